This design comes from an exercise in tuning for small area on the open sky130 flow, not from production work. At most, simulation tests tie the RTL to the original design; equivalence was not proved. The runs stand in the order in which they began. Some may have run side by side, so a run need not build on the results above it, and the first need not be the original design. Not every run is shown, and edits may drop behaviour that the tests do not exercise. The RTL of runs 4 to 7 was laid out without a check of its function. Power figures rest on the tool's default switching activity, not on a simulated workload.

==> flow/run.sh <==
#!/bin/bash
# synth_recipe.tcl (not shown) runs the flow's synth.tcl, then flattens the netlist and writes it again
# the make line also repeats each setting of config.mk as NAME=value (left out here)
make -C /OpenROAD-flow-scripts/flow DESIGN_CONFIG=/design/flow/config.mk WORK_HOME=/design/flow/orfs CLKGATE_MAP_FILE= SYNTH_SCRIPT=/design/flow/synth_recipe.tcl finish
==> flow/config.mk <==
export PLATFORM = sky130hd
export DESIGN_NAME = xmodem_rx
export DESIGN_NICKNAME = xmodem_rx
export VERILOG_FILES = /design/flow/design.v
export SDC_FILE = /design/flow/constraint.sdc
export NUM_CORES = 4
export LEC_CHECK = 0
export CAP_MARGIN = 20
export CORE_MARGIN = 2
export CORE_UTILIZATION = 40
export SLEW_MARGIN = 20
==> flow/constraint.sdc <==
create_clock -name core_clock -period 8.0 [get_ports {clk}]
set_input_delay 1.6000 -clock core_clock [delete_from_list [all_inputs] [get_ports {clk}]]
set_output_delay 1.6000 -clock core_clock [all_outputs]
set_load 0.01 [all_outputs]
==> flow/design.v <==
module xr_fifo #(
    parameter W     = 8,
    parameter DEPTH = 4,
    parameter AW    = 2
) (
    input  wire           clk,
    input  wire           rst,
    input  wire [1:0]     push_n,    
    input  wire [W-1:0]   push_d0,
    input  wire [W-1:0]   push_d1,
    input  wire [W-1:0]   push_d2,
    input  wire           pop,
    output wire           empty,
    output wire [AW:0]    count,
    output wire [W-1:0]   head
);
    reg [W-1:0]  mem [0:DEPTH-1];
    reg [AW-1:0] rd_ptr;
    reg [AW-1:0] wr_ptr;
    reg [AW:0]   cnt;
    wire do_pop = pop && (cnt != 0);
    assign empty = (cnt == 0);
    assign count = cnt;
    assign head  = mem[rd_ptr];
    always @(posedge clk) begin
        if (rst) begin
            rd_ptr <= 0;
            wr_ptr <= 0;
            cnt    <= 0;
        end else begin
            if (push_n >= 2'd1) mem[wr_ptr]          <= push_d0;
            if (push_n >= 2'd2) mem[wr_ptr + 1'b1]   <= push_d1;
            if (push_n >= 2'd3) mem[wr_ptr + 2'd2]   <= push_d2;
            wr_ptr <= wr_ptr + push_n;
            if (do_pop) rd_ptr <= rd_ptr + 1'b1;
            cnt <= cnt + push_n - do_pop;
        end
    end
endmodule
module xr_rxring #(
    parameter CAP = 16,
    parameter AW  = 4
) (
    input  wire       clk,
    input  wire       rst,
    input  wire       push,
    input  wire [7:0] push_d,
    input  wire       consume,      
    input  wire       clr_ovf,      
    output wire       nonempty,
    output wire [7:0] head,
    output reg        overflow
);
    reg [7:0]    buf_mem [0:CAP-1];
    reg [AW-1:0] rd_off;
    reg [AW-1:0] wr_off;
    wire [AW-1:0] wr_next = (wr_off == CAP - 1) ? {AW{1'b0}} : wr_off + 1'b1;
    wire [AW-1:0] rd_next = (rd_off == CAP - 1) ? {AW{1'b0}} : rd_off + 1'b1;
    wire          full    = (wr_next == rd_off);
    assign nonempty = (rd_off != wr_off);
    assign head     = buf_mem[rd_off];
    always @(posedge clk) begin
        if (rst) begin
            rd_off   <= 0;
            wr_off   <= 0;
            overflow <= 1'b0;
        end else begin
            if (clr_ovf) overflow <= 1'b0;
            if (push) begin
                if (full) begin
                    overflow <= 1'b1;
                end else begin
                    buf_mem[wr_off] <= push_d;
                    wr_off          <= wr_next;
                end
            end
            if (consume) rd_off <= rd_next;
        end
    end
endmodule
module xmodem_rx #(
    parameter [7:0]  MAX_RETRIES = 8'd10,
    parameter [31:0] TIMEOUT     = 32'd200
) (
    input  wire        clk,
    input  wire        rst,
    input  wire        rx_valid,
    input  wire [7:0]  rx_data,
    output wire        tx_valid,
    output wire [7:0]  tx_data,
    input  wire        tx_pop,
    input  wire        tick,
    input  wire        cmd_valid,
    input  wire [7:0]  cmd_op,
    input  wire [7:0]  cmd_arg,
    output reg         rsp_valid,
    output reg  [1:0]  rsp_status,
    output reg  [31:0] rsp_data,
    output reg         buf_we,
    output reg  [9:0]  buf_addr,
    output reg  [7:0]  buf_wdata,
    output wire        irq
);
    localparam [3:0] S_IDLE = 4'd0, S_WAIT_HEADER = 4'd1, S_WAIT_SEQ = 4'd2,
                     S_WAIT_CSEQ = 4'd3, S_RECEIVE_DATA = 4'd4, S_DONE = 4'd5,
                     S_CANCELLED = 4'd6, S_FAILED = 4'd7;
    localparam [7:0] OP_REG_READ = 8'h01, OP_EV_POP = 8'h03, OP_XR_START = 8'h20,
                     OP_XR_CANCEL = 8'h21, OP_XR_CLR_OVF = 8'h22;
    localparam [1:0] ST_OK = 2'd0, ST_BUSY = 2'd1, ST_INVALID = 2'd2, ST_EMPTY = 2'd3;
    localparam [7:0] EV_FRAME = 8'h20, EV_DONE = 8'h21, EV_CANCELLED = 8'h22,
                     EV_BAD_MESSAGE = 8'h23, EV_TIMEOUT = 8'h24;
    localparam [7:0] B_SOH = 8'h01, B_STX = 8'h02, B_EOT = 8'h04, B_ACK = 8'h06,
                     B_NAK = 8'h15, B_CAN = 8'h18, B_C = 8'h43;
    localparam TXQ_CAP = 4;
    localparam EVQ_CAP = 4;
    reg [3:0]  state;
    reg        mode;
    reg        first;
    reg [7:0]  expected_seq;
    reg [7:0]  rx_seq;
    reg        size_1k;
    reg [10:0] count;
    reg [1:0]  tcount;
    reg [7:0]  trailer0;
    reg [7:0]  retry;
    reg [31:0] timer;
    reg [15:0] crc_acc;       
    reg [7:0]  sum_acc;       
    reg        tick_pend;
    wire       ring_nonempty;
    wire [7:0] ring_head;
    wire       rx_overflow;
    wire [2:0] txq_count;
    wire       txq_empty;
    wire [7:0] txq_head;
    wire [2:0]  evq_count;
    wire        evq_empty;
    wire [31:0] evq_head;
    wire [2:0] tx_room = TXQ_CAP - txq_count;
    wire [2:0] ev_room = EVQ_CAP - evq_count;
    function [15:0] step_ccitt;
        input [15:0] c;
        input [7:0]  b;
        integer i;
        reg [15:0] x;
        begin
            x = c ^ {b, 8'h00};
            for (i = 0; i < 8; i = i + 1)
                x = x[15] ? ((x << 1) ^ 16'h1021) : (x << 1);
            step_ccitt = x;
        end
    endfunction
    function is_active;
        input [3:0] s;
        is_active = (s == S_WAIT_HEADER) || (s == S_WAIT_SEQ) ||
                    (s == S_WAIT_CSEQ) || (s == S_RECEIVE_DATA);
    endfunction
    reg [3:0]  n_state;
    reg        n_mode;
    reg        n_first;
    reg [7:0]  n_expected_seq;
    reg [7:0]  n_rx_seq;
    reg        n_size_1k;
    reg [10:0] n_count;
    reg [1:0]  n_tcount;
    reg [7:0]  n_trailer0;
    reg [7:0]  n_retry;
    reg [31:0] n_timer;
    reg [15:0] n_crc_acc;
    reg [7:0]  n_sum_acc;
    reg [1:0]  tx_push_n;
    reg [7:0]  tx_push_b;
    reg        ev_push;
    reg [31:0] ev_rec;
    reg        ev_pop;
    reg        clr_ovf;
    reg        consume;
    reg        tick_done;
    reg        n_buf_we;
    reg        n_rsp_valid;
    reg [1:0]  n_rsp_status;
    reg [31:0] n_rsp_data;
    reg        byte_held;
    reg        tick_held;
    reg        check_ok;
    reg [10:0] frame_n;
    reg [1:0]  trail_n;
    reg [7:0]  b;
    wire [31:0] reg_xr_status = {rx_seq, retry, expected_seq, (timer != 32'd0),
                                 rx_overflow, first, mode, state};
    wire [31:0] reg_xr_count  = {17'd0, txq_empty, size_1k, tcount, count};
    task fail_path;
        begin
            if (retry == MAX_RETRIES) begin
                if (ev_room < 1) byte_held = 1'b1;
                else begin
                    ev_push = 1'b1;
                    ev_rec  = {16'd0, expected_seq, EV_BAD_MESSAGE};
                    n_state = S_FAILED;
                end
            end else begin
                if (tx_room < 1) byte_held = 1'b1;
                else begin
                    n_retry   = retry + 8'd1;
                    tx_push_n = 2'd1;
                    tx_push_b = (first && mode) ? B_C : B_NAK;
                    n_state   = S_WAIT_HEADER;
                end
            end
        end
    endtask
    task eot_done;
        begin
            if (tx_room < 1 || ev_room < 1) byte_held = 1'b1;
            else begin
                tx_push_n = 2'd1;
                tx_push_b = B_ACK;
                ev_push   = 1'b1;
                ev_rec    = {16'd0, expected_seq - 8'd1, EV_DONE};
                n_state   = S_DONE;
            end
        end
    endtask
    task can_cancel;
        begin
            if (ev_room < 1) byte_held = 1'b1;
            else begin
                ev_push = 1'b1;
                ev_rec  = {16'd0, expected_seq, EV_CANCELLED};
                n_state = S_CANCELLED;
            end
        end
    endtask
    always @(*) begin
        n_state        = state;
        n_mode         = mode;
        n_first        = first;
        n_expected_seq = expected_seq;
        n_rx_seq       = rx_seq;
        n_size_1k      = size_1k;
        n_count        = count;
        n_tcount       = tcount;
        n_trailer0     = trailer0;
        n_retry        = retry;
        n_timer        = timer;
        n_crc_acc      = crc_acc;
        n_sum_acc      = sum_acc;
        tx_push_n      = 2'd0;
        tx_push_b      = 8'h00;
        ev_push        = 1'b0;
        ev_rec         = 32'd0;
        ev_pop         = 1'b0;
        clr_ovf        = 1'b0;
        consume        = 1'b0;
        tick_done      = 1'b0;
        n_buf_we       = 1'b0;
        n_rsp_valid    = 1'b0;
        n_rsp_status   = ST_OK;
        n_rsp_data     = 32'd0;
        byte_held      = 1'b0;
        tick_held      = 1'b0;
        check_ok       = 1'b0;
        frame_n        = size_1k ? 11'd1024 : 11'd128;
        trail_n        = mode ? 2'd2 : 2'd1;
        b              = ring_head;
        if (cmd_valid) begin
            n_rsp_valid = 1'b1;
            case (cmd_op)
                OP_REG_READ: begin
                    case (cmd_arg)
                        8'h03:   n_rsp_data = reg_xr_status;
                        8'h04:   n_rsp_data = reg_xr_count;
                        8'h05:   n_rsp_data = timer;
                        default: n_rsp_status = ST_INVALID;
                    endcase
                end
                OP_EV_POP: begin
                    if (cmd_arg != 8'd1) n_rsp_status = ST_INVALID;
                    else if (evq_empty)  n_rsp_status = ST_EMPTY;
                    else begin
                        n_rsp_data = evq_head;
                        ev_pop     = 1'b1;
                    end
                end
                OP_XR_START: begin
                    if (cmd_arg > 8'd1)          n_rsp_status = ST_INVALID;
                    else if (is_active(state))   n_rsp_status = ST_BUSY;
                    else if (tx_room < 1)        n_rsp_status = ST_BUSY;
                    else begin
                        n_mode         = cmd_arg[0];
                        n_first        = 1'b1;
                        n_expected_seq = 8'h01;
                        n_retry        = 8'd0;
                        n_rx_seq       = 8'd0;
                        n_size_1k      = 1'b0;
                        n_count        = 11'd0;
                        n_tcount       = 2'd0;
                        tx_push_n      = 2'd1;
                        tx_push_b      = cmd_arg[0] ? B_C : B_NAK;
                        n_state        = S_WAIT_HEADER;
                        n_timer        = TIMEOUT;
                    end
                end
                OP_XR_CANCEL: begin
                    if (!is_active(state))  n_rsp_status = ST_INVALID;
                    else if (tx_room < 3)   n_rsp_status = ST_BUSY;
                    else begin
                        tx_push_n = 2'd3;
                        tx_push_b = B_CAN;
                        n_state   = S_CANCELLED;
                        n_timer   = 32'd0;
                    end
                end
                OP_XR_CLR_OVF: begin
                    clr_ovf = 1'b1;
                end
                default: n_rsp_status = ST_INVALID;
            endcase
        end else begin
            if (tick_pend) begin
                if (timer == 32'd0) begin
                    tick_done = 1'b1;
                end else if (timer > 32'd1) begin
                    n_timer   = timer - 32'd1;
                    tick_done = 1'b1;
                end else if (ev_room < 1) begin
                    tick_held = 1'b1;
                end else begin
                    n_timer   = 32'd0;
                    ev_push   = 1'b1;
                    ev_rec    = {16'd0, expected_seq, EV_TIMEOUT};
                    n_state   = S_FAILED;
                    tick_done = 1'b1;
                end
            end
            if (!tick_done && ring_nonempty) begin
                case (state)
                    S_WAIT_HEADER: begin
                        case (b)
                            B_SOH: begin
                                n_size_1k = 1'b0; n_count = 11'd0; n_tcount = 2'd0;
                                n_state   = S_WAIT_SEQ;
                            end
                            B_STX: begin
                                n_size_1k = 1'b1; n_count = 11'd0; n_tcount = 2'd0;
                                n_state   = S_WAIT_SEQ;
                            end
                            B_EOT:   eot_done;
                            B_CAN:   can_cancel;
                            default: ;    
                        endcase
                    end
                    S_WAIT_SEQ: begin
                        n_rx_seq = b;
                        n_state  = S_WAIT_CSEQ;
                    end
                    S_WAIT_CSEQ: begin
                        if (b == ~rx_seq) begin
                            n_count   = 11'd0;
                            n_tcount  = 2'd0;
                            n_crc_acc = 16'h0000;
                            n_sum_acc = 8'h00;
                            n_state   = S_RECEIVE_DATA;
                        end else begin
                            case (b)
                                B_CAN:   can_cancel;
                                B_EOT:   eot_done;
                                B_ACK:   n_state = S_WAIT_HEADER;
                                default: fail_path;
                            endcase
                        end
                    end
                    S_RECEIVE_DATA: begin
                        if (count < frame_n) begin
                            n_buf_we  = 1'b1;
                            n_count   = count + 11'd1;
                            n_crc_acc = step_ccitt(crc_acc, b);
                            n_sum_acc = sum_acc + b;
                        end else begin
                            if (tcount == 2'd0) n_trailer0 = b;
                            n_tcount = tcount + 2'd1;
                            if (tcount + 2'd1 == trail_n) begin
                                if (mode) check_ok = ({trailer0, b} == crc_acc);
                                else      check_ok = (b == sum_acc);
                                n_count  = 11'd0;
                                n_tcount = 2'd0;
                                if (rx_seq == expected_seq && check_ok) begin
                                    if (tx_room < 1 || ev_room < 1) byte_held = 1'b1;
                                    else begin
                                        ev_push        = 1'b1;
                                        ev_rec         = {5'd0, frame_n, rx_seq, EV_FRAME};
                                        n_expected_seq = expected_seq + 8'd1;
                                        n_retry        = 8'd0;
                                        n_first        = 1'b0;
                                        tx_push_n      = 2'd1;
                                        tx_push_b      = B_ACK;
                                        n_state        = S_WAIT_HEADER;
                                    end
                                end else begin
                                    fail_path;
                                end
                            end
                        end
                    end
                    default: ;    
                endcase
                if (byte_held) begin
                    n_state        = state;
                    n_first        = first;
                    n_expected_seq = expected_seq;
                    n_rx_seq       = rx_seq;
                    n_size_1k      = size_1k;
                    n_count        = count;
                    n_tcount       = tcount;
                    n_trailer0     = trailer0;
                    n_retry        = retry;
                    n_crc_acc      = crc_acc;
                    n_sum_acc      = sum_acc;
                    tx_push_n      = 2'd0;
                    ev_push        = 1'b0;
                    n_buf_we       = 1'b0;
                end else begin
                    consume = 1'b1;
                    n_timer = is_active(n_state) ? TIMEOUT : 32'd0;
                end
            end
        end
    end
    always @(posedge clk) begin
        if (rst) begin
            state        <= S_IDLE;
            mode         <= 1'b0;
            first        <= 1'b1;
            expected_seq <= 8'h01;
            rx_seq       <= 8'd0;
            size_1k      <= 1'b0;
            count        <= 11'd0;
            tcount       <= 2'd0;
            trailer0     <= 8'd0;
            retry        <= 8'd0;
            timer        <= 32'd0;
            crc_acc      <= 16'd0;
            sum_acc      <= 8'd0;
            tick_pend    <= 1'b0;
            rsp_valid    <= 1'b0;
            rsp_status   <= ST_OK;
            rsp_data     <= 32'd0;
            buf_we       <= 1'b0;
            buf_addr     <= 10'd0;
            buf_wdata    <= 8'd0;
        end else begin
            state        <= n_state;
            mode         <= n_mode;
            first        <= n_first;
            expected_seq <= n_expected_seq;
            rx_seq       <= n_rx_seq;
            size_1k      <= n_size_1k;
            count        <= n_count;
            tcount       <= n_tcount;
            trailer0     <= n_trailer0;
            retry        <= n_retry;
            timer        <= n_timer;
            crc_acc      <= n_crc_acc;
            sum_acc      <= n_sum_acc;
            tick_pend    <= (tick_pend && !tick_done) || tick;
            rsp_valid    <= n_rsp_valid;
            rsp_status   <= n_rsp_status;
            rsp_data     <= n_rsp_data;
            buf_we       <= n_buf_we;
            buf_addr     <= count[9:0];
            buf_wdata    <= ring_head;
        end
    end
    xr_rxring #(.CAP(16), .AW(4)) u_ring (
        .clk      (clk),
        .rst      (rst),
        .push     (rx_valid),
        .push_d   (rx_data),
        .consume  (consume),
        .clr_ovf  (clr_ovf),
        .nonempty (ring_nonempty),
        .head     (ring_head),
        .overflow (rx_overflow)
    );
    xr_fifo #(.W(8), .DEPTH(TXQ_CAP), .AW(2)) u_txq (
        .clk     (clk),
        .rst     (rst),
        .push_n  (tx_push_n),
        .push_d0 (tx_push_b),
        .push_d1 (tx_push_b),
        .push_d2 (tx_push_b),
        .pop     (tx_pop),
        .empty   (txq_empty),
        .count   (txq_count),
        .head    (txq_head)
    );
    xr_fifo #(.W(32), .DEPTH(EVQ_CAP), .AW(2)) u_evq (
        .clk     (clk),
        .rst     (rst),
        .push_n  ({1'b0, ev_push}),
        .push_d0 (ev_rec),
        .push_d1 (32'd0),
        .push_d2 (32'd0),
        .pop     (ev_pop),
        .empty   (evq_empty),
        .count   (evq_count),
        .head    (evq_head)
    );
    assign tx_valid = !txq_empty;
    assign tx_data  = txq_head;
    assign irq      = !evq_empty;
endmodule
==> implementation parameters, run 1 <==
Parameter                              Value

Run status
  Outcome ... timing/DRC/antenna clean

Placement
  Number of instances in the placed design ... 2617
  Post-DP Area ... ~21000 um2
  Placer's final routability congestion estimate ... 0.938
  HPWL after detailed placement ... 42300 um
  Buffers added on ports ... 91

Yosys
  Fraction of synthesized area in multiplexers ... 0.0703
  Largest area contributor in the netlist ... sky130_fd_sc_hd__edfxtp_1
  Fraction of synthesis flops using an asynchronous set or reset pin ... 0
  Post-synthesis compound-gate area fraction ... 0.158
  Synth area leaders ... sky130_fd_sc_hd__edfxtp_1 (31%), sky130_fd_sc_hd__dfxtp_1 (19%), sky130_fd_sc_hd__nor2_1 (4.2%), sky130_fd_sc_hd__mux2i_1 (4.0%), sky130_fd_sc_hd__a21oi_1 (3.1%)
  Library cell with the highest instance count after synthesis ... sky130_fd_sc_hd__nor2_1
  Netlist area before placement ... 20100 um2
  Synth cell count leaders ... sky130_fd_sc_hd__nor2_1 (227), sky130_fd_sc_hd__edfxtp_1 (208), sky130_fd_sc_hd__dfxtp_1 (194), sky130_fd_sc_hd__nand2_1 (150), sky130_fd_sc_hd__a21oi_1 (124)
  Synth Warn # ... 4
  Synth Register Bits ... about 400
  Adder-cell share of the synthesized area ... 0.0235
  Number of enable-type register cells in the synthesized netlist ... roughly 210
  Xor/xnor cell area share of the yosys netlist ... 0.0410
  Sequential area share after synthesis ... 0.505
  Simple-Gate Fraction of Synth Area ... 0.163
  Main flop type after synthesis ... sky130_fd_sc_hd__edfxtp_1
  Avg Cell Area, Syn ... 10.3 um2
  Number of distinct library cell variants in the gate-level netlist after synthesis ... 96
  Fraction of synthesized cell area taken by the top area cell type ... 0.311
  Largest family of logic cells by synthesized area ... simple AND/OR/NAND/NOR gates
  Cells after Synth ... 1949

Detailed routing
  Number of violations reported at the end of detailed-routing iteration 0 ... 1388
  Antenna violation net count after detailed routing ... 0
  Final routed wirelength across all metal layers ... around 59000 um
  Routed vias ... 15700
  Post-DR vias/cell ... 5.82
  Routed WL per cell ... 22.0 um
  Number of optimization iterations in the first detailed-route pass ... 5
  Detailed-route DRC error count ... 0

Clock network
  Post-cts hold buffer count ... 0
  Clock latency on the worst-skew pair ... 0.58 ns
  Clock tree from TritonCTS ... done
  Clk sink count ... 402
  Clock root cell ... sky130_fd_sc_hd__clkbuf_16
  Resized Gates After CTS ... 0
  Clk slew on worst S/H paths ... 0.06 ns
  CTS buffer count ... 43
  Number of setup buffers added after CTS ... 0
  H-tree lvl count ... 2
  Worst-case clock buffer depth ... 3

Pwr
  Proportion of power drawn by combinational gates ... 0.178
  Switching power of the nets ... 1530 uW
  Maximum VDD drop ... 0.144 mV
  Internal power of the cells ... 3850 uW
  Fraction of power consumed by the clock network ... 0.398
  Power density normalized to cell area ... around 230 nW/um2
  Leak pwr ... 0.00770 uW
  Switching fraction of total power ... 0.284
  Relative contribution of sequential cells to total power ... 0.424

GRT
  Via count of the first global-routing pass ... 15200
  Antenna violations before repair ... 1
  Wire length of the first global-routing pass ... 91900 um
  Most used routing layer in global routing ... met2
  Total track usage ... 0.226
  Overflow left after global routing ... 0
  M2 GR Usage ... 0.370
  Met3 capacity usage during global routing ... 0.0425
  Met1 usage ... 0.294
  Pin count of the biggest net entering global routing ... 72

Setup path
  Endpoint type of the worst setup path ... flop
  Cell at the slowest stage of the critical path ... sky130_fd_sc_hd__dfxtp_4
  Most frequent CP cell ... sky130_fd_sc_hd__inv_1
  Stage delay of the slowest cell on the critical path ... 0.84 ns
  Cell-by-cell trace of the critical path ... buf_4 -> mux2i_1 -> a22oi_1 -> a21oi_2 -> inv_1 -> ha_1 -> nor4_1 -> nand4_1 -> nand2_1 -> o21ai_0 -> a211oi_1 -> o21ai_2 -> inv_1 -> ha_1 -> inv_1 -> ha_1 -> inv_1 -> fa_1 -> xnor2_1 -> xnor2_1 -> nor2_1
  Crit path launch type ... flop
  Critical path class ... reg -> reg
  CP Data Arrival Time ... 6.58 ns
  Biggest fanout along the worst timing path ... 42
  Required arrival time at the worst endpoint ... about 8.4 ns

Floorplan
  Initial standard-cell utilization of the core ... 0.402
  Die Area ... 52000 um2
  Die boundary height ... 228 um
  Placement Rows ... 82
  Die X ... approximately 230 um
  Placeable core region ... 49900 um2
  Number of ports placed on the die boundary ... 94

STA
  Actual slew at the worst max-slew pin ... 1.11 ns
  Part of the cycle the worst path needs ... 0.769
  Fin Setup TNS ... 0 ns
  Number of pins with negative max-slew slack in the final report ... 0
  Time the worst path needs with I/O delays and setup ... between 6 and 7 ns
  Worst relative slew slack ... 0.258
  Endpoints failing hold ... 0
  Setup repair after global routing missed its margin ... false
  Clk_skew ... around 0.020 ns
  Achievable Freq ... about 0.16 GHz
  Setup-violating endpoint count in the final report ... 0

Run
  Maxcap violations ... 0

Cells and area
  Final #Nets ... 2055
  Fraction of final layout cells with drive strength greater than 1 ... 0.0820
  Area growth from synthesis to layout ... 14.5%
  Area of all placed cells without fillers ... between 20000 and 25000 um2
  Non-filler instance count after layout ... between 2000 and 3000

Worst hold path
  Hold Path Class ... reg -> reg
stage by stage:
step	worst slack, ns	hold slack, ns	util	power [uW]
4_1_cts	1.89	0.461	0.460	5400
5_1_grt	1.44	0.497	0.461	5600
6_report	1.85	0.460	0.461	5380
2_1_floorplan	3.18	0.436	-	2980
3_5_place_dp	1.91	0.453	0.430	3260
3_3_place_gp	1.99	0.445	0.430	3250
final timing paths:
path	start	endpoint	slack [ns]	cells after the start
hold reg to reg	sum_acc[2]$_SDFFE_PP0P_	sum_acc[2]$_SDFFE_PP0P_	0.46	2
hold / removal	sum_acc[2]$_SDFFE_PP0P_	sum_acc[2]$_SDFFE_PP0P_	0.46	2
setup / recovery	flop	u_txq.cnt[2]$_SDFF_PP0_	1.85	21
setup reg to reg	flop	u_txq.cnt[2]$_SDFF_PP0_	1.85	21
critical path: cells and delay by family, from the launching register on:
kind / cells / cell delay, ns
AOI/OAI and AO/OA: 5 / 1.44
xor gates and xnor gates: 2 / 0.31
adders and majority gates: 4 / 1.15
buffers and inverters: 5 / 0.92
DFF: 1 / 0.84
muxes: 1 / 0.22
and+or+nand+nor: 4 / 1.08
per-layer routing:
| layer | share of wire | vias to the layer above |
|---|---|---|
| met4 | 0.040 | 0 |
| met3 | 0.067 | 131 |
| met2 | 0.47 | 666 |
| li1 | - | 7301 |
| met5 | 0 | - |
| met1 | 0.42 | 7604 |
area by class of cell:
| cell class | instances | area [um2] |
|---|---|---|
| Clock buffer | 54 | 1180 |
| Timing Repair Buffer | 116 | 1100 |
| Antenna cell | 1 | 2.50 |
| Clock inverter | 25 | 338 |
| Tap cell | 672 | 841 |
| Multi-Input combinational cell | 1366 | 9150 |
| Sequential cell | 402 | 10100 |
| Fill cell | 4701 | 26900 |
| Inverter | 61 | 229 |
cells in the final DEF, fill, tap and decap left out, types with 16 or more instances in the layout:
master / count
sky130_fd_sc_hd__dfxtp_1: 193
sky130_fd_sc_hd__nor2b_1: 27
sky130_fd_sc_hd__or3_1: 17
sky130_fd_sc_hd__edfxtp_1: 208
sky130_fd_sc_hd__a31oi_1: 18
sky130_fd_sc_hd__a21oi_1: 124
sky130_fd_sc_hd__nor3_1: 41
sky130_fd_sc_hd__a21o_1: 16
sky130_fd_sc_hd__o22ai_1: 17
sky130_fd_sc_hd__mux2i_1: 81
sky130_fd_sc_hd__mux4_2: 25
sky130_fd_sc_hd__nand4_1: 22
sky130_fd_sc_hd__nand3_1: 63
sky130_fd_sc_hd__buf_4: 26
sky130_fd_sc_hd__o21ai_0: 70
sky130_fd_sc_hd__inv_1: 59
sky130_fd_sc_hd__nand2_1: 150
sky130_fd_sc_hd__nor4_1: 18
sky130_fd_sc_hd__ha_1: 32
sky130_fd_sc_hd__clkbuf_16: 45
sky130_fd_sc_hd__a22o_1: 20
sky130_fd_sc_hd__nor2_1: 227
sky130_fd_sc_hd__xor2_1: 26
sky130_fd_sc_hd__a22oi_1: 42
sky130_fd_sc_hd__xnor2_1: 68
sky130_fd_sc_hd__clkdlybuf4s50_1: 90
sky130_fd_sc_hd__and3_1: 21
registers in the layout (all words and copies together) (netlist names), 8 cells and up, named ones only:
signal,cells
trailer0,8
u_evq.mem,56
count,11
u_txq.mem,24
rx_seq,8
buf_addr,10
crc_acc,16
sum_acc,8
rsp_data,32
retry,8
expected_seq,8
buf_wdata,8
timer,32
u_ring.buf_mem,128
power groups by stage:
stage | registers [uW] | clock network, uW | logic, uW
after CTS | 2280 | 2180 | 939
after global placement | 2330 | 0 | 927
after global routing | 2290 | 2280 | 1030
after detailed placement | 2330 | 0 | 933
final | 2280 | 2140 | 956
after floorplan | 2280 | 0 | 701
cells by family after synthesis:
| logic type | count (synthesis) |
|---|---|
| AO/OA/AOI/OAI | 454 |
| XOR/XNOR | 94 |
| buffers and inverters | 182 |
| multiplexers | 109 |
| other | 1 |
| adder cells (fa/ha/maj) | 36 |
| flip-flops | 402 |
| AND/OR/NAND/NOR | 671 |
==> run 2, diff against run 1 <==
==> flow/design.v (replaced) <==
module xr_fifo #(
    parameter W = 2
) (
    input  wire         clk,
    input  wire         rst,
    input  wire [1:0]   push_n,    
    input  wire [W-1:0] push_d,
    input  wire         pop,
    output wire [2:0]   count,
    output wire [W-1:0] head
);
    reg [W-1:0] mem [0:3];
    reg [1:0]   rd_ptr;
    reg [1:0]   wr_ptr;
    reg [2:0]   cnt;
    wire do_pop = pop && (cnt != 3'd0);
    assign count = cnt;
    assign head  = mem[rd_ptr];
    wire [1:0] wr1 = wr_ptr + 2'd1;
    wire [1:0] wr2 = wr_ptr + 2'd2;
    always @(posedge clk) begin
        if (push_n != 2'd0) mem[wr_ptr] <= push_d;
        if (push_n[1])      mem[wr1]    <= push_d;
        if (push_n == 2'd3) mem[wr2]    <= push_d;
        if (rst) begin
            rd_ptr <= 2'd0;
            wr_ptr <= 2'd0;
            cnt    <= 3'd0;
        end else begin
            wr_ptr <= wr_ptr + push_n;
            if (do_pop) rd_ptr <= rd_ptr + 2'd1;
            cnt <= cnt + push_n - do_pop;
        end
    end
endmodule
module xr_rxring (
    input  wire       clk,
    input  wire       rst,
    input  wire       push,
    input  wire [7:0] push_d,
    input  wire       consume,      
    input  wire       clr_ovf,      
    output wire       nonempty,
    output wire [7:0] head,
    output reg        overflow
);
    reg [7:0] buf_mem [0:15];
    reg [3:0] rd_off;
    reg [3:0] wr_off;
    wire [3:0] wr_next = wr_off + 4'd1;
    wire       full    = (wr_next == rd_off);
    assign nonempty = (rd_off != wr_off);
    assign head     = buf_mem[rd_off];
    always @(posedge clk) begin
        if (push && !full) buf_mem[wr_off] <= push_d;
        if (rst) begin
            rd_off   <= 4'd0;
            wr_off   <= 4'd0;
            overflow <= 1'b0;
        end else begin
            if (push && full) overflow <= 1'b1;
            else if (clr_ovf) overflow <= 1'b0;
            if (push && !full) wr_off <= wr_next;
            if (consume) rd_off <= rd_off + 4'd1;
        end
    end
endmodule
module xmodem_rx (
    input  wire        clk,
    input  wire        rst,
    input  wire        rx_valid,
    input  wire [7:0]  rx_data,
    output wire        tx_valid,
    output wire [7:0]  tx_data,
    input  wire        tx_pop,
    input  wire        tick,
    input  wire        cmd_valid,
    input  wire [7:0]  cmd_op,
    input  wire [7:0]  cmd_arg,
    output reg         rsp_valid,
    output reg  [1:0]  rsp_status,
    output wire [31:0] rsp_data,
    output reg         buf_we,
    output reg  [9:0]  buf_addr,
    output reg  [7:0]  buf_wdata,
    output wire        irq
);
    localparam [2:0] S_IDLE = 3'd0, S_WAIT_HEADER = 3'd1, S_WAIT_SEQ = 3'd2,
                     S_WAIT_CSEQ = 3'd3, S_RECEIVE_DATA = 3'd4, S_DONE = 3'd5,
                     S_CANCELLED = 3'd6, S_FAILED = 3'd7;
    localparam [1:0] ST_OK = 2'd0, ST_BUSY = 2'd1, ST_INVALID = 2'd2, ST_EMPTY = 2'd3;
    localparam [1:0] T_NAK = 2'd0, T_C = 2'd1, T_ACK = 2'd2, T_CAN = 2'd3;
    localparam [2:0] K_FRAME128 = 3'd0, K_DONE = 3'd1, K_CANCELLED = 3'd2,
                     K_BAD = 3'd3, K_TIMEOUT = 3'd4, K_FRAME1K = 3'd5;
    localparam [7:0] TIMEOUT = 8'd200;
    reg [2:0]  state;
    reg        mode;
    reg        first;
    reg [7:0]  expected_seq;
    reg [7:0]  rx_seq;
    reg        size_1k;
    reg [10:0] count;
    reg        tcount;
    reg [3:0]  retry;
    reg [7:0]  timer;
    reg [15:0] acc;           
    reg        tick_pend;
    reg [7:0]  ev_seq;        
    reg        rsp_s, rsp_c, rsp_t, rsp_e;
    reg        rsp_snap;      
    reg [2:0]  rsp_kind;
    wire       ring_nonempty;
    wire [7:0] ring_head;
    wire       rx_overflow;
    wire [2:0] txq_count;
    wire [1:0] txq_head;
    wire [2:0] evq_count;
    wire [3:0] evq_head;
    wire tx_full  = txq_count[2];
    wire tx_lt3   = txq_count[2] | txq_count[1];
    wire txq_empty = (txq_count == 3'd0);
    wire ev_full  = evq_count[2];
    wire evq_empty = (evq_count == 3'd0);
    function [15:0] step_ccitt;
        input [15:0] c;
        input [7:0]  b;
        integer i;
        reg [15:0] x;
        begin
            x = c ^ {b, 8'h00};
            for (i = 0; i < 8; i = i + 1)
                x = x[15] ? ((x << 1) ^ 16'h1021) : (x << 1);
            step_ccitt = x;
        end
    endfunction
    wire active = (state != S_IDLE) && (state <= S_RECEIVE_DATA);
    reg [2:0]  n_state;
    reg        n_mode, n_first, n_size_1k, n_tcount;
    reg [7:0]  n_expected_seq, n_rx_seq;
    reg [10:0] n_count;
    reg [3:0]  n_retry;
    reg [7:0]  n_timer;
    reg        acc_clr, acc_en;
    reg [1:0]  tx_push_n;
    reg [1:0]  tx_push_b;
    reg        ev_push;
    reg [2:0]  ev_kind;
    reg        ev_pop, clr_ovf, consume, tick_done, tick_held, byte_held;
    reg        n_buf_we;
    reg [1:0]  n_rsp_status;
    reg        n_rsp_s, n_rsp_c, n_rsp_t, n_rsp_e;
    reg        check_ok;
    wire [7:0] b = ring_head;
    wire data_phase = size_1k ? !count[10] : !count[7];
    wire last_trailer = !mode || tcount;
    always @(*) begin
        n_state        = state;
        n_mode         = mode;
        n_first        = first;
        n_expected_seq = expected_seq;
        n_rx_seq       = rx_seq;
        n_size_1k      = size_1k;
        n_count        = count;
        n_tcount       = tcount;
        n_retry        = retry;
        n_timer        = timer;
        acc_clr        = 1'b0;
        acc_en         = 1'b0;
        tx_push_n      = 2'd0;
        tx_push_b      = T_NAK;
        ev_push        = 1'b0;
        ev_kind        = K_FRAME128;
        ev_pop         = 1'b0;
        clr_ovf        = 1'b0;
        consume        = 1'b0;
        tick_done      = 1'b0;
        tick_held      = 1'b0;
        byte_held      = 1'b0;
        n_buf_we       = 1'b0;
        n_rsp_status   = ST_OK;
        n_rsp_s        = 1'b0;
        n_rsp_c        = 1'b0;
        n_rsp_t        = 1'b0;
        n_rsp_e        = 1'b0;
        check_ok       = mode ? ({b, 8'h00} == acc) : (b == acc[7:0]);
        if (cmd_valid) begin
            case (cmd_op)
                8'h01: begin
                    case (cmd_arg)
                        8'h03:   n_rsp_s = 1'b1;
                        8'h04:   n_rsp_c = 1'b1;
                        8'h05:   n_rsp_t = 1'b1;
                        default: n_rsp_status = ST_INVALID;
                    endcase
                end
                8'h03: begin
                    if (cmd_arg != 8'd1) n_rsp_status = ST_INVALID;
                    else if (evq_empty)  n_rsp_status = ST_EMPTY;
                    else begin
                        n_rsp_e = 1'b1;
                        ev_pop  = 1'b1;
                    end
                end
                8'h20: begin
                    if (cmd_arg > 8'd1)     n_rsp_status = ST_INVALID;
                    else if (active)        n_rsp_status = ST_BUSY;
                    else if (tx_full)       n_rsp_status = ST_BUSY;
                    else begin
                        n_mode         = cmd_arg[0];
                        n_first        = 1'b1;
                        n_expected_seq = 8'h01;
                        n_retry        = 4'd0;
                        n_rx_seq       = 8'd0;
                        n_size_1k      = 1'b0;
                        n_count        = 11'd0;
                        n_tcount       = 1'b0;
                        tx_push_n      = 2'd1;
                        tx_push_b      = cmd_arg[0] ? T_C : T_NAK;
                        n_state        = S_WAIT_HEADER;
                        n_timer        = TIMEOUT;
                    end
                end
                8'h21: begin
                    if (!active)     n_rsp_status = ST_INVALID;
                    else if (tx_lt3) n_rsp_status = ST_BUSY;
                    else begin
                        tx_push_n = 2'd3;
                        tx_push_b = T_CAN;
                        n_state   = S_CANCELLED;
                        n_timer   = 8'd0;
                    end
                end
                8'h22: clr_ovf = 1'b1;
                default: n_rsp_status = ST_INVALID;
            endcase
        end else begin
            if (tick_pend) begin
                if (timer == 8'd0) begin
                    tick_done = 1'b1;
                end else if (timer != 8'd1) begin
                    n_timer   = timer - 8'd1;
                    tick_done = 1'b1;
                end else if (ev_full) begin
                    tick_held = 1'b1;
                end else begin
                    n_timer   = 8'd0;
                    ev_push   = 1'b1;
                    ev_kind   = K_TIMEOUT;
                    n_state   = S_FAILED;
                    tick_done = 1'b1;
                end
            end
            if (!tick_done && ring_nonempty) begin
                case (state)
                    S_WAIT_HEADER: begin
                        case (b)
                            8'h01, 8'h02: begin
                                n_size_1k = b[1];
                                n_state   = S_WAIT_SEQ;
                            end
                            8'h04: begin
                                if (tx_full || ev_full) byte_held = 1'b1;
                                else begin
                                    tx_push_n = 2'd1; tx_push_b = T_ACK;
                                    ev_push = 1'b1; ev_kind = K_DONE;
                                    n_state = S_DONE;
                                end
                            end
                            8'h18: begin
                                if (ev_full) byte_held = 1'b1;
                                else begin
                                    ev_push = 1'b1; ev_kind = K_CANCELLED;
                                    n_state = S_CANCELLED;
                                end
                            end
                            default: ;
                        endcase
                    end
                    S_WAIT_SEQ: begin
                        n_rx_seq = b;
                        n_state  = S_WAIT_CSEQ;
                    end
                    S_WAIT_CSEQ: begin
                        if (b == ~rx_seq) begin
                            acc_clr = 1'b1;
                            n_state = S_RECEIVE_DATA;
                        end else begin
                            case (b)
                                8'h18: begin
                                    if (ev_full) byte_held = 1'b1;
                                    else begin
                                        ev_push = 1'b1; ev_kind = K_CANCELLED;
                                        n_state = S_CANCELLED;
                                    end
                                end
                                8'h04: begin
                                    if (tx_full || ev_full) byte_held = 1'b1;
                                    else begin
                                        tx_push_n = 2'd1; tx_push_b = T_ACK;
                                        ev_push = 1'b1; ev_kind = K_DONE;
                                        n_state = S_DONE;
                                    end
                                end
                                8'h06: n_state = S_WAIT_HEADER;
                                default: begin
                                    if (retry == 4'd10) begin
                                        if (ev_full) byte_held = 1'b1;
                                        else begin
                                            ev_push = 1'b1; ev_kind = K_BAD;
                                            n_state = S_FAILED;
                                        end
                                    end else begin
                                        if (tx_full) byte_held = 1'b1;
                                        else begin
                                            n_retry   = retry + 4'd1;
                                            tx_push_n = 2'd1;
                                            tx_push_b = (first && mode) ? T_C : T_NAK;
                                            n_state   = S_WAIT_HEADER;
                                        end
                                    end
                                end
                            endcase
                        end
                    end
                    S_RECEIVE_DATA: begin
                        if (data_phase) begin
                            n_buf_we = 1'b1;
                            n_count  = count + 11'd1;
                            acc_en   = 1'b1;
                        end else if (!last_trailer) begin
                            n_tcount = 1'b1;
                            acc_en   = 1'b1;
                        end else begin
                            n_count  = 11'd0;
                            n_tcount = 1'b0;
                            if (rx_seq == expected_seq && check_ok) begin
                                if (tx_full || ev_full) byte_held = 1'b1;
                                else begin
                                    ev_push        = 1'b1;
                                    ev_kind        = size_1k ? K_FRAME1K : K_FRAME128;
                                    n_expected_seq = expected_seq + 8'd1;
                                    n_retry        = 4'd0;
                                    n_first        = 1'b0;
                                    tx_push_n      = 2'd1;
                                    tx_push_b      = T_ACK;
                                    n_state        = S_WAIT_HEADER;
                                end
                            end else if (retry == 4'd10) begin
                                if (ev_full) byte_held = 1'b1;
                                else begin
                                    ev_push = 1'b1; ev_kind = K_BAD;
                                    n_state = S_FAILED;
                                end
                            end else begin
                                if (tx_full) byte_held = 1'b1;
                                else begin
                                    n_retry   = retry + 4'd1;
                                    tx_push_n = 2'd1;
                                    tx_push_b = (first && mode) ? T_C : T_NAK;
                                    n_state   = S_WAIT_HEADER;
                                end
                            end
                        end
                    end
                    default: ;
                endcase
                if (byte_held) begin
                    n_state        = state;
                    n_first        = first;
                    n_expected_seq = expected_seq;
                    n_retry        = retry;
                    n_count        = count;
                    n_tcount       = tcount;
                end else begin
                    consume = 1'b1;
                    n_timer = ((n_state != S_IDLE) && (n_state <= S_RECEIVE_DATA)) ? TIMEOUT : 8'd0;
                end
            end
        end
    end
    wire [3:0] ev_rec = {expected_seq == 8'd1, ev_kind};
    wire ev_adv = rsp_valid && rsp_e;    
    always @(posedge clk) begin
        if (acc_clr)
            acc <= 16'h0000;
        else if (acc_en)
            acc <= mode ? step_ccitt(acc, b) : {acc[15:8], acc[7:0] + b};
        if (ev_push && evq_empty)
            ev_seq <= expected_seq;
        else if (ev_adv)
            ev_seq <= evq_head[3] ? 8'd1 : ev_seq + 8'd1;
        rsp_snap  <= n_rsp_s ? rx_overflow : txq_empty;
        rsp_kind  <= evq_head[2:0];
        buf_addr  <= count[9:0];
        buf_wdata <= ring_head;
        if (rst) begin
            state        <= S_IDLE;
            mode         <= 1'b0;
            first        <= 1'b1;
            expected_seq <= 8'h01;
            rx_seq       <= 8'd0;
            size_1k      <= 1'b0;
            count        <= 11'd0;
            tcount       <= 1'b0;
            retry        <= 4'd0;
            timer        <= 8'd0;
            tick_pend    <= 1'b0;
            rsp_valid    <= 1'b0;
            rsp_status   <= ST_OK;
            rsp_s        <= 1'b0;
            rsp_c        <= 1'b0;
            rsp_t        <= 1'b0;
            rsp_e        <= 1'b0;
            buf_we       <= 1'b0;
        end else begin
            state        <= n_state;
            mode         <= n_mode;
            first        <= n_first;
            expected_seq <= n_expected_seq;
            rx_seq       <= n_rx_seq;
            size_1k      <= n_size_1k;
            count        <= n_count;
            tcount       <= n_tcount;
            retry        <= n_retry;
            timer        <= n_timer;
            tick_pend    <= (tick_pend && !tick_done) || tick;
            rsp_valid    <= cmd_valid;
            rsp_status   <= n_rsp_status;
            rsp_s        <= n_rsp_s;
            rsp_c        <= n_rsp_c;
            rsp_t        <= n_rsp_t;
            rsp_e        <= n_rsp_e;
            buf_we       <= n_buf_we;
        end
    end
    wire        k_done  = (rsp_kind == K_DONE);
    wire [7:0]  ev_sq   = ev_seq - {7'd0, k_done};
    wire [31:0] w_status = {rx_seq, 4'd0, retry, expected_seq, timer != 8'd0,
                            rsp_snap, first, mode, 1'b0, state};
    wire [31:0] w_count  = {17'd0, rsp_snap, size_1k, 1'b0, tcount, count};
    wire [31:0] w_timer  = {24'd0, timer};
    wire [31:0] w_event  = {5'd0, rsp_kind == K_FRAME1K, 2'd0, rsp_kind == K_FRAME128,
                            7'd0, ev_sq, 5'b00100,
                            rsp_kind[2] & ~rsp_kind[0], rsp_kind[1],
                            rsp_kind[0] & ~rsp_kind[2]};
    assign rsp_data = ({32{rsp_s}} & w_status) | ({32{rsp_c}} & w_count) |
                      ({32{rsp_t}} & w_timer)  | ({32{rsp_e}} & w_event);
    xr_rxring u_ring (
        .clk      (clk),
        .rst      (rst),
        .push     (rx_valid),
        .push_d   (rx_data),
        .consume  (consume),
        .clr_ovf  (clr_ovf),
        .nonempty (ring_nonempty),
        .head     (ring_head),
        .overflow (rx_overflow)
    );
    xr_fifo #(.W(2)) u_txq (
        .clk    (clk),
        .rst    (rst),
        .push_n (tx_push_n),
        .push_d (tx_push_b),
        .pop    (tx_pop),
        .count  (txq_count),
        .head   (txq_head)
    );
    xr_fifo #(.W(4)) u_evq (
        .clk    (clk),
        .rst    (rst),
        .push_n ({1'b0, ev_push}),
        .push_d (ev_rec),
        .pop    (ev_pop),
        .count  (evq_count),
        .head   (evq_head)
    );
    assign tx_valid = !txq_empty;
    assign tx_data  = (txq_head == T_NAK) ? 8'h15 :
                      (txq_head == T_C)   ? 8'h43 :
                      (txq_head == T_ACK) ? 8'h06 : 8'h18;
    assign irq      = !evq_empty;
endmodule
==> implementation parameters, run 2 <==
Parameter                              Value

STA
  Part of the cycle the worst path needs ... 0.781
  Number of pins with negative max-slew slack in the final report ... 0
  Setup-violating endpoint count in the final report ... 0
  Setup repair after global routing missed its margin ... false
  Time the worst path needs with I/O delays and setup ... 6.25 ns
  Actual slew at the worst max-slew pin ... between 1 and 1.5 ns
  Achievable Freq ... 0.160 GHz
  Endpoints failing hold ... 0
  Worst relative slew slack ... 0.285
  Fin Setup TNS ... 0 ns
  Setup WS post-layout ... around 1.7 ns
  Clk_skew ... approximately 0.016 ns

Clock network
  Clock root cell ... sky130_fd_sc_hd__clkbuf_16
  Clock tree from TritonCTS ... done
  Clock latency on the worst-skew pair ... 0.59 ns
  Resized Gates After CTS ... 0
  Number of setup buffers added after CTS ... 0
  Clk slew on worst S/H paths ... 0.06 ns
  H-tree lvl count ... 1
  Post-cts hold buffer count ... 0
  CTS buffer count ... 31
  Worst-case clock buffer depth ... 3
  Clk sink count ... around 280

Yosys
  Largest area contributor in the netlist ... sky130_fd_sc_hd__edfxtp_1
  Library cell with the highest instance count after synthesis ... sky130_fd_sc_hd__nor2_1
  Main flop type after synthesis ... sky130_fd_sc_hd__edfxtp_1
  Synth cell count leaders ... sky130_fd_sc_hd__nor2_1 (164), sky130_fd_sc_hd__edfxtp_1 (160), sky130_fd_sc_hd__dfxtp_1 (124), sky130_fd_sc_hd__a21oi_1 (74), sky130_fd_sc_hd__nand2_1 (73)
  Sequential area share after synthesis ... 0.491
  Netlist area before placement ... 14800 um2
  Fraction of synthesized cell area taken by the top area cell type ... 0.324
  Number of distinct library cell variants in the gate-level netlist after synthesis ... 112
  Number of enable-type register cells in the synthesized netlist ... 160
  Cells after Synth ... 1405
  Synth Warn # ... 4
  Synth Register Bits ... approximately 280
  Fraction of synthesis flops using an asynchronous set or reset pin ... 0
  Avg Cell Area, Syn ... 10.6 um2
  Synth area leaders ... sky130_fd_sc_hd__edfxtp_1 (32%), sky130_fd_sc_hd__dfxtp_1 (17%), sky130_fd_sc_hd__nor2_1 (4.1%), sky130_fd_sc_hd__mux2i_1 (3.8%), sky130_fd_sc_hd__ha_1 (2.9%)

Setup path
  Worst r2r dst ... u_txq.cnt[2]$_SDFF_PP0_
  Cell at the slowest stage of the critical path ... sky130_fd_sc_hd__dfxtp_1
  Reg2reg setup slack ... 1.75 ns
  Number of logic stages on the critical path including buffering ... 22
  Critical path class ... reg -> reg
  Cell-by-cell trace of the critical path ... nor2b_1 -> a221o_1 -> o22a_1 -> inv_1 -> ha_1 -> nor4_1 -> nand2_1 -> nor4_1 -> mux2i_1 -> o31ai_4 -> and2_1 -> nor2b_1 -> nand3b_1 -> a21oi_1 -> ha_1 -> inv_1 -> ha_1 -> inv_1 -> fa_1 -> xnor2_1 -> xnor2_1 -> nor2_1
  Worst reg-to-reg path cell count ... 22
  Crit path launch type ... flop
  Stage delay of the slowest cell on the critical path ... between 0.8 and 0.9 ns
  Endpoint type of the worst setup path ... flop
  Number of buffers and inverters on the critical path ... 3
  Dominant delay contributor by cell family on the critical path ... simple AND/OR/NAND/NOR gates
  Biggest fanout along the worst timing path ... 18
  CP Data Arrival Time ... approximately 6.7 ns
  Required arrival time at the worst endpoint ... 8.44 ns

Pwr
  Maximum VDD drop ... between 0.2 and 0.25 mV
  Power density normalized to cell area ... between 200 and 300 nW/um2
  Leak pwr ... 0.00580 uW
  Power after layout ... about 4800 uW

Cells and area
  Antenna diode instance count ... 0
  Most used cells in the layout excluding fill and tap cells ... sky130_fd_sc_hd__nor2_1 (163), sky130_fd_sc_hd__edfxtp_1 (160), sky130_fd_sc_hd__dfxtp_1 (123), sky130_fd_sc_hd__clkdlybuf4s50_1 (87), sky130_fd_sc_hd__a21oi_1 (74)
  Registers with the most flip-flops ... u_ring.buf_mem: 128 flops, acc: 16 flops, u_evq.mem: 16 flops
  Most flop-heavy register ... u_ring.buf_mem
  Area growth from synthesis to layout ... 14.9%
  Filler cells ... 3458
  Final #Nets ... 1535
  Fraction of final layout cells with drive strength greater than 1 ... 0.0986
  Flip-flop count of the largest register after layout ... 128
  Area of all placed cells without fillers ... between 15000 and 20000 um2
  Most frequent standard cell in the layout excluding fill and tap cells ... sky130_fd_sc_hd__nor2_1

Floorplan
  Placement Rows ... 70
  Die Area ... roughly 39000 um2
  Die boundary height ... 197 um
  Placeable core region ... approximately 37000 um2
  Number of ports placed on the die boundary ... 94
  Initial standard-cell utilization of the core ... 0.406
  Die X ... between 150 and 200 um

GRT
  Total track usage ... 0.218
  Antenna violations before repair ... 1
  Wire length of the first global-routing pass ... 65000 um
  Via count of the first global-routing pass ... 11100
  Overflow left after global routing ... 0
  Pin count of the biggest net entering global routing ... 67

Placement
  Placer's final routability congestion estimate ... 0.909
  HPWL after detailed placement ... between 30000 and 40000 um
  Post-placement worst setup slack ... 1.78 ns
  Post-DP Area ... 16100 um2
  Buffers added on ports ... 88

Worst hold path
  Critical hold path startpoint ... count[6]$_SDFFE_PP0P_
  Worst Hold Depth ... 0
  End of the worst hold path ... buf_addr[6]$_DFF_P_
  Hold Path Class ... reg -> reg

Detailed routing
  Detailed-route DRC error count ... 0
  Antenna violation net count after detailed routing ... 0
  Final routed wirelength across all metal layers ... 42200 um
  Routed WL per cell ... 21.5 um
  Post-DR vias/cell ... 5.76
  Number of optimization iterations in the first detailed-route pass ... 7
  Routed vias ... 11300
  Number of violations reported at the end of detailed-routing iteration 0 ... 851

Run
  Maxcap violations ... 0

Run status
  Outcome ... timing/DRC/antenna clean
==> run 2: kinds of logic after synthesis <==
logic type	synth area share
DFF	0.491
muxes	0.0751
buffers and inverters	0.0404
AOI/OAI and AO/OA	0.144
adders and majority gates	0.0335
and+or+nand+nor	0.171
other	0.000253
xor gates and xnor gates	0.0453
==> run 2: metal layers <==
metal,vias up,global-route usage,routed length [um]
met5,-,0,0
met4,0,0.0952,1780
met3,97,0.0301,1880
met2,320,0.365,20200
met1,5538,0.282,18400
li1,5338,-,-
==> run 2: how the worst max path moves through the flow <==
| stage | start | endpoint | slack, ns |
|---|---|---|---|
| 6_report | flop | u_txq.cnt[2]$_SDFF_PP0_ | 1.75 |
| 5_1_grt | flop | u_txq.cnt[2]$_SDFF_PP0_ | 1.16 |
| 4_1_cts | flop | u_txq.cnt[2]$_SDFF_PP0_ | 1.73 |
| 3_5_place_dp | flop | u_txq.cnt[2]$_SDFF_PP0_ | 1.78 |
| 3_3_place_gp | flop | u_txq.cnt[2]$_SDFF_PP0_ | 1.94 |
| 2_1_floorplan | cmd_op[2] | u_txq.cnt[2]$_SDFF_PP0_ | 3.13 |
==> run 2: report_power, final <==
group | internal [uW] | switching [uW] | leakage, uW
combinational | 684 | 975 | 0.00285
clock | 796 | 606 | 0.000482
sequential | 1660 | 127 | 0.00246
==> run 2: layout make-up <==
cell class | count | area [um2] | area share
Tap cell | 468 | 586 | 0.0343
Clock inverter | 22 | 190 | 0.0111
Timing Repair Buffer | 101 | 973 | 0.0571
Multi-Input combinational cell | 994 | 7010 | 0.411
Inverter | 55 | 206 | 0.0121
Clock buffer | 35 | 811 | 0.0475
Sequential cell | 284 | 7290 | 0.427
==> run 2: per-stage QoR <==
stage,utilization,instances,hold slack [ns]
finish,0.466,1959,0.419
global placement,0.438,1902,0.399
global route,0.466,1959,0.430
floorplan,-,1409,0.372
detailed placement,0.439,1902,0.403
CTS,0.466,1959,0.410
==> run 3, diff against run 2 <==
--- a/flow/config.mk
+++ b/flow/config.mk
@@ -5,6 +5,7 @@
 export SDC_FILE = /design/flow/constraint.sdc
 export NUM_CORES = 4
 export LEC_CHECK = 0
+export ABC_AREA = 1
 export CAP_MARGIN = 20
 export CORE_MARGIN = 2
 export CORE_UTILIZATION = 40
==> implementation parameters, run 3 <==
Parameter                              Value

Run status
  Outcome ... timing/DRC/antenna clean

STA
  Endpoints failing hold ... 0
  Fin Setup TNS ... 0 ns
  Setup repair after global routing missed its margin ... false
  Clk_skew ... 0.0118 ns
  Achievable Freq ... 0.187 GHz
  Time the worst path needs with I/O delays and setup ... 5.34 ns
  Part of the cycle the worst path needs ... 0.667
  Actual slew at the worst max-slew pin ... just over 0.9 ns
  Setup-violating endpoint count in the final report ... 0
  Worst relative slew slack ... 0.387
  Number of pins with negative max-slew slack in the final report ... 0
  Setup WS post-layout ... 2.66 ns

Yosys
  Largest area contributor in the netlist ... sky130_fd_sc_hd__edfxtp_1
  Netlist area before placement ... 15100 um2
  Fraction of synthesis flops using an asynchronous set or reset pin ... 0
  Cells after Synth ... 1856
  Synth cell count leaders ... sky130_fd_sc_hd__nand2_1 (441), sky130_fd_sc_hd__inv_1 (260), sky130_fd_sc_hd__nor2_1 (197), sky130_fd_sc_hd__edfxtp_1 (160), sky130_fd_sc_hd__dfxtp_1 (124)
  Synth area leaders ... sky130_fd_sc_hd__edfxtp_1 (32%), sky130_fd_sc_hd__dfxtp_1 (16%), sky130_fd_sc_hd__nand2_1 (11%), sky130_fd_sc_hd__inv_1 (6.5%), sky130_fd_sc_hd__nor2_1 (4.9%)
  Synth Warn # ... 4
  Main flop type after synthesis ... sky130_fd_sc_hd__edfxtp_1
  Number of distinct library cell variants in the gate-level netlist after synthesis ... 61
  Library cell with the highest instance count after synthesis ... sky130_fd_sc_hd__nand2_1
  Fraction of synthesized cell area taken by the top area cell type ... 0.319
  Number of enable-type register cells in the synthesized netlist ... 160
  Avg Cell Area, Syn ... 8.11 um2
  Sequential area share after synthesis ... 0.484
  Synth Register Bits ... around 280

Pwr
  Power density normalized to cell area ... 287 nW/um2
  Leak pwr ... 0.00715 uW
  Internal power of the cells ... between 3000 and 4000 uW
  Fraction of power consumed by the clock network ... 0.296
  Switching fraction of total power ... 0.373
  Proportion of power drawn by combinational gates ... 0.333
  Relative contribution of sequential cells to total power ... 0.371
  Maximum VDD drop ... 0.186 mV
  Switching power of the nets ... 1860 uW

Placement
  Buffers added on ports ... 88
  Post-placement worst setup slack ... about 2.7 ns
  Number of instances in the placed design ... between 2000 and 2500
  Placer's final routability congestion estimate ... 0.929
  HPWL after detailed placement ... around 32000 um
  Post-DP Area ... 16300 um2

Detailed routing
  Detailed-route DRC error count ... 0
  Post-DR vias/cell ... 5.20
  Final routed wirelength across all metal layers ... approximately 43000 um
  Antenna violation net count after detailed routing ... 0
  Number of optimization iterations in the first detailed-route pass ... 5
  Routed vias ... 12900
  Number of violations reported at the end of detailed-routing iteration 0 ... 1008
  Routed WL per cell ... 17.4 um

Setup path
  Reg2reg setup slack ... 2.66 ns
  Crit path launch type ... flop
  Most frequent CP cell ... sky130_fd_sc_hd__inv_1
  Worst r2r dst ... u_txq.cnt[2]$_SDFF_PP0_
  CP Data Arrival Time ... 5.79 ns
  Cell at the slowest stage of the critical path ... sky130_fd_sc_hd__dfxtp_2
  Biggest fanout along the worst timing path ... between 50 and 60
  Endpoint type of the worst setup path ... flop
  Worst reg-to-reg path cell count ... 27
  Required arrival time at the worst endpoint ... 8.46 ns
  Critical path class ... reg -> reg
  Stage delay of the slowest cell on the critical path ... 0.75 ns

GRT
  Overflow left after global routing ... 0
  Via count of the first global-routing pass ... around 12000
  Pin count of the biggest net entering global routing ... 53
  Total track usage ... 0.218
  Antenna violations before repair ... 0
  Wire length of the first global-routing pass ... about 67000 um

Run
  Maxcap violations ... 0

Worst hold path
  Critical hold path startpoint ... count[6]$_SDFFE_PP0P_
  End of the worst hold path ... buf_addr[6]$_DFF_P_
  Worst Hold Depth ... 0
  Hold Path Class ... reg -> reg

Clock network
  H-tree lvl count ... 1
  Clk sink count ... 284
  Resized Gates After CTS ... 0
  Worst-case clock buffer depth ... 3
  Clock root cell ... sky130_fd_sc_hd__clkbuf_16
  Clock latency on the worst-skew pair ... a little under 0.6 ns
  CTS buffer count ... 31
  Clk slew on worst S/H paths ... 0.06 ns
  Number of setup buffers added after CTS ... 0
  Post-cts hold buffer count ... 0
  Clock tree from TritonCTS ... done

Floorplan
  Number of ports placed on the die boundary ... 94
  Placeable core region ... 37400 um2
  Placement Rows ... 71
  Die Area ... 39200 um2
  Die boundary height ... 198 um
  Initial standard-cell utilization of the core ... 0.403
  Die X ... 198 um

Cells and area
  Flip-flop count of the largest register after layout ... 128
  Area of all placed cells without fillers ... between 15000 and 20000 um2
  Non-filler instance count after layout ... 2472
  Antenna diode instance count ... 0
  Most used cells in the layout excluding fill and tap cells ... sky130_fd_sc_hd__nand2_1 (441), sky130_fd_sc_hd__inv_1 (260), sky130_fd_sc_hd__nor2_1 (197), sky130_fd_sc_hd__edfxtp_1 (160), sky130_fd_sc_hd__dfxtp_1 (123)
  Area growth from synthesis to layout ... 15.6%
  Registers with the most flip-flops ... u_ring.buf_mem: 128 flops, acc: 16 flops, u_evq.mem: 16 flops
  Most frequent standard cell in the layout excluding fill and tap cells ... sky130_fd_sc_hd__nand2_1
  Most flop-heavy register ... u_ring.buf_mem
  Final #Nets ... 2004
  Fraction of final layout cells with drive strength greater than 1 ... 0.0658
-- run 3: changes by cell type after synthesis, moves of 22 or more --
cell and delta:
sky130_fd_sc_hd__nor2_1 +33, sky130_fd_sc_hd__and2_1 -24, sky130_fd_sc_hd__nand3_1 +90, sky130_fd_sc_hd__nand2b_1 -22, sky130_fd_sc_hd__xnor2_1 -35, sky130_fd_sc_hd__nand2_1 +368, sky130_fd_sc_hd__inv_1 +207, sky130_fd_sc_hd__o21ai_0 +32
sky130_fd_sc_hd__mux2i_1 -56
-- run 3: metrics by stage --
step / total power, uW / hold slack, ns / utilization
after global placement: 3510 / 0.340 / 0.437
after CTS: 5010 / 0.354 / 0.465
after floorplan: 3060 / 0.331 / -
final: 5000 / 0.354 / 0.465
after global routing: 5300 / 0.361 / 0.465
after detailed placement: 3520 / 0.341 / 0.437
-- run 3: logic make-up (layout without fill, tap and decap cells) --
family,count (synthesis),after routing,share of synthesized area
adders and majority gates,39,39,0.0337
other,1,5,0.000249
buffers and inverters,330,431,0.0907
xor gates and xnor gates,34,34,0.0198
and+or+nand+nor,896,896,0.263
DFF,284,284,0.484
AOI/OAI and AO/OA,272,272,0.108
-- run 3: power groups by stage --
stage / sequential, uW / clock, uW / combinational (uW)
after CTS: 1850 / 1510 / 1650
final: 1850 / 1480 / 1660
after detailed placement: 1880 / 0 / 1650
after floorplan: 1810 / 0 / 1250
after global routing: 1870 / 1560 / 1860
after global placement: 1880 / 0 / 1630
-- run 3: how the worst max path moves through the flow --
stage | from | to | slack [ns] | cells past startpoint
final | flop | u_txq.cnt[2]$_SDFF_PP0_ | 2.66 | 27
after CTS | flop | u_txq.cnt[2]$_SDFF_PP0_ | 2.67 | 27
after global placement | flop | u_txq.cnt[2]$_SDFF_PP0_ | 2.75 | 26
after detailed placement | flop | u_txq.cnt[2]$_SDFF_PP0_ | 2.69 | 26
after floorplan | cmd_arg[7] | u_evq.cnt[2]$_SDFF_PP0_ | 3.87 | 15
after global routing | flop | u_txq.cnt[2]$_SDFF_PP0_ | 2.10 | 27
-- run 3: metal layers --
layer | share of wire | global-route usage | up-vias
met5 | 0 | 0 | -
met4 | 0.029 | 0.0691 | 0
met3 | 0.064 | 0.0291 | 78
met2 | 0.47 | 0.364 | 466
met1 | 0.44 | 0.293 | 6020
li1 | - | - | 6294
-- run 3: cell type report --
cell class | instances | area, um2
Tap cell | 511 | 639
Inverter | 273 | 1020
Fill cell | 3650 | 20000
Sequential cell | 284 | 7290
Clock inverter | 13 | 165
Multi-Input combinational cell | 1246 | 6420
Clock buffer | 45 | 891
Timing Repair Buffer | 100 | 971
-- run 3: worst max-delay path: cells and delay by family (launching register included) --
family	cells	cell delay (ns)
and+or+nand+nor	13	1.65
adders and majority gates	4	1.12
buffers and inverters	7	1.03
DFF	1	0.75
AOI/OAI and AO/OA	2	0.47
xor gates and xnor gates	1	0.17
==> run 4, diff against run 3 <==
--- a/flow/design.v
+++ b/flow/design.v
@@ -44,24 +44,32 @@
     output wire [7:0] head,
     output reg        overflow
 );
-    reg [7:0] buf_mem [0:15];
+    reg [7:0] buf_mem [1:15];
     reg [3:0] rd_off;
     reg [3:0] wr_off;
-    wire [3:0] wr_next = wr_off + 4'd1;
-    wire       full    = (wr_next == rd_off);
-    assign nonempty = (rd_off != wr_off);
+    reg       full;
+    function [3:0] lfsr_next;
+        input [3:0] s;
+        lfsr_next = {s[2:0], s[3] ^ s[2]};
+    endfunction
+    wire [3:0] wr_next = lfsr_next(wr_off);
+    wire       push_ok = push && !full;
+    assign nonempty = full || (rd_off != wr_off);
     assign head     = buf_mem[rd_off];
     always @(posedge clk) begin
-        if (push && !full) buf_mem[wr_off] <= push_d;
+        if (push_ok) buf_mem[wr_off] <= push_d;
         if (rst) begin
-            rd_off   <= 4'd0;
-            wr_off   <= 4'd0;
+            rd_off   <= 4'd1;
+            wr_off   <= 4'd1;
+            full     <= 1'b0;
             overflow <= 1'b0;
         end else begin
             if (push && full) overflow <= 1'b1;
             else if (clr_ovf) overflow <= 1'b0;
-            if (push && !full) wr_off <= wr_next;
-            if (consume) rd_off <= rd_off + 4'd1;
+            if (push_ok) wr_off <= wr_next;
+            if (consume) rd_off <= lfsr_next(rd_off);
+            if (consume)      full <= 1'b0;
+            else if (push_ok) full <= (wr_next == rd_off);
         end
     end
 endmodule
@@ -81,7 +89,7 @@
     output reg  [1:0]  rsp_status,
     output wire [31:0] rsp_data,
     output reg         buf_we,
-    output reg  [9:0]  buf_addr,
+    output wire [9:0]  buf_addr,
     output reg  [7:0]  buf_wdata,
     output wire        irq
 );
@@ -391,7 +399,6 @@
             ev_seq <= evq_head[3] ? 8'd1 : ev_seq + 8'd1;
         rsp_snap  <= n_rsp_s ? rx_overflow : txq_empty;
         rsp_kind  <= evq_head[2:0];
-        buf_addr  <= count[9:0];
         buf_wdata <= ring_head;
         if (rst) begin
             state        <= S_IDLE;
@@ -479,4 +486,5 @@
                       (txq_head == T_C)   ? 8'h43 :
                       (txq_head == T_ACK) ? 8'h06 : 8'h18;
     assign irq      = !evq_empty;
+    assign buf_addr = count[9:0] - 10'd1;
 endmodule
==> flow/flow/run.sh (new file) <==
#!/bin/bash
# Own layout flow: the standard ORFS flow with two changes.
#  1. Synthesis is the standard synthesis script, except that ABC maps
#     the combinational logic with an area-oriented script (flow/area.script)
#     instead of ORFS's delay-oriented one. Flip-flops are mapped before ABC
#     runs, so the registers (names, count, cell types) are unchanged.
#  2. Port buffers use the smallest buffer cell (buf_1); every input and
#     output port still gets its buffer.
# Each tool's full output goes to a log file in this folder.
set -euo pipefail
HERE=$(pwd)
FLOWDIR=$HERE/flow

# ORFS synthesis script with the ABC script replaced
sed 's#^\(  *\)log_cmd abc {\*}$abc_args#\1set abc_args [lreplace $abc_args 1 1 '"$FLOWDIR"'/area.script]\n\1log_cmd abc {*}$abc_args#' \
    "$FLOW_HOME/scripts/synth.tcl" > "$HERE/own_synth_orfs.tcl"
grep -q "area.script" "$HERE/own_synth_orfs.tcl"

# The standard flow's synthesis wrapper, sourcing the script above
sed 's#source \$::env(SCRIPTS_DIR)/synth.tcl#source '"$HERE"'/own_synth_orfs.tcl#' \
    "$HERE/synth_recipe.tcl" > "$HERE/own_synth.tcl"
grep -q "own_synth_orfs.tcl" "$HERE/own_synth.tcl"

bash "$HERE/standard.sh" \
    "SYNTH_SCRIPT=$HERE/own_synth.tcl" \
    "BUFFER_PORTS_ARGS=-buffer_cell sky130_fd_sc_hd__buf_1" \
    finish > "$HERE/flow_make.log" 2>&1
test -s "$HERE/out/final.def"
==> flow/flow/area.script (new file) <==
strash
dc2
dch -f
amap -m -A 8
topo
==> flow/standard.sh (new file) <==
#!/bin/bash
# synth_recipe.tcl (not shown) runs the flow's synth.tcl, then flattens the netlist and writes it again
# the make line also repeats each setting of config.mk as NAME=value (left out here)
make -C /OpenROAD-flow-scripts/flow DESIGN_CONFIG=/design/flow/config.mk WORK_HOME=/design/flow/orfs CLKGATE_MAP_FILE= SYNTH_SCRIPT=/design/flow/synth_recipe.tcl "${@:-finish}"
--- a/flow/config.mk
+++ b/flow/config.mk
@@ -5,7 +5,6 @@
 export SDC_FILE = /design/flow/constraint.sdc
 export NUM_CORES = 4
 export LEC_CHECK = 0
-export ABC_AREA = 1
 export CAP_MARGIN = 20
 export CORE_MARGIN = 2
 export CORE_UTILIZATION = 40
removed: flow/run.sh
==> implementation parameters, run 4 <==
Parameter                              Value

Run status
  Outcome ... timing/DRC/antenna clean

Clock network
  Number of setup buffers added after CTS ... 0
  Resized Gates After CTS ... 0
  H-tree lvl count ... 1
  Post-cts hold buffer count ... 0
  Clk sink count ... 267
  Worst-case clock buffer depth ... 3
  Clock latency on the worst-skew pair ... 0.56 ns
  Clock root cell ... sky130_fd_sc_hd__clkbuf_16
  Clock tree from TritonCTS ... done
  Clk slew on worst S/H paths ... 0.06 ns
  CTS buffer count ... 29

Yosys
  Netlist area before placement ... 12900 um2
  Largest family of logic cells by synthesized area ... compound AO/OA/AOI/OAI gates
  Main flop type after synthesis ... sky130_fd_sc_hd__edfxtp_1
  Post-synthesis compound-gate area fraction ... 0.221
  Adder-cell share of the synthesized area ... 0.0386
  Cells after Synth ... 1350
  Fraction of synthesized cell area taken by the top area cell type ... 0.354
  Synth Warn # ... 4
  Largest area contributor in the netlist ... sky130_fd_sc_hd__edfxtp_1
  Sequential area share after synthesis ... 0.532
  Fraction of synthesized area in multiplexers ... 0
  Synth Register Bits ... between 200 and 300
  Synth cell count leaders ... sky130_fd_sc_hd__nor2_1 (204), sky130_fd_sc_hd__clkinv_1 (169), sky130_fd_sc_hd__edfxtp_1 (152), sky130_fd_sc_hd__dfxtp_1 (115), sky130_fd_sc_hd__nand2_1 (114)
  Synth area leaders ... sky130_fd_sc_hd__edfxtp_1 (35%), sky130_fd_sc_hd__dfxtp_1 (18%), sky130_fd_sc_hd__nor2_1 (5.9%), sky130_fd_sc_hd__clkinv_1 (4.9%), sky130_fd_sc_hd__ha_1 (3.4%)
  Number of distinct library cell variants in the gate-level netlist after synthesis ... 53
  Library cell with the highest instance count after synthesis ... sky130_fd_sc_hd__nor2_1
  Number of enable-type register cells in the synthesized netlist ... 152
  Xor/xnor cell area share of the yosys netlist ... 0
  Simple-Gate Fraction of Synth Area ... 0.155
  Fraction of synthesis flops using an asynchronous set or reset pin ... 0
  Avg Cell Area, Syn ... roughly 9.6 um2

Detailed routing
  Detailed-route DRC error count ... 0
  Routed WL per cell ... approximately 19 um
  Number of optimization iterations in the first detailed-route pass ... 5
  Number of violations reported at the end of detailed-routing iteration 0 ... 1080
  Antenna violation net count after detailed routing ... 0
  Routed vias ... 11000
  Post-DR vias/cell ... 5.78
  Final routed wirelength across all metal layers ... about 37000 um

Floorplan
  Die boundary height ... 184 um
  Die Area ... 33700 um2
  Die X ... 184 um
  Number of ports placed on the die boundary ... 94
  Placement Rows ... 65
  Placeable core region ... 31600 um2
  Initial standard-cell utilization of the core ... 0.408

STA
  Clk_skew ... 0.0149 ns
  Part of the cycle the worst path needs ... 0.843
  Time the worst path needs with I/O delays and setup ... 6.75 ns
  Actual slew at the worst max-slew pin ... 1.08 ns
  Achievable Freq ... 0.148 GHz
  Worst relative slew slack ... 0.279
  Setup-violating endpoint count in the final report ... 0
  Endpoints failing hold ... 0
  Number of pins with negative max-slew slack in the final report ... 0
  Setup repair after global routing missed its margin ... false
  Fin Setup TNS ... 0 ns

Cells and area
  Flip-flop count of the largest register after layout ... 120
  Area growth from synthesis to layout ... 14.9%
  Fraction of final layout cells with drive strength greater than 1 ... 0.0438
  Antenna diode instance count ... 0
  Most used cells in the layout excluding fill and tap cells ... sky130_fd_sc_hd__nor2_1 (204), sky130_fd_sc_hd__clkinv_1 (172), sky130_fd_sc_hd__edfxtp_1 (152), sky130_fd_sc_hd__dfxtp_1 (115), sky130_fd_sc_hd__nand2_1 (114)
  Most flop-heavy register ... u_ring.buf_mem
  Multi-input gate area ... 5370 um2
  Area of all placed cells without fillers ... 14800 um2
  Final #Nets ... 1552
  Most frequent standard cell in the layout excluding fill and tap cells ... sky130_fd_sc_hd__nor2_1
  Registers with the most flip-flops ... u_ring.buf_mem: 120 flops, acc: 16 flops, u_evq.mem: 16 flops
  Register area ... between 6000 and 7000 um2
  Filler cells ... 2973

Pwr
  Relative contribution of sequential cells to total power ... 0.421
  Leak pwr ... 0.00491 uW
  Internal power of the cells ... 2660 uW
  Switching fraction of total power ... 0.321
  Maximum VDD drop ... 0.155 mV
  Fraction of power consumed by the clock network ... 0.349
  Switching power of the nets ... 1260 uW
  Power density normalized to cell area ... 264 nW/um2
  Proportion of power drawn by combinational gates ... 0.230
  Power after layout ... 3920 uW

GRT
  Met1 usage ... 0.313
  Antenna violations before repair ... 0
  Via count of the first global-routing pass ... 10300
  M2 GR Usage ... 0.343
  Met3 capacity usage during global routing ... 0.0291
  Most used routing layer in global routing ... met2
  Pin count of the biggest net entering global routing ... 48
  Total track usage ... 0.217
  Wire length of the first global-routing pass ... 57800 um
  Overflow left after global routing ... 0

Setup path
  Biggest fanout along the worst timing path ... 21
  Critical path class ... reg -> reg
  Cell at the slowest stage of the critical path ... sky130_fd_sc_hd__o22ai_1
  Most frequent CP cell ... sky130_fd_sc_hd__clkinv_1
  Endpoint type of the worst setup path ... flop
  Stage delay of the slowest cell on the critical path ... 0.81 ns
  CP Data Arrival Time ... roughly 7.2 ns
  Required arrival time at the worst endpoint ... 8.46 ns
  Crit path launch type ... flop

Placement
  Post-DP Area ... 13800 um2
  Buffers added on ports ... 88
  HPWL after detailed placement ... 26700 um
  Placer's final routability congestion estimate ... 0.934

Worst hold path
  Critical hold path startpoint ... u_txq.rd_ptr[1]$_SDFFE_PP0P_
  Hold Path Class ... reg -> reg

Run
  Maxcap violations ... 0
-- run 4: worst max-delay path: cells and delay by family (launching register included) --
| family | cells | cell delay [ns] |
|---|---|---|
| and+or+nand+nor | 9 | 1.78 |
| DFF | 1 | 0.74 |
| AOI/OAI and AO/OA | 11 | 2.92 |
| buffers and inverters | 7 | 1.18 |
-- run 4: stage by stage --
step                hold slack (ns)  setup WS (ns)   util  std cells
finish                        0.460           1.25  0.469       1909
global route                  0.477          0.461  0.469       1909
CTS                           0.459           1.29  0.469       1909
detailed placement            0.450           1.35  0.437       1855
global placement              0.439           1.56  0.437       1855
floorplan                     0.423           1.32      -       1354
-- run 4: cell families after synthesis --
| family | count (synthesis) |
|---|---|
| fa+ha+maj | 38 |
| compound gates | 414 |
| simple gates | 454 |
| other cells | 1 |
| flops | 267 |
| buf+inv | 176 |
-- run 4: path summary, 6_finish.rpt --
kind / cells past startpoint / slack, ns / end
max: 27 / 1.25 / count[9]$_SDFFE_PP0P_
min: 1 / 0.46 / u_txq.rd_ptr[1]$_SDFFE_PP0P_
max reg2reg: 27 / 1.25 / count[9]$_SDFFE_PP0P_
min reg2reg: 1 / 0.46 / u_txq.rd_ptr[1]$_SDFFE_PP0P_
-- run 4: layout make-up --
class / instances / share of cell area
multi-input cells: 911 / 0.362
repair buffers: 106 / 0.0315
flip-flops and latches: 267 / 0.463
clock buffers: 33 / 0.0500
clock inverters: 21 / 0.0163
inverters: 169 / 0.0428
well taps: 402 / 0.0339
-- run 4: power groups by stage --
stage | clock network, uW | logic, uW | registers [uW]
2_1_floorplan | 0 | 619 | 1650
3_3_place_gp | 0 | 884 | 1680
3_5_place_dp | 0 | 892 | 1680
4_1_cts | 1390 | 896 | 1650
5_1_grt | 1450 | 1020 | 1660
6_report | 1370 | 903 | 1650
-- run 4: per-layer routing --
layer / vias to the layer above / share of wire
met5: - / 0
li1: 5348 / -
met4: 0 / 0.025
met1: 5246 / 0.47
met3: 59 / 0.061
met2: 383 / 0.45
==> run 5, diff against run 4 <==
==> flow/run.sh (new file) <==
#!/bin/bash
# synth_recipe.tcl (not shown) runs the flow's synth.tcl, then flattens the netlist and writes it again
# the make line also repeats each setting of config.mk as NAME=value (left out here)
make -C /OpenROAD-flow-scripts/flow DESIGN_CONFIG=/design/flow/config.mk WORK_HOME=/design/flow/orfs CLKGATE_MAP_FILE= SYNTH_SCRIPT=/design/flow/synth_recipe.tcl finish
--- a/flow/config.mk
+++ b/flow/config.mk
@@ -8,4 +8,7 @@
 export CAP_MARGIN = 20
 export CORE_MARGIN = 2
 export CORE_UTILIZATION = 40
+export CTS_BUF_LIST = sky130_fd_sc_hd__clkbuf_8
+export CTS_CLUSTER_DIAMETER = 50
+export CTS_CLUSTER_SIZE = 12
 export SLEW_MARGIN = 20
removed: flow/flow/run.sh
removed: flow/flow/area.script
removed: flow/standard.sh
==> implementation parameters, run 5 <==
Parameter                              Value

Clock network
  CTS buffer count ... 36
  Clk sink count ... 267
  Worst-case clock buffer depth ... 3
  Clock latency on the worst-skew pair ... a little under 0.6 ns
  Clock tree from TritonCTS ... done
  Clock root cell ... sky130_fd_sc_hd__clkbuf_8
  Number of setup buffers added after CTS ... 0
  H-tree lvl count ... 2
  Resized Gates After CTS ... 0
  Post-cts hold buffer count ... 0
  Clk slew on worst S/H paths ... 0.08 ns

STA
  Part of the cycle the worst path needs ... 0.727
  Time the worst path needs with I/O delays and setup ... 5.82 ns
  Endpoints failing hold ... 0
  Fin Setup TNS ... 0 ns
  Clk_skew ... 0.0511 ns
  Actual slew at the worst max-slew pin ... approximately 1.0 ns
  Achievable Freq ... 0.172 GHz
  Setup repair after global routing missed its margin ... false
  Number of pins with negative max-slew slack in the final report ... 0
  Final hold slack ... a little over 0.5 ns
  Setup-violating endpoint count in the final report ... 0
  Worst relative slew slack ... 0.303

Yosys
  Largest area contributor in the netlist ... sky130_fd_sc_hd__edfxtp_1
  Library cell with the highest instance count after synthesis ... sky130_fd_sc_hd__nor2_1
  Number of enable-type register cells in the synthesized netlist ... between 150 and 200
  Synth area leaders ... sky130_fd_sc_hd__edfxtp_1 (32%), sky130_fd_sc_hd__dfxtp_1 (16%), sky130_fd_sc_hd__nor2_1 (4.2%), sky130_fd_sc_hd__ha_1 (3.1%), sky130_fd_sc_hd__mux2i_1 (3.0%)
  Fraction of synthesized cell area taken by the top area cell type ... 0.322
  Avg Cell Area, Syn ... 10.2 um2
  Number of distinct library cell variants in the gate-level netlist after synthesis ... 86
  Sequential area share after synthesis ... 0.484
  Fraction of synthesis flops using an asynchronous set or reset pin ... 0
  Cells after Synth ... between 1000 and 1500
  Netlist area before placement ... between 10000 and 15000 um2
  Synth Register Bits ... 267
  Synth cell count leaders ... sky130_fd_sc_hd__nor2_1 (158), sky130_fd_sc_hd__edfxtp_1 (152), sky130_fd_sc_hd__dfxtp_1 (115), sky130_fd_sc_hd__nand2_1 (100), sky130_fd_sc_hd__a21oi_1 (61)
  Synth Warn # ... 4
  Main flop type after synthesis ... sky130_fd_sc_hd__edfxtp_1

Setup path
  Cell-by-cell trace of the critical path ... mux2_2 -> o2bb2ai_1 -> or3_1 -> a2111oi_2 -> o21ai_0 -> a21o_1 -> a211oi_1 -> a311oi_1 -> a221oi_2 -> nor2b_1 -> a21o_1
  Stage delay of the slowest cell on the critical path ... 0.97 ns
  Most frequent CP cell ... sky130_fd_sc_hd__a21o_1
  Endpoint type of the worst setup path ... flop
  Biggest fanout along the worst timing path ... 35
  Dominant delay contributor by cell family on the critical path ... compound AO/OA/AOI/OAI gates
  Worst reg-to-reg path cell count ... 11
  Cell at the slowest stage of the critical path ... sky130_fd_sc_hd__dfxtp_2
  Number of logic stages on the critical path including buffering ... 11
  Crit path launch type ... flop
  Critical path class ... reg -> reg
  Required arrival time at the worst endpoint ... 8.23 ns
  CP Data Arrival Time ... 6.05 ns
  Number of buffers and inverters on the critical path ... 0

GRT
  Wire length of the first global-routing pass ... 61200 um
  Pin count of the biggest net entering global routing ... 65
  Antenna violations before repair ... 1
  Overflow left after global routing ... 0
  Total track usage ... 0.216
  Via count of the first global-routing pass ... ~11000

Floorplan
  Placeable core region ... 34700 um2
  Placement Rows ... 68
  Die boundary height ... 192 um
  Number of ports placed on the die boundary ... 94
  Die X ... 192 um
  Initial standard-cell utilization of the core ... 0.409
  Die Area ... 37000 um2

Run status
  Outcome ... timing/DRC/antenna clean

Detailed routing
  Number of optimization iterations in the first detailed-route pass ... 7
  Final routed wirelength across all metal layers ... ~40000 um
  Antenna violation net count after detailed routing ... 0
  Number of violations reported at the end of detailed-routing iteration 0 ... 888
  Routed vias ... 11000
  Routed WL per cell ... 20.6 um
  Post-DR vias/cell ... 5.68
  Detailed-route DRC error count ... 0

Worst hold path
  Worst Hold Depth ... 2
  Hold Path Class ... reg -> reg

Cells and area
  Final #Nets ... 1525
  Flip-flop count of the largest register after layout ... 120
  Most used cells in the layout excluding fill and tap cells ... sky130_fd_sc_hd__nor2_1 (158), sky130_fd_sc_hd__edfxtp_1 (152), sky130_fd_sc_hd__dfxtp_1 (112), sky130_fd_sc_hd__nand2_1 (100), sky130_fd_sc_hd__clkdlybuf4s50_1 (87)
  Most flop-heavy register ... u_ring.buf_mem
  Area growth from synthesis to layout ... 13.6%
  Registers with the most flip-flops ... u_ring.buf_mem: 120 flops, acc: 16 flops, u_evq.mem: 16 flops
  Most frequent standard cell in the layout excluding fill and tap cells ... sky130_fd_sc_hd__nor2_1
  Filler cells ... 3302
  Register area ... 6870 um2
  Fraction of final layout cells with drive strength greater than 1 ... 0.0836
  Antenna diode instance count ... 0
  Multi-input gate area ... 6780 um2

Pwr
  Leak pwr ... 0.00580 uW
  Power after layout ... 3490 uW
  Power density normalized to cell area ... approximately 220 nW/um2
  Maximum VDD drop ... 0.151 mV

Placement
  Buffers added on ports ... 88
  Placer's final routability congestion estimate ... 0.936
  HPWL after detailed placement ... 29300 um

Run
  Maxcap violations ... 0
## run 5: cell types whose count changed in the layout (fill, tap and decap cells not counted), sizes merged, moves of 38 or more
cell           delta
a221oi           -38
buf              -92
clkdlybuf4s50    +87
clkinv          -167
inv              +67
mux2i            +43
nor2             -46
o22ai            -55
xor2             +48
## run 5: worst paths after layout
| kind | start | to | slack (ns) |
|---|---|---|---|
| worst max register to register | flop | ev_seq[4]$_DFFE_PP_ | 2.18 |
| worst min-delay path | retry[3]$_SDFFE_PP0P_ | retry[3]$_SDFFE_PP0P_ | 0.51 |
| worst min register to register | retry[3]$_SDFFE_PP0P_ | retry[3]$_SDFFE_PP0P_ | 0.51 |
| worst max-delay path | flop | ev_seq[4]$_DFFE_PP_ | 2.18 |
## run 5: worst reg2reg max path, cell delays in order (launching register included)
cell and delay [ns]:
sky130_fd_sc_hd__dfxtp_2 0.97, sky130_fd_sc_hd__mux2_2 0.44, sky130_fd_sc_hd__o2bb2ai_1 0.20, sky130_fd_sc_hd__or3_1 0.49, sky130_fd_sc_hd__a2111oi_2 0.81, sky130_fd_sc_hd__o21ai_0 0.33
sky130_fd_sc_hd__a21o_1 0.28, sky130_fd_sc_hd__a211oi_1 0.27, sky130_fd_sc_hd__a311oi_1 0.10, sky130_fd_sc_hd__a221oi_2 0.56, sky130_fd_sc_hd__nor2b_1 0.69, sky130_fd_sc_hd__a21o_1 0.35
## run 5: power by group
part	leakage [uW]	internal, uW	total, uW	switching, uW
Sequential	0.00233	1520	1640	121
Clock	0.000392	495	1060	562
Combinational	0.00308	343	784	441
Total	0.00580	2360	3490	1120
## run 5: final cells by class
cell class                 count  area share
clock buffer                  38      0.0325
clock inverter                26      0.0120
inverter                      56      0.0130
multi-input combinational    996       0.421
sequential                   267       0.426
tap                          455      0.0353
timing repair buffer         100      0.0600
## run 5: logic make-up (layout without fill, tap and decap cells)
| logic type | after synthesis | count (layout) | share of synthesized area |
|---|---|---|---|
| AO/OA/AOI/OAI | 277 | 277 | 0.135 |
| XOR/XNOR | 83 | 83 | 0.0512 |
| adder cells (fa/ha/maj) | 38 | 38 | 0.0351 |
| buffers and inverters | 131 | 220 | 0.0398 |
| flip-flops | 267 | 267 | 0.484 |
| multiplexers | 78 | 78 | 0.0740 |
| other | 1 | 5 | 0.000264 |
| AND/OR/NAND/NOR | 515 | 515 | 0.181 |
## run 5: per-layer routing
metal | vias to the layer above | track usage | routed length [um]
li1 | 5223 | - | -
met1 | 5369 | 0.292 | 17800
met2 | 333 | 0.353 | 18700
met3 | 76 | 0.0326 | 2220
met4 | 2 | 0.0766 | 1150
met5 | - | 0 | 9
## run 5: through the flow
stage	cells	cell area [um2]	util	setup WS (ns)
after floorplan	1394	14200	-	3.33
after global placement	1874	15400	0.443	2.38
after detailed placement	1874	15400	0.443	2.15
after CTS	1938	16100	0.464	2.14
after global routing	1938	16100	0.464	1.86
final	1938	16100	0.464	2.18
==> run 6, diff against run 5 <==
--- a/flow/design.v
+++ b/flow/design.v
@@ -6,16 +6,23 @@
     input  wire [1:0]   push_n,    
     input  wire [W-1:0] push_d,
     input  wire         pop,
-    output wire [2:0]   count,
+    output wire         empty,
+    output wire         full,
+    output wire         two_plus,  
     output wire [W-1:0] head
 );
     reg [W-1:0] mem [0:3];
     reg [1:0]   rd_ptr;
     reg [1:0]   wr_ptr;
-    reg [2:0]   cnt;
-    wire do_pop = pop && (cnt != 3'd0);
-    assign count = cnt;
-    assign head  = mem[rd_ptr];
+    reg         full_r;
+    wire [1:0] diff   = wr_ptr - rd_ptr;
+    wire       do_pop = pop && !empty;
+    wire [1:0] wr_nx  = wr_ptr + push_n;
+    wire [1:0] rd_nx  = rd_ptr + {1'b0, do_pop};
+    assign full     = full_r;
+    assign empty    = !full_r && (diff == 2'd0);
+    assign two_plus = full_r || diff[1];
+    assign head     = mem[rd_ptr];
     wire [1:0] wr1 = wr_ptr + 2'd1;
     wire [1:0] wr2 = wr_ptr + 2'd2;
     always @(posedge clk) begin
@@ -25,11 +32,14 @@
         if (rst) begin
             rd_ptr <= 2'd0;
             wr_ptr <= 2'd0;
-            cnt    <= 3'd0;
+            full_r <= 1'b0;
         end else begin
-            wr_ptr <= wr_ptr + push_n;
-            if (do_pop) rd_ptr <= rd_ptr + 2'd1;
-            cnt <= cnt + push_n - do_pop;
+            wr_ptr <= wr_nx;
+            rd_ptr <= rd_nx;
+            if (push_n != 2'd0 && !(push_n == 2'd1 && do_pop))
+                full_r <= (wr_nx == rd_nx);
+            else if (do_pop)
+                full_r <= 1'b0;
         end
     end
 endmodule
@@ -120,15 +130,14 @@
     wire       ring_nonempty;
     wire [7:0] ring_head;
     wire       rx_overflow;
-    wire [2:0] txq_count;
     wire [1:0] txq_head;
-    wire [2:0] evq_count;
     wire [3:0] evq_head;
-    wire tx_full  = txq_count[2];
-    wire tx_lt3   = txq_count[2] | txq_count[1];
-    wire txq_empty = (txq_count == 3'd0);
-    wire ev_full  = evq_count[2];
-    wire evq_empty = (evq_count == 3'd0);
+    wire       tx_full, tx_lt3, txq_empty;
+    wire       ev_full, evq_empty;
+    function [15:0] swap16;
+        input [15:0] x;
+        swap16 = {x[7:0], x[15:8]};
+    endfunction
     function [15:0] step_ccitt;
         input [15:0] c;
         input [7:0]  b;
@@ -190,7 +199,7 @@
         n_rsp_c        = 1'b0;
         n_rsp_t        = 1'b0;
         n_rsp_e        = 1'b0;
-        check_ok       = mode ? ({b, 8'h00} == acc) : (b == acc[7:0]);
+        check_ok       = (b == acc[7:0]) && (!mode || acc[15:8] == 8'h00);
         if (cmd_valid) begin
             case (cmd_op)
                 8'h01: begin
@@ -387,18 +396,24 @@
         end
     end
     wire [3:0] ev_rec = {expected_seq == 8'd1, ev_kind};
+    wire [15:0] crc_next = swap16(step_ccitt(swap16(acc), b));
     wire ev_adv = rsp_valid && rsp_e;    
     always @(posedge clk) begin
         if (acc_clr)
             acc <= 16'h0000;
         else if (acc_en)
-            acc <= mode ? step_ccitt(acc, b) : {acc[15:8], acc[7:0] + b};
+            acc <= {crc_next[15:8], mode ? crc_next[7:0] : acc[7:0] + b};
         if (ev_push && evq_empty)
             ev_seq <= expected_seq;
         else if (ev_adv)
             ev_seq <= evq_head[3] ? 8'd1 : ev_seq + 8'd1;
         rsp_snap  <= n_rsp_s ? rx_overflow : txq_empty;
         rsp_kind  <= evq_head[2:0];
+        rsp_status <= n_rsp_status;
+        rsp_s      <= n_rsp_s;
+        rsp_c      <= n_rsp_c;
+        rsp_t      <= n_rsp_t;
+        rsp_e      <= n_rsp_e;
         buf_wdata <= ring_head;
         if (rst) begin
             state        <= S_IDLE;
@@ -413,11 +428,6 @@
             timer        <= 8'd0;
             tick_pend    <= 1'b0;
             rsp_valid    <= 1'b0;
-            rsp_status   <= ST_OK;
-            rsp_s        <= 1'b0;
-            rsp_c        <= 1'b0;
-            rsp_t        <= 1'b0;
-            rsp_e        <= 1'b0;
             buf_we       <= 1'b0;
         end else begin
             state        <= n_state;
@@ -432,11 +442,6 @@
             timer        <= n_timer;
             tick_pend    <= (tick_pend && !tick_done) || tick;
             rsp_valid    <= cmd_valid;
-            rsp_status   <= n_rsp_status;
-            rsp_s        <= n_rsp_s;
-            rsp_c        <= n_rsp_c;
-            rsp_t        <= n_rsp_t;
-            rsp_e        <= n_rsp_e;
             buf_we       <= n_buf_we;
         end
     end
@@ -468,18 +473,22 @@
         .rst    (rst),
         .push_n (tx_push_n),
         .push_d (tx_push_b),
-        .pop    (tx_pop),
-        .count  (txq_count),
-        .head   (txq_head)
+        .pop      (tx_pop),
+        .empty    (txq_empty),
+        .full     (tx_full),
+        .two_plus (tx_lt3),
+        .head     (txq_head)
     );
     xr_fifo #(.W(4)) u_evq (
         .clk    (clk),
         .rst    (rst),
         .push_n ({1'b0, ev_push}),
         .push_d (ev_rec),
-        .pop    (ev_pop),
-        .count  (evq_count),
-        .head   (evq_head)
+        .pop      (ev_pop),
+        .empty    (evq_empty),
+        .full     (ev_full),
+        .two_plus (),
+        .head     (evq_head)
     );
     assign tx_valid = !txq_empty;
     assign tx_data  = (txq_head == T_NAK) ? 8'h15 :
==> flow/flow/run.sh (new file) <==
#!/bin/bash
# Own layout flow: the standard ORFS flow with two changes.
#  1. Synthesis is the standard synthesis script, except that ABC maps
#     the combinational logic with an area-oriented script (flow/area.script)
#     instead of ORFS's delay-oriented one. Flip-flops are mapped before ABC
#     runs, so the registers (names, count, cell types) are unchanged.
#  2. Port buffers use the smallest buffer cell (buf_1); every input and
#     output port still gets its buffer.
# Each tool's full output goes to a log file in this folder.
set -euo pipefail
HERE=$(pwd)
FLOWDIR=$HERE/flow

# ORFS synthesis script with the ABC script replaced
sed 's#^\(  *\)log_cmd abc {\*}$abc_args#\1set abc_args [lreplace $abc_args 1 1 '"$FLOWDIR"'/area.script]\n\1log_cmd abc {*}$abc_args#' \
    "$FLOW_HOME/scripts/synth.tcl" > "$HERE/own_synth_orfs.tcl"
grep -q "area.script" "$HERE/own_synth_orfs.tcl"

# The standard flow's synthesis wrapper, sourcing the script above
sed 's#source \$::env(SCRIPTS_DIR)/synth.tcl#source '"$HERE"'/own_synth_orfs.tcl#' \
    "$HERE/synth_recipe.tcl" > "$HERE/own_synth.tcl"
grep -q "own_synth_orfs.tcl" "$HERE/own_synth.tcl"

bash "$HERE/standard.sh" \
    "SYNTH_SCRIPT=$HERE/own_synth.tcl" \
    "BUFFER_PORTS_ARGS=-buffer_cell sky130_fd_sc_hd__buf_1" \
    finish > "$HERE/flow_make.log" 2>&1
test -s "$HERE/out/final.def"
==> flow/flow/area.script (new file) <==
strash
dc2
dch -f
amap -m -A 8
topo
==> flow/standard.sh (new file) <==
#!/bin/bash
# synth_recipe.tcl (not shown) runs the flow's synth.tcl, then flattens the netlist and writes it again
# the make line also repeats each setting of config.mk as NAME=value (left out here)
make -C /OpenROAD-flow-scripts/flow DESIGN_CONFIG=/design/flow/config.mk WORK_HOME=/design/flow/orfs CLKGATE_MAP_FILE= SYNTH_SCRIPT=/design/flow/synth_recipe.tcl "${@:-finish}"
--- a/flow/config.mk
+++ b/flow/config.mk
@@ -9,6 +9,6 @@
 export CORE_MARGIN = 2
 export CORE_UTILIZATION = 40
 export CTS_BUF_LIST = sky130_fd_sc_hd__clkbuf_8
-export CTS_CLUSTER_DIAMETER = 50
-export CTS_CLUSTER_SIZE = 12
+export CTS_CLUSTER_DIAMETER = 60
+export CTS_CLUSTER_SIZE = 16
 export SLEW_MARGIN = 20
removed: flow/run.sh
==> implementation parameters, run 6 <==
Parameter                              Value

Yosys
  Netlist area before placement ... 12500 um2
  Fraction of synthesized cell area taken by the top area cell type ... 0.365
  Synth cell count leaders ... sky130_fd_sc_hd__nor2_1 (228), sky130_fd_sc_hd__clkinv_1 (174), sky130_fd_sc_hd__edfxtp_1 (152), sky130_fd_sc_hd__nand2_1 (111), sky130_fd_sc_hd__dfxtp_1 (107)
  Largest area contributor in the netlist ... sky130_fd_sc_hd__edfxtp_1
  Fraction of synthesis flops using an asynchronous set or reset pin ... 0
  Library cell with the highest instance count after synthesis ... sky130_fd_sc_hd__nor2_1
  Sequential area share after synthesis ... 0.536
  Number of distinct library cell variants in the gate-level netlist after synthesis ... 50
  Synth Register Bits ... 259
  Synth Warn # ... 4
  Synth area leaders ... sky130_fd_sc_hd__edfxtp_1 (36%), sky130_fd_sc_hd__dfxtp_1 (17%), sky130_fd_sc_hd__nor2_1 (6.8%), sky130_fd_sc_hd__clkinv_1 (5.2%), sky130_fd_sc_hd__nand2_1 (3.3%)
  Avg Cell Area, Syn ... between 9 and 10 um2
  Main flop type after synthesis ... sky130_fd_sc_hd__edfxtp_1
  Cells after Synth ... 1330
  Number of enable-type register cells in the synthesized netlist ... 152

Setup path
  Required arrival time at the worst endpoint ... 8.47 ns
  Cell at the slowest stage of the critical path ... sky130_fd_sc_hd__o22ai_1
  Most frequent CP cell ... sky130_fd_sc_hd__nor2_1
  Number of buffers and inverters on the critical path ... 7
  Stage delay of the slowest cell on the critical path ... 0.71 ns
  Worst r2r dst ... count[9]$_SDFFE_PP0P_
  Biggest fanout along the worst timing path ... 17
  Worst reg-to-reg path cell count ... 27
  Dominant delay contributor by cell family on the critical path ... compound AO/OA/AOI/OAI gates
  CP Data Arrival Time ... about 7.6 ns
  Crit path launch type ... flop
  Endpoint type of the worst setup path ... flop
  Critical path class ... reg -> reg
  Reg2reg setup slack ... 0.85 ns

Clock network
  Clk sink count ... between 200 and 300
  H-tree lvl count ... 1
  Clock latency on the worst-skew pair ... 0.58 ns
  Resized Gates After CTS ... 0
  Number of setup buffers added after CTS ... 0
  Clk slew on worst S/H paths ... about 0.1 ns
  Worst-case clock buffer depth ... 3
  Clock root cell ... sky130_fd_sc_hd__clkbuf_8
  Post-cts hold buffer count ... 0
  Clock tree from TritonCTS ... done
  CTS buffer count ... 25

Placement
  HPWL after detailed placement ... 26100 um
  Placer's final routability congestion estimate ... a little under 1
  Post-placement worst setup slack ... 1.17 ns
  Buffers added on ports ... 88

Pwr
  Power after layout ... 3280 uW
  Maximum VDD drop ... 0.135 mV
  Power density normalized to cell area ... 235 nW/um2
  Leak pwr ... 0.00456 uW

STA
  Setup-violating endpoint count in the final report ... 0
  Worst relative slew slack ... 0.278
  Part of the cycle the worst path needs ... 0.894
  Setup repair after global routing missed its margin ... false
  Clk_skew ... 0.0274 ns
  Endpoints failing hold ... 0
  Achievable Freq ... 0.140 GHz
  Setup WS post-layout ... ~0.85 ns
  Time the worst path needs with I/O delays and setup ... between 7 and 8 ns
  Actual slew at the worst max-slew pin ... 1.07 ns
  Fin Setup TNS ... 0 ns
  Number of pins with negative max-slew slack in the final report ... 0

Run
  Maxcap violations ... 0

Floorplan
  Placeable core region ... 30700 um2
  Die Area ... 32700 um2
  Die X ... roughly 180 um
  Initial standard-cell utilization of the core ... 0.408
  Die boundary height ... between 150 and 200 um
  Placement Rows ... 64
  Number of ports placed on the die boundary ... 94

Run status
  Outcome ... timing/DRC/antenna clean

Cells and area
  Most used cells in the layout excluding fill and tap cells ... sky130_fd_sc_hd__nor2_1 (228), sky130_fd_sc_hd__clkinv_1 (177), sky130_fd_sc_hd__edfxtp_1 (152), sky130_fd_sc_hd__nand2_1 (111), sky130_fd_sc_hd__dfxtp_1 (107)
  Flip-flop count of the largest register after layout ... 120
  Fraction of final layout cells with drive strength greater than 1 ... 0.0346
  Most frequent standard cell in the layout excluding fill and tap cells ... sky130_fd_sc_hd__nor2_1
  Final #Nets ... 1522
  Antenna diode instance count ... 0
  Registers with the most flip-flops ... u_ring.buf_mem: 120 flops, acc: 16 flops, u_evq.mem: 16 flops
  Most flop-heavy register ... u_ring.buf_mem
  Area growth from synthesis to layout ... 11.4%
  Filler cells ... 2983

GRT
  Overflow left after global routing ... 0
  Via count of the first global-routing pass ... 10200
  Antenna violations before repair ... 1
  Pin count of the biggest net entering global routing ... 54
  Total track usage ... 0.216
  Wire length of the first global-routing pass ... 56800 um

Worst hold path
  End of the worst hold path ... rsp_snap$_DFF_P_
  Worst Hold Depth ... 2
  Hold Path Class ... reg -> reg
  Critical hold path startpoint ... u_ring.overflow$_SDFFE_PP0P_

Detailed routing
  Routed vias ... approximately 11000
  Antenna violation net count after detailed routing ... 0
  Routed WL per cell ... 19.4 um
  Final routed wirelength across all metal layers ... ~36000 um
  Post-DR vias/cell ... 5.78
  Number of violations reported at the end of detailed-routing iteration 0 ... 1244
  Number of optimization iterations in the first detailed-route pass ... 9
  Detailed-route DRC error count ... 0
## run 6: cell count changes after synthesis, moves of 29 or more
cell                       previous run  this run
sky130_fd_sc_hd__clkbuf_1            53         0
sky130_fd_sc_hd__clkinv_1             0       174
sky130_fd_sc_hd__o22ai_1              3        58
sky130_fd_sc_hd__inv_1               56         0
sky130_fd_sc_hd__xor2_1              48         0
sky130_fd_sc_hd__and2_1              38         0
sky130_fd_sc_hd__o221ai_1             2        31
sky130_fd_sc_hd__nor2_1             158       228
sky130_fd_sc_hd__xnor2_1             35         0
sky130_fd_sc_hd__a221oi_1             7        42
sky130_fd_sc_hd__mux2i_1             43         0
## run 6: cell families (layout without fill, tap and decap cells)
family / count (synthesis) / after routing / synth area share
AOI/OAI and AO/OA: 396 / 396 / 0.216
adders and majority gates: 34 / 34 / 0.0346
buffers and inverters: 180 / 322 / 0.0555
DFF: 259 / 259 / 0.536
other: 1 / 5 / 0.000300
and+or+nand+nor: 460 / 460 / 0.157
## run 6: cell type report
cell class	count	area [um2]	area share
Timing Repair Buffer	103	444	0.0319
Inverter	174	653	0.0469
Clock inverter	19	155	0.0111
Multi-Input combinational cell	895	5120	0.368
Clock buffer	26	358	0.0257
Sequential cell	259	6710	0.481
Tap cell	396	495	0.0356
## run 6: worst max path at each step
stage | from | slack [ns] | depth (start not counted) | endpoint
floorplan | flop | 1.11 | 24 | u_txq.full_r$_SDFFE_PP0P_
global placement | flop | 1.27 | 27 | count[9]$_SDFFE_PP0P_
detailed placement | flop | 1.17 | 27 | count[9]$_SDFFE_PP0P_
CTS | flop | 0.99 | 27 | count[9]$_SDFFE_PP0P_
global route | flop | 0.13 | 27 | count[9]$_SDFFE_PP0P_
finish | flop | 0.85 | 27 | count[9]$_SDFFE_PP0P_
## run 6: metal layers
layer  track usage  vias up  routed length, um
met5             0        -                 19
met4        0.0545        2                839
met3        0.0286       60               2330
met2         0.348      374              16600
met1         0.309     5162              16400
li1              -     5229                  -
## run 6: tightest hold or removal path, stage by stage (launching register included)
cell	delay (ns)
sky130_fd_sc_hd__dfxtp_1	0.33
sky130_fd_sc_hd__nand2_1	0.04
sky130_fd_sc_hd__o21ai_0	0.05
## run 6: through the flow
step                      cells  cell area (um2)  hold slack (ns)  utilization
after detailed placement   1827            13400            0.435        0.438
after global routing       1872            13900            0.526        0.454
final                      1872            13900            0.455        0.454
after floorplan            1334            12500            0.419            -
after global placement     1827            13400            0.434        0.438
after CTS                  1872            13900            0.460        0.454
## run 6: report_power, final
part           internal [uW]  total, uW  switching, uW
logic                    276        841            565
registers               1500       1570           70.3
clock network            377        862            485
total                   2160       3280           1120
==> run 7, diff against run 6 <==
--- a/flow/config.mk
+++ b/flow/config.mk
@@ -9,6 +9,6 @@
 export CORE_MARGIN = 2
 export CORE_UTILIZATION = 40
 export CTS_BUF_LIST = sky130_fd_sc_hd__clkbuf_8
-export CTS_CLUSTER_DIAMETER = 60
-export CTS_CLUSTER_SIZE = 16
+export CTS_CLUSTER_DIAMETER = 50
+export CTS_CLUSTER_SIZE = 12
 export SLEW_MARGIN = 20
==> implementation parameters, run 7 <==
Parameter                              Value

Yosys
  Synth cell count leaders ... sky130_fd_sc_hd__nor2_1 (228), sky130_fd_sc_hd__clkinv_1 (174), sky130_fd_sc_hd__edfxtp_1 (152), sky130_fd_sc_hd__nand2_1 (111), sky130_fd_sc_hd__dfxtp_1 (107)
  Fraction of synthesized cell area taken by the top area cell type ... 0.365
  Largest area contributor in the netlist ... sky130_fd_sc_hd__edfxtp_1
  Netlist area before placement ... 12500 um2
  Cells after Synth ... 1330
  Avg Cell Area, Syn ... 9.40 um2
  Library cell with the highest instance count after synthesis ... sky130_fd_sc_hd__nor2_1
  Synth area leaders ... sky130_fd_sc_hd__edfxtp_1 (36%), sky130_fd_sc_hd__dfxtp_1 (17%), sky130_fd_sc_hd__nor2_1 (6.8%), sky130_fd_sc_hd__clkinv_1 (5.2%), sky130_fd_sc_hd__nand2_1 (3.3%)
  Main flop type after synthesis ... sky130_fd_sc_hd__edfxtp_1
  Fraction of synthesis flops using an asynchronous set or reset pin ... 0
  Number of distinct library cell variants in the gate-level netlist after synthesis ... 50
  Synth Warn # ... 4
  Number of enable-type register cells in the synthesized netlist ... 152
  Sequential area share after synthesis ... 0.536
  Synth Register Bits ... between 200 and 300

Cells and area
  Registers with the most flip-flops ... u_ring.buf_mem: 120 flops, acc: 16 flops, u_evq.mem: 16 flops
  Antenna diode instance count ... 0
  Filler cells ... 2981
  Flip-flop count of the largest register after layout ... 120
  Most flop-heavy register ... u_ring.buf_mem
  Final #Nets ... 1528
  Fraction of final layout cells with drive strength greater than 1 ... 0.0423
  Area growth from synthesis to layout ... 12.6%
  Most used cells in the layout excluding fill and tap cells ... sky130_fd_sc_hd__nor2_1 (228), sky130_fd_sc_hd__clkinv_1 (175), sky130_fd_sc_hd__edfxtp_1 (152), sky130_fd_sc_hd__nand2_1 (111), sky130_fd_sc_hd__dfxtp_1 (107)
  Most frequent standard cell in the layout excluding fill and tap cells ... sky130_fd_sc_hd__nor2_1

GRT
  Antenna violations before repair ... 0
  Wire length of the first global-routing pass ... 56600 um
  Overflow left after global routing ... 0
  Total track usage ... 0.215
  Pin count of the biggest net entering global routing ... 54
  Via count of the first global-routing pass ... 10200

Setup path
  Biggest fanout along the worst timing path ... 17
  Critical path class ... reg -> reg
  CP Data Arrival Time ... ~7.5 ns
  Worst setup path endpoint ... count[9]$_SDFFE_PP0P_
  Worst r2r dst ... count[9]$_SDFFE_PP0P_
  Reg2reg setup slack ... between 1 and 1.5 ns
  Endpoint type of the worst setup path ... flop
  Crit path launch type ... flop
  Worst reg-to-reg path cell count ... 27
  Required arrival time at the worst endpoint ... 8.50 ns

Clock network
  Number of setup buffers added after CTS ... 0
  Clock tree from TritonCTS ... done
  Resized Gates After CTS ... 0
  Clock latency on the worst-skew pair ... 0.62 ns
  Post-cts hold buffer count ... 0
  Clk slew on worst S/H paths ... 0.08 ns
  H-tree lvl count ... 1
  CTS buffer count ... 31
  Worst-case clock buffer depth ... 3
  Clock root cell ... sky130_fd_sc_hd__clkbuf_8
  Clk sink count ... around 260

Floorplan
  Die boundary height ... 181 um
  Die Area ... 32700 um2
  Placement Rows ... 64
  Die X ... between 150 and 200 um
  Initial standard-cell utilization of the core ... 0.408
  Placeable core region ... around 31000 um2
  Number of ports placed on the die boundary ... 94

Pwr
  Power after layout ... 3400 uW
  Proportion of power drawn by combinational gates ... 0.247
  Leak pwr ... ~0.0046 uW
  Maximum VDD drop ... ~0.15 mV
  Internal power of the cells ... 2250 uW
  Relative contribution of sequential cells to total power ... 0.463
  Power density normalized to cell area ... 241 nW/um2
  Switching power of the nets ... between 1000 and 1500 uW
  Switching fraction of total power ... 0.338
  Fraction of power consumed by the clock network ... 0.290

Placement
  Placer's final routability congestion estimate ... 0.975
  Buffers added on ports ... 88
  HPWL after detailed placement ... 26100 um

Detailed routing
  Antenna violation net count after detailed routing ... 0
  Final routed wirelength across all metal layers ... between 30000 and 40000 um
  Post-DR vias/cell ... between 5 and 6
  Number of violations reported at the end of detailed-routing iteration 0 ... 1140
  Routed vias ... 10800
  Detailed-route DRC error count ... 0
  Routed WL per cell ... 19.2 um
  Number of optimization iterations in the first detailed-route pass ... 6

Run status
  Outcome ... timing/DRC/antenna clean

STA
  Worst relative slew slack ... 0.281
  Time the worst path needs with I/O delays and setup ... 7.00 ns
  Endpoints failing hold ... 0
  Setup-violating endpoint count in the final report ... 0
  Actual slew at the worst max-slew pin ... around 1.1 ns
  Clk_skew ... between 0.03 and 0.04 ns
  Achievable Freq ... 0.143 GHz
  Part of the cycle the worst path needs ... 0.875
  Setup repair after global routing missed its margin ... false
  Number of pins with negative max-slew slack in the final report ... 0
  Fin Setup TNS ... 0 ns

Run
  Maxcap violations ... 0

Worst hold path
  Hold Path Class ... reg -> reg
-- run 7: cell counts after synthesis --
No cell type changed its count.
-- run 7: worst min path at each step --
| stage | from | cells past startpoint | to | slack, ns |
|---|---|---|---|---|
| 6_report | u_ring.overflow$_SDFFE_PP0P_ | 2 | rsp_snap$_DFF_P_ | 0.46 |
| 5_1_grt | acc[5]$_SDFFE_PP0P_ | 2 | acc[5]$_SDFFE_PP0P_ | 0.52 |
| 4_1_cts | u_ring.overflow$_SDFFE_PP0P_ | 2 | rsp_snap$_DFF_P_ | 0.47 |
| 3_5_place_dp | u_ring.overflow$_SDFFE_PP0P_ | 2 | rsp_snap$_DFF_P_ | 0.44 |
| 3_3_place_gp | u_ring.overflow$_SDFFE_PP0P_ | 2 | rsp_snap$_DFF_P_ | 0.43 |
| 2_1_floorplan | u_ring.overflow$_SDFFE_PP0P_ | 2 | rsp_snap$_DFF_P_ | 0.42 |
-- run 7: layer usage --
metal  vias up  global-route usage  wire length [um]
li1       5242                   -                 -
met1      5140               0.309             16700
met2       377               0.345             16400
met3        53              0.0323              2300
met4         0              0.0481               681
met5         -                   0                 0
-- run 7: stage by stage --
step	setup slack (ns)	instances	area, um2	util	hold slack (ns)
after floorplan	1.11	1334	12500	-	0.419
final	1.00	1884	14100	0.459	0.460
after global routing	0.183	1884	14100	0.459	0.522
after global placement	1.27	1827	13400	0.438	0.434
after CTS	1.07	1884	14100	0.459	0.469
after detailed placement	1.17	1827	13400	0.438	0.435
-- run 7: power groups by stage --
| stage | Clock [uW] | Combinational, uW | Sequential [uW] |
|---|---|---|---|
| 6_report | 984 | 841 | 1570 |
| 5_1_grt | 1060 | 946 | 1590 |
| 4_1_cts | 1010 | 837 | 1570 |
| 3_5_place_dp | 0 | 834 | 1600 |
| 3_3_place_gp | 0 | 826 | 1600 |
| 2_1_floorplan | 0 | 575 | 1600 |
-- run 7: area by class of cell --
| class | count | area [um2] | area share |
|---|---|---|---|
| Sequential cell | 259 | 6710 | 0.476 |
| Inverter | 174 | 653 | 0.0464 |
| Multi-Input combinational cell | 895 | 5120 | 0.364 |
| Clock buffer | 34 | 468 | 0.0332 |
| Clock inverter | 23 | 189 | 0.0134 |
| Tap cell | 396 | 495 | 0.0352 |
| Timing Repair Buffer | 103 | 444 | 0.0315 |
-- run 7: kinds of logic after synthesis --
| group | Yosys count | synth area share |
|---|---|---|
| AND/OR/NAND/NOR | 460 | 0.157 |
| AO/OA/AOI/OAI | 396 | 0.216 |
| flip-flops | 259 | 0.536 |
| buffers and inverters | 180 | 0.0555 |
| adder cells (fa/ha/maj) | 34 | 0.0346 |
| other | 1 | 0.000300 |
-- run 7: critical path, stage by stage (launching register included) --
cell and delay (ns):
sky130_fd_sc_hd__dfxtp_1 0.31, sky130_fd_sc_hd__buf_4 0.25, sky130_fd_sc_hd__clkinv_1 0.51, sky130_fd_sc_hd__buf_4 0.40, sky130_fd_sc_hd__a31oi_1 0.24, sky130_fd_sc_hd__o22ai_1 0.11
sky130_fd_sc_hd__o22ai_1 0.69, sky130_fd_sc_hd__clkinv_1 0.22, sky130_fd_sc_hd__nand3_1 0.16, sky130_fd_sc_hd__or4_1 0.12, sky130_fd_sc_hd__nor2_1 0.05, sky130_fd_sc_hd__nand2_1 0.17
sky130_fd_sc_hd__clkinv_1 0.11, sky130_fd_sc_hd__nor2_1 0.34, sky130_fd_sc_hd__clkinv_1 0.22, sky130_fd_sc_hd__o21ai_0 0.20, sky130_fd_sc_hd__nor2_1 0.08, sky130_fd_sc_hd__a221oi_1 0.43
sky130_fd_sc_hd__clkinv_1 0.15, sky130_fd_sc_hd__nor2_1 0.46, sky130_fd_sc_hd__a21oi_1 0.20, sky130_fd_sc_hd__a31oi_1 0.46, sky130_fd_sc_hd__nand4_1 0.23, sky130_fd_sc_hd__nor2_1 0.18
sky130_fd_sc_hd__nand2_1 0.09, sky130_fd_sc_hd__nor2_1 0.18, sky130_fd_sc_hd__a21oi_1 0.09, sky130_fd_sc_hd__a311oi_1 0.23
==> run 8, diff against run 7 <==
--- a/flow/design.v
+++ b/flow/design.v
@@ -11,36 +11,30 @@
     output wire         two_plus,  
     output wire [W-1:0] head
 );
-    reg [W-1:0] mem [0:3];
-    reg [1:0]   rd_ptr;
-    reg [1:0]   wr_ptr;
-    reg         full_r;
-    wire [1:0] diff   = wr_ptr - rd_ptr;
-    wire       do_pop = pop && !empty;
-    wire [1:0] wr_nx  = wr_ptr + push_n;
-    wire [1:0] rd_nx  = rd_ptr + {1'b0, do_pop};
-    assign full     = full_r;
-    assign empty    = !full_r && (diff == 2'd0);
-    assign two_plus = full_r || diff[1];
-    assign head     = mem[rd_ptr];
-    wire [1:0] wr1 = wr_ptr + 2'd1;
-    wire [1:0] wr2 = wr_ptr + 2'd2;
+    reg [W-1:0] sr [1:4];
+    reg [2:0]   cnt;
+    wire do_pop = pop && !empty;
+    assign empty    = (cnt == 3'd0);
+    assign full     = cnt[2];
+    assign two_plus = cnt[2] | cnt[1];
+    assign head     = sr[cnt];
     always @(posedge clk) begin
-        if (push_n != 2'd0) mem[wr_ptr] <= push_d;
-        if (push_n[1])      mem[wr1]    <= push_d;
-        if (push_n == 2'd3) mem[wr2]    <= push_d;
-        if (rst) begin
-            rd_ptr <= 2'd0;
-            wr_ptr <= 2'd0;
-            full_r <= 1'b0;
-        end else begin
-            wr_ptr <= wr_nx;
-            rd_ptr <= rd_nx;
-            if (push_n != 2'd0 && !(push_n == 2'd1 && do_pop))
-                full_r <= (wr_nx == rd_nx);
-            else if (do_pop)
-                full_r <= 1'b0;
-        end
+        case (push_n)
+            2'd1: begin
+                sr[1] <= push_d; sr[2] <= sr[1]; sr[3] <= sr[2]; sr[4] <= sr[3];
+            end
+            2'd2: begin
+                sr[1] <= push_d; sr[2] <= push_d; sr[3] <= sr[1]; sr[4] <= sr[2];
+            end
+            2'd3: begin
+                sr[1] <= push_d; sr[2] <= push_d; sr[3] <= push_d; sr[4] <= sr[1];
+            end
+            default: ;
+        endcase
+        if (rst)
+            cnt <= 3'd0;
+        else
+            cnt <= cnt + {1'b0, push_n} - {2'b00, do_pop};
     end
 endmodule
 module xr_rxring (
@@ -54,32 +48,27 @@
     output wire [7:0] head,
     output reg        overflow
 );
-    reg [7:0] buf_mem [1:15];
-    reg [3:0] rd_off;
-    reg [3:0] wr_off;
-    reg       full;
-    function [3:0] lfsr_next;
-        input [3:0] s;
-        lfsr_next = {s[2:0], s[3] ^ s[2]};
-    endfunction
-    wire [3:0] wr_next = lfsr_next(wr_off);
-    wire       push_ok = push && !full;
-    assign nonempty = full || (rd_off != wr_off);
-    assign head     = buf_mem[rd_off];
+    reg [7:0] sr [1:15];
+    reg [3:0] cnt;
+    wire full    = (cnt == 4'd15);
+    wire push_ok = push && !full;
+    assign nonempty = (cnt != 4'd0);
+    assign head     = sr[cnt];
+    integer i;
     always @(posedge clk) begin
-        if (push_ok) buf_mem[wr_off] <= push_d;
+        if (push_ok) begin
+            sr[1] <= push_d;
+            for (i = 2; i <= 15; i = i + 1)
+                sr[i] <= sr[i-1];
+        end
         if (rst) begin
-            rd_off   <= 4'd1;
-            wr_off   <= 4'd1;
-            full     <= 1'b0;
+            cnt      <= 4'd0;
             overflow <= 1'b0;
         end else begin
             if (push && full) overflow <= 1'b1;
             else if (clr_ovf) overflow <= 1'b0;
-            if (push_ok) wr_off <= wr_next;
-            if (consume) rd_off <= lfsr_next(rd_off);
-            if (consume)      full <= 1'b0;
-            else if (push_ok) full <= (wr_next == rd_off);
+            if (push_ok && !consume)      cnt <= cnt + 4'd1;
+            else if (!push_ok && consume) cnt <= cnt - 4'd1;
         end
     end
 endmodule
--- a/flow/config.mk
+++ b/flow/config.mk
@@ -9,6 +9,6 @@
 export CORE_MARGIN = 2
 export CORE_UTILIZATION = 40
 export CTS_BUF_LIST = sky130_fd_sc_hd__clkbuf_8
-export CTS_CLUSTER_DIAMETER = 50
-export CTS_CLUSTER_SIZE = 12
+export CTS_CLUSTER_DIAMETER = 60
+export CTS_CLUSTER_SIZE = 16
 export SLEW_MARGIN = 20
==> implementation parameters, run 8 <==
Parameter                              Value

Cells and area
  Flip-flop count of the largest register after layout ... 120
  Most flop-heavy register ... u_ring.sr
  Area growth from synthesis to layout ... 12.2%
  Most used cells in the layout excluding fill and tap cells ... sky130_fd_sc_hd__nor2_1 (184), sky130_fd_sc_hd__clkinv_1 (165), sky130_fd_sc_hd__edfxtp_1 (152), sky130_fd_sc_hd__dfxtp_1 (94)
  Fraction of final layout cells with drive strength greater than 1 ... 0.0434
  Multi-input gate area ... 4700 um2
  Registers with the most flip-flops ... u_ring.sr: 120 flops, acc: 16 flops, u_evq.sr: 16 flops
  Register area ... 6450 um2
  Antenna diode instance count ... 0
  Filler cells ... 2837
  Final standard cell utilization of the core ... 0.458
  Final #Nets ... ~1400
  Most frequent standard cell in the layout excluding fill and tap cells ... sky130_fd_sc_hd__nor2_1

STA
  Setup-violating endpoint count in the final report ... 0
  Time the worst path needs with I/O delays and setup ... approximately 7 ns
  Part of the cycle the worst path needs ... 0.854
  Actual slew at the worst max-slew pin ... slightly above 1 ns
  Endpoints failing hold ... 0
  Setup repair after global routing missed its margin ... false
  Fin Setup TNS ... 0 ns
  Worst relative slew slack ... 0.302
  Clk_skew ... 0.0189 ns
  Achievable Freq ... 0.146 GHz
  Number of pins with negative max-slew slack in the final report ... 0

Detailed routing
  Final routed wirelength across all metal layers ... 34000 um
  Detailed-route DRC error count ... 0
  Number of optimization iterations in the first detailed-route pass ... 8
  Post-DR vias/cell ... 5.78
  Routed WL per cell ... 19.5 um
  Antenna violation net count after detailed routing ... 0
  Routed vias ... 10100
  Number of violations reported at the end of detailed-routing iteration 0 ... 1140

Clock network
  Clk slew on worst S/H paths ... 0.10 ns
  Post-cts hold buffer count ... 0
  Worst-case clock buffer depth ... 3
  CTS buffer count ... 22
  Clock latency on the worst-skew pair ... 0.57 ns
  Clock root cell ... sky130_fd_sc_hd__clkbuf_8
  Number of setup buffers added after CTS ... 0
  Resized Gates After CTS ... 0
  Clk sink count ... 246
  Clock tree from TritonCTS ... done
  H-tree lvl count ... 1

Pwr
  Proportion of power drawn by combinational gates ... 0.362
  Switching power of the nets ... 1490 uW
  Switching fraction of total power ... 0.395
  Internal power of the cells ... 2270 uW
  Power density normalized to cell area ... about 280 nW/um2
  Leak pwr ... around 0.0044 uW
  Fraction of power consumed by the clock network ... 0.210
  Relative contribution of sequential cells to total power ... 0.428
  Maximum VDD drop ... roughly 0.24 mV

GRT
  Pin count of the biggest net entering global routing ... 74
  Total track usage ... 0.219
  Via count of the first global-routing pass ... 9295
  Overflow left after global routing ... 0
  Wire length of the first global-routing pass ... approximately 53000 um
  Antenna violations before repair ... 0

Floorplan
  Placement Rows ... 62
  Number of ports placed on the die boundary ... 94
  Placeable core region ... 28900 um2
  Die Area ... roughly 31000 um2
  Die boundary height ... 176 um
  Initial standard-cell utilization of the core ... 0.408
  Die X ... between 150 and 200 um

Yosys
  Fraction of synthesized cell area taken by the top area cell type ... 0.388
  Synth Register Bits ... 246
  Number of distinct library cell variants in the gate-level netlist after synthesis ... 50
  Netlist area before placement ... around 12000 um2
  Synth cell count leaders ... sky130_fd_sc_hd__nor2_1 (185), sky130_fd_sc_hd__clkinv_1 (165), sky130_fd_sc_hd__edfxtp_1 (152), sky130_fd_sc_hd__dfxtp_1 (94), sky130_fd_sc_hd__nand2_1 (87)
  Number of enable-type register cells in the synthesized netlist ... about 150
  Avg Cell Area, Syn ... 9.72 um2
  Synth Warn # ... 21
  Sequential area share after synthesis ... 0.547
  Synth area leaders ... sky130_fd_sc_hd__edfxtp_1 (39%), sky130_fd_sc_hd__dfxtp_1 (16%), sky130_fd_sc_hd__nor2_1 (5.9%), sky130_fd_sc_hd__clkinv_1 (5.3%), sky130_fd_sc_hd__ha_1 (3.2%)
  Largest area contributor in the netlist ... sky130_fd_sc_hd__edfxtp_1
  Cells after Synth ... between 1000 and 1500
  Library cell with the highest instance count after synthesis ... sky130_fd_sc_hd__nor2_1
  Main flop type after synthesis ... sky130_fd_sc_hd__edfxtp_1
  Fraction of synthesis flops using an asynchronous set or reset pin ... 0

Placement
  HPWL after detailed placement ... 25100 um
  Buffers added on ports ... 88
  Placer's final routability congestion estimate ... 0.920

Setup path
  Crit path launch type ... flop
  Worst r2r dst ... count[9]$_SDFFE_PP0P_
  Worst setup path startpoint ... u_ring.cnt[3]$_SDFFE_PP0P_
  CP Data Arrival Time ... 7.32 ns
  Worst reg-to-reg path cell count ... 24
  Endpoint type of the worst setup path ... flop
  Reg2reg setup slack ... ~1.2 ns
  Biggest fanout along the worst timing path ... 10
  Start of the worst register-to-register path ... u_ring.cnt[3]$_SDFFE_PP0P_
  Critical path class ... reg -> reg
  Required arrival time at the worst endpoint ... 8.49 ns
  Worst setup path endpoint ... count[9]$_SDFFE_PP0P_

Run
  Maxcap violations ... 0

Worst hold path
  Hold Path Class ... reg -> reg

Run status
  Outcome ... timing/DRC/antenna clean
[run 8: changes by cell type after synthesis, sizes merged, moves of 11 or more]
cell,before,now
nand3,15,26
nand2,111,87
a22oi,21,34
dfxtp,107,94
o22ai,58,44
a21oi,76,59
o21ai,70,56
a211oi,10,24
a221oi,42,19
o221ai,31,18
nor2b,21,8
nor2,228,185
a222oi,7,18
a31oi,24,12
[run 8: power by group through the flow]
stage | clock network, uW | registers [uW] | logic (uW)
floorplan | 0 | 1600 | 970
global placement | 0 | 1630 | 1320
detailed placement | 0 | 1630 | 1340
CTS | 819 | 1600 | 1340
global route | 860 | 1630 | 1540
finish | 791 | 1610 | 1360
[run 8: cell type report]
class	instances	share of cell area
flip-flops and latches	246	0.488
multi-input cells	798	0.356
inverters	165	0.0469
repair buffers	110	0.0376
well taps	384	0.0364
clock buffers	22	0.0229
clock inverters	18	0.0123
[run 8: layer usage]
layer  share of wire  wire (um)  track usage  vias up
li1                -          -            -     4831
met1            0.49      16700        0.348     4758
met2            0.41      14100        0.315      445
met3           0.082       2800       0.0288       46
met4           0.015        517       0.0482        0
met5               0          0            0        -
[run 8: worst max-delay path, cell delays in order (launching register included)]
cell and delay (ns):
sky130_fd_sc_hd__dfxtp_1 0.40, sky130_fd_sc_hd__clkinv_1 0.14, sky130_fd_sc_hd__nand2_1 0.14, sky130_fd_sc_hd__nor2_1 0.60
sky130_fd_sc_hd__clkinv_1 0.54, sky130_fd_sc_hd__o21ai_0 0.80, sky130_fd_sc_hd__o22ai_1 0.14, sky130_fd_sc_hd__or4_1 0.54
sky130_fd_sc_hd__nor4_1 0.40, sky130_fd_sc_hd__nor2_1 0.18, sky130_fd_sc_hd__clkinv_1 0.13, sky130_fd_sc_hd__nor2_1 0.07
sky130_fd_sc_hd__o211ai_1 0.18, sky130_fd_sc_hd__o21ai_0 0.19, sky130_fd_sc_hd__nand2_1 0.15, sky130_fd_sc_hd__clkinv_1 0.10
sky130_fd_sc_hd__a311oi_1 0.61, sky130_fd_sc_hd__clkinv_1 0.38, sky130_fd_sc_hd__nor3_1 0.27, sky130_fd_sc_hd__nand2_1 0.11
sky130_fd_sc_hd__nor2_1 0.13, sky130_fd_sc_hd__nand2_1 0.08, sky130_fd_sc_hd__nor2_1 0.18, sky130_fd_sc_hd__a21oi_1 0.09
sky130_fd_sc_hd__a311oi_1 0.19
[run 8: through the flow]
stage	total power (uW)	setup WS [ns]	instance area (um2)	hold slack (ns)	cells
6_report	3760	1.17	13200	0.447	1743
5_1_grt	4020	0.505	13200	0.448	1743
4_1_cts	3770	1.16	13200	0.445	1743
3_5_place_dp	2970	1.21	12700	0.433	1703
3_3_place_gp	2950	1.51	12700	0.430	1703
2_1_floorplan	2570	1.39	11800	0.419	1215
[run 8: cells by family after synthesis]
| group | share of synthesized area |
|---|---|
| buffers and inverters | 0.0561 |
| XOR/XNOR | 0.000744 |
| AND/OR/NAND/NOR | 0.157 |
| AO/OA/AOI/OAI | 0.200 |
| flip-flops | 0.547 |
| adder cells (fa/ha/maj) | 0.0387 |
| other | 0.000318 |
[run 8: worst min-delay path by stage]
stage | startpoint | end | slack (ns) | depth (start not counted)
finish | u_ring.sr[5][7]$_DFFE_PP_ | u_ring.sr[6][7]$_DFFE_PP_ | 0.45 | 0
global route | u_ring.sr[5][7]$_DFFE_PP_ | u_ring.sr[6][7]$_DFFE_PP_ | 0.45 | 0
CTS | u_ring.sr[5][7]$_DFFE_PP_ | u_ring.sr[6][7]$_DFFE_PP_ | 0.45 | 0
detailed placement | u_ring.sr[12][2]$_DFFE_PP_ | u_ring.sr[13][2]$_DFFE_PP_ | 0.43 | 0
global placement | u_evq.sr[2][1]$_DFFE_PP_ | u_evq.sr[3][1]$_DFFE_PP_ | 0.43 | 0
floorplan | u_ring.overflow$_SDFFE_PP0P_ | rsp_snap$_DFF_P_ | 0.42 | 2
==> run 9, diff against run 8 <==
==> flow/config.mk (replaced) <==
export PLATFORM = sky130hd
export DESIGN_NAME = xmodem_rx
export DESIGN_NICKNAME = xmodem_rx
export VERILOG_FILES = /design/flow/design.v
export SDC_FILE = /design/flow/constraint.sdc
export NUM_CORES = 4
export LEC_CHECK = 0
export CAP_MARGIN = 0
export CORE_MARGIN = 2
export CORE_UTILIZATION = 60
export CTS_BUF_LIST = sky130_fd_sc_hd__clkbuf_8
export CTS_CLUSTER_DIAMETER = 60
export CTS_CLUSTER_SIZE = 16
export SLEW_MARGIN = 0
==> implementation parameters, run 9 <==
Parameter                              Value

Setup path
  Biggest fanout along the worst timing path ... 13
  Worst reg-to-reg path cell count ... 25
  Start of the worst register-to-register path ... u_ring.cnt[1]$_SDFFE_PP0P_
  Most frequent CP cell ... sky130_fd_sc_hd__clkinv_1
  Stage delay of the slowest cell on the critical path ... 0.98 ns
  Worst setup path endpoint ... count[9]$_SDFFE_PP0P_
  Critical path class ... reg -> reg
  CP Data Arrival Time ... 7.36 ns
  Cell at the slowest stage of the critical path ... sky130_fd_sc_hd__nor3_1
  Worst setup path startpoint ... u_ring.cnt[1]$_SDFFE_PP0P_
  Reg2reg setup slack ... between 1 and 1.5 ns
  Worst r2r dst ... count[9]$_SDFFE_PP0P_
  Endpoint type of the worst setup path ... flop
  Required arrival time at the worst endpoint ... approximately 8.4 ns
  Crit path launch type ... flop

STA
  Clk_skew ... 0.0394 ns
  Endpoints failing hold ... 0
  Setup-violating endpoint count in the final report ... 0
  Actual slew at the worst max-slew pin ... 1.19 ns
  Achievable Freq ... 0.145 GHz
  Setup repair after global routing missed its margin ... false
  Number of pins with negative max-slew slack in the final report ... 0
  Fin Setup TNS ... 0 ns
  Worst relative slew slack ... 0.201
  Time the worst path needs with I/O delays and setup ... 6.91 ns
  Part of the cycle the worst path needs ... 0.864

Detailed routing
  Routed vias ... 10300
  Antenna violation net count after detailed routing ... 0
  Post-DR vias/cell ... between 6 and 7
  Number of optimization iterations in the first detailed-route pass ... 8
  Final routed wirelength across all metal layers ... 32200 um
  Routed WL per cell ... 19.9 um
  Detailed-route DRC error count ... 0
  Number of violations reported at the end of detailed-routing iteration 0 ... 1181

Cells and area
  Most frequent standard cell in the layout excluding fill and tap cells ... sky130_fd_sc_hd__nor2_1
  Filler cells ... 1605
  Most flop-heavy register ... u_ring.sr
  Final #Nets ... 1406
  Multi-input gate area ... 4690 um2
  Area growth from synthesis to layout ... 10.2%
  Register area ... 6450 um2
  Area of all placed cells without fillers ... 13000 um2
  Flip-flop count of the largest register after layout ... 120
  Most used cells in the layout excluding fill and tap cells ... sky130_fd_sc_hd__nor2_1 (185), sky130_fd_sc_hd__clkinv_1 (165), sky130_fd_sc_hd__edfxtp_1 (152), sky130_fd_sc_hd__dfxtp_1 (94)
  Antenna diode instance count ... 0
  Registers with the most flip-flops ... u_ring.sr: 120 flops, acc: 16 flops, u_evq.sr: 16 flops
  Fraction of final layout cells with drive strength greater than 1 ... 0.0369
  Non-filler instance count after layout ... 1621

Yosys
  Largest area contributor in the netlist ... sky130_fd_sc_hd__edfxtp_1
  Library cell with the highest instance count after synthesis ... sky130_fd_sc_hd__nor2_1
  Fraction of synthesis flops using an asynchronous set or reset pin ... 0
  Synth cell count leaders ... sky130_fd_sc_hd__nor2_1 (185), sky130_fd_sc_hd__clkinv_1 (165), sky130_fd_sc_hd__edfxtp_1 (152), sky130_fd_sc_hd__dfxtp_1 (94), sky130_fd_sc_hd__nand2_1 (87)
  Avg Cell Area, Syn ... 9.72 um2
  Synth area leaders ... sky130_fd_sc_hd__edfxtp_1 (39%), sky130_fd_sc_hd__dfxtp_1 (16%), sky130_fd_sc_hd__nor2_1 (5.9%), sky130_fd_sc_hd__clkinv_1 (5.3%), sky130_fd_sc_hd__ha_1 (3.2%)
  Number of distinct library cell variants in the gate-level netlist after synthesis ... 50
  Synth Register Bits ... 246
  Synth Warn # ... 21
  Fraction of synthesized cell area taken by the top area cell type ... 0.388
  Number of enable-type register cells in the synthesized netlist ... around 150
  Netlist area before placement ... 11800 um2
  Cells after Synth ... 1211
  Main flop type after synthesis ... sky130_fd_sc_hd__edfxtp_1
  Sequential area share after synthesis ... 0.547

Floorplan
  Die X ... 144 um
  Placement Rows ... 51
  Die boundary height ... around 140 um
  Initial standard-cell utilization of the core ... 0.609
  Number of ports placed on the die boundary ... 94
  Placeable core region ... 19300 um2
  Die Area ... 20800 um2

Pwr
  Proportion of power drawn by combinational gates ... 0.374
  Relative contribution of sequential cells to total power ... 0.436
  Switching power of the nets ... 1450 uW
  Fraction of power consumed by the clock network ... 0.190
  Leak pwr ... ~0.0044 uW
  Maximum VDD drop ... 0.259 mV
  Internal power of the cells ... 2220 uW
  Power density normalized to cell area ... about 280 nW/um2
  Switching fraction of total power ... 0.395

Clock network
  Resized Gates After CTS ... 0
  Worst-case clock buffer depth ... 3
  Clk sink count ... 246
  Clock tree from TritonCTS ... done
  Post-cts hold buffer count ... 0
  Clock root cell ... sky130_fd_sc_hd__clkbuf_8
  Clk slew on worst S/H paths ... ~0.10 ns
  Number of setup buffers added after CTS ... 0
  Clock latency on the worst-skew pair ... ~0.56 ns
  H-tree lvl count ... 1
  CTS buffer count ... 20

Placement
  Number of instances in the placed design ... about 1600
  Buffers added on ports ... 88
  Placer's final routability congestion estimate ... 0.971
  HPWL after detailed placement ... 23400 um
  Post-DP Area ... 12600 um2

GRT
  Met3 capacity usage during global routing ... 0.0695
  Most used routing layer in global routing ... met1
  Via count of the first global-routing pass ... 9198
  M2 GR Usage ... 0.448
  Wire length of the first global-routing pass ... 49400 um
  Pin count of the biggest net entering global routing ... 99
  Antenna violations before repair ... 0
  Overflow left after global routing ... 0
  Met1 usage ... 0.462
  Total track usage ... 0.308

Run status
  Outcome ... timing/DRC/antenna clean

Run
  Maxcap violations ... 0

Worst hold path
  Hold Path Class ... reg -> reg
  Worst Hold Depth ... 0
==> run 9: cell families after synthesis <==
kind of cell | synth area share
DFF | 0.547
AOI/OAI and AO/OA | 0.200
adders and majority gates | 0.0387
other | 0.000318
buffers and inverters | 0.0561
and+or+nand+nor | 0.157
xor gates and xnor gates | 0.000744
==> run 9: metal layers <==
metal / part of all wire / wire (um)
met3: 0.11 / 3660
met1: 0.44 / 14200
met5: 0 / 0
met4: 0.032 / 1020
met2: 0.42 / 13400
==> run 9: how the worst min path moves through the flow <==
stage                                 startpoint                         end
global placement      u_ring.sr[13][0]$_DFFE_PP_  u_ring.sr[14][0]$_DFFE_PP_
floorplan           u_ring.overflow$_SDFFE_PP0P_            rsp_snap$_DFF_P_
CTS                   u_ring.sr[12][1]$_DFFE_PP_  u_ring.sr[13][1]$_DFFE_PP_
detailed placement    u_ring.sr[14][3]$_DFFE_PP_  u_ring.sr[15][3]$_DFFE_PP_
global route           u_ring.sr[6][0]$_DFFE_PP_   u_ring.sr[7][0]$_DFFE_PP_
finish                u_ring.sr[12][1]$_DFFE_PP_  u_ring.sr[13][1]$_DFFE_PP_
==> run 9: critical path, delay by kind of cell (launching register included) <==
family          cells  cell delay [ns]
flops               1             0.59
compound gates      8             1.86
simple gates       12             3.31
buf+inv             5             1.06
==> run 9: per-stage QoR <==
stage / total power, uW / worst slack [ns] / utilization / hold slack [ns]
2_1_floorplan: 2570 / 1.39 / - / 0.419
3_3_place_gp: 2940 / 1.68 / 0.651 / 0.430
3_5_place_dp: 2960 / 1.33 / 0.651 / 0.433
4_1_cts: 3660 / 1.31 / 0.671 / 0.452
5_1_grt: 3900 / 0.544 / 0.671 / 0.466
6_report: 3670 / 1.09 / 0.671 / 0.450
==> run 9: cell type report <==
| cell class | instances | area share |
|---|---|---|
| flip-flops and latches | 246 | 0.497 |
| multi-input cells | 798 | 0.361 |
| inverters | 165 | 0.0477 |
| repair buffers | 111 | 0.0389 |
| well taps | 265 | 0.0255 |
| clock buffers | 21 | 0.0223 |
| clock inverters | 15 | 0.00742 |
==> run 9: power by group through the flow <==
stage               sequential (uW)  combinational [uW]  clock, uW
floorplan                      1600                 970          0
global placement               1620                1320          0
detailed placement             1620                1340          0
CTS                            1600                1350        713
global route                   1620                1530        755
finish                         1600                1380        697
==> run 10, diff against run 9 <==
==> flow/flow/area.script (replaced) <==
strash
balance -l; resub -K 6 -l; rewrite -l; resub -K 6 -N 2 -l; refactor -l; resub -K 8 -l; balance -l; resub -K 8 -N 2 -l; rewrite -l; resub -K 10 -l; rewrite -z -l; resub -K 10 -N 2 -l; balance -l; resub -K 12 -l; refactor -z -l; resub -K 12 -N 2 -l; rewrite -z -l; balance -l
dch -f
amap -m -A 8
topo
strash
dch -f
amap -m -A 8
topo
--- a/flow/config.mk
+++ b/flow/config.mk
@@ -7,7 +7,7 @@
 export LEC_CHECK = 0
 export CAP_MARGIN = 0
 export CORE_MARGIN = 2
-export CORE_UTILIZATION = 60
+export CORE_UTILIZATION = 70
 export CTS_BUF_LIST = sky130_fd_sc_hd__clkbuf_8
 export CTS_CLUSTER_DIAMETER = 60
 export CTS_CLUSTER_SIZE = 16
==> implementation parameters, run 10 <==
Parameter                              Value

Cells and area
  Antenna diode instance count ... 0
  Area growth from synthesis to layout ... 9.39%
  Most flop-heavy register ... u_ring.sr
  Flip-flop count of the largest register after layout ... 120
  Fraction of final layout cells with drive strength greater than 1 ... 0.0354
  Registers with the most flip-flops ... u_ring.sr: 120 flops, acc: 16 flops, u_evq.sr: 16 flops
  Most frequent standard cell in the layout excluding fill and tap cells ... sky130_fd_sc_hd__nor2_1
  Most used cells in the layout excluding fill and tap cells ... sky130_fd_sc_hd__nor2_1 (194), sky130_fd_sc_hd__clkinv_1 (152), sky130_fd_sc_hd__edfxtp_1 (152), sky130_fd_sc_hd__dfxtp_1 (94), sky130_fd_sc_hd__buf_1 (87)
  Final standard cell utilization of the core ... 0.773
  Final #Nets ... around 1400

Setup path
  Dominant delay contributor by cell family on the critical path ... compound AO/OA/AOI/OAI gates
  Required arrival time at the worst endpoint ... about 8.4 ns
  Start of the worst register-to-register path ... u_ring.cnt[1]$_SDFFE_PP0P_
  Critical path class ... reg -> reg
  Number of buffers and inverters on the critical path ... 6
  Crit path launch type ... flop
  Endpoint type of the worst setup path ... flop
  CP Data Arrival Time ... 7.20 ns
  Worst setup path startpoint ... u_ring.cnt[1]$_SDFFE_PP0P_
  Worst r2r dst ... u_ring.cnt[3]$_SDFFE_PP0P_
  Stage delay of the slowest cell on the critical path ... slightly below 0.6 ns
  Biggest fanout along the worst timing path ... 10
  Worst reg-to-reg path cell count ... 28
  Cell at the slowest stage of the critical path ... sky130_fd_sc_hd__nor2b_1
  Reg2reg setup slack ... approximately 1.2 ns
  Worst setup path endpoint ... u_ring.cnt[3]$_SDFFE_PP0P_
  Number of logic stages on the critical path including buffering ... 28

Yosys
  Number of distinct library cell variants in the gate-level netlist after synthesis ... 51
  Synth area leaders ... sky130_fd_sc_hd__edfxtp_1 (39%), sky130_fd_sc_hd__dfxtp_1 (16%), sky130_fd_sc_hd__nor2_1 (6.3%), sky130_fd_sc_hd__clkinv_1 (4.9%), sky130_fd_sc_hd__a22oi_1 (3.3%)
  Post-synthesis compound-gate area fraction ... 0.194
  Fraction of synthesis flops using an asynchronous set or reset pin ... 0
  Synth Warn # ... 21
  Largest family of logic cells by synthesized area ... compound AO/OA/AOI/OAI gates
  Simple-Gate Fraction of Synth Area ... 0.157
  Cells after Synth ... 1183
  Sequential area share after synthesis ... 0.556
  Fraction of synthesized cell area taken by the top area cell type ... 0.394
  Fraction of synthesized area in multiplexers ... 0
  Avg Cell Area, Syn ... slightly below 10 um2
  Adder-cell share of the synthesized area ... 0.0393
  Xor/xnor cell area share of the yosys netlist ... 0
  Largest area contributor in the netlist ... sky130_fd_sc_hd__edfxtp_1
  Synth cell count leaders ... sky130_fd_sc_hd__nor2_1 (194), sky130_fd_sc_hd__clkinv_1 (152), sky130_fd_sc_hd__edfxtp_1 (152), sky130_fd_sc_hd__dfxtp_1 (94), sky130_fd_sc_hd__nand2_1 (71)
  Main flop type after synthesis ... sky130_fd_sc_hd__edfxtp_1
  Library cell with the highest instance count after synthesis ... sky130_fd_sc_hd__nor2_1
  Netlist area before placement ... 11600 um2
  Synth Register Bits ... 246
  Number of enable-type register cells in the synthesized netlist ... ~150

Placement
  Placer's final routability congestion estimate ... 0.953
  Post-placement worst setup slack ... 1.48 ns
  HPWL after detailed placement ... 23500 um
  Buffers added on ports ... 88

Clock network
  Clock latency on the worst-skew pair ... around 0.53 ns
  Post-cts hold buffer count ... 0
  Number of setup buffers added after CTS ... 0
  H-tree lvl count ... 1
  Worst-case clock buffer depth ... 3
  Resized Gates After CTS ... 0
  CTS buffer count ... 19
  Clock root cell ... sky130_fd_sc_hd__clkbuf_8
  Clock tree from TritonCTS ... done
  Clk slew on worst S/H paths ... 0.11 ns
  Clk sink count ... about 250

STA
  Time the worst path needs with I/O delays and setup ... 6.77 ns
  Part of the cycle the worst path needs ... 0.846
  Clk_skew ... 0.0318 ns
  Number of pins with negative max-slew slack in the final report ... 0
  Achievable Freq ... 0.148 GHz
  Endpoints failing hold ... 0
  Actual slew at the worst max-slew pin ... around 1.2 ns
  Setup WS post-layout ... 1.23 ns
  Setup repair after global routing missed its margin ... false
  Fin Setup TNS ... 0 ns
  Setup-violating endpoint count in the final report ... 0
  Worst relative slew slack ... 0.165

GRT
  Via count of the first global-routing pass ... 9284
  Pin count of the biggest net entering global routing ... 78
  Overflow left after global routing ... 0
  Antenna violations before repair ... 0
  Wire length of the first global-routing pass ... 50000 um
  Total track usage ... 0.361

Pwr
  Fraction of power consumed by the clock network ... 0.182
  Switching fraction of total power ... 0.384
  Maximum VDD drop ... between 0.3 and 0.4 mV
  Internal power of the cells ... 2110 uW
  Power density normalized to cell area ... 269 nW/um2
  Relative contribution of sequential cells to total power ... 0.466
  Switching power of the nets ... 1310 uW
  Proportion of power drawn by combinational gates ... 0.351
  Leak pwr ... 0.00423 uW

Worst hold path
  Hold Path Class ... reg -> reg

Floorplan
  Placeable core region ... 16400 um2
  Number of ports placed on the die boundary ... 94
  Die boundary height ... 133 um
  Die Area ... 17600 um2
  Initial standard-cell utilization of the core ... 0.707
  Placement Rows ... 47
  Die X ... 133 um

Detailed routing
  Post-DR vias/cell ... 6.64
  Final routed wirelength across all metal layers ... 32100 um
  Antenna violation net count after detailed routing ... 0
  Number of violations reported at the end of detailed-routing iteration 0 ... 1768
  Routed vias ... 10300
  Number of optimization iterations in the first detailed-route pass ... 8
  Routed WL per cell ... 20.8 um
  Detailed-route DRC error count ... 0

Run
  Maxcap violations ... 0

Run status
  Outcome ... timing/DRC/antenna clean
-- run 10: cell count changes after synthesis, moves of 6 or more --
| cell | change |
|---|---|
| sky130_fd_sc_hd__nand2_1 | -16 |
| sky130_fd_sc_hd__nand4_1 | -6 |
| sky130_fd_sc_hd__nor2_1 | +9 |
| sky130_fd_sc_hd__a22oi_1 | +17 |
| sky130_fd_sc_hd__clkinv_1 | -13 |
| sky130_fd_sc_hd__a222oi_1 | -6 |
| sky130_fd_sc_hd__o221ai_1 | -9 |
| sky130_fd_sc_hd__o22ai_1 | +17 |
| sky130_fd_sc_hd__nor3_1 | +15 |
| sky130_fd_sc_hd__a21oi_1 | -6 |
-- run 10: power groups by stage --
stage / clock [uW] / combinational [uW] / sequential, uW
4_1_cts: 629 / 1170 / 1590
3_3_place_gp: 0 / 1140 / 1610
3_5_place_dp: 0 / 1170 / 1610
2_1_floorplan: 0 / 835 / 1590
5_1_grt: 668 / 1330 / 1600
6_report: 623 / 1200 / 1590
-- run 10: how the worst min path moves through the flow --
stage	start	end	slack (ns)	cells past startpoint
finish	u_ring.sr[2][0]$_DFFE_PP_	u_ring.sr[3][0]$_DFFE_PP_	0.45	0
global route	u_ring.sr[13][1]$_DFFE_PP_	u_ring.sr[14][1]$_DFFE_PP_	0.46	0
CTS	u_ring.sr[9][1]$_DFFE_PP_	u_ring.sr[10][1]$_DFFE_PP_	0.43	0
detailed placement	u_ring.sr[2][5]$_DFFE_PP_	u_ring.sr[3][5]$_DFFE_PP_	0.44	0
global placement	u_ring.sr[4][5]$_DFFE_PP_	u_ring.sr[5][5]$_DFFE_PP_	0.43	0
floorplan	u_ring.overflow$_SDFFE_PP0P_	rsp_snap$_DFF_P_	0.42	2
-- run 10: logic make-up after synthesis --
group / Yosys count
AO/OA/AOI/OAI: 331
adder cells (fa/ha/maj): 34
buffers and inverters: 158
flip-flops: 246
other: 1
AND/OR/NAND/NOR: 413
-- run 10: layout make-up --
class                      count  area (um2)
timing repair buffer         112         512
sequential                   246        6450
clock inverter                14        58.8
multi-input combinational    783        4560
clock buffer                  19         262
inverter                     152         571
tap                          220         275
fill                        1141        3720
-- run 10: metrics by stage --
step	area [um2]	cells	hold WS (ns)	power, uW
floorplan	11600	1187	0.419	2420
global placement	12400	1513	0.426	2750
detailed placement	12400	1513	0.436	2780
CTS	12700	1546	0.432	3390
global route	12700	1546	0.458	3600
finish	12700	1546	0.454	3420
-- run 10: routing by layer --
metal,track usage,part of all wire
met5,0,0
met4,0.122,0.035
met1,0.539,0.41
met2,0.541,0.44
met3,0.0621,0.11
==> run 11, diff against run 10 <==
--- a/flow/config.mk
+++ b/flow/config.mk
@@ -7,7 +7,7 @@
 export LEC_CHECK = 0
 export CAP_MARGIN = 0
 export CORE_MARGIN = 2
-export CORE_UTILIZATION = 70
+export CORE_UTILIZATION = 60
 export CTS_BUF_LIST = sky130_fd_sc_hd__clkbuf_8
 export CTS_CLUSTER_DIAMETER = 60
 export CTS_CLUSTER_SIZE = 16
==> implementation parameters, run 11 <==
Parameter                              Value

Run status
  Outcome ... timing/DRC/antenna clean

GRT
  Met1 usage ... 0.479
  Wire length of the first global-routing pass ... 48500 um
  Antenna violations before repair ... 0
  Met3 capacity usage during global routing ... 0.0476
  Via count of the first global-routing pass ... between 8000 and 9000
  M2 GR Usage ... 0.442
  Pin count of the biggest net entering global routing ... 66
  Overflow left after global routing ... 0
  Total track usage ... 0.306
  Most used routing layer in global routing ... met1

Detailed routing
  Final routed wirelength across all metal layers ... approximately 32000 um
  Antenna violation net count after detailed routing ... 0
  Routed WL per cell ... 20.0 um
  Routed vias ... 10000
  Post-DR vias/cell ... 6.31
  Number of optimization iterations in the first detailed-route pass ... 9
  Number of violations reported at the end of detailed-routing iteration 0 ... 1289
  Detailed-route DRC error count ... 0

Yosys
  Main flop type after synthesis ... sky130_fd_sc_hd__edfxtp_1
  Sequential area share after synthesis ... 0.556
  Largest area contributor in the netlist ... sky130_fd_sc_hd__edfxtp_1
  Synth cell count leaders ... sky130_fd_sc_hd__nor2_1 (194), sky130_fd_sc_hd__clkinv_1 (152), sky130_fd_sc_hd__edfxtp_1 (152), sky130_fd_sc_hd__dfxtp_1 (94), sky130_fd_sc_hd__nand2_1 (71)
  Avg Cell Area, Syn ... 9.80 um2
  Fraction of synthesis flops using an asynchronous set or reset pin ... 0
  Library cell with the highest instance count after synthesis ... sky130_fd_sc_hd__nor2_1
  Cells after Synth ... 1183
  Netlist area before placement ... roughly 12000 um2
  Number of distinct library cell variants in the gate-level netlist after synthesis ... 51
  Synth Register Bits ... between 200 and 250
  Fraction of synthesized cell area taken by the top area cell type ... 0.394
  Synth area leaders ... sky130_fd_sc_hd__edfxtp_1 (39%), sky130_fd_sc_hd__dfxtp_1 (16%), sky130_fd_sc_hd__nor2_1 (6.3%), sky130_fd_sc_hd__clkinv_1 (4.9%), sky130_fd_sc_hd__a22oi_1 (3.3%)
  Number of enable-type register cells in the synthesized netlist ... 152
  Synth Warn # ... 21

Clock network
  Post-cts hold buffer count ... 0
  Number of setup buffers added after CTS ... 0
  Worst-case clock buffer depth ... 3
  CTS buffer count ... 21
  Clock latency on the worst-skew pair ... 0.56 ns
  Clock root cell ... sky130_fd_sc_hd__clkbuf_8
  Clk slew on worst S/H paths ... 0.10 ns
  H-tree lvl count ... 1
  Clk sink count ... 246
  Resized Gates After CTS ... 0
  Clock tree from TritonCTS ... done

Floorplan
  Placement Rows ... 50
  Initial standard-cell utilization of the core ... 0.616
  Die Area ... 20500 um2
  Die X ... 143 um
  Placeable core region ... roughly 19000 um2
  Number of ports placed on the die boundary ... 94
  Die boundary height ... 143 um

Cells and area
  Final #Nets ... around 1400
  Flip-flop count of the largest register after layout ... 120
  Registers with the most flip-flops ... u_ring.sr: 120 flops, acc: 16 flops, u_evq.sr: 16 flops
  Most used cells in the layout excluding fill and tap cells ... sky130_fd_sc_hd__nor2_1 (194), sky130_fd_sc_hd__clkinv_1 (152), sky130_fd_sc_hd__edfxtp_1 (152), sky130_fd_sc_hd__dfxtp_1 (94), sky130_fd_sc_hd__buf_1 (87)
  Antenna diode instance count ... 0
  Most flop-heavy register ... u_ring.sr
  Fraction of final layout cells with drive strength greater than 1 ... 0.0406
  Area growth from synthesis to layout ... 10.4%
  Most frequent standard cell in the layout excluding fill and tap cells ... sky130_fd_sc_hd__nor2_1

Placement
  Placer's final routability congestion estimate ... 0.951
  Buffers added on ports ... slightly below 90
  HPWL after detailed placement ... 23500 um

STA
  Time the worst path needs with I/O delays and setup ... 6.86 ns
  Fin Setup TNS ... 0 ns
  Worst relative slew slack ... 0.229
  Actual slew at the worst max-slew pin ... 1.14 ns
  Setup repair after global routing missed its margin ... false
  Final hold slack ... 0.455 ns
  Endpoints failing hold ... 0
  Number of pins with negative max-slew slack in the final report ... 0
  Part of the cycle the worst path needs ... 0.858
  Setup-violating endpoint count in the final report ... 0
  Clk_skew ... roughly 0.048 ns
  Achievable Freq ... 0.146 GHz

Setup path
  Endpoint type of the worst setup path ... flop
  Cell at the slowest stage of the critical path ... sky130_fd_sc_hd__nor2b_1
  Crit path launch type ... flop
  CP Data Arrival Time ... between 7 and 8 ns
  Critical path class ... reg -> reg
  Biggest fanout along the worst timing path ... 12
  Stage delay of the slowest cell on the critical path ... 0.57 ns
  Required arrival time at the worst endpoint ... 8.47 ns

Run
  Maxcap violations ... 0

Pwr
  Maximum VDD drop ... 0.232 mV
  Leak pwr ... 0.00426 uW
  Power density normalized to cell area ... 271 nW/um2

Worst hold path
  Hold Path Class ... reg -> reg
==> run 11: cell counts after synthesis <==
No cell type changed its count.
==> run 11: kinds of logic after synthesis <==
family	synth area share
flops	0.556
simple gates	0.157
fa+ha+maj	0.0393
compound gates	0.194
other cells	0.000323
buf+inv	0.0528
==> run 11: worst max-delay path, delay by kind of cell, from the launching register on <==
kind / cells / cell delay, ns
AOI/OAI and AO/OA: 9 / 2.50
adders and majority gates: 2 / 0.52
buffers and inverters: 6 / 1.16
DFF: 1 / 0.45
and+or+nand+nor: 11 / 2.12
==> run 11: worst paths after layout <==
check	from	end	slack [ns]	cells after the start
setup reg to reg	u_ring.cnt[0]$_SDFFE_PP0P_	u_ring.cnt[3]$_SDFFE_PP0P_	1.14	28
hold / removal	u_evq.sr[2][0]$_DFFE_PP_	u_evq.sr[3][0]$_DFFE_PP_	0.45	0
hold reg to reg	u_evq.sr[2][0]$_DFFE_PP_	u_evq.sr[3][0]$_DFFE_PP_	0.45	0
setup / recovery	u_ring.cnt[0]$_SDFFE_PP0P_	u_ring.cnt[3]$_SDFFE_PP0P_	1.14	28
==> run 11: layer usage <==
| metal | up-vias | part of all wire | wire length, um |
|---|---|---|---|
| li1 | 4693 | - | - |
| met5 | - | 0 | 0 |
| met2 | 612 | 0.42 | 13500 |
| met3 | 65 | 0.11 | 3570 |
| met1 | 4669 | 0.44 | 14000 |
| met4 | 0 | 0.023 | 728 |
==> run 11: metrics by stage <==
stage	utilization	setup slack [ns]	area [um2]	cells	total power, uW
finish	0.680	1.14	12800	1591	3470
detailed placement	0.659	1.52	12400	1553	2780
floorplan	-	1.31	11600	1187	2420
global route	0.680	0.617	12800	1591	3670
global placement	0.659	1.64	12400	1553	2760
CTS	0.680	1.36	12800	1591	3460
==> run 11: area by class of cell <==
type / count / area (um2)
timing repair buffer: 112 / 512
clock buffer: 21 / 289
sequential: 246 / 6450
fill: 1530 / 6020
multi-input combinational: 783 / 4560
clock inverter: 17 / 103
inverter: 152 / 571
tap: 260 / 325
==> run 11: power by group <==
part | internal (uW) | leakage (uW) | total, uW | switching (uW)
logic | 406 | 0.00179 | 1200 | 790
registers | 1480 | 0.00224 | 1590 | 114
clock network | 258 | 0.000230 | 683 | 425
total | 2140 | 0.00426 | 3470 | 1330
==> run 12, diff against run 11 <==
--- a/flow/design.v
+++ b/flow/design.v
@@ -9,7 +9,8 @@
     output wire         empty,
     output wire         full,
     output wire         two_plus,  
-    output wire [W-1:0] head
+    output wire [W-1:0] head,
+    output reg  [W-1:0] popped     
 );
     reg [W-1:0] sr [1:4];
     reg [2:0]   cnt;
@@ -18,14 +19,19 @@
     assign full     = cnt[2];
     assign two_plus = cnt[2] | cnt[1];
     assign head     = sr[cnt];
+    always @(*) begin
+        case (cnt[1:0])
+            2'd0:    popped = sr[1];
+            2'd1:    popped = sr[2];
+            2'd2:    popped = sr[3];
+            default: popped = sr[4];
+        endcase
+    end
     always @(posedge clk) begin
         case (push_n)
             2'd1: begin
                 sr[1] <= push_d; sr[2] <= sr[1]; sr[3] <= sr[2]; sr[4] <= sr[3];
             end
-            2'd2: begin
-                sr[1] <= push_d; sr[2] <= push_d; sr[3] <= sr[1]; sr[4] <= sr[2];
-            end
             2'd3: begin
                 sr[1] <= push_d; sr[2] <= push_d; sr[3] <= push_d; sr[4] <= sr[1];
             end
@@ -115,12 +121,12 @@
     reg [7:0]  ev_seq;        
     reg        rsp_s, rsp_c, rsp_t, rsp_e;
     reg        rsp_snap;      
-    reg [2:0]  rsp_kind;
     wire       ring_nonempty;
     wire [7:0] ring_head;
     wire       rx_overflow;
     wire [1:0] txq_head;
     wire [3:0] evq_head;
+    wire [3:0] evq_popped;
     wire       tx_full, tx_lt3, txq_empty;
     wire       ev_full, evq_empty;
     function [15:0] swap16;
@@ -397,7 +403,6 @@
         else if (ev_adv)
             ev_seq <= evq_head[3] ? 8'd1 : ev_seq + 8'd1;
         rsp_snap  <= n_rsp_s ? rx_overflow : txq_empty;
-        rsp_kind  <= evq_head[2:0];
         rsp_status <= n_rsp_status;
         rsp_s      <= n_rsp_s;
         rsp_c      <= n_rsp_c;
@@ -434,6 +439,7 @@
             buf_we       <= n_buf_we;
         end
     end
+    wire [2:0]  rsp_kind = evq_popped[2:0];    
     wire        k_done  = (rsp_kind == K_DONE);
     wire [7:0]  ev_sq   = ev_seq - {7'd0, k_done};
     wire [31:0] w_status = {rx_seq, 4'd0, retry, expected_seq, timer != 8'd0,
@@ -466,7 +472,8 @@
         .empty    (txq_empty),
         .full     (tx_full),
         .two_plus (tx_lt3),
-        .head     (txq_head)
+        .head     (txq_head),
+        .popped   ()
     );
     xr_fifo #(.W(4)) u_evq (
         .clk    (clk),
@@ -477,7 +484,8 @@
         .empty    (evq_empty),
         .full     (ev_full),
         .two_plus (),
-        .head     (evq_head)
+        .head     (evq_head),
+        .popped   (evq_popped)
     );
     assign tx_valid = !txq_empty;
     assign tx_data  = (txq_head == T_NAK) ? 8'h15 :
==> flow/flow/area.script (replaced) <==
strash
balance -l; resub -K 6 -l; rewrite -l; resub -K 6 -N 2 -l; refactor -l; resub -K 8 -l; balance -l; resub -K 8 -N 2 -l; rewrite -l; resub -K 10 -l; rewrite -z -l; resub -K 10 -N 2 -l; balance -l; resub -K 12 -l; refactor -z -l; resub -K 12 -N 2 -l; rewrite -z -l; balance -l
dch -f
amap -m -A 8 -F 4
topo
strash
dch -f
amap -m -A 8 -F 4
topo
strash
dch -f
amap -m -A 8 -F 4
topo
--- a/flow/config.mk
+++ b/flow/config.mk
@@ -7,7 +7,7 @@
 export LEC_CHECK = 0
 export CAP_MARGIN = 0
 export CORE_MARGIN = 2
-export CORE_UTILIZATION = 60
+export CORE_UTILIZATION = 70
 export CTS_BUF_LIST = sky130_fd_sc_hd__clkbuf_8
 export CTS_CLUSTER_DIAMETER = 60
 export CTS_CLUSTER_SIZE = 16
==> implementation parameters, run 12 <==
Parameter                              Value

Detailed routing
  Number of optimization iterations in the first detailed-route pass ... 9
  Number of violations reported at the end of detailed-routing iteration 0 ... 1661
  Routed vias ... 10300
  Routed WL per cell ... ~21 um
  Antenna violation net count after detailed routing ... 0
  Post-DR vias/cell ... 6.74
  Detailed-route DRC error count ... 0
  Final routed wirelength across all metal layers ... 32500 um

Clock network
  Resized Gates After CTS ... 0
  Clock latency on the worst-skew pair ... approximately 0.54 ns
  Clock root cell ... sky130_fd_sc_hd__clkbuf_8
  CTS buffer count ... 20
  Clock tree from TritonCTS ... done
  Clk slew on worst S/H paths ... 0.10 ns
  H-tree lvl count ... 1
  Worst-case clock buffer depth ... 3
  Post-cts hold buffer count ... 0
  Clk sink count ... 243
  Number of setup buffers added after CTS ... 0

Yosys
  Fraction of synthesized area in multiplexers ... 0
  Synth Register Bits ... between 200 and 250
  Cells after Synth ... 1179
  Synth Warn # ... 21
  Main flop type after synthesis ... sky130_fd_sc_hd__edfxtp_1
  Adder-cell share of the synthesized area ... 0.0407
  Largest family of logic cells by synthesized area ... compound AO/OA/AOI/OAI gates
  Xor/xnor cell area share of the yosys netlist ... 0.000761
  Avg Cell Area, Syn ... 9.76 um2
  Library cell with the highest instance count after synthesis ... sky130_fd_sc_hd__nor2_1
  Synth area leaders ... sky130_fd_sc_hd__edfxtp_1 (40%), sky130_fd_sc_hd__dfxtp_1 (16%), sky130_fd_sc_hd__nor2_1 (6.1%), sky130_fd_sc_hd__clkinv_1 (5.3%), sky130_fd_sc_hd__o22ai_1 (3.5%)
  Fraction of synthesized cell area taken by the top area cell type ... 0.397
  Post-synthesis compound-gate area fraction ... 0.200
  Number of enable-type register cells in the synthesized netlist ... between 150 and 200
  Sequential area share after synthesis ... 0.555
  Synth cell count leaders ... sky130_fd_sc_hd__nor2_1 (186), sky130_fd_sc_hd__clkinv_1 (162), sky130_fd_sc_hd__edfxtp_1 (152), sky130_fd_sc_hd__dfxtp_1 (91), sky130_fd_sc_hd__o21ai_0 (67)
  Largest area contributor in the netlist ... sky130_fd_sc_hd__edfxtp_1
  Netlist area before placement ... 11500 um2
  Fraction of synthesis flops using an asynchronous set or reset pin ... 0
  Number of distinct library cell variants in the gate-level netlist after synthesis ... 46
  Simple-Gate Fraction of Synth Area ... 0.146

Cells and area
  Antenna diode instance count ... 0
  Most frequent standard cell in the layout excluding fill and tap cells ... sky130_fd_sc_hd__nor2_1
  Filler cells ... about 1100
  Area growth from synthesis to layout ... 9.36%
  Fraction of final layout cells with drive strength greater than 1 ... 0.0334
  Most flop-heavy register ... u_ring.sr
  Most used cells in the layout excluding fill and tap cells ... sky130_fd_sc_hd__nor2_1 (186), sky130_fd_sc_hd__clkinv_1 (163), sky130_fd_sc_hd__edfxtp_1 (152), sky130_fd_sc_hd__dfxtp_1 (91), sky130_fd_sc_hd__buf_1 (87)
  Registers with the most flip-flops ... u_ring.sr: 120 flops, acc: 16 flops, u_evq.sr: 16 flops
  Final #Nets ... 1368
  Register area ... 6390 um2
  Area of all placed cells without fillers ... 12600 um2
  Multi-input gate area ... 4490 um2
  Flip-flop count of the largest register after layout ... 120

Run
  Maxcap violations ... 0

GRT
  Via count of the first global-routing pass ... 9358
  Overflow left after global routing ... 0
  Total track usage ... 0.365
  Antenna violations before repair ... 0
  Pin count of the biggest net entering global routing ... 65
  Wire length of the first global-routing pass ... 50400 um

Setup path
  Dominant delay contributor by cell family on the critical path ... compound AO/OA/AOI/OAI gates
  Cell at the slowest stage of the critical path ... sky130_fd_sc_hd__o32ai_1
  Critical path class ... reg -> reg
  Endpoint type of the worst setup path ... flop
  Worst reg-to-reg path cell count ... 31
  CP Data Arrival Time ... approximately 7.4 ns
  Biggest fanout along the worst timing path ... 8
  Crit path launch type ... flop
  Required arrival time at the worst endpoint ... 8.47 ns
  Start of the worst register-to-register path ... u_ring.cnt[0]$_SDFFE_PP0P_
  Most frequent CP cell ... sky130_fd_sc_hd__nor2_1
  Worst setup path endpoint ... u_ring.cnt[3]$_SDFFE_PP0P_
  Stage delay of the slowest cell on the critical path ... 0.55 ns
  Number of buffers and inverters on the critical path ... 5
  Number of logic stages on the critical path including buffering ... 31
  Worst r2r dst ... u_ring.cnt[3]$_SDFFE_PP0P_
  Worst setup path startpoint ... u_ring.cnt[0]$_SDFFE_PP0P_
  Reg2reg setup slack ... 1.12 ns

Floorplan
  Number of ports placed on the die boundary ... 94
  Initial standard-cell utilization of the core ... 0.719
  Placeable core region ... 16000 um2
  Placement Rows ... 46
  Die Area ... between 15000 and 20000 um2
  Die X ... between 100 and 150 um
  Die boundary height ... 132 um

STA
  Clk_skew ... 0.0317 ns
  Fin Setup TNS ... 0 ns
  Setup repair after global routing missed its margin ... false
  Actual slew at the worst max-slew pin ... 1.15 ns
  Part of the cycle the worst path needs ... 0.861
  Worst relative slew slack ... 0.227
  Achievable Freq ... 0.145 GHz
  Time the worst path needs with I/O delays and setup ... between 6 and 7 ns
  Endpoints failing hold ... 0
  Setup-violating endpoint count in the final report ... 0
  Number of pins with negative max-slew slack in the final report ... 0

Worst hold path
  Critical hold path startpoint ... u_ring.sr[8][5]$_DFFE_PP_
  Hold Path Class ... reg -> reg

Pwr
  Proportion of power drawn by combinational gates ... 0.360
  Leak pwr ... 0.00419 uW
  Switching fraction of total power ... 0.384
  Internal power of the cells ... roughly 2200 uW
  Relative contribution of sequential cells to total power ... 0.449
  Power density normalized to cell area ... 279 nW/um2
  Fraction of power consumed by the clock network ... 0.191
  Maximum VDD drop ... 0.302 mV
  Switching power of the nets ... 1340 uW

Placement
  Buffers added on ports ... 88
  Post-DP Area ... 12200 um2
  HPWL after detailed placement ... 23800 um
  Placer's final routability congestion estimate ... slightly below 1

Run status
  Outcome ... timing/DRC/antenna clean
==> run 12: cell count changes after synthesis, sizes merged, moves of 7 or more <==
cell	delta
nor4	-10
o21ai	+15
o22a	+7
a211oi	-11
nor2	-8
clkinv	+10
==> run 12: kinds of logic after synthesis <==
kind of cell,Yosys count
AO/OA/AOI/OAI,344
XOR/XNOR,1
adder cells (fa/ha/maj),35
buffers and inverters,168
flip-flops,243
other,1
AND/OR/NAND/NOR,387
==> run 12: layout make-up <==
type                    instances  share of cell area
multi-input cells             772               0.357
clock buffers                  22              0.0241
repair buffers                104              0.0359
well taps                     216              0.0215
clock inverters                14             0.00557
inverters                     162              0.0483
flip-flops and latches        243               0.508
==> run 12: through the flow <==
stage	utilization	cells	worst slack, ns	total power, uW	hold WS [ns]
final	0.786	1533	1.12	3510	0.442
after global routing	0.786	1533	0.801	3680	0.462
after CTS	0.786	1533	1.38	3470	0.444
after detailed placement	0.763	1497	1.43	2820	0.435
after global placement	0.763	1497	1.87	2770	0.431
after floorplan	-	1183	1.48	2450	0.421
==> run 12: how the worst min path moves through the flow <==
stage                                 end  slack, ns  cells past startpoint
2_1_floorplan   u_ring.sr[2][1]$_DFFE_PP_       0.42                      0
3_3_place_gp    u_ring.sr[9][6]$_DFFE_PP_       0.43                      0
3_5_place_dp    u_ring.sr[5][5]$_DFFE_PP_       0.43                      0
4_1_cts         u_ring.sr[9][5]$_DFFE_PP_       0.44                      0
5_1_grt        u_ring.sr[14][0]$_DFFE_PP_       0.46                      0
6_report        u_ring.sr[9][5]$_DFFE_PP_       0.44                      0
==> run 12: worst reg2reg max path: cells and delay by family, from the launching register on <==
| family | cells | cell delay (ns) |
|---|---|---|
| and+or+nand+nor | 12 | 1.73 |
| AOI/OAI and AO/OA | 11 | 2.54 |
| buffers and inverters | 5 | 1.12 |
| adders and majority gates | 3 | 0.98 |
| DFF | 1 | 0.45 |
==> run 12: power by group through the flow <==
stage                     sequential (uW)  combinational (uW)  clock [uW]
after CTS                            1570                1230         672
final                                1570                1260         671
after global placement               1590                1180           0
after detailed placement             1590                1220           0
after floorplan                      1570                 878           0
after global routing                 1580                1380         717
==> run 12: metal layers <==
layer / global-route usage / routed length (um)
met4: 0.106 / 963
met1: 0.536 / 12700
met3: 0.0681 / 4370
met2: 0.562 / 14500
met5: 0 / 0
==> run 13, diff against run 12 <==
==> flow/flow/run.sh (replaced) <==
#!/bin/bash
set -euo pipefail
HERE=$(pwd)
FLOWDIR=$HERE/flow

# ORFS synthesis script with the ABC script replaced
sed 's#^\(  *\)log_cmd abc {\*}$abc_args#\1set abc_args [lreplace $abc_args 1 1 '"$FLOWDIR"'/area.script]\n\1log_cmd abc {*}$abc_args#' \
    "$FLOW_HOME/scripts/synth.tcl" > "$HERE/own_synth_orfs.tcl"
grep -q "area.script" "$HERE/own_synth_orfs.tcl"

# The standard flow's synthesis wrapper, sourcing the script above
sed 's#source \$::env(SCRIPTS_DIR)/synth.tcl#source '"$HERE"'/own_synth_orfs.tcl#' \
    "$HERE/synth_recipe.tcl" > "$HERE/own_synth.tcl"
grep -q "own_synth_orfs.tcl" "$HERE/own_synth.tcl"

bash "$HERE/standard.sh" \
    "SYNTH_SCRIPT=$HERE/own_synth.tcl" \
    "BUFFER_PORTS_ARGS=-buffer_cell sky130_fd_sc_hd__buf_1" \
    "CTS_ARGS=-sink_clustering_enable -repair_clock_nets -sink_clustering_size 16 -sink_clustering_max_diameter 60 -buf_list sky130_fd_sc_hd__clkbuf_8 -dont_use_dummy_load" \
    finish > "$HERE/flow_make.log" 2>&1
test -s "$HERE/out/final.def"
==> implementation parameters, run 13 <==
Parameter                              Value

Detailed routing
  Routed vias ... 10300
  Antenna violation net count after detailed routing ... 0
  Detailed-route DRC error count ... 0
  Post-DR vias/cell ... slightly below 7
  Routed WL per cell ... 21.3 um
  Final routed wirelength across all metal layers ... 32300 um
  Number of violations reported at the end of detailed-routing iteration 0 ... 1848
  Number of optimization iterations in the first detailed-route pass ... 6

Yosys
  Synth Register Bits ... about 240
  Netlist area before placement ... 11500 um2
  Avg Cell Area, Syn ... 9.76 um2
  Cells after Synth ... 1179
  Number of distinct library cell variants in the gate-level netlist after synthesis ... 46
  Synth cell count leaders ... sky130_fd_sc_hd__nor2_1 (186), sky130_fd_sc_hd__clkinv_1 (162), sky130_fd_sc_hd__edfxtp_1 (152), sky130_fd_sc_hd__dfxtp_1 (91), sky130_fd_sc_hd__o21ai_0 (67)
  Fraction of synthesis flops using an asynchronous set or reset pin ... 0
  Sequential area share after synthesis ... 0.555
  Largest area contributor in the netlist ... sky130_fd_sc_hd__edfxtp_1
  Library cell with the highest instance count after synthesis ... sky130_fd_sc_hd__nor2_1
  Number of enable-type register cells in the synthesized netlist ... about 150
  Main flop type after synthesis ... sky130_fd_sc_hd__edfxtp_1
  Synth Warn # ... 21
  Fraction of synthesized cell area taken by the top area cell type ... 0.397
  Synth area leaders ... sky130_fd_sc_hd__edfxtp_1 (40%), sky130_fd_sc_hd__dfxtp_1 (16%), sky130_fd_sc_hd__nor2_1 (6.1%), sky130_fd_sc_hd__clkinv_1 (5.3%), sky130_fd_sc_hd__o22ai_1 (3.5%)

Pwr
  Power density normalized to cell area ... 275 nW/um2
  Internal power of the cells ... 2120 uW
  Maximum VDD drop ... ~0.30 mV
  Proportion of power drawn by combinational gates ... 0.367
  Switching power of the nets ... around 1300 uW
  Relative contribution of sequential cells to total power ... 0.458
  Fraction of power consumed by the clock network ... 0.175
  Leak pwr ... between 0.004 and 0.005 uW
  Switching fraction of total power ... 0.381

Cells and area
  Area growth from synthesis to layout ... 8.52%
  Filler cells ... ~1100
  Registers with the most flip-flops ... u_ring.sr: 120 flops, acc: 16 flops, u_evq.sr: 16 flops
  Most flop-heavy register ... u_ring.sr
  Final #Nets ... 1368
  Register area ... 6390 um2
  Most frequent standard cell in the layout excluding fill and tap cells ... sky130_fd_sc_hd__nor2_1
  Final standard cell utilization of the core ... 0.780
  Fraction of final layout cells with drive strength greater than 1 ... 0.0292
  Non-filler instance count after layout ... 1517
  Antenna diode instance count ... 0
  Most used cells in the layout excluding fill and tap cells ... sky130_fd_sc_hd__nor2_1 (186), sky130_fd_sc_hd__clkinv_1 (162), sky130_fd_sc_hd__edfxtp_1 (152), sky130_fd_sc_hd__dfxtp_1 (91), sky130_fd_sc_hd__buf_1 (87)
  Multi-input gate area ... about 4500 um2
  Flip-flop count of the largest register after layout ... 120

Clock network
  Resized Gates After CTS ... 0
  Worst-case clock buffer depth ... 3
  Clk slew on worst S/H paths ... ~0.10 ns
  Number of setup buffers added after CTS ... 0
  H-tree lvl count ... 1
  CTS buffer count ... 20
  Clock latency on the worst-skew pair ... between 0.5 and 0.6 ns
  Clock root cell ... sky130_fd_sc_hd__clkbuf_8
  Clock tree from TritonCTS ... done
  Post-cts hold buffer count ... 0
  Clk sink count ... 243

Floorplan
  Placeable core region ... 16000 um2
  Initial standard-cell utilization of the core ... 0.719
  Number of ports placed on the die boundary ... 94
  Die boundary height ... 132 um
  Placement Rows ... 46
  Die X ... 132 um
  Die Area ... 17500 um2

GRT
  Via count of the first global-routing pass ... between 9000 and 10000
  Antenna violations before repair ... 0
  Wire length of the first global-routing pass ... between 50000 and 60000 um
  Overflow left after global routing ... 0
  Pin count of the biggest net entering global routing ... between 60 and 70
  Total track usage ... 0.364

STA
  Clk_skew ... 0.0455 ns
  Time the worst path needs with I/O delays and setup ... 6.86 ns
  Endpoints failing hold ... 0
  Setup repair after global routing missed its margin ... false
  Fin Setup TNS ... 0 ns
  Achievable Freq ... 0.146 GHz
  Actual slew at the worst max-slew pin ... roughly 1.1 ns
  Number of pins with negative max-slew slack in the final report ... 0
  Worst relative slew slack ... 0.236
  Final hold slack ... 0.430 ns
  Setup-violating endpoint count in the final report ... 0
  Part of the cycle the worst path needs ... 0.857
  Setup WS post-layout ... 1.14 ns

Setup path
  Reg2reg setup slack ... 1.14 ns
  Stage delay of the slowest cell on the critical path ... 0.55 ns
  Worst r2r dst ... u_ring.cnt[3]$_SDFFE_PP0P_
  Most frequent CP cell ... sky130_fd_sc_hd__nor2_1
  Critical path class ... reg -> reg
  Start of the worst register-to-register path ... u_ring.cnt[0]$_SDFFE_PP0P_
  Endpoint type of the worst setup path ... flop
  Biggest fanout along the worst timing path ... 8
  Worst reg-to-reg path cell count ... 31
  Required arrival time at the worst endpoint ... 8.46 ns
  Cell at the slowest stage of the critical path ... sky130_fd_sc_hd__o32ai_1
  CP Data Arrival Time ... 7.32 ns
  Crit path launch type ... flop

Worst hold path
  Hold Path Class ... reg -> reg
  Critical hold path startpoint ... u_ring.sr[8][5]$_DFFE_PP_
  Worst Hold Depth ... 0
  End of the worst hold path ... u_ring.sr[9][5]$_DFFE_PP_

Placement
  Post-placement worst setup slack ... 1.43 ns
  HPWL after detailed placement ... 23800 um
  Number of instances in the placed design ... 1497
  Placer's final routability congestion estimate ... 0.985
  Buffers added on ports ... 88

Run
  Maxcap violations ... 0

Run status
  Outcome ... timing/DRC/antenna clean
==> run 13: changes by cell type in the layout (fill, tap and decap cells not counted) <==
cell | before | now
sky130_fd_sc_hd__clkbuf_8 | 22 | 20
sky130_fd_sc_hd__clkinv_1 | 163 | 162
sky130_fd_sc_hd__clkinv_4 | 2 | 0
sky130_fd_sc_hd__inv_1 | 9 | 0
sky130_fd_sc_hd__inv_4 | 1 | 0
sky130_fd_sc_hd__inv_6 | 1 | 0
==> run 13: kinds of logic after synthesis <==
group	after synthesis	synth area share
AOI/OAI and AO/OA	344	0.200
xor gates and xnor gates	1	0.000762
adders and majority gates	35	0.0407
buffers and inverters	168	0.0564
DFF	243	0.555
other	1	0.000326
and+or+nand+nor	387	0.146
==> run 13: layout make-up <==
class	instances	area share
Tap cell	216	0.0216
Sequential cell	243	0.512
Clock buffer	20	0.0221
Timing Repair Buffer	104	0.0362
Multi-Input combinational cell	772	0.360
Inverter	162	0.0487
==> run 13: worst max path at each step <==
stage,cells past startpoint,start,endpoint
3_5_place_dp,31,u_ring.cnt[0]$_SDFFE_PP0P_,u_ring.cnt[3]$_SDFFE_PP0P_
2_1_floorplan,11,rx_valid,u_ring.cnt[3]$_SDFFE_PP0P_
6_report,31,u_ring.cnt[0]$_SDFFE_PP0P_,u_ring.cnt[3]$_SDFFE_PP0P_
5_1_grt,31,u_ring.cnt[0]$_SDFFE_PP0P_,u_ring.cnt[3]$_SDFFE_PP0P_
3_3_place_gp,31,u_ring.cnt[0]$_SDFFE_PP0P_,u_ring.cnt[3]$_SDFFE_PP0P_
4_1_cts,31,u_ring.cnt[0]$_SDFFE_PP0P_,u_ring.cnt[3]$_SDFFE_PP0P_
==> run 13: metrics by stage <==
stage	total power [uW]	instance area [um2]
2_1_floorplan	2450	11500
3_3_place_gp	2770	12200
3_5_place_dp	2820	12200
4_1_cts	3400	12500
5_1_grt	3610	12500
6_report	3430	12500
==> run 13: worst max-delay path, delay by kind of cell (launching register included) <==
family                     cells  cell delay [ns]
AOI/OAI and AO/OA             11             2.56
adders and majority gates      3             0.96
buffers and inverters          5             1.10
DFF                            1             0.46
and+or+nand+nor               12             1.73
==> run 13: power groups by stage <==
stage                     clock (uW)  sequential, uW  combinational, uW
after floorplan                    0            1570                878
after global placement             0            1590               1180
after CTS                        603            1570               1230
final                            600            1570               1260
after global routing             641            1580               1380
after detailed placement           0            1590               1220
==> run 13: routing by layer <==
metal,track usage,wire length (um),vias to the layer above
li1,-,-,4638
met1,0.533,12600,4732
met2,0.558,14400,800
met3,0.0688,4330,98
met4,0.110,1050,0
met5,0,0,-
==> run 14, diff against run 13 <==
--- a/flow/design.v
+++ b/flow/design.v
@@ -118,7 +118,8 @@
     reg [7:0]  timer;
     reg [15:0] acc;           
     reg        tick_pend;
-    reg [7:0]  ev_seq;        
+    reg [7:0]  ev_m1;         
+    reg        ev_started;    
     reg        rsp_s, rsp_c, rsp_t, rsp_e;
     reg        rsp_snap;      
     wire       ring_nonempty;
@@ -158,6 +159,7 @@
     reg        ev_push;
     reg [2:0]  ev_kind;
     reg        ev_pop, clr_ovf, consume, tick_done, tick_held, byte_held;
+    reg        start_ok;
     reg        n_buf_we;
     reg [1:0]  n_rsp_status;
     reg        n_rsp_s, n_rsp_c, n_rsp_t, n_rsp_e;
@@ -186,6 +188,7 @@
         clr_ovf        = 1'b0;
         consume        = 1'b0;
         tick_done      = 1'b0;
+        start_ok       = 1'b0;
         tick_held      = 1'b0;
         byte_held      = 1'b0;
         n_buf_we       = 1'b0;
@@ -218,6 +221,7 @@
                     else if (active)        n_rsp_status = ST_BUSY;
                     else if (tx_full)       n_rsp_status = ST_BUSY;
                     else begin
+                        start_ok       = 1'b1;
                         n_mode         = cmd_arg[0];
                         n_first        = 1'b1;
                         n_expected_seq = 8'h01;
@@ -393,15 +397,27 @@
     wire [3:0] ev_rec = {expected_seq == 8'd1, ev_kind};
     wire [15:0] crc_next = swap16(step_ccitt(swap16(acc), b));
     wire ev_adv = rsp_valid && rsp_e;    
+    wire [2:0]  rsp_kind  = evq_popped[2:0];    
+    wire        k_done    = (rsp_kind == K_DONE);
+    wire [7:0]  ev_m1_inc = ev_m1 + 8'd1;
+    wire [7:0]  ev_sq     = k_done ? ev_m1 : ev_m1_inc;
     always @(posedge clk) begin
         if (acc_clr)
             acc <= 16'h0000;
         else if (acc_en)
             acc <= {crc_next[15:8], mode ? crc_next[7:0] : acc[7:0] + b};
-        if (ev_push && evq_empty)
-            ev_seq <= expected_seq;
-        else if (ev_adv)
-            ev_seq <= evq_head[3] ? 8'd1 : ev_seq + 8'd1;
+        if (rst)
+            ev_m1 <= 8'd0;
+        else if (ev_adv && !evq_empty)
+            ev_m1 <= evq_head[3] ? 8'd0 : ev_m1_inc;
+        else if (evq_empty && (start_ok || (ev_adv && ev_started)))
+            ev_m1 <= 8'd0;
+        else if (evq_empty && ev_adv && (rsp_kind == K_FRAME128 || rsp_kind == K_FRAME1K))
+            ev_m1 <= ev_m1_inc;    
+        if (ev_push)
+            ev_started <= 1'b0;
+        else if (start_ok)
+            ev_started <= 1'b1;
         rsp_snap  <= n_rsp_s ? rx_overflow : txq_empty;
         rsp_status <= n_rsp_status;
         rsp_s      <= n_rsp_s;
@@ -439,9 +455,6 @@
             buf_we       <= n_buf_we;
         end
     end
-    wire [2:0]  rsp_kind = evq_popped[2:0];    
-    wire        k_done  = (rsp_kind == K_DONE);
-    wire [7:0]  ev_sq   = ev_seq - {7'd0, k_done};
     wire [31:0] w_status = {rx_seq, 4'd0, retry, expected_seq, timer != 8'd0,
                             rsp_snap, first, mode, 1'b0, state};
     wire [31:0] w_count  = {17'd0, rsp_snap, size_1k, 1'b0, tcount, count};
==> implementation parameters, run 14 <==
Parameter                              Value

Placement
  Post-placement worst setup slack ... between 1 and 1.5 ns
  HPWL after detailed placement ... between 20000 and 25000 um
  Placer's final routability congestion estimate ... 1.03
  Buffers added on ports ... between 80 and 90
  Post-DP Area ... 12200 um2

Clock network
  CTS buffer count ... 19
  H-tree lvl count ... 1
  Clk sink count ... 244
  Clk slew on worst S/H paths ... around 0.1 ns
  Clock latency on the worst-skew pair ... 0.54 ns
  Clock tree from TritonCTS ... done
  Worst-case clock buffer depth ... 3
  Clock root cell ... sky130_fd_sc_hd__clkbuf_8
  Post-cts hold buffer count ... 0
  Resized Gates After CTS ... 0
  Number of setup buffers added after CTS ... 0

STA
  Setup repair after global routing missed its margin ... false
  Setup WS post-layout ... about 1.1 ns
  Time the worst path needs with I/O delays and setup ... 6.90 ns
  Part of the cycle the worst path needs ... 0.863
  Worst relative slew slack ... 0.197
  Endpoints failing hold ... 0
  Achievable Freq ... between 0.1 and 0.15 GHz
  Number of pins with negative max-slew slack in the final report ... 0
  Clk_skew ... 0.0617 ns
  Setup-violating endpoint count in the final report ... 0
  Actual slew at the worst max-slew pin ... between 1 and 1.5 ns
  Final hold slack ... around 0.44 ns
  Fin Setup TNS ... 0 ns

Yosys
  Largest area contributor in the netlist ... sky130_fd_sc_hd__edfxtp_1
  Synth area leaders ... sky130_fd_sc_hd__edfxtp_1 (38%), sky130_fd_sc_hd__dfxtp_1 (17%), sky130_fd_sc_hd__nor2_1 (6.7%), sky130_fd_sc_hd__clkinv_1 (5.6%), sky130_fd_sc_hd__a21oi_1 (3.4%)
  Main flop type after synthesis ... sky130_fd_sc_hd__edfxtp_1
  Fraction of synthesized cell area taken by the top area cell type ... 0.376
  Netlist area before placement ... approximately 12000 um2
  Synth cell count leaders ... sky130_fd_sc_hd__nor2_1 (207), sky130_fd_sc_hd__clkinv_1 (173), sky130_fd_sc_hd__edfxtp_1 (144), sky130_fd_sc_hd__dfxtp_1 (100), sky130_fd_sc_hd__a21oi_1 (79)
  Cells after Synth ... between 1000 and 1500
  Avg Cell Area, Syn ... approximately 9.6 um2
  Synth Warn # ... 21
  Synth Register Bits ... ~240
  Fraction of synthesis flops using an asynchronous set or reset pin ... 0
  Number of enable-type register cells in the synthesized netlist ... ~140
  Library cell with the highest instance count after synthesis ... sky130_fd_sc_hd__nor2_1
  Number of distinct library cell variants in the gate-level netlist after synthesis ... 45
  Sequential area share after synthesis ... 0.549

Detailed routing
  Antenna violation net count after detailed routing ... 0
  Number of violations reported at the end of detailed-routing iteration 0 ... 1501
  Final routed wirelength across all metal layers ... 32400 um
  Number of optimization iterations in the first detailed-route pass ... 7
  Post-DR vias/cell ... around 6.7
  Detailed-route DRC error count ... 0
  Routed vias ... 10300
  Routed WL per cell ... 21.0 um

Cells and area
  Final #Nets ... between 1000 and 1500
  Flip-flop count of the largest register after layout ... 120
  Most flop-heavy register ... u_ring.sr
  Most used cells in the layout excluding fill and tap cells ... sky130_fd_sc_hd__nor2_1 (207), sky130_fd_sc_hd__clkinv_1 (173), sky130_fd_sc_hd__edfxtp_1 (144), sky130_fd_sc_hd__dfxtp_1 (100), sky130_fd_sc_hd__buf_1 (87)
  Registers with the most flip-flops ... u_ring.sr: 120 flops, acc: 16 flops, u_evq.sr: 16 flops
  Area of all placed cells without fillers ... 12500 um2
  Most frequent standard cell in the layout excluding fill and tap cells ... sky130_fd_sc_hd__nor2_1
  Area growth from synthesis to layout ... 8.26%
  Fraction of final layout cells with drive strength greater than 1 ... 0.0257
  Antenna diode instance count ... 0

Floorplan
  Initial standard-cell utilization of the core ... 0.720
  Die Area ... 17500 um2
  Placement Rows ... 46
  Die X ... 132 um
  Die boundary height ... ~130 um
  Placeable core region ... 16000 um2
  Number of ports placed on the die boundary ... 94

GRT
  Total track usage ... 0.365
  Wire length of the first global-routing pass ... a little over 50000 um
  Via count of the first global-routing pass ... 9561
  Antenna violations before repair ... 0
  Overflow left after global routing ... 0
  Pin count of the biggest net entering global routing ... slightly below 90

Pwr
  Leak pwr ... 0.00409 uW
  Power density normalized to cell area ... approximately 280 nW/um2
  Power after layout ... 3530 uW
  Maximum VDD drop ... 0.371 mV

Worst hold path
  Hold Path Class ... reg -> reg
  Worst Hold Depth ... 0

Setup path
  Cell at the slowest stage of the critical path ... sky130_fd_sc_hd__a2111oi_1
  Biggest fanout along the worst timing path ... 8
  Crit path launch type ... flop
  Critical path class ... reg -> reg
  CP Data Arrival Time ... around 7.4 ns
  Most frequent CP cell ... sky130_fd_sc_hd__nor2_1
  Worst reg-to-reg path cell count ... 29
  Endpoint type of the worst setup path ... flop
  Stage delay of the slowest cell on the critical path ... between 0.5 and 0.6 ns
  Required arrival time at the worst endpoint ... approximately 8.5 ns

Run status
  Outcome ... timing/DRC/antenna clean

Run
  Maxcap violations ... 0
-- run 14: changes by cell type in the layout (fill, tap and decap cells not counted), sizes merged, moves of 8 or more --
cell	before	now
a21oi	58	79
nor2	186	207
clkinv	162	173
dfxtp	91	100
nand3	27	18
edfxtp	152	144
nand2	66	58
nor3	62	54
-- run 14: where the power goes --
group | internal [uW] | switching (uW) | total (uW)
clock network | 214 | 376 | 590
registers | 1470 | 119 | 1590
logic | 446 | 905 | 1350
total | 2130 | 1400 | 3530
-- run 14: path summary, 6_finish.rpt --
check | end | slack [ns] | startpoint
worst min-delay path | u_ring.sr[14][1]$_DFFE_PP_ | 0.44 | u_ring.sr[13][1]$_DFFE_PP_
worst max register to register | u_ring.cnt[3]$_SDFFE_PP0P_ | 1.10 | u_ring.cnt[0]$_SDFFE_PP0P_
worst max-delay path | u_ring.cnt[3]$_SDFFE_PP0P_ | 1.10 | u_ring.cnt[0]$_SDFFE_PP0P_
worst min register to register | u_ring.sr[14][1]$_DFFE_PP_ | 0.44 | u_ring.sr[13][1]$_DFFE_PP_
-- run 14: layer usage --
layer / vias up / wire (um) / track usage
li1: 4709 / - / -
met1: 4651 / 12100 / 0.492
met2: 802 / 14800 / 0.589
met3: 145 / 3980 / 0.0638
met4: 0 / 1560 / 0.154
met5: - / 0 / 0
-- run 14: worst max-delay path: cells and delay by family, from the launching register on --
kind	cells	cell delay (ns)
buffers and inverters	5	1.11
AO/OA/AOI/OAI	11	3.03
flip-flops	1	0.43
adder cells (fa/ha/maj)	3	0.96
AND/OR/NAND/NOR	10	1.31
-- run 14: logic make-up after synthesis --
group / synth area share
AO/OA/AOI/OAI: 0.205
buffers and inverters: 0.0600
adder cells (fa/ha/maj): 0.0385
AND/OR/NAND/NOR: 0.147
other: 0.000326
flip-flops: 0.549
-- run 14: final cells by class --
cell class / count / area (um2)
inverters: 173 / 649
well taps: 216 / 270
fillers: 1104 / 3540
clock buffers: 19 / 262
flip-flops and latches: 244 / 6330
repair buffers: 100 / 422
multi-input cells: 786 / 4540
-- run 14: per-stage QoR --
step / instances / util
3_5_place_dp: 1519 / 0.763
6_report: 1538 / 0.779
2_1_floorplan: 1209 / -
3_3_place_gp: 1519 / 0.763
5_1_grt: 1538 / 0.779
4_1_cts: 1538 / 0.779
==> run 15, diff against run 14 <==
--- a/flow/flow/run.sh
+++ b/flow/flow/run.sh
@@ -16,6 +16,6 @@
 bash "$HERE/standard.sh" \
     "SYNTH_SCRIPT=$HERE/own_synth.tcl" \
     "BUFFER_PORTS_ARGS=-buffer_cell sky130_fd_sc_hd__buf_1" \
-    "CTS_ARGS=-sink_clustering_enable -repair_clock_nets -sink_clustering_size 16 -sink_clustering_max_diameter 60 -buf_list sky130_fd_sc_hd__clkbuf_8 -dont_use_dummy_load" \
+    "CTS_ARGS=-sink_clustering_enable -repair_clock_nets -sink_clustering_size 20 -sink_clustering_max_diameter 70 -buf_list sky130_fd_sc_hd__clkbuf_8 -dont_use_dummy_load" \
     finish > "$HERE/flow_make.log" 2>&1
 test -s "$HERE/out/final.def"
--- a/flow/config.mk
+++ b/flow/config.mk
@@ -9,6 +9,6 @@
 export CORE_MARGIN = 2
 export CORE_UTILIZATION = 70
 export CTS_BUF_LIST = sky130_fd_sc_hd__clkbuf_8
-export CTS_CLUSTER_DIAMETER = 60
-export CTS_CLUSTER_SIZE = 16
+export CTS_CLUSTER_DIAMETER = 70
+export CTS_CLUSTER_SIZE = 20
 export SLEW_MARGIN = 0
==> implementation parameters, run 15 <==
Parameter                              Value

Run status
  Outcome ... timing/DRC/antenna clean

Detailed routing
  Routed WL per cell ... 20.7 um
  Final routed wirelength across all metal layers ... between 30000 and 40000 um
  Post-DR vias/cell ... ~6.7
  Antenna violation net count after detailed routing ... 0
  Detailed-route DRC error count ... 0
  Number of violations reported at the end of detailed-routing iteration 0 ... 1383
  Routed vias ... 10300
  Number of optimization iterations in the first detailed-route pass ... 8

Clock network
  Clk slew on worst S/H paths ... 0.12 ns
  Clock latency on the worst-skew pair ... ~0.54 ns
  Clk sink count ... 244
  Number of setup buffers added after CTS ... 0
  Post-cts hold buffer count ... 0
  CTS buffer count ... 16
  Clock root cell ... sky130_fd_sc_hd__clkbuf_8
  Worst-case clock buffer depth ... 3
  Resized Gates After CTS ... 0
  H-tree lvl count ... 1
  Clock tree from TritonCTS ... done

Yosys
  Synth area leaders ... sky130_fd_sc_hd__edfxtp_1 (38%), sky130_fd_sc_hd__dfxtp_1 (17%), sky130_fd_sc_hd__nor2_1 (6.7%), sky130_fd_sc_hd__clkinv_1 (5.6%), sky130_fd_sc_hd__a21oi_1 (3.4%)
  Fraction of synthesized cell area taken by the top area cell type ... 0.376
  Synth Warn # ... 21
  Avg Cell Area, Syn ... ~9.6 um2
  Largest area contributor in the netlist ... sky130_fd_sc_hd__edfxtp_1
  Number of distinct library cell variants in the gate-level netlist after synthesis ... 45
  Number of enable-type register cells in the synthesized netlist ... 144
  Netlist area before placement ... approximately 12000 um2
  Library cell with the highest instance count after synthesis ... sky130_fd_sc_hd__nor2_1
  Sequential area share after synthesis ... 0.549
  Synth Register Bits ... roughly 240
  Main flop type after synthesis ... sky130_fd_sc_hd__edfxtp_1
  Fraction of synthesis flops using an asynchronous set or reset pin ... 0
  Synth cell count leaders ... sky130_fd_sc_hd__nor2_1 (207), sky130_fd_sc_hd__clkinv_1 (173), sky130_fd_sc_hd__edfxtp_1 (144), sky130_fd_sc_hd__dfxtp_1 (100), sky130_fd_sc_hd__a21oi_1 (79)
  Cells after Synth ... about 1200

Worst hold path
  Critical hold path startpoint ... u_ring.sr[4][6]$_DFFE_PP_
  Hold Path Class ... reg -> reg

Setup path
  Worst setup path startpoint ... u_ring.cnt[0]$_SDFFE_PP0P_
  Required arrival time at the worst endpoint ... 8.47 ns
  Most frequent CP cell ... sky130_fd_sc_hd__nor2_1
  Crit path launch type ... flop
  Stage delay of the slowest cell on the critical path ... slightly below 0.6 ns
  Biggest fanout along the worst timing path ... 8
  Critical path class ... reg -> reg
  Cell at the slowest stage of the critical path ... sky130_fd_sc_hd__a2111oi_1
  Endpoint type of the worst setup path ... flop
  CP Data Arrival Time ... 7.41 ns
  Start of the worst register-to-register path ... u_ring.cnt[0]$_SDFFE_PP0P_

Floorplan
  Die boundary height ... roughly 130 um
  Placement Rows ... 46
  Number of ports placed on the die boundary ... 94
  Placeable core region ... about 16000 um2
  Die Area ... 17500 um2
  Die X ... around 130 um
  Initial standard-cell utilization of the core ... 0.720

Cells and area
  Most flop-heavy register ... u_ring.sr
  Area growth from synthesis to layout ... 7.90%
  Final #Nets ... 1384
  Filler cells ... 1102
  Non-filler instance count after layout ... 1535
  Flip-flop count of the largest register after layout ... between 100 and 150
  Register area ... 6330 um2
  Registers with the most flip-flops ... u_ring.sr: 120 flops, acc: 16 flops, u_evq.sr: 16 flops
  Antenna diode instance count ... 0
  Fraction of final layout cells with drive strength greater than 1 ... 0.0235
  Multi-input gate area ... between 4000 and 5000 um2
  Most used cells in the layout excluding fill and tap cells ... sky130_fd_sc_hd__nor2_1 (207), sky130_fd_sc_hd__clkinv_1 (173), sky130_fd_sc_hd__edfxtp_1 (144), sky130_fd_sc_hd__dfxtp_1 (100), sky130_fd_sc_hd__buf_1 (87)
  Most frequent standard cell in the layout excluding fill and tap cells ... sky130_fd_sc_hd__nor2_1

STA
  Endpoints failing hold ... 0
  Worst relative slew slack ... 0.218
  Time the worst path needs with I/O delays and setup ... about 6.9 ns
  Part of the cycle the worst path needs ... 0.868
  Setup WS post-layout ... 1.06 ns
  Actual slew at the worst max-slew pin ... 1.16 ns
  Setup-violating endpoint count in the final report ... 0
  Clk_skew ... 0.0385 ns
  Setup repair after global routing missed its margin ... false
  Achievable Freq ... roughly 0.14 GHz
  Number of pins with negative max-slew slack in the final report ... 0
  Final hold slack ... 0.445 ns
  Fin Setup TNS ... 0 ns

GRT
  Antenna violations before repair ... 0
  Overflow left after global routing ... 0
  Total track usage ... 0.359
  Wire length of the first global-routing pass ... 49900 um
  Via count of the first global-routing pass ... between 9000 and 10000
  Pin count of the biggest net entering global routing ... 87

Pwr
  Power density normalized to cell area ... 280 nW/um2
  Maximum VDD drop ... 0.359 mV
  Leak pwr ... slightly above 0.004 uW

Placement
  HPWL after detailed placement ... 23300 um
  Post-placement worst setup slack ... 1.34 ns
  Buffers added on ports ... 88
  Number of instances in the placed design ... 1519
  Placer's final routability congestion estimate ... 1.03

Run
  Maxcap violations ... 0
==> run 15: kinds of logic (layout without fill, tap and decap cells) <==
family / count (synthesis) / in the layout / synth area share
adders and majority gates: 33 / 33 / 0.0385
DFF: 244 / 244 / 0.549
and+or+nand+nor: 390 / 390 / 0.147
other: 1 / 5 / 0.000326
buffers and inverters: 179 / 289 / 0.0600
AOI/OAI and AO/OA: 358 / 358 / 0.205
==> run 15: power breakdown <==
group	internal (uW)	total [uW]	leakage, uW	switching, uW
Combinational	445	1340	0.00175	897
Sequential	1470	1580	0.00221	118
Clock	182	546	0.000115	364
==> run 15: stage by stage <==
stage / total power, uW / cell area [um2] / utilization
after global routing: 3650 / 12400 / 0.776
final: 3470 / 12400 / 0.776
after floorplan: 2500 / 11500 / -
after global placement: 2850 / 12200 / 0.763
after detailed placement: 2890 / 12200 / 0.763
after CTS: 3430 / 12400 / 0.776
==> run 15: path summary, 6_finish.rpt <==
kind                                     end  slack (ns)  cells past startpoint
setup / recovery  u_ring.cnt[3]$_SDFFE_PP0P_        1.06                     29
hold / removal     u_ring.sr[5][6]$_DFFE_PP_        0.45                      0
setup reg to reg  u_ring.cnt[3]$_SDFFE_PP0P_        1.06                     29
hold reg to reg    u_ring.sr[5][6]$_DFFE_PP_        0.45                      0
==> run 15: metal layers <==
metal | global-route usage | vias to the layer above | part of all wire
li1 | - | 4701 | -
met1 | 0.476 | 4644 | 0.37
met2 | 0.573 | 785 | 0.46
met3 | 0.0780 | 130 | 0.12
met4 | 0.159 | 0 | 0.050
met5 | 0 | - | 0
==> run 15: cell type report <==
type,count,area share
Multi-Input combinational cell,786,0.365
Sequential cell,244,0.509
Inverter,173,0.0523
Timing Repair Buffer,100,0.0339
Tap cell,216,0.0218
Clock buffer,16,0.0177
==> run 15: worst max-delay path: cells and delay by family (launching register included) <==
kind	cells	cell delay (ns)
fa+ha+maj	3	0.98
simple gates	10	1.31
flops	1	0.43
compound gates	11	3.05
buf+inv	5	1.10
==> run 16, diff against run 15 <==
--- a/flow/design.v
+++ b/flow/design.v
@@ -112,7 +112,7 @@
     reg [7:0]  expected_seq;
     reg [7:0]  rx_seq;
     reg        size_1k;
-    reg [10:0] count;
+    reg [10:0] count_m1;      
     reg        tcount;
     reg [3:0]  retry;
     reg [7:0]  timer;
@@ -150,7 +150,7 @@
     reg [2:0]  n_state;
     reg        n_mode, n_first, n_size_1k, n_tcount;
     reg [7:0]  n_expected_seq, n_rx_seq;
-    reg [10:0] n_count;
+    reg [10:0] n_count_m1;
     reg [3:0]  n_retry;
     reg [7:0]  n_timer;
     reg        acc_clr, acc_en;
@@ -165,6 +165,7 @@
     reg        n_rsp_s, n_rsp_c, n_rsp_t, n_rsp_e;
     reg        check_ok;
     wire [7:0] b = ring_head;
+    wire [10:0] count = count_m1 + 11'd1;
     wire data_phase = size_1k ? !count[10] : !count[7];
     wire last_trailer = !mode || tcount;
     always @(*) begin
@@ -174,7 +175,7 @@
         n_expected_seq = expected_seq;
         n_rx_seq       = rx_seq;
         n_size_1k      = size_1k;
-        n_count        = count;
+        n_count_m1     = count_m1;
         n_tcount       = tcount;
         n_retry        = retry;
         n_timer        = timer;
@@ -228,7 +229,7 @@
                         n_retry        = 4'd0;
                         n_rx_seq       = 8'd0;
                         n_size_1k      = 1'b0;
-                        n_count        = 11'd0;
+                        n_count_m1     = 11'h7FF;
                         n_tcount       = 1'b0;
                         tx_push_n      = 2'd1;
                         tx_push_b      = cmd_arg[0] ? T_C : T_NAK;
@@ -341,13 +342,13 @@
                     S_RECEIVE_DATA: begin
                         if (data_phase) begin
                             n_buf_we = 1'b1;
-                            n_count  = count + 11'd1;
+                            n_count_m1 = count;
                             acc_en   = 1'b1;
                         end else if (!last_trailer) begin
                             n_tcount = 1'b1;
                             acc_en   = 1'b1;
                         end else begin
-                            n_count  = 11'd0;
+                            n_count_m1 = 11'h7FF;
                             n_tcount = 1'b0;
                             if (rx_seq == expected_seq && check_ok) begin
                                 if (tx_full || ev_full) byte_held = 1'b1;
@@ -385,7 +386,7 @@
                     n_first        = first;
                     n_expected_seq = expected_seq;
                     n_retry        = retry;
-                    n_count        = count;
+                    n_count_m1     = count_m1;
                     n_tcount       = tcount;
                 end else begin
                     consume = 1'b1;
@@ -432,7 +433,7 @@
             expected_seq <= 8'h01;
             rx_seq       <= 8'd0;
             size_1k      <= 1'b0;
-            count        <= 11'd0;
+            count_m1     <= 11'h7FF;
             tcount       <= 1'b0;
             retry        <= 4'd0;
             timer        <= 8'd0;
@@ -446,7 +447,7 @@
             expected_seq <= n_expected_seq;
             rx_seq       <= n_rx_seq;
             size_1k      <= n_size_1k;
-            count        <= n_count;
+            count_m1     <= n_count_m1;
             tcount       <= n_tcount;
             retry        <= n_retry;
             timer        <= n_timer;
@@ -505,5 +506,5 @@
                       (txq_head == T_C)   ? 8'h43 :
                       (txq_head == T_ACK) ? 8'h06 : 8'h18;
     assign irq      = !evq_empty;
-    assign buf_addr = count[9:0] - 10'd1;
+    assign buf_addr = count_m1[9:0];
 endmodule
--- a/flow/flow/run.sh
+++ b/flow/flow/run.sh
@@ -16,6 +16,6 @@
 bash "$HERE/standard.sh" \
     "SYNTH_SCRIPT=$HERE/own_synth.tcl" \
     "BUFFER_PORTS_ARGS=-buffer_cell sky130_fd_sc_hd__buf_1" \
-    "CTS_ARGS=-sink_clustering_enable -repair_clock_nets -sink_clustering_size 20 -sink_clustering_max_diameter 70 -buf_list sky130_fd_sc_hd__clkbuf_8 -dont_use_dummy_load" \
+    "CTS_ARGS=-sink_clustering_enable -repair_clock_nets -sink_clustering_size 16 -sink_clustering_max_diameter 60 -buf_list sky130_fd_sc_hd__clkbuf_8 -dont_use_dummy_load" \
     finish > "$HERE/flow_make.log" 2>&1
 test -s "$HERE/out/final.def"
--- a/flow/config.mk
+++ b/flow/config.mk
@@ -9,6 +9,6 @@
 export CORE_MARGIN = 2
 export CORE_UTILIZATION = 70
 export CTS_BUF_LIST = sky130_fd_sc_hd__clkbuf_8
-export CTS_CLUSTER_DIAMETER = 70
-export CTS_CLUSTER_SIZE = 20
+export CTS_CLUSTER_DIAMETER = 60
+export CTS_CLUSTER_SIZE = 16
 export SLEW_MARGIN = 0
==> implementation parameters, run 16 <==
Parameter                              Value

Detailed routing
  Routed WL per cell ... 21.1 um
  Number of optimization iterations in the first detailed-route pass ... 6
  Routed vias ... 10100
  Antenna violation net count after detailed routing ... 0
  Number of violations reported at the end of detailed-routing iteration 0 ... 1620
  Total met3 wirelength after detailed routing ... between 4000 and 5000 um
  Detailed-route DRC error count ... 0
  Final routed wirelength across all metal layers ... 31800 um
  Met1 layer wirelength in the final routing ... 12700 um
  Total length of routed met2 wires ... 14300 um
  Max Used Layer ... met4
  Post-DR vias/cell ... 6.71

Setup path
  Worst r2r dst ... u_ring.cnt[3]$_SDFFE_PP0P_
  Worst reg-to-reg path cell count ... 25
  Number of buffers and inverters on the critical path ... 5
  Endpoint type of the worst setup path ... flop
  Start of the worst register-to-register path ... u_ring.cnt[3]$_SDFFE_PP0P_
  Required arrival time at the worst endpoint ... 8.47 ns
  Reg2reg setup slack ... 1.27 ns
  Dominant delay contributor by cell family on the critical path ... simple AND/OR/NAND/NOR gates
  Critical path class ... reg -> reg
  Crit path launch type ... flop
  CP Data Arrival Time ... 7.20 ns
  Biggest fanout along the worst timing path ... 9
  Stage delay of the slowest cell on the critical path ... 0.58 ns
  Cell at the slowest stage of the critical path ... sky130_fd_sc_hd__nor2_1

Yosys
  Largest area contributor in the netlist ... sky130_fd_sc_hd__edfxtp_1
  Avg Cell Area, Syn ... 9.76 um2
  Synth cell count leaders ... sky130_fd_sc_hd__nor2_1 (168), sky130_fd_sc_hd__clkinv_1 (162), sky130_fd_sc_hd__edfxtp_1 (144), sky130_fd_sc_hd__dfxtp_1 (100), sky130_fd_sc_hd__o21ai_0 (77)
  Synth Warn # ... 21
  Synth area leaders ... sky130_fd_sc_hd__edfxtp_1 (38%), sky130_fd_sc_hd__dfxtp_1 (17%), sky130_fd_sc_hd__nor2_1 (5.5%), sky130_fd_sc_hd__clkinv_1 (5.3%), sky130_fd_sc_hd__a22oi_1 (4.1%)
  Fraction of synthesis flops using an asynchronous set or reset pin ... 0
  Main flop type after synthesis ... sky130_fd_sc_hd__edfxtp_1
  Library cell with the highest instance count after synthesis ... sky130_fd_sc_hd__nor2_1
  Fraction of synthesized cell area taken by the top area cell type ... 0.377
  Sequential area share after synthesis ... 0.551
  Cells after Synth ... 1175
  Number of distinct library cell variants in the gate-level netlist after synthesis ... 49
  Number of enable-type register cells in the synthesized netlist ... 144
  Synth Register Bits ... between 200 and 250
  Netlist area before placement ... 11500 um2

Floorplan
  Number of ports placed on the die boundary ... 94
  Die Area ... roughly 17000 um2
  Die X ... 132 um
  Die boundary height ... 132 um
  Placement Rows ... 46
  Placeable core region ... 15900 um2
  Initial standard-cell utilization of the core ... 0.720

Clock network
  Worst-case clock buffer depth ... 3
  Clk sink count ... 244
  CTS buffer count ... 20
  Clock tree from TritonCTS ... done
  Post-cts hold buffer count ... 0
  Clk slew on worst S/H paths ... 0.11 ns
  H-tree lvl count ... 1
  Number of setup buffers added after CTS ... 0
  Clock root cell ... sky130_fd_sc_hd__clkbuf_8
  Resized Gates After CTS ... 0
  Clock latency on the worst-skew pair ... 0.56 ns

Pwr
  Switching power of the nets ... 1740 uW
  Leak pwr ... 0.00410 uW
  Power after layout ... roughly 4000 uW
  Proportion of power drawn by combinational gates ... 0.453
  Power density normalized to cell area ... 330 nW/um2
  Internal power of the cells ... 2340 uW
  Fraction of power consumed by the clock network ... 0.149
  Relative contribution of sequential cells to total power ... 0.398
  Switching fraction of total power ... 0.427
  Maximum VDD drop ... 0.394 mV

STA
  Number of pins with negative max-slew slack in the final report ... 0
  Final hold slack ... roughly 0.4 ns
  Fin Setup TNS ... 0 ns
  Setup repair after global routing missed its margin ... false
  Clk_skew ... 0.0736 ns
  Setup-violating endpoint count in the final report ... 0
  Part of the cycle the worst path needs ... 0.842
  Time the worst path needs with I/O delays and setup ... 6.73 ns
  Actual slew at the worst max-slew pin ... 1.35 ns
  Endpoints failing hold ... 0
  Achievable Freq ... 0.148 GHz
  Worst relative slew slack ... 0.0934

Cells and area
  Fraction of final layout cells with drive strength greater than 1 ... 0.0288
  Non-filler instance count after layout ... 1502
  Flip-flop count of the largest register after layout ... between 100 and 150
  Most flop-heavy register ... u_ring.sr
  Final #Nets ... 1350
  Area growth from synthesis to layout ... 7.81%
  Registers with the most flip-flops ... u_ring.sr: 120 flops, acc: 16 flops, u_evq.sr: 16 flops
  Antenna diode instance count ... 0
  Most used cells in the layout excluding fill and tap cells ... sky130_fd_sc_hd__nor2_1 (168), sky130_fd_sc_hd__clkinv_1 (162), sky130_fd_sc_hd__edfxtp_1 (144), sky130_fd_sc_hd__dfxtp_1 (100), sky130_fd_sc_hd__buf_1 (87)
  Most frequent standard cell in the layout excluding fill and tap cells ... sky130_fd_sc_hd__nor2_1

GRT
  Pin count of the biggest net entering global routing ... 80
  Via count of the first global-routing pass ... 9231
  Total track usage ... 0.358
  Overflow left after global routing ... 0
  Antenna violations before repair ... 0
  Wire length of the first global-routing pass ... 49600 um

Run
  Maxcap violations ... 0

Placement
  Number of instances in the placed design ... 1482
  Buffers added on ports ... 88
  HPWL after detailed placement ... 23200 um
  Placer's final routability congestion estimate ... 1.05

Worst hold path
  Critical hold path startpoint ... u_evq.sr[2][2]$_DFFE_PP_
  End of the worst hold path ... u_evq.sr[3][2]$_DFFE_PP_
  Worst Hold Depth ... 0
  Hold Path Class ... reg -> reg

Run status
  Outcome ... timing/DRC/antenna clean
-- run 16: changes by cell type after synthesis, moves of 4 or more --
| cell | previous run | this run |
|---|---|---|
| sky130_fd_sc_hd__nor2_1 | 207 | 168 |
| sky130_fd_sc_hd__a22oi_1 | 47 | 63 |
| sky130_fd_sc_hd__o21ai_0 | 63 | 77 |
| sky130_fd_sc_hd__clkinv_1 | 173 | 162 |
| sky130_fd_sc_hd__buf_4 | 5 | 15 |
| sky130_fd_sc_hd__nor3_1 | 54 | 44 |
| sky130_fd_sc_hd__a21oi_1 | 79 | 70 |
| sky130_fd_sc_hd__a221oi_1 | 23 | 18 |
| sky130_fd_sc_hd__nor4_1 | 10 | 14 |
| sky130_fd_sc_hd__o211ai_1 | 6 | 10 |
-- run 16: how the worst max path moves through the flow --
stage               slack, ns                  startpoint  cells past startpoint                         end
detailed placement       1.60  u_ring.cnt[3]$_SDFFE_PP0P_                     25  u_ring.cnt[3]$_SDFFE_PP0P_
global placement         1.92  u_ring.cnt[3]$_SDFFE_PP0P_                     25  u_ring.cnt[3]$_SDFFE_PP0P_
finish                   1.27  u_ring.cnt[3]$_SDFFE_PP0P_                     25  u_ring.cnt[3]$_SDFFE_PP0P_
CTS                      1.57  u_ring.cnt[3]$_SDFFE_PP0P_                     25  u_ring.cnt[3]$_SDFFE_PP0P_
global route             0.78  u_ring.cnt[3]$_SDFFE_PP0P_                     25  u_ring.cnt[3]$_SDFFE_PP0P_
floorplan                1.47                    rx_valid                     11  u_ring.cnt[3]$_SDFFE_PP0P_
-- run 16: worst register-to-register path, cell delays in order (launching register included) --
cell and delay, ns:
sky130_fd_sc_hd__dfxtp_1 0.40, sky130_fd_sc_hd__or2_0 0.32, sky130_fd_sc_hd__nor2_1 0.58, sky130_fd_sc_hd__clkinv_1 0.51, sky130_fd_sc_hd__o22ai_1 0.56, sky130_fd_sc_hd__clkinv_1 0.29
sky130_fd_sc_hd__ha_1 0.44, sky130_fd_sc_hd__nor4_1 0.22, sky130_fd_sc_hd__nand4_1 0.14, sky130_fd_sc_hd__nor4_1 0.42, sky130_fd_sc_hd__clkinv_1 0.16, sky130_fd_sc_hd__nor2_1 0.14
sky130_fd_sc_hd__o21ai_0 0.10, sky130_fd_sc_hd__o21ai_0 0.49, sky130_fd_sc_hd__clkinv_1 0.19, sky130_fd_sc_hd__nand2_1 0.11, sky130_fd_sc_hd__ha_1 0.19, sky130_fd_sc_hd__clkinv_1 0.15
sky130_fd_sc_hd__ha_1 0.32, sky130_fd_sc_hd__a21oi_1 0.14, sky130_fd_sc_hd__nor2_1 0.06, sky130_fd_sc_hd__nor2_1 0.12, sky130_fd_sc_hd__nor2_1 0.05, sky130_fd_sc_hd__a211oi_1 0.30
sky130_fd_sc_hd__o21ai_0 0.13, sky130_fd_sc_hd__a21oi_1 0.14
-- run 16: final cells by class --
class,count,area (um2)
multi-input cells,757,4440
well taps,216,270
flip-flops and latches,244,6330
inverters,162,608
repair buffers,103,444
fillers,1103,3570
clock buffers,20,275
-- run 16: stage by stage --
| stage | worst slack (ns) | utilization | instance area, um2 |
|---|---|---|---|
| 5_1_grt | 0.776 | 0.776 | 12400 |
| 3_3_place_gp | 1.92 | 0.759 | 12100 |
| 4_1_cts | 1.57 | 0.776 | 12400 |
| 3_5_place_dp | 1.60 | 0.759 | 12100 |
| 2_1_floorplan | 1.47 | - | 11500 |
| 6_report | 1.27 | 0.776 | 12400 |
-- run 16: power by group through the flow --
| stage | Combinational (uW) | Clock, uW | Sequential, uW |
|---|---|---|---|
| after global routing | 2040 | 646 | 1640 |
| after floorplan | 1300 | 0 | 1610 |
| after detailed placement | 1790 | 0 | 1640 |
| final | 1850 | 610 | 1620 |
| after global placement | 1760 | 0 | 1640 |
| after CTS | 1800 | 607 | 1620 |
-- run 16: metal layers --
layer  GRT usage  vias up
met2       0.555      748
met3      0.0700       89
li1            -     4602
met4      0.0954        0
met5           0        -
met1       0.521     4632
-- run 16: cell families after synthesis --
logic type,count (synthesis),share of synthesized area
flip-flops,244,0.551
adder cells (fa/ha/maj),32,0.0375
AND/OR/NAND/NOR,351,0.136
buffers and inverters,178,0.0631
other,1,0.000327
AO/OA/AOI/OAI,369,0.212
==> run 17, diff against run 16 <==
==> flow/flow/area.script (replaced) <==
strash
balance -l; resub -K 6 -l; rewrite -l; resub -K 6 -N 2 -l; refactor -l; resub -K 8 -l; balance -l; resub -K 8 -N 2 -l; rewrite -l; resub -K 10 -l; rewrite -z -l; resub -K 10 -N 2 -l; balance -l; resub -K 12 -l; refactor -z -l; resub -K 12 -N 2 -l; rewrite -z -l; balance -l
balance -l; resub -K 6 -l; rewrite -l; resub -K 6 -N 2 -l; refactor -l; resub -K 8 -l; balance -l; resub -K 8 -N 2 -l; rewrite -l; resub -K 10 -l; rewrite -z -l; resub -K 10 -N 2 -l; balance -l; resub -K 12 -l; refactor -z -l; resub -K 12 -N 2 -l; rewrite -z -l; balance -l
&get -n
&dch -f
&nf -R 1000 -p
&put
==> implementation parameters, run 17 <==
Parameter                              Value

Clock network
  Worst-case clock buffer depth ... 3
  Clk sink count ... between 200 and 250
  Clock root cell ... sky130_fd_sc_hd__clkbuf_8
  Clock tree from TritonCTS ... done
  Post-cts hold buffer count ... 0
  H-tree lvl count ... 1
  Clk slew on worst S/H paths ... about 0.11 ns
  Resized Gates After CTS ... 0
  CTS buffer count ... 19
  Number of setup buffers added after CTS ... 0
  Clock latency on the worst-skew pair ... 0.54 ns

Run status
  Outcome ... timing/DRC/antenna clean

Detailed routing
  Antenna violation net count after detailed routing ... 0
  Final routed wirelength across all metal layers ... 29800 um
  Detailed-route DRC error count ... 0
  Routed WL per cell ... around 21 um
  Number of violations reported at the end of detailed-routing iteration 0 ... 1392
  Routed vias ... 9521
  Number of optimization iterations in the first detailed-route pass ... 6
  Post-DR vias/cell ... roughly 6.7

GRT
  Total track usage ... 0.334
  Antenna violations before repair ... 0
  Via count of the first global-routing pass ... 8864
  Wire length of the first global-routing pass ... 46800 um
  Overflow left after global routing ... 0
  Pin count of the biggest net entering global routing ... 93

Cells and area
  Filler cells ... 1170
  Registers with the most flip-flops ... u_ring.sr: 120 flops, acc: 16 flops, u_evq.sr: 16 flops
  Most used cells in the layout excluding fill and tap cells ... sky130_fd_sc_hd__edfxtp_1 (144), sky130_fd_sc_hd__nor2_1 (133), sky130_fd_sc_hd__dfxtp_1 (100), sky130_fd_sc_hd__buf_1 (87), sky130_fd_sc_hd__a21oi_1 (80)
  Antenna diode instance count ... 0
  Fraction of final layout cells with drive strength greater than 1 ... 0.0266
  Flip-flop count of the largest register after layout ... 120
  Most frequent standard cell in the layout excluding fill and tap cells ... sky130_fd_sc_hd__edfxtp_1
  Most flop-heavy register ... u_ring.sr
  Area growth from synthesis to layout ... 7.23%
  Final #Nets ... about 1300

Yosys
  Fraction of synthesis flops using an asynchronous set or reset pin ... 0
  Synth cell count leaders ... sky130_fd_sc_hd__edfxtp_1 (144), sky130_fd_sc_hd__nor2_1 (133), sky130_fd_sc_hd__dfxtp_1 (100), sky130_fd_sc_hd__a21oi_1 (80), sky130_fd_sc_hd__nand2_1 (77)
  Netlist area before placement ... 11600 um2
  Synth area leaders ... sky130_fd_sc_hd__edfxtp_1 (37%), sky130_fd_sc_hd__dfxtp_1 (17%), sky130_fd_sc_hd__nor2_1 (4.3%), sky130_fd_sc_hd__a21oi_1 (3.5%), sky130_fd_sc_hd__ha_1 (3.0%)
  Fraction of synthesized cell area taken by the top area cell type ... 0.374
  Synth Warn # ... 21
  Sequential area share after synthesis ... 0.546
  Avg Cell Area, Syn ... roughly 11 um2
  Number of distinct library cell variants in the gate-level netlist after synthesis ... 58
  Library cell with the highest instance count after synthesis ... sky130_fd_sc_hd__edfxtp_1
  Cells after Synth ... approximately 1100
  Synth Register Bits ... 244
  Number of enable-type register cells in the synthesized netlist ... 144
  Largest area contributor in the netlist ... sky130_fd_sc_hd__edfxtp_1
  Main flop type after synthesis ... sky130_fd_sc_hd__edfxtp_1

Worst hold path
  Hold Path Class ... reg -> reg

STA
  Setup-violating endpoint count in the final report ... 0
  Part of the cycle the worst path needs ... 0.830
  Achievable Freq ... 0.151 GHz
  Fin Setup TNS ... 0 ns
  Final hold slack ... approximately 0.44 ns
  Setup repair after global routing missed its margin ... false
  Number of pins with negative max-slew slack in the final report ... 0
  Endpoints failing hold ... 0
  Worst relative slew slack ... 0.164
  Actual slew at the worst max-slew pin ... approximately 1.2 ns
  Clk_skew ... between 0.04 and 0.05 ns
  Time the worst path needs with I/O delays and setup ... 6.64 ns

Setup path
  Stage delay of the slowest cell on the critical path ... 0.88 ns
  Most frequent CP cell ... sky130_fd_sc_hd__ha_1
  CP Data Arrival Time ... 7.07 ns
  Endpoint type of the worst setup path ... flop
  Reg2reg setup slack ... 1.36 ns
  Required arrival time at the worst endpoint ... between 8 and 9 ns
  Crit path launch type ... flop
  Cell at the slowest stage of the critical path ... sky130_fd_sc_hd__nor3_1
  Biggest fanout along the worst timing path ... 10
  Cell-by-cell trace of the critical path ... nand2_1 -> nor3_1 -> a222oi_1 -> nand4_1 -> o22ai_1 -> clkinv_1 -> ha_1 -> nor2_1 -> o21ai_0 -> a2111o_1 -> nor4_1 -> nand4_1 -> nor2b_1 -> and3_1 -> a21o_1 -> a21oi_1 -> o21ai_0 -> nor3_1 -> ha_1 -> clkinv_1 -> ha_1 -> fa_1 -> o21bai_1 -> a21oi_1
  Critical path class ... reg -> reg

Pwr
  Maximum VDD drop ... 0.402 mV
  Power after layout ... 3850 uW
  Power density normalized to cell area ... between 300 and 400 nW/um2
  Leak pwr ... 0.00417 uW

Floorplan
  Die X ... 133 um
  Die Area ... about 18000 um2
  Number of ports placed on the die boundary ... 94
  Placeable core region ... 16300 um2
  Die boundary height ... 133 um
  Initial standard-cell utilization of the core ... 0.708
  Placement Rows ... 47

Placement
  Buffers added on ports ... 88
  HPWL after detailed placement ... 21200 um
  Placer's final routability congestion estimate ... 1.01

Run
  Maxcap violations ... 0
run 17: cell types whose count changed after synthesis, moves of 19 or more:
cell,change
sky130_fd_sc_hd__nor2_1,-35
sky130_fd_sc_hd__xnor2_1,+26
sky130_fd_sc_hd__o21ai_0,-32
sky130_fd_sc_hd__o22ai_1,-41
sky130_fd_sc_hd__and2_0,+19
sky130_fd_sc_hd__xor2_1,+22
sky130_fd_sc_hd__nand2b_1,+19
sky130_fd_sc_hd__clkinv_1,-112
run 17: kinds of logic (layout without fill, tap and decap cells):
kind of cell               after synthesis  after routing  synth area share
muxes                                   10             10            0.0121
other                                    1              5          0.000324
AOI/OAI and AO/OA                      299            299             0.172
xor gates and xnor gates                48             48            0.0363
and+or+nand+nor                        402            402             0.170
adders and majority gates               32             32            0.0372
buffers and inverters                   65            164            0.0259
DFF                                    244            244             0.546
run 17: metal layers:
layer  vias to the layer above  share of wire  global-route usage
met5                         -              0                   0
met4                         0          0.026              0.0812
met3                        71          0.093              0.0529
met2                       568           0.47               0.543
met1                      4535           0.41               0.479
li1                       4347              -                   -
run 17: critical path: cells and delay by family, from the launching register on:
family / cells / cell delay, ns
and+or+nand+nor: 9 / 2.94
AOI/OAI and AO/OA: 9 / 1.53
adders and majority gates: 4 / 1.23
buffers and inverters: 2 / 0.24
DFF: 1 / 0.56
run 17: final timing paths:
kind / start / to / cells after the start
max: u_ring.cnt[0]$_SDFFE_PP0P_ / u_txq.cnt[2]$_SDFF_PP0_ / 24
min: u_ring.sr[8][0]$_DFFE_PP_ / u_ring.sr[9][0]$_DFFE_PP_ / 0
max reg2reg: u_ring.cnt[0]$_SDFFE_PP0P_ / u_txq.cnt[2]$_SDFF_PP0_ / 24
min reg2reg: u_ring.sr[8][0]$_DFFE_PP_ / u_ring.sr[9][0]$_DFFE_PP_ / 0
run 17: per-stage QoR:
stage	instances	cell area, um2	setup slack, ns	util
floorplan	1105	11600	1.49	-
global placement	1405	12200	1.94	0.743
detailed placement	1405	12200	1.62	0.743
CTS	1424	12400	1.61	0.759
global route	1424	12400	1.10	0.759
finish	1424	12400	1.36	0.759
run 17: cell type report:
type	instances	area (um2)	area share
multi-input combinational	796	4980	0.401
clock buffer	19	262	0.0211
timing repair buffer	95	384	0.0309
sequential	244	6330	0.510
inverter	50	188	0.0151
tap	220	275	0.0222
run 17: power by group:
part	internal (uW)	switching, uW	total (uW)
Combinational	610	1020	1630
Clock	214	377	592
Sequential	1480	146	1630
Total	2300	1540	3850
==> run 18, diff against run 17 <==
==> flow/flow/area.script (replaced) <==
strash
balance -l; resub -K 6 -l; rewrite -l; resub -K 6 -N 2 -l; refactor -l; resub -K 8 -l; balance -l; resub -K 8 -N 2 -l; rewrite -l; resub -K 10 -l; rewrite -z -l; resub -K 10 -N 2 -l; balance -l; resub -K 12 -l; refactor -z -l; resub -K 12 -N 2 -l; rewrite -z -l; balance -l
dch -f
amap -m -A 8 -F 4
topo
strash
dch -f
amap -m -A 8 -F 4
topo
strash
dch -f
amap -m -A 8 -F 4
topo
--- a/flow/config.mk
+++ b/flow/config.mk
@@ -11,4 +11,5 @@
 export CTS_BUF_LIST = sky130_fd_sc_hd__clkbuf_8
 export CTS_CLUSTER_DIAMETER = 60
 export CTS_CLUSTER_SIZE = 16
+export GPL_TIMING_DRIVEN = 0
 export SLEW_MARGIN = 0
==> implementation parameters, run 18 <==
Parameter                              Value

Run status
  Outcome ... failed layout checks
  Violated checks ... max-capacitance violations

Detailed routing
  Antenna violation net count after detailed routing ... 0
  Routed vias ... 10000
  Post-DR vias/cell ... 6.65
  Final routed wirelength across all metal layers ... 30600 um
  Number of violations reported at the end of detailed-routing iteration 0 ... between 1500 and 2000
  Detailed-route DRC error count ... 0
  Number of optimization iterations in the first detailed-route pass ... 6
  Routed WL per cell ... roughly 20 um

Setup path
  Critical path class ... reg -> reg
  Worst reg-to-reg path cell count ... 25
  Crit path launch type ... flop
  Biggest fanout along the worst timing path ... 9
  CP Data Arrival Time ... 7.89 ns
  Endpoint type of the worst setup path ... flop
  Required arrival time at the worst endpoint ... between 8 and 9 ns

Clock network
  Clk sink count ... 244
  Number of setup buffers added after CTS ... 0
  Post-cts hold buffer count ... 0
  Clock root cell ... sky130_fd_sc_hd__clkbuf_8
  Clock tree from TritonCTS ... done
  H-tree lvl count ... 1
  CTS buffer count ... 19
  Worst-case clock buffer depth ... 3
  Clock latency on the worst-skew pair ... 0.54 ns
  Resized Gates After CTS ... 0
  Clk slew on worst S/H paths ... roughly 0.10 ns

Yosys
  Avg Cell Area, Syn ... 9.76 um2
  Fraction of synthesis flops using an asynchronous set or reset pin ... 0
  Synth area leaders ... sky130_fd_sc_hd__edfxtp_1 (38%), sky130_fd_sc_hd__dfxtp_1 (17%), sky130_fd_sc_hd__nor2_1 (5.5%), sky130_fd_sc_hd__clkinv_1 (5.3%), sky130_fd_sc_hd__a22oi_1 (4.1%)
  Fraction of synthesized cell area taken by the top area cell type ... 0.377
  Main flop type after synthesis ... sky130_fd_sc_hd__edfxtp_1
  Synth cell count leaders ... sky130_fd_sc_hd__nor2_1 (168), sky130_fd_sc_hd__clkinv_1 (162), sky130_fd_sc_hd__edfxtp_1 (144), sky130_fd_sc_hd__dfxtp_1 (100), sky130_fd_sc_hd__o21ai_0 (77)
  Library cell with the highest instance count after synthesis ... sky130_fd_sc_hd__nor2_1
  Largest area contributor in the netlist ... sky130_fd_sc_hd__edfxtp_1
  Number of enable-type register cells in the synthesized netlist ... 144
  Synth Warn # ... 21
  Number of distinct library cell variants in the gate-level netlist after synthesis ... 49
  Cells after Synth ... about 1200
  Sequential area share after synthesis ... 0.551
  Netlist area before placement ... 11500 um2
  Synth Register Bits ... 244

Cells and area
  Most flop-heavy register ... u_ring.sr
  Register area ... 6330 um2
  Multi-input gate area ... 4470 um2
  Flip-flop count of the largest register after layout ... 120
  Final standard cell utilization of the core ... 0.783
  Final #Nets ... 1356
  Registers with the most flip-flops ... u_ring.sr: 120 flops, acc: 16 flops, u_evq.sr: 16 flops
  Area growth from synthesis to layout ... 8.76%
  Most frequent standard cell in the layout excluding fill and tap cells ... sky130_fd_sc_hd__nor2_1
  Antenna diode instance count ... 0
  Filler cells ... ~1100
  Non-filler instance count after layout ... 1508
  Fraction of final layout cells with drive strength greater than 1 ... 0.0364
  Most used cells in the layout excluding fill and tap cells ... sky130_fd_sc_hd__nor2_1 (168), sky130_fd_sc_hd__clkinv_1 (162), sky130_fd_sc_hd__edfxtp_1 (144), sky130_fd_sc_hd__dfxtp_1 (100), sky130_fd_sc_hd__buf_1 (88)

Worst hold path
  Hold Path Class ... reg -> reg
  Worst Hold Depth ... 0

Placement
  Buffers added on ports ... 88
  Placer's final routability congestion estimate ... approximately 0.96
  Number of instances in the placed design ... 1488
  HPWL after detailed placement ... 22300 um

STA
  Worst relative slew slack ... 0.00808
  Time the worst path needs with I/O delays and setup ... 7.42 ns
  Actual slew at the worst max-slew pin ... 1.48 ns
  Number of pins with negative max-slew slack in the final report ... 0
  Setup-violating endpoint count in the final report ... 0
  Setup repair after global routing missed its margin ... false
  Achievable Freq ... around 0.13 GHz
  Final hold slack ... ~0.44 ns
  Endpoints failing hold ... 0
  Clk_skew ... 0.0366 ns
  Fin Setup TNS ... 0 ns
  Part of the cycle the worst path needs ... 0.928

Floorplan
  Die Area ... 17400 um2
  Number of ports placed on the die boundary ... 94
  Initial standard-cell utilization of the core ... 0.720
  Die X ... 132 um
  Placement Rows ... 46
  Die boundary height ... 132 um
  Placeable core region ... 15900 um2

GRT
  M2 GR Usage ... 0.528
  Antenna violations before repair ... 0
  Met1 usage ... 0.501
  Pin count of the biggest net entering global routing ... 47
  Via count of the first global-routing pass ... between 9000 and 10000
  Overflow left after global routing ... 0
  Wire length of the first global-routing pass ... 47800 um
  Met3 capacity usage during global routing ... 0.0681
  Most used routing layer in global routing ... met2
  Total track usage ... 0.346

Pwr
  Leak pwr ... 0.00414 uW
  Relative contribution of sequential cells to total power ... 0.398
  Power density normalized to cell area ... 326 nW/um2
  Switching fraction of total power ... 0.428
  Fraction of power consumed by the clock network ... 0.146
  Maximum VDD drop ... 0.479 mV
  Switching power of the nets ... ~1700 uW
  Power after layout ... 4060 uW
  Proportion of power drawn by combinational gates ... 0.456
  Internal power of the cells ... 2320 uW

Run
  Maxcap violations ... 1
[run 18: changes by cell type after synthesis, moves of 16 or more]
cell / delta
sky130_fd_sc_hd__nand2b_1: -19
sky130_fd_sc_hd__clkinv_1: +112
sky130_fd_sc_hd__o22ai_1: +41
sky130_fd_sc_hd__and2_0: -19
sky130_fd_sc_hd__o21ai_0: +32
sky130_fd_sc_hd__nor2_1: +35
sky130_fd_sc_hd__a22oi_1: +18
sky130_fd_sc_hd__xnor2_1: -26
sky130_fd_sc_hd__nand2_1: -16
sky130_fd_sc_hd__xor2_1: -22
[run 18: logic make-up after synthesis]
kind of cell	share of synthesized area
other	0.000327
AND/OR/NAND/NOR	0.136
flip-flops	0.551
adder cells (fa/ha/maj)	0.0375
buffers and inverters	0.0631
AO/OA/AOI/OAI	0.212
[run 18: worst paths after layout]
check	startpoint	end	slack (ns)
worst min register to register	u_ring.sr[11][0]$_DFFE_PP_	u_ring.sr[12][0]$_DFFE_PP_	0.44
worst max-delay path	u_ring.cnt[3]$_SDFFE_PP0P_	u_ring.cnt[3]$_SDFFE_PP0P_	0.58
worst min-delay path	u_ring.sr[11][0]$_DFFE_PP_	u_ring.sr[12][0]$_DFFE_PP_	0.44
worst max register to register	u_ring.cnt[3]$_SDFFE_PP0P_	u_ring.cnt[3]$_SDFFE_PP0P_	0.58
[run 18: power by group through the flow]
stage / sequential (uW) / combinational, uW / clock, uW
floorplan: 1610 / 1300 / 0
global placement: 1630 / 1740 / 0
detailed placement: 1640 / 1790 / 0
CTS: 1610 / 1800 / 596
global route: 1630 / 2040 / 640
finish: 1620 / 1850 / 595
[run 18: stage by stage]
step	instance area, um2	worst slack (ns)
final	12500	0.576
after CTS	12500	0.937
after global routing	12500	0.308
after global placement	12100	-0.0770
after detailed placement	12200	0.946
after floorplan	11500	1.47
[run 18: layout make-up]
class                   count  share of cell area
repair buffers             94              0.0338
multi-input cells         757               0.359
inverters                 162              0.0487
well taps                 216              0.0217
flip-flops and latches    244               0.507
clock buffers              19              0.0210
plain buffers              16             0.00933
[run 18: worst max-delay path: stages, from the launching register on]
cell                       delay (ns)
sky130_fd_sc_hd__dfxtp_1         0.41
sky130_fd_sc_hd__or2_0           0.33
sky130_fd_sc_hd__nor2_1          0.74
sky130_fd_sc_hd__clkinv_1        0.67
sky130_fd_sc_hd__o22ai_1         0.71
sky130_fd_sc_hd__clkinv_1        0.43
sky130_fd_sc_hd__ha_1            0.50
sky130_fd_sc_hd__nor4_1          0.22
sky130_fd_sc_hd__nand4_1         0.14
sky130_fd_sc_hd__nor4_1          0.41
sky130_fd_sc_hd__clkinv_1        0.16
sky130_fd_sc_hd__nor2_1          0.14
sky130_fd_sc_hd__o21ai_0         0.09
sky130_fd_sc_hd__o21ai_0         0.50
sky130_fd_sc_hd__clkinv_1        0.20
sky130_fd_sc_hd__nand2_1         0.16
sky130_fd_sc_hd__ha_1            0.21
sky130_fd_sc_hd__clkinv_1        0.14
sky130_fd_sc_hd__ha_1            0.32
sky130_fd_sc_hd__a21oi_1         0.14
sky130_fd_sc_hd__nor2_1          0.05
sky130_fd_sc_hd__nor2_1          0.13
sky130_fd_sc_hd__nor2_1          0.06
sky130_fd_sc_hd__a211oi_1        0.23
sky130_fd_sc_hd__o21ai_0         0.11
sky130_fd_sc_hd__a21oi_1         0.13
[run 18: metal layers]
metal,vias up,share of wire
li1,4625,-
met1,4602,0.40
met2,705,0.44
met3,90,0.13
met4,0,0.033
met5,-,0
==> run 19, diff against run 18 <==
--- a/flow/config.mk
+++ b/flow/config.mk
@@ -7,9 +7,8 @@
 export LEC_CHECK = 0
 export CAP_MARGIN = 0
 export CORE_MARGIN = 2
-export CORE_UTILIZATION = 70
+export CORE_UTILIZATION = 80
 export CTS_BUF_LIST = sky130_fd_sc_hd__clkbuf_8
 export CTS_CLUSTER_DIAMETER = 60
 export CTS_CLUSTER_SIZE = 16
-export GPL_TIMING_DRIVEN = 0
 export SLEW_MARGIN = 0
==> implementation parameters, run 19 <==
Parameter                              Value

Run status
  Outcome ... timing/DRC/antenna clean

STA
  Time the worst path needs with I/O delays and setup ... 7.15 ns
  Setup repair after global routing missed its margin ... false
  Actual slew at the worst max-slew pin ... about 1.2 ns
  Final hold slack ... ~0.44 ns
  Setup-violating endpoint count in the final report ... 0
  Number of pins with negative max-slew slack in the final report ... 0
  Achievable Freq ... 0.140 GHz
  Worst relative slew slack ... 0.212
  Clk_skew ... between 0.02 and 0.03 ns
  Fin Setup TNS ... 0 ns
  Part of the cycle the worst path needs ... 0.893
  Endpoints failing hold ... 0

Setup path
  Critical path class ... reg -> reg
  CP Data Arrival Time ... 7.63 ns
  Endpoint type of the worst setup path ... flop
  Crit path launch type ... flop
  Required arrival time at the worst endpoint ... 8.48 ns
  Biggest fanout along the worst timing path ... 9
  Reg2reg setup slack ... 0.85 ns

Pwr
  Power density normalized to cell area ... approximately 340 nW/um2
  Leak pwr ... 0.00410 uW
  Power after layout ... 4200 uW
  Maximum VDD drop ... ~0.46 mV

GRT
  Most used routing layer in global routing ... met2
  Met3 capacity usage during global routing ... 0.240
  Total track usage ... 0.498
  Overflow left after global routing ... 0
  Via count of the first global-routing pass ... 10300
  Wire length of the first global-routing pass ... 56900 um
  M2 GR Usage ... 0.715
  Pin count of the biggest net entering global routing ... 71
  Antenna violations before repair ... 2
  Met1 usage ... 0.610

Cells and area
  Flip-flop count of the largest register after layout ... 120
  Final standard cell utilization of the core ... 0.884
  Most frequent standard cell in the layout excluding fill and tap cells ... sky130_fd_sc_hd__nor2_1
  Most used cells in the layout excluding fill and tap cells ... sky130_fd_sc_hd__nor2_1 (168), sky130_fd_sc_hd__clkinv_1 (162), sky130_fd_sc_hd__edfxtp_1 (144), sky130_fd_sc_hd__dfxtp_1 (100), sky130_fd_sc_hd__buf_1 (87)
  Final #Nets ... 1349
  Area growth from synthesis to layout ... 7.34%
  Fraction of final layout cells with drive strength greater than 1 ... 0.0280
  Area of all placed cells without fillers ... 12300 um2
  Most flop-heavy register ... u_ring.sr
  Registers with the most flip-flops ... u_ring.sr: 120 flops, acc: 16 flops, u_evq.sr: 16 flops

Placement
  Buffers added on ports ... 88
  Placer's final routability congestion estimate ... 1.10
  Post-DP Area ... 12000 um2
  HPWL after detailed placement ... 25700 um

Detailed routing
  Post-DR vias/cell ... ~7.6
  Routed WL per cell ... 25.0 um
  Final routed wirelength across all metal layers ... roughly 37000 um
  Routed vias ... 11200
  Antenna violation net count after detailed routing ... 0
  Number of optimization iterations in the first detailed-route pass ... 12
  Number of violations reported at the end of detailed-routing iteration 0 ... 3028
  Detailed-route DRC error count ... 0

Clock network
  Worst-case clock buffer depth ... 3
  Clock tree from TritonCTS ... done
  Clock latency on the worst-skew pair ... 0.55 ns
  Number of setup buffers added after CTS ... 0
  Post-cts hold buffer count ... 0
  Clock root cell ... sky130_fd_sc_hd__clkbuf_8
  H-tree lvl count ... 1
  Clk sink count ... between 200 and 250
  Clk slew on worst S/H paths ... 0.11 ns
  Resized Gates After CTS ... 0
  CTS buffer count ... 19

Yosys
  Number of distinct library cell variants in the gate-level netlist after synthesis ... between 40 and 50
  Largest area contributor in the netlist ... sky130_fd_sc_hd__edfxtp_1
  Library cell with the highest instance count after synthesis ... sky130_fd_sc_hd__nor2_1
  Netlist area before placement ... 11500 um2
  Avg Cell Area, Syn ... 9.76 um2
  Synth area leaders ... sky130_fd_sc_hd__edfxtp_1 (38%), sky130_fd_sc_hd__dfxtp_1 (17%), sky130_fd_sc_hd__nor2_1 (5.5%), sky130_fd_sc_hd__clkinv_1 (5.3%), sky130_fd_sc_hd__a22oi_1 (4.1%)
  Cells after Synth ... 1175
  Main flop type after synthesis ... sky130_fd_sc_hd__edfxtp_1
  Sequential area share after synthesis ... 0.551
  Fraction of synthesis flops using an asynchronous set or reset pin ... 0
  Synth cell count leaders ... sky130_fd_sc_hd__nor2_1 (168), sky130_fd_sc_hd__clkinv_1 (162), sky130_fd_sc_hd__edfxtp_1 (144), sky130_fd_sc_hd__dfxtp_1 (100), sky130_fd_sc_hd__o21ai_0 (77)
  Fraction of synthesized cell area taken by the top area cell type ... 0.377
  Synth Register Bits ... 244
  Number of enable-type register cells in the synthesized netlist ... 144
  Synth Warn # ... 21

Floorplan
  Die boundary height ... 124 um
  Placement Rows ... 43
  Die X ... 124 um
  Die Area ... 15300 um2
  Placeable core region ... approximately 14000 um2
  Initial standard-cell utilization of the core ... 0.823
  Number of ports placed on the die boundary ... 94

Worst hold path
  Hold Path Class ... reg -> reg

Run
  Maxcap violations ... 0
-- run 19: cell count changes in the layout (fill, tap and decap cells not counted), moves of 2 or more --
cell,delta
sky130_fd_sc_hd__nor3_1,+2
sky130_fd_sc_hd__nor4_2,-2
sky130_fd_sc_hd__nor3_2,-2
sky130_fd_sc_hd__buf_4,-3
sky130_fd_sc_hd__diode_2,+2
sky130_fd_sc_hd__nor4_1,+2
sky130_fd_sc_hd__buf_12,-2
-- run 19: metal layers --
| metal | part of all wire | vias to the layer above |
|---|---|---|
| li1 | - | 4581 |
| met1 | 0.32 | 4893 |
| met2 | 0.42 | 1320 |
| met3 | 0.17 | 390 |
| met4 | 0.085 | 0 |
| met5 | 0 | - |
-- run 19: kinds of logic (layout without fill, tap and decap cells) --
group | Yosys count | in the layout | share of synthesized area
adder cells (fa/ha/maj) | 32 | 32 | 0.0375
flip-flops | 244 | 244 | 0.551
other | 1 | 7 | 0.000327
AND/OR/NAND/NOR | 351 | 351 | 0.136
AO/OA/AOI/OAI | 369 | 369 | 0.212
buffers and inverters | 178 | 284 | 0.0631
-- run 19: report_power, final --
| group | internal [uW] | switching [uW] |
|---|---|---|
| clock | 215 | 394 |
| combinational | 625 | 1320 |
| sequential | 1490 | 149 |
-- run 19: through the flow --
step,std cells,setup slack [ns]
final,1467,0.853
after global routing,1466,0.609
after CTS,1464,1.24
after detailed placement,1445,1.40
after global placement,1445,1.92
after floorplan,1179,1.47
-- run 19: path summary, 6_finish.rpt --
path         depth (start not counted)                       start                          to
max reg2reg                         25  u_ring.cnt[3]$_SDFFE_PP0P_  u_ring.cnt[3]$_SDFFE_PP0P_
min                                  0    u_evq.sr[3][1]$_DFFE_PP_    u_evq.sr[4][1]$_DFFE_PP_
min reg2reg                          0    u_evq.sr[3][1]$_DFFE_PP_    u_evq.sr[4][1]$_DFFE_PP_
max                                 25  u_ring.cnt[3]$_SDFFE_PP0P_  u_ring.cnt[3]$_SDFFE_PP0P_
-- run 19: critical path, cell delays in order (launching register included) --
cell,delay [ns]
sky130_fd_sc_hd__dfxtp_1,0.44
sky130_fd_sc_hd__or2_0,0.35
sky130_fd_sc_hd__nor2_1,0.68
sky130_fd_sc_hd__clkinv_1,0.55
sky130_fd_sc_hd__o22ai_1,0.62
sky130_fd_sc_hd__clkinv_1,0.34
sky130_fd_sc_hd__ha_1,0.40
sky130_fd_sc_hd__nor4_1,0.34
sky130_fd_sc_hd__nand4_1,0.13
sky130_fd_sc_hd__nor4_1,0.44
sky130_fd_sc_hd__clkinv_1,0.16
sky130_fd_sc_hd__nor2_1,0.14
sky130_fd_sc_hd__o21ai_0,0.10
sky130_fd_sc_hd__o21ai_0,0.46
sky130_fd_sc_hd__clkinv_1,0.16
sky130_fd_sc_hd__nand2_1,0.10
sky130_fd_sc_hd__ha_1,0.21
sky130_fd_sc_hd__clkinv_1,0.17
sky130_fd_sc_hd__ha_1,0.32
sky130_fd_sc_hd__a21oi_1,0.16
sky130_fd_sc_hd__nor2_1,0.06
sky130_fd_sc_hd__nor2_1,0.15
sky130_fd_sc_hd__nor2_1,0.08
sky130_fd_sc_hd__a211oi_1,0.25
sky130_fd_sc_hd__o21ai_0,0.12
sky130_fd_sc_hd__a21oi_1,0.15
-- run 19: cell type report --
type,instances,area (um2)
Antenna cell,2,5.00
Timing Repair Buffer,103,444
Tap cell,180,225
Clock buffer,19,262
Fill cell,641,1620
Multi-Input combinational cell,757,4440
Sequential cell,244,6330
Inverter,162,608

separate check: timing with driven ports:
The flow's constraints put no driver on any port. The routed layouts listed below were extracted and timed again, unchanged, in two steps. Step 1 sets driving cells, clkbuf_16 on the clock port and buf_2 on the other inputs (assumed; they add their load-dependent delay and slew). Step 2 moves the port delays by t, midway between the first and last clock arrival at a register: inputs arrive t later, outputs are due t later. That takes back most of the time a late clock gives input paths. a / b / c = no drivers / after step 1 / after step 2; a / b = the first two.
run | shift t [ns] | setup slack, ns | worst setup path at the end | worst slew at a driven data input, ns | pins driven straight from the clock port
run 1 | 0.621 | 1.851 / 1.851 / 1.851 | register to register | 0.04 | 1
run 2 | 0.632 | 1.748 / 1.748 / 1.748 | register to register | 0.04 | 1
run 3 | 0.635 | 2.664 / 2.664 / 2.664 | register to register | 0.03 | 1
run 4 | 0.607 | 1.253 / 1.253 / 1.253 | register to register | 0.03 | 1
run 5 | 0.605 | 2.185 / 2.185 / 2.185 | register to register | 0.05 | 1
run 6 | 0.607 | 0.847 / 0.847 / 0.847 | register to register | 0.04 | 1
run 7 | 0.644 | 1.003 / 1.003 / 1.003 | register to register | 0.04 | 1
run 8 | 0.609 | 1.169 / 1.169 / 1.169 | register to register | 0.04 | 1
run 9 | 0.586 | 1.088 / 1.088 / 1.088 | register to register | 0.04 | 1
run 10 | 0.558 | 1.232 / 1.232 / 1.232 | register to register | 0.03 | 1
run 11 | 0.581 | 1.140 / 1.140 / 1.140 | register to register | 0.04 | 1
run 12 | 0.572 | 1.115 / 1.115 / 1.115 | register to register | 0.05 | 1
run 13 | 0.554 | 1.143 / 1.143 / 1.143 | register to register | 0.06 | 1
run 14 | 0.546 | 1.097 / 1.097 / 1.097 | register to register | 0.04 | 1
run 15 | 0.561 | 1.058 / 1.058 / 1.058 | register to register | 0.04 | 1
run 16 | 0.560 | 1.266 / 1.266 / 1.266 | register to register | 0.06 | 1
run 17 | 0.557 | 1.361 / 1.361 / 1.361 | register to register | 0.05 | 1
run 18 | 0.561 | 0.576 / 0.576 / 0.576 | register to register | 0.03 | 1
run 19 | 0.571 | 0.853 / 0.853 / 0.853 | register to register | 0.05 | 1
